What follows belongs to an exercise in optimizing a design on an open flow for small area, a short achievable clock period and few clock cycles per item; a production flow would make more cautious choices. Where RTL was checked, it was by simulation tests only, not by an equivalence proof against the original. The runs stand in the order in which they began. Some may have run side by side, so a run need not build on the results above it, and the first need not be the original design. The series may have gaps, and a smaller design here may also do less where the tests do not look. The RTL of runs 1, 2, 4, 5 and 12 was laid out without a check of its function. The clock port is modelled as an ideal driver; clocking choices that lean on that would not hold on a real chip.

### constraint.sdc
create_clock -name core_clock -period 17.0 [get_ports {clk}]
set_input_delay 3.4000 -clock core_clock [delete_from_list [all_inputs] [get_ports {clk}]]
set_output_delay 3.4000 -clock core_clock [all_outputs]
set_load 0.01 [all_outputs]
### run.sh
#!/bin/bash
# synth_recipe.tcl (not shown) runs the flow's synth.tcl, then flattens the netlist and writes it again
# the make line also repeats each setting of config.mk as NAME=value (left out here)
make -C /OpenROAD-flow-scripts/flow DESIGN_CONFIG=/design/flow/config.mk WORK_HOME=/design/flow/orfs CLKGATE_MAP_FILE= SYNTH_SCRIPT=/design/flow/synth_recipe.tcl finish
### design.v
module cvt_delta_rv (
    input  wire [7:0] c,
    output reg  signed [7:0] d
);
    always @* begin
        case (c)
            8'd0: d = 8'sd0;
            8'd1: d = -8'sd5;
            8'd2: d = -8'sd10;
            8'd3: d = -8'sd15;
            8'd4: d = -8'sd20;
            8'd5: d = -8'sd25;
            8'd6: d = -8'sd30;
            8'd7: d = -8'sd35;
            8'd8: d = -8'sd40;
            8'd9: d = -8'sd45;
            8'd10: d = -8'sd50;
            8'd11: d = -8'sd55;
            8'd12: d = -8'sd60;
            8'd13: d = 8'sd63;
            8'd14: d = 8'sd58;
            8'd15: d = 8'sd53;
            8'd16: d = -8'sd16;
            8'd17: d = -8'sd21;
            8'd18: d = -8'sd26;
            8'd19: d = -8'sd31;
            8'd20: d = 8'sd28;
            8'd21: d = 8'sd23;
            8'd22: d = 8'sd18;
            8'd23: d = 8'sd13;
            8'd24: d = 8'sd8;
            8'd25: d = 8'sd3;
            8'd26: d = -8'sd2;
            8'd27: d = -8'sd7;
            8'd28: d = -8'sd12;
            8'd29: d = -8'sd17;
            8'd30: d = -8'sd22;
            8'd31: d = -8'sd27;
            8'd32: d = -8'sd32;
            8'd33: d = 8'sd27;
            8'd34: d = 8'sd22;
            8'd35: d = 8'sd17;
            8'd36: d = 8'sd12;
            8'd37: d = 8'sd7;
            8'd38: d = 8'sd2;
            8'd39: d = -8'sd3;
            8'd40: d = -8'sd8;
            8'd41: d = -8'sd13;
            8'd42: d = -8'sd18;
            8'd43: d = -8'sd23;
            8'd44: d = -8'sd28;
            8'd45: d = 8'sd31;
            8'd46: d = 8'sd26;
            8'd47: d = 8'sd21;
            8'd48: d = 8'sd16;
            8'd49: d = 8'sd11;
            8'd50: d = 8'sd6;
            8'd51: d = 8'sd1;
            8'd52: d = -8'sd4;
            8'd53: d = -8'sd9;
            8'd54: d = -8'sd14;
            8'd55: d = -8'sd19;
            8'd56: d = -8'sd24;
            8'd57: d = -8'sd29;
            8'd58: d = 8'sd30;
            8'd59: d = 8'sd25;
            8'd60: d = 8'sd20;
            8'd61: d = 8'sd15;
            8'd62: d = 8'sd10;
            8'd63: d = 8'sd5;
            8'd64: d = 8'sd0;
            8'd65: d = -8'sd5;
            8'd66: d = -8'sd10;
            8'd67: d = -8'sd15;
            8'd68: d = -8'sd20;
            8'd69: d = -8'sd25;
            8'd70: d = -8'sd30;
            8'd71: d = 8'sd29;
            8'd72: d = -8'sd8;
            8'd73: d = -8'sd13;
            8'd74: d = 8'sd14;
            8'd75: d = 8'sd9;
            8'd76: d = 8'sd4;
            8'd77: d = -8'sd1;
            8'd78: d = -8'sd6;
            8'd79: d = -8'sd11;
            8'd80: d = -8'sd16;
            8'd81: d = 8'sd11;
            8'd82: d = 8'sd6;
            8'd83: d = 8'sd1;
            8'd84: d = -8'sd4;
            8'd85: d = -8'sd9;
            8'd86: d = -8'sd14;
            8'd87: d = 8'sd13;
            8'd88: d = 8'sd8;
            8'd89: d = 8'sd3;
            8'd90: d = -8'sd2;
            8'd91: d = -8'sd7;
            8'd92: d = -8'sd12;
            8'd93: d = 8'sd15;
            8'd94: d = 8'sd10;
            8'd95: d = 8'sd5;
            8'd96: d = 8'sd0;
            8'd97: d = -8'sd5;
            8'd98: d = -8'sd10;
            8'd99: d = -8'sd15;
            8'd100: d = -8'sd4;
            8'd101: d = 8'sd7;
            8'd102: d = 8'sd2;
            8'd103: d = -8'sd3;
            8'd104: d = -8'sd8;
            8'd105: d = 8'sd3;
            8'd106: d = -8'sd2;
            8'd107: d = -8'sd7;
            8'd108: d = 8'sd4;
            8'd109: d = -8'sd1;
            8'd110: d = -8'sd6;
            8'd111: d = 8'sd5;
            8'd112: d = 8'sd0;
            8'd113: d = -8'sd5;
            8'd114: d = -8'sd2;
            8'd115: d = 8'sd1;
            8'd116: d = -8'sd4;
            8'd117: d = -8'sd1;
            8'd118: d = 8'sd2;
            8'd119: d = -8'sd3;
            8'd120: d = 8'sd0;
            8'd121: d = -8'sd1;
            8'd122: d = -8'sd2;
            8'd123: d = 8'sd1;
            8'd124: d = 8'sd0;
            8'd125: d = -8'sd1;
            8'd126: d = 8'sd0;
            8'd127: d = 8'sd0;
            8'd128: d = 8'sd0;
            8'd129: d = 8'sd0;
            8'd130: d = 8'sd0;
            8'd131: d = 8'sd1;
            8'd132: d = 8'sd0;
            8'd133: d = -8'sd1;
            8'd134: d = 8'sd2;
            8'd135: d = 8'sd1;
            8'd136: d = 8'sd0;
            8'd137: d = 8'sd3;
            8'd138: d = -8'sd2;
            8'd139: d = 8'sd1;
            8'd140: d = 8'sd4;
            8'd141: d = -8'sd1;
            8'd142: d = 8'sd2;
            8'd143: d = 8'sd5;
            8'd144: d = 8'sd0;
            8'd145: d = -8'sd5;
            8'd146: d = 8'sd6;
            8'd147: d = 8'sd1;
            8'd148: d = -8'sd4;
            8'd149: d = 8'sd7;
            8'd150: d = 8'sd2;
            8'd151: d = -8'sd3;
            8'd152: d = 8'sd8;
            8'd153: d = 8'sd3;
            8'd154: d = -8'sd2;
            8'd155: d = -8'sd7;
            8'd156: d = 8'sd4;
            8'd157: d = 8'sd15;
            8'd158: d = 8'sd10;
            8'd159: d = 8'sd5;
            8'd160: d = 8'sd0;
            8'd161: d = -8'sd5;
            8'd162: d = -8'sd10;
            8'd163: d = -8'sd15;
            8'd164: d = 8'sd12;
            8'd165: d = 8'sd7;
            8'd166: d = 8'sd2;
            8'd167: d = -8'sd3;
            8'd168: d = -8'sd8;
            8'd169: d = -8'sd13;
            8'd170: d = 8'sd14;
            8'd171: d = 8'sd9;
            8'd172: d = 8'sd4;
            8'd173: d = -8'sd1;
            8'd174: d = -8'sd6;
            8'd175: d = -8'sd11;
            8'd176: d = 8'sd16;
            8'd177: d = 8'sd11;
            8'd178: d = 8'sd6;
            8'd179: d = 8'sd1;
            8'd180: d = -8'sd4;
            8'd181: d = -8'sd9;
            8'd182: d = -8'sd14;
            8'd183: d = 8'sd13;
            8'd184: d = 8'sd8;
            8'd185: d = -8'sd29;
            8'd186: d = 8'sd30;
            8'd187: d = 8'sd25;
            8'd188: d = 8'sd20;
            8'd189: d = 8'sd15;
            8'd190: d = 8'sd10;
            8'd191: d = 8'sd5;
            8'd192: d = 8'sd0;
            8'd193: d = -8'sd5;
            8'd194: d = -8'sd10;
            8'd195: d = -8'sd15;
            8'd196: d = -8'sd20;
            8'd197: d = -8'sd25;
            8'd198: d = -8'sd30;
            8'd199: d = 8'sd29;
            8'd200: d = 8'sd24;
            8'd201: d = 8'sd19;
            8'd202: d = 8'sd14;
            8'd203: d = 8'sd9;
            8'd204: d = 8'sd4;
            8'd205: d = -8'sd1;
            8'd206: d = -8'sd6;
            8'd207: d = -8'sd11;
            8'd208: d = -8'sd16;
            8'd209: d = -8'sd21;
            8'd210: d = -8'sd26;
            8'd211: d = -8'sd31;
            8'd212: d = 8'sd28;
            8'd213: d = 8'sd23;
            8'd214: d = 8'sd18;
            8'd215: d = 8'sd13;
            8'd216: d = 8'sd8;
            8'd217: d = 8'sd3;
            8'd218: d = -8'sd2;
            8'd219: d = -8'sd7;
            8'd220: d = -8'sd12;
            8'd221: d = -8'sd17;
            8'd222: d = -8'sd22;
            8'd223: d = -8'sd27;
            8'd224: d = 8'sd32;
            8'd225: d = 8'sd27;
            8'd226: d = 8'sd22;
            8'd227: d = 8'sd17;
            8'd228: d = 8'sd12;
            8'd229: d = 8'sd7;
            8'd230: d = 8'sd2;
            8'd231: d = -8'sd3;
            8'd232: d = -8'sd8;
            8'd233: d = -8'sd13;
            8'd234: d = -8'sd18;
            8'd235: d = -8'sd23;
            8'd236: d = -8'sd28;
            8'd237: d = 8'sd31;
            8'd238: d = 8'sd26;
            8'd239: d = 8'sd21;
            8'd240: d = 8'sd16;
            8'd241: d = -8'sd53;
            8'd242: d = -8'sd58;
            8'd243: d = -8'sd63;
            8'd244: d = 8'sd60;
            8'd245: d = 8'sd55;
            8'd246: d = 8'sd50;
            8'd247: d = 8'sd45;
            8'd248: d = 8'sd40;
            8'd249: d = 8'sd35;
            8'd250: d = 8'sd30;
            8'd251: d = 8'sd25;
            8'd252: d = 8'sd20;
            8'd253: d = 8'sd15;
            8'd254: d = 8'sd10;
            8'd255: d = 8'sd5;
            default: d = 8'sd0;
        endcase
    end
endmodule
module cvt_delta_gu (
    input  wire [7:0] c,
    output reg  signed [7:0] d
);
    always @* begin
        case (c)
            8'd0: d = 8'sd0;
            8'd1: d = 8'sd15;
            8'd2: d = 8'sd30;
            8'd3: d = 8'sd45;
            8'd4: d = 8'sd60;
            8'd5: d = -8'sd53;
            8'd6: d = -8'sd38;
            8'd7: d = -8'sd23;
            8'd8: d = -8'sd8;
            8'd9: d = 8'sd7;
            8'd10: d = 8'sd22;
            8'd11: d = 8'sd37;
            8'd12: d = 8'sd52;
            8'd13: d = -8'sd61;
            8'd14: d = -8'sd46;
            8'd15: d = -8'sd31;
            8'd16: d = -8'sd16;
            8'd17: d = -8'sd1;
            8'd18: d = 8'sd14;
            8'd19: d = 8'sd29;
            8'd20: d = 8'sd44;
            8'd21: d = 8'sd59;
            8'd22: d = -8'sd54;
            8'd23: d = -8'sd39;
            8'd24: d = -8'sd24;
            8'd25: d = -8'sd9;
            8'd26: d = 8'sd6;
            8'd27: d = 8'sd21;
            8'd28: d = 8'sd36;
            8'd29: d = 8'sd51;
            8'd30: d = -8'sd62;
            8'd31: d = -8'sd47;
            8'd32: d = -8'sd32;
            8'd33: d = -8'sd17;
            8'd34: d = -8'sd2;
            8'd35: d = 8'sd13;
            8'd36: d = 8'sd28;
            8'd37: d = 8'sd43;
            8'd38: d = 8'sd58;
            8'd39: d = -8'sd55;
            8'd40: d = -8'sd40;
            8'd41: d = -8'sd25;
            8'd42: d = -8'sd10;
            8'd43: d = 8'sd5;
            8'd44: d = 8'sd20;
            8'd45: d = 8'sd35;
            8'd46: d = 8'sd50;
            8'd47: d = 8'sd1;
            8'd48: d = 8'sd16;
            8'd49: d = 8'sd31;
            8'd50: d = -8'sd18;
            8'd51: d = -8'sd3;
            8'd52: d = 8'sd12;
            8'd53: d = 8'sd27;
            8'd54: d = -8'sd22;
            8'd55: d = -8'sd7;
            8'd56: d = 8'sd8;
            8'd57: d = 8'sd23;
            8'd58: d = -8'sd26;
            8'd59: d = -8'sd11;
            8'd60: d = 8'sd4;
            8'd61: d = 8'sd19;
            8'd62: d = -8'sd30;
            8'd63: d = -8'sd15;
            8'd64: d = 8'sd0;
            8'd65: d = 8'sd15;
            8'd66: d = 8'sd30;
            8'd67: d = -8'sd19;
            8'd68: d = -8'sd4;
            8'd69: d = 8'sd11;
            8'd70: d = 8'sd26;
            8'd71: d = -8'sd23;
            8'd72: d = -8'sd8;
            8'd73: d = 8'sd7;
            8'd74: d = 8'sd22;
            8'd75: d = -8'sd27;
            8'd76: d = -8'sd12;
            8'd77: d = 8'sd3;
            8'd78: d = 8'sd18;
            8'd79: d = -8'sd31;
            8'd80: d = -8'sd16;
            8'd81: d = -8'sd1;
            8'd82: d = 8'sd14;
            8'd83: d = 8'sd29;
            8'd84: d = -8'sd20;
            8'd85: d = -8'sd5;
            8'd86: d = 8'sd10;
            8'd87: d = 8'sd25;
            8'd88: d = 8'sd8;
            8'd89: d = -8'sd9;
            8'd90: d = 8'sd6;
            8'd91: d = -8'sd11;
            8'd92: d = 8'sd4;
            8'd93: d = -8'sd13;
            8'd94: d = 8'sd2;
            8'd95: d = -8'sd15;
            8'd96: d = 8'sd0;
            8'd97: d = 8'sd15;
            8'd98: d = -8'sd2;
            8'd99: d = 8'sd13;
            8'd100: d = -8'sd4;
            8'd101: d = 8'sd11;
            8'd102: d = -8'sd6;
            8'd103: d = 8'sd9;
            8'd104: d = -8'sd8;
            8'd105: d = 8'sd7;
            8'd106: d = -8'sd10;
            8'd107: d = 8'sd5;
            8'd108: d = 8'sd4;
            8'd109: d = 8'sd3;
            8'd110: d = 8'sd2;
            8'd111: d = 8'sd1;
            8'd112: d = 8'sd0;
            8'd113: d = -8'sd1;
            8'd114: d = -8'sd2;
            8'd115: d = -8'sd3;
            8'd116: d = -8'sd4;
            8'd117: d = -8'sd5;
            8'd118: d = 8'sd2;
            8'd119: d = 8'sd1;
            8'd120: d = 8'sd0;
            8'd121: d = -8'sd1;
            8'd122: d = -8'sd2;
            8'd123: d = 8'sd1;
            8'd124: d = 8'sd0;
            8'd125: d = -8'sd1;
            8'd126: d = 8'sd0;
            8'd127: d = 8'sd0;
            8'd128: d = 8'sd0;
            8'd129: d = 8'sd0;
            8'd130: d = 8'sd0;
            8'd131: d = 8'sd1;
            8'd132: d = 8'sd0;
            8'd133: d = -8'sd1;
            8'd134: d = 8'sd2;
            8'd135: d = 8'sd1;
            8'd136: d = 8'sd0;
            8'd137: d = -8'sd1;
            8'd138: d = -8'sd2;
            8'd139: d = 8'sd5;
            8'd140: d = 8'sd4;
            8'd141: d = 8'sd3;
            8'd142: d = 8'sd2;
            8'd143: d = 8'sd1;
            8'd144: d = 8'sd0;
            8'd145: d = -8'sd1;
            8'd146: d = -8'sd2;
            8'd147: d = -8'sd3;
            8'd148: d = -8'sd4;
            8'd149: d = -8'sd5;
            8'd150: d = 8'sd10;
            8'd151: d = -8'sd7;
            8'd152: d = 8'sd8;
            8'd153: d = -8'sd9;
            8'd154: d = 8'sd6;
            8'd155: d = -8'sd11;
            8'd156: d = 8'sd4;
            8'd157: d = -8'sd13;
            8'd158: d = 8'sd2;
            8'd159: d = -8'sd15;
            8'd160: d = 8'sd0;
            8'd161: d = 8'sd15;
            8'd162: d = -8'sd2;
            8'd163: d = 8'sd13;
            8'd164: d = -8'sd4;
            8'd165: d = 8'sd11;
            8'd166: d = -8'sd6;
            8'd167: d = 8'sd9;
            8'd168: d = -8'sd8;
            8'd169: d = -8'sd25;
            8'd170: d = -8'sd10;
            8'd171: d = 8'sd5;
            8'd172: d = 8'sd20;
            8'd173: d = -8'sd29;
            8'd174: d = -8'sd14;
            8'd175: d = 8'sd1;
            8'd176: d = 8'sd16;
            8'd177: d = 8'sd31;
            8'd178: d = -8'sd18;
            8'd179: d = -8'sd3;
            8'd180: d = 8'sd12;
            8'd181: d = 8'sd27;
            8'd182: d = -8'sd22;
            8'd183: d = -8'sd7;
            8'd184: d = 8'sd8;
            8'd185: d = 8'sd23;
            8'd186: d = -8'sd26;
            8'd187: d = -8'sd11;
            8'd188: d = 8'sd4;
            8'd189: d = 8'sd19;
            8'd190: d = -8'sd30;
            8'd191: d = -8'sd15;
            8'd192: d = 8'sd0;
            8'd193: d = 8'sd15;
            8'd194: d = 8'sd30;
            8'd195: d = -8'sd19;
            8'd196: d = -8'sd4;
            8'd197: d = 8'sd11;
            8'd198: d = 8'sd26;
            8'd199: d = -8'sd23;
            8'd200: d = -8'sd8;
            8'd201: d = 8'sd7;
            8'd202: d = 8'sd22;
            8'd203: d = -8'sd27;
            8'd204: d = -8'sd12;
            8'd205: d = 8'sd3;
            8'd206: d = 8'sd18;
            8'd207: d = -8'sd31;
            8'd208: d = -8'sd16;
            8'd209: d = -8'sd1;
            8'd210: d = -8'sd50;
            8'd211: d = -8'sd35;
            8'd212: d = -8'sd20;
            8'd213: d = -8'sd5;
            8'd214: d = 8'sd10;
            8'd215: d = 8'sd25;
            8'd216: d = 8'sd40;
            8'd217: d = 8'sd55;
            8'd218: d = -8'sd58;
            8'd219: d = -8'sd43;
            8'd220: d = -8'sd28;
            8'd221: d = -8'sd13;
            8'd222: d = 8'sd2;
            8'd223: d = 8'sd17;
            8'd224: d = 8'sd32;
            8'd225: d = 8'sd47;
            8'd226: d = 8'sd62;
            8'd227: d = -8'sd51;
            8'd228: d = -8'sd36;
            8'd229: d = -8'sd21;
            8'd230: d = -8'sd6;
            8'd231: d = 8'sd9;
            8'd232: d = 8'sd24;
            8'd233: d = 8'sd39;
            8'd234: d = 8'sd54;
            8'd235: d = -8'sd59;
            8'd236: d = -8'sd44;
            8'd237: d = -8'sd29;
            8'd238: d = -8'sd14;
            8'd239: d = 8'sd1;
            8'd240: d = 8'sd16;
            8'd241: d = 8'sd31;
            8'd242: d = 8'sd46;
            8'd243: d = 8'sd61;
            8'd244: d = -8'sd52;
            8'd245: d = -8'sd37;
            8'd246: d = -8'sd22;
            8'd247: d = -8'sd7;
            8'd248: d = 8'sd8;
            8'd249: d = 8'sd23;
            8'd250: d = 8'sd38;
            8'd251: d = 8'sd53;
            8'd252: d = -8'sd60;
            8'd253: d = -8'sd45;
            8'd254: d = -8'sd30;
            8'd255: d = -8'sd15;
            default: d = 8'sd0;
        endcase
    end
endmodule
module cvt_delta_gv (
    input  wire [7:0] c,
    output reg  signed [7:0] d
);
    always @* begin
        case (c)
            8'd0: d = 8'sd0;
            8'd1: d = 8'sd22;
            8'd2: d = 8'sd44;
            8'd3: d = -8'sd62;
            8'd4: d = -8'sd40;
            8'd5: d = -8'sd18;
            8'd6: d = 8'sd4;
            8'd7: d = 8'sd26;
            8'd8: d = 8'sd48;
            8'd9: d = -8'sd58;
            8'd10: d = -8'sd36;
            8'd11: d = -8'sd14;
            8'd12: d = 8'sd8;
            8'd13: d = 8'sd30;
            8'd14: d = 8'sd52;
            8'd15: d = -8'sd54;
            8'd16: d = -8'sd32;
            8'd17: d = -8'sd10;
            8'd18: d = 8'sd12;
            8'd19: d = -8'sd30;
            8'd20: d = -8'sd8;
            8'd21: d = 8'sd14;
            8'd22: d = -8'sd28;
            8'd23: d = -8'sd6;
            8'd24: d = 8'sd16;
            8'd25: d = -8'sd26;
            8'd26: d = -8'sd4;
            8'd27: d = 8'sd18;
            8'd28: d = -8'sd24;
            8'd29: d = -8'sd2;
            8'd30: d = 8'sd20;
            8'd31: d = -8'sd22;
            8'd32: d = 8'sd0;
            8'd33: d = 8'sd22;
            8'd34: d = -8'sd20;
            8'd35: d = 8'sd2;
            8'd36: d = 8'sd24;
            8'd37: d = -8'sd18;
            8'd38: d = 8'sd4;
            8'd39: d = 8'sd26;
            8'd40: d = -8'sd16;
            8'd41: d = 8'sd6;
            8'd42: d = 8'sd28;
            8'd43: d = -8'sd14;
            8'd44: d = 8'sd8;
            8'd45: d = 8'sd30;
            8'd46: d = -8'sd12;
            8'd47: d = 8'sd10;
            8'd48: d = 8'sd32;
            8'd49: d = -8'sd10;
            8'd50: d = 8'sd12;
            8'd51: d = -8'sd30;
            8'd52: d = -8'sd8;
            8'd53: d = 8'sd14;
            8'd54: d = -8'sd28;
            8'd55: d = -8'sd6;
            8'd56: d = 8'sd16;
            8'd57: d = -8'sd26;
            8'd58: d = -8'sd4;
            8'd59: d = 8'sd18;
            8'd60: d = -8'sd24;
            8'd61: d = -8'sd2;
            8'd62: d = 8'sd20;
            8'd63: d = -8'sd22;
            8'd64: d = 8'sd0;
            8'd65: d = 8'sd22;
            8'd66: d = -8'sd20;
            8'd67: d = 8'sd2;
            8'd68: d = 8'sd24;
            8'd69: d = -8'sd18;
            8'd70: d = 8'sd4;
            8'd71: d = 8'sd26;
            8'd72: d = -8'sd16;
            8'd73: d = 8'sd6;
            8'd74: d = -8'sd4;
            8'd75: d = -8'sd14;
            8'd76: d = 8'sd8;
            8'd77: d = -8'sd2;
            8'd78: d = -8'sd12;
            8'd79: d = 8'sd10;
            8'd80: d = 8'sd0;
            8'd81: d = -8'sd10;
            8'd82: d = 8'sd12;
            8'd83: d = 8'sd2;
            8'd84: d = -8'sd8;
            8'd85: d = 8'sd14;
            8'd86: d = 8'sd4;
            8'd87: d = -8'sd6;
            8'd88: d = 8'sd16;
            8'd89: d = 8'sd6;
            8'd90: d = -8'sd4;
            8'd91: d = -8'sd14;
            8'd92: d = 8'sd8;
            8'd93: d = -8'sd2;
            8'd94: d = -8'sd12;
            8'd95: d = 8'sd10;
            8'd96: d = 8'sd0;
            8'd97: d = -8'sd10;
            8'd98: d = 8'sd12;
            8'd99: d = 8'sd2;
            8'd100: d = -8'sd8;
            8'd101: d = -8'sd2;
            8'd102: d = 8'sd4;
            8'd103: d = -8'sd6;
            8'd104: d = 8'sd0;
            8'd105: d = 8'sd6;
            8'd106: d = -8'sd4;
            8'd107: d = 8'sd2;
            8'd108: d = 8'sd8;
            8'd109: d = -8'sd2;
            8'd110: d = 8'sd4;
            8'd111: d = -8'sd6;
            8'd112: d = 8'sd0;
            8'd113: d = 8'sd6;
            8'd114: d = -8'sd4;
            8'd115: d = 8'sd2;
            8'd116: d = 8'sd0;
            8'd117: d = -8'sd2;
            8'd118: d = 8'sd4;
            8'd119: d = 8'sd2;
            8'd120: d = 8'sd0;
            8'd121: d = -8'sd2;
            8'd122: d = 8'sd0;
            8'd123: d = 8'sd2;
            8'd124: d = 8'sd0;
            8'd125: d = 8'sd0;
            8'd126: d = 8'sd0;
            8'd127: d = 8'sd0;
            8'd128: d = 8'sd0;
            8'd129: d = 8'sd0;
            8'd130: d = 8'sd0;
            8'd131: d = 8'sd0;
            8'd132: d = 8'sd0;
            8'd133: d = -8'sd2;
            8'd134: d = 8'sd0;
            8'd135: d = 8'sd2;
            8'd136: d = 8'sd0;
            8'd137: d = -8'sd2;
            8'd138: d = -8'sd4;
            8'd139: d = 8'sd2;
            8'd140: d = 8'sd0;
            8'd141: d = -8'sd2;
            8'd142: d = 8'sd4;
            8'd143: d = -8'sd6;
            8'd144: d = 8'sd0;
            8'd145: d = 8'sd6;
            8'd146: d = -8'sd4;
            8'd147: d = 8'sd2;
            8'd148: d = -8'sd8;
            8'd149: d = -8'sd2;
            8'd150: d = 8'sd4;
            8'd151: d = -8'sd6;
            8'd152: d = 8'sd0;
            8'd153: d = 8'sd6;
            8'd154: d = -8'sd4;
            8'd155: d = 8'sd2;
            8'd156: d = 8'sd8;
            8'd157: d = -8'sd2;
            8'd158: d = -8'sd12;
            8'd159: d = 8'sd10;
            8'd160: d = 8'sd0;
            8'd161: d = -8'sd10;
            8'd162: d = 8'sd12;
            8'd163: d = 8'sd2;
            8'd164: d = -8'sd8;
            8'd165: d = 8'sd14;
            8'd166: d = 8'sd4;
            8'd167: d = -8'sd6;
            8'd168: d = -8'sd16;
            8'd169: d = 8'sd6;
            8'd170: d = -8'sd4;
            8'd171: d = -8'sd14;
            8'd172: d = 8'sd8;
            8'd173: d = -8'sd2;
            8'd174: d = -8'sd12;
            8'd175: d = 8'sd10;
            8'd176: d = 8'sd0;
            8'd177: d = -8'sd10;
            8'd178: d = 8'sd12;
            8'd179: d = 8'sd2;
            8'd180: d = -8'sd8;
            8'd181: d = 8'sd14;
            8'd182: d = 8'sd4;
            8'd183: d = -8'sd6;
            8'd184: d = 8'sd16;
            8'd185: d = -8'sd26;
            8'd186: d = -8'sd4;
            8'd187: d = 8'sd18;
            8'd188: d = -8'sd24;
            8'd189: d = -8'sd2;
            8'd190: d = 8'sd20;
            8'd191: d = -8'sd22;
            8'd192: d = 8'sd0;
            8'd193: d = 8'sd22;
            8'd194: d = -8'sd20;
            8'd195: d = 8'sd2;
            8'd196: d = 8'sd24;
            8'd197: d = -8'sd18;
            8'd198: d = 8'sd4;
            8'd199: d = 8'sd26;
            8'd200: d = -8'sd16;
            8'd201: d = 8'sd6;
            8'd202: d = 8'sd28;
            8'd203: d = -8'sd14;
            8'd204: d = 8'sd8;
            8'd205: d = 8'sd30;
            8'd206: d = -8'sd12;
            8'd207: d = 8'sd10;
            8'd208: d = -8'sd32;
            8'd209: d = -8'sd10;
            8'd210: d = 8'sd12;
            8'd211: d = -8'sd30;
            8'd212: d = -8'sd8;
            8'd213: d = 8'sd14;
            8'd214: d = -8'sd28;
            8'd215: d = -8'sd6;
            8'd216: d = 8'sd16;
            8'd217: d = -8'sd26;
            8'd218: d = -8'sd4;
            8'd219: d = 8'sd18;
            8'd220: d = -8'sd24;
            8'd221: d = -8'sd2;
            8'd222: d = 8'sd20;
            8'd223: d = -8'sd22;
            8'd224: d = 8'sd0;
            8'd225: d = 8'sd22;
            8'd226: d = -8'sd20;
            8'd227: d = 8'sd2;
            8'd228: d = 8'sd24;
            8'd229: d = -8'sd18;
            8'd230: d = 8'sd4;
            8'd231: d = 8'sd26;
            8'd232: d = -8'sd16;
            8'd233: d = 8'sd6;
            8'd234: d = 8'sd28;
            8'd235: d = -8'sd14;
            8'd236: d = 8'sd8;
            8'd237: d = 8'sd30;
            8'd238: d = -8'sd12;
            8'd239: d = 8'sd10;
            8'd240: d = 8'sd32;
            8'd241: d = 8'sd54;
            8'd242: d = -8'sd52;
            8'd243: d = -8'sd30;
            8'd244: d = -8'sd8;
            8'd245: d = 8'sd14;
            8'd246: d = 8'sd36;
            8'd247: d = 8'sd58;
            8'd248: d = -8'sd48;
            8'd249: d = -8'sd26;
            8'd250: d = -8'sd4;
            8'd251: d = 8'sd18;
            8'd252: d = 8'sd40;
            8'd253: d = 8'sd62;
            8'd254: d = -8'sd44;
            8'd255: d = -8'sd22;
            default: d = 8'sd0;
        endcase
    end
endmodule
module cvt_delta_bu (
    input  wire [7:0] c,
    output reg  signed [7:0] d
);
    always @* begin
        case (c)
            8'd0: d = 8'sd0;
            8'd1: d = 8'sd54;
            8'd2: d = -8'sd20;
            8'd3: d = -8'sd30;
            8'd4: d = 8'sd24;
            8'd5: d = 8'sd14;
            8'd6: d = 8'sd4;
            8'd7: d = -8'sd6;
            8'd8: d = -8'sd16;
            8'd9: d = -8'sd26;
            8'd10: d = 8'sd28;
            8'd11: d = 8'sd18;
            8'd12: d = 8'sd8;
            8'd13: d = -8'sd2;
            8'd14: d = -8'sd12;
            8'd15: d = -8'sd22;
            8'd16: d = -8'sd32;
            8'd17: d = 8'sd22;
            8'd18: d = 8'sd12;
            8'd19: d = 8'sd2;
            8'd20: d = -8'sd8;
            8'd21: d = -8'sd18;
            8'd22: d = -8'sd28;
            8'd23: d = 8'sd26;
            8'd24: d = 8'sd16;
            8'd25: d = 8'sd6;
            8'd26: d = -8'sd4;
            8'd27: d = -8'sd14;
            8'd28: d = -8'sd24;
            8'd29: d = 8'sd30;
            8'd30: d = 8'sd20;
            8'd31: d = 8'sd10;
            8'd32: d = 8'sd0;
            8'd33: d = -8'sd10;
            8'd34: d = -8'sd20;
            8'd35: d = -8'sd30;
            8'd36: d = 8'sd24;
            8'd37: d = 8'sd14;
            8'd38: d = 8'sd4;
            8'd39: d = -8'sd6;
            8'd40: d = -8'sd16;
            8'd41: d = -8'sd26;
            8'd42: d = 8'sd28;
            8'd43: d = 8'sd18;
            8'd44: d = 8'sd8;
            8'd45: d = -8'sd2;
            8'd46: d = -8'sd12;
            8'd47: d = -8'sd22;
            8'd48: d = 8'sd32;
            8'd49: d = 8'sd22;
            8'd50: d = 8'sd12;
            8'd51: d = 8'sd2;
            8'd52: d = -8'sd8;
            8'd53: d = -8'sd18;
            8'd54: d = -8'sd28;
            8'd55: d = 8'sd26;
            8'd56: d = 8'sd16;
            8'd57: d = 8'sd6;
            8'd58: d = -8'sd4;
            8'd59: d = -8'sd14;
            8'd60: d = -8'sd24;
            8'd61: d = 8'sd30;
            8'd62: d = 8'sd20;
            8'd63: d = 8'sd10;
            8'd64: d = 8'sd0;
            8'd65: d = -8'sd10;
            8'd66: d = 8'sd12;
            8'd67: d = 8'sd2;
            8'd68: d = -8'sd8;
            8'd69: d = 8'sd14;
            8'd70: d = 8'sd4;
            8'd71: d = -8'sd6;
            8'd72: d = -8'sd16;
            8'd73: d = 8'sd6;
            8'd74: d = -8'sd4;
            8'd75: d = -8'sd14;
            8'd76: d = 8'sd8;
            8'd77: d = -8'sd2;
            8'd78: d = -8'sd12;
            8'd79: d = 8'sd10;
            8'd80: d = 8'sd0;
            8'd81: d = -8'sd10;
            8'd82: d = 8'sd12;
            8'd83: d = 8'sd2;
            8'd84: d = -8'sd8;
            8'd85: d = 8'sd14;
            8'd86: d = 8'sd4;
            8'd87: d = -8'sd6;
            8'd88: d = 8'sd16;
            8'd89: d = 8'sd6;
            8'd90: d = -8'sd4;
            8'd91: d = -8'sd14;
            8'd92: d = 8'sd8;
            8'd93: d = -8'sd2;
            8'd94: d = -8'sd12;
            8'd95: d = 8'sd10;
            8'd96: d = 8'sd0;
            8'd97: d = 8'sd6;
            8'd98: d = -8'sd4;
            8'd99: d = 8'sd2;
            8'd100: d = -8'sd8;
            8'd101: d = -8'sd2;
            8'd102: d = 8'sd4;
            8'd103: d = -8'sd6;
            8'd104: d = 8'sd0;
            8'd105: d = 8'sd6;
            8'd106: d = -8'sd4;
            8'd107: d = 8'sd2;
            8'd108: d = 8'sd8;
            8'd109: d = -8'sd2;
            8'd110: d = 8'sd4;
            8'd111: d = -8'sd6;
            8'd112: d = 8'sd0;
            8'd113: d = -8'sd2;
            8'd114: d = -8'sd4;
            8'd115: d = 8'sd2;
            8'd116: d = 8'sd0;
            8'd117: d = -8'sd2;
            8'd118: d = 8'sd4;
            8'd119: d = 8'sd2;
            8'd120: d = 8'sd0;
            8'd121: d = -8'sd2;
            8'd122: d = 8'sd0;
            8'd123: d = 8'sd2;
            8'd124: d = 8'sd0;
            8'd125: d = 8'sd0;
            8'd126: d = 8'sd0;
            8'd127: d = 8'sd0;
            8'd128: d = 8'sd0;
            8'd129: d = 8'sd0;
            8'd130: d = 8'sd0;
            8'd131: d = 8'sd0;
            8'd132: d = 8'sd0;
            8'd133: d = -8'sd2;
            8'd134: d = 8'sd0;
            8'd135: d = 8'sd2;
            8'd136: d = 8'sd0;
            8'd137: d = -8'sd2;
            8'd138: d = -8'sd4;
            8'd139: d = 8'sd2;
            8'd140: d = 8'sd0;
            8'd141: d = -8'sd2;
            8'd142: d = 8'sd4;
            8'd143: d = 8'sd2;
            8'd144: d = 8'sd0;
            8'd145: d = 8'sd6;
            8'd146: d = -8'sd4;
            8'd147: d = 8'sd2;
            8'd148: d = -8'sd8;
            8'd149: d = -8'sd2;
            8'd150: d = 8'sd4;
            8'd151: d = -8'sd6;
            8'd152: d = 8'sd0;
            8'd153: d = 8'sd6;
            8'd154: d = -8'sd4;
            8'd155: d = 8'sd2;
            8'd156: d = 8'sd8;
            8'd157: d = -8'sd2;
            8'd158: d = 8'sd4;
            8'd159: d = -8'sd6;
            8'd160: d = 8'sd0;
            8'd161: d = -8'sd10;
            8'd162: d = 8'sd12;
            8'd163: d = 8'sd2;
            8'd164: d = -8'sd8;
            8'd165: d = 8'sd14;
            8'd166: d = 8'sd4;
            8'd167: d = -8'sd6;
            8'd168: d = -8'sd16;
            8'd169: d = 8'sd6;
            8'd170: d = -8'sd4;
            8'd171: d = -8'sd14;
            8'd172: d = 8'sd8;
            8'd173: d = -8'sd2;
            8'd174: d = -8'sd12;
            8'd175: d = 8'sd10;
            8'd176: d = 8'sd0;
            8'd177: d = -8'sd10;
            8'd178: d = 8'sd12;
            8'd179: d = 8'sd2;
            8'd180: d = -8'sd8;
            8'd181: d = 8'sd14;
            8'd182: d = 8'sd4;
            8'd183: d = -8'sd6;
            8'd184: d = 8'sd16;
            8'd185: d = 8'sd6;
            8'd186: d = -8'sd4;
            8'd187: d = -8'sd14;
            8'd188: d = 8'sd8;
            8'd189: d = -8'sd2;
            8'd190: d = -8'sd12;
            8'd191: d = 8'sd10;
            8'd192: d = 8'sd0;
            8'd193: d = -8'sd10;
            8'd194: d = -8'sd20;
            8'd195: d = -8'sd30;
            8'd196: d = 8'sd24;
            8'd197: d = 8'sd14;
            8'd198: d = 8'sd4;
            8'd199: d = -8'sd6;
            8'd200: d = -8'sd16;
            8'd201: d = -8'sd26;
            8'd202: d = 8'sd28;
            8'd203: d = 8'sd18;
            8'd204: d = 8'sd8;
            8'd205: d = -8'sd2;
            8'd206: d = -8'sd12;
            8'd207: d = -8'sd22;
            8'd208: d = -8'sd32;
            8'd209: d = 8'sd22;
            8'd210: d = 8'sd12;
            8'd211: d = 8'sd2;
            8'd212: d = -8'sd8;
            8'd213: d = -8'sd18;
            8'd214: d = -8'sd28;
            8'd215: d = 8'sd26;
            8'd216: d = 8'sd16;
            8'd217: d = 8'sd6;
            8'd218: d = -8'sd4;
            8'd219: d = -8'sd14;
            8'd220: d = -8'sd24;
            8'd221: d = 8'sd30;
            8'd222: d = 8'sd20;
            8'd223: d = 8'sd10;
            8'd224: d = 8'sd0;
            8'd225: d = -8'sd10;
            8'd226: d = -8'sd20;
            8'd227: d = -8'sd30;
            8'd228: d = 8'sd24;
            8'd229: d = 8'sd14;
            8'd230: d = 8'sd4;
            8'd231: d = -8'sd6;
            8'd232: d = -8'sd16;
            8'd233: d = -8'sd26;
            8'd234: d = 8'sd28;
            8'd235: d = 8'sd18;
            8'd236: d = 8'sd8;
            8'd237: d = -8'sd2;
            8'd238: d = -8'sd12;
            8'd239: d = -8'sd22;
            8'd240: d = 8'sd32;
            8'd241: d = 8'sd22;
            8'd242: d = 8'sd12;
            8'd243: d = 8'sd2;
            8'd244: d = -8'sd8;
            8'd245: d = -8'sd18;
            8'd246: d = -8'sd28;
            8'd247: d = 8'sd26;
            8'd248: d = 8'sd16;
            8'd249: d = 8'sd6;
            8'd250: d = -8'sd4;
            8'd251: d = -8'sd14;
            8'd252: d = -8'sd24;
            8'd253: d = 8'sd30;
            8'd254: d = 8'sd20;
            8'd255: d = -8'sd54;
            default: d = 8'sd0;
        endcase
    end
endmodule
module cvt_chroma (
    input  wire [7:0]         cb,
    input  wire [7:0]         cr,
    output wire signed [35:0] prv,
    output wire signed [35:0] pbu,
    output wire signed [35:0] ngu,
    output wire signed [35:0] ngv
);
    wire signed [8:0] su = {~cb[7], ~cb[7], cb[6:0]};
    wire signed [8:0] sv = {~cr[7], ~cr[7], cr[6:0]};
    wire signed [7:0] d_rv, d_gu, d_gv, d_bu;
    cvt_delta_rv t_rv (.c(cr), .d(d_rv));
    cvt_delta_gu t_gu (.c(cb), .d(d_gu));
    cvt_delta_gv t_gv (.c(cr), .d(d_gv));
    cvt_delta_bu t_bu (.c(cb), .d(d_bu));
    wire signed [33:0] m_rv = sv * 34'sh0091EB85 + d_rv;
    wire signed [33:0] m_gu = su * 34'sh00CA3D71 + d_gu;
    wire signed [33:0] m_gv = sv * 34'sh0094BC6A + d_gv;
    wire signed [33:0] m_bu = su * 34'sh00820C4A + d_bu;
    assign prv = {m_rv, 2'b00};
    assign pbu = {m_bu[32:0], 3'b000};
    assign ngu = -{{2{m_gu[33]}}, m_gu};
    assign ngv = -{m_gv[34-1], m_gv, 1'b0};
endmodule
module cvt_round24 (
    input  wire signed [35:0] d,
    output reg  signed [35:0] r
);
    wire [35:0] a = d[35] ? ~d : d;
    reg  [3:0]  sh;
    reg  [35:0] mask;
    reg         g, st, lsb;
    integer i;
    always @* begin
        sh = 4'd0;
        for (i = 24; i < 34; i = i + 1)
            if (a[i]) sh = i - 23;
        mask = ~(36'hFFFFFFFFF << sh);
        g    = 1'b0;
        lsb  = 1'b0;
        for (i = 1; i <= 10; i = i + 1)
            if (sh == i) begin
                g   = d[i-1];
                lsb = d[i];
            end
        st = |(d & (mask >> 1));
        r  = (d & ~mask) + ((g & (st | lsb)) ? (36'd1 << sh) : 36'd0);
    end
endmodule
module cvt_final_a (
    input  wire signed [35:0] x,
    output wire               low,
    output wire               high,
    output wire [23:0]        m,
    output wire [5:0]         ex       
);
    assign low  = x[35] || (x == 36'd0);
    assign high = !x[35] && (x[34:33] != 2'b00);
    wire [32:0] v = x[32:0];
    reg  [5:0]  lz;
    integer i;
    always @* begin
        lz = 6'd0;
        for (i = 0; i < 33; i = i + 1)
            if (v[i]) lz = 6'd32 - i;
    end
    wire [32:0] n   = v << lz;
    wire [23:0] mn  = n[32:9];
    wire        inc = n[8] & ((|n[7:0]) | mn[0]);
    wire [24:0] mr  = {1'b0, mn} + {24'd0, inc};
    wire        c1  = mr[24];
    assign m  = c1 ? 24'h800000 : mr[23:0];
    assign ex = 6'd32 - lz + {5'd0, c1};
endmodule
module cvt_final_b (
    input  wire        low,
    input  wire        high,
    input  wire [23:0] m,
    input  wire [5:0]  ex,
    output wire [31:0] f,
    output wire [7:0]  u
);
    wire [31:0] z   = {m, 8'd0} - {8'd0, m};
    wire [23:0] q   = z[31] ? z[31:8] : z[30:7];
    wire        g2  = z[31] ? z[7] : z[6];
    wire        s2  = z[31] ? (|z[6:0]) : (|z[5:0]);
    wire [24:0] zr  = {1'b0, q} + {24'd0, g2 & (s2 | q[0])};
    wire        c2  = zr[24];
    wire [22:0] fr  = c2 ? 23'd0 : zr[22:0];
    wire [7:0]  e   = 8'd101 + {2'b00, ex} + {7'd0, z[31]} + {7'd0, c2};
    wire [7:0]  ipart = {1'b1, fr[22:16]} >> (8'd134 - e);
    wire        ge1   = e >= 8'd127;
    assign f = low ? 32'd0 : high ? 32'h437F0000 : {1'b0, e, fr};
    assign u = low ? 8'd0  : high ? 8'd255 : (ge1 ? ipart : 8'd0);
endmodule
module cvt_sums (
    input  wire [7:0]         y8,
    input  wire signed [35:0] prv,
    input  wire signed [35:0] pbu,
    input  wire signed [35:0] ngu,
    input  wire signed [35:0] ngv,
    output wire signed [35:0] xr,
    output wire signed [35:0] xg,
    output wire signed [35:0] xb
);
    wire signed [35:0] yf = {3'b000, y8, 25'd0};
    assign xr = yf + prv;
    assign xb = yf + pbu;
    wire signed [35:0] d1 = yf + ngu;
    wire signed [35:0] g1;
    cvt_round24 rnd_g1 (.d(d1), .r(g1));
    assign xg = g1 + ngv;
endmodule
module cvt_chan (
    input  wire               clk,
    input  wire signed [35:0] x,
    output reg  [31:0]        f,
    output reg  [7:0]         u
);
    wire        low, high;
    wire [23:0] m;
    wire [5:0]  ex;
    cvt_final_a fa (.x(x), .low(low), .high(high), .m(m), .ex(ex));
    reg         low_q, high_q;
    reg  [23:0] m_q;
    reg  [5:0]  ex_q;
    always @(posedge clk) begin
        low_q  <= low;
        high_q <= high;
        m_q    <= m;
        ex_q   <= ex;
    end
    wire [31:0] f_d;
    wire [7:0]  u_d;
    cvt_final_b fb (.low(low_q), .high(high_q), .m(m_q), .ex(ex_q), .f(f_d), .u(u_d));
    always @(posedge clk) begin
        f <= f_d;
        u <= u_d;
    end
endmodule
module cvt_pair (
    input  wire        clk,
    input  wire        rst,
    input  wire        in_valid,
    output wire        in_ready,
    input  wire [7:0]  in_y0,
    input  wire [7:0]  in_y1,
    input  wire [7:0]  in_cb_a,
    input  wire [7:0]  in_cr_a,
    input  wire [7:0]  in_cb_b,
    input  wire [7:0]  in_cr_b,
    input  wire        in_interp,
    output wire        out_valid,
    output wire [31:0] out_r0,
    output wire [31:0] out_g0,
    output wire [31:0] out_b0,
    output wire [31:0] out_r1,
    output wire [31:0] out_g1,
    output wire [31:0] out_b1,
    output wire [23:0] out_rgb0_u8,    
    output wire [23:0] out_rgb1_u8
);
    assign in_ready = 1'b1;
    reg [7:0] y0_q, y1_q, cb_a_q, cr_a_q, cb_b_q, cr_b_q;
    reg       interp_q;
    always @(posedge clk) begin
        y0_q     <= in_y0;
        y1_q     <= in_y1;
        cb_a_q   <= in_cb_a;
        cr_a_q   <= in_cr_a;
        cb_b_q   <= in_cb_b;
        cr_b_q   <= in_cr_b;
        interp_q <= in_interp;
    end
    wire [8:0] cb_sum = {1'b0, cb_a_q} + {1'b0, cb_b_q} + 9'd1;
    wire [8:0] cr_sum = {1'b0, cr_a_q} + {1'b0, cr_b_q} + 9'd1;
    wire [7:0] cb = interp_q ? cb_sum[8:1] : cb_a_q;
    wire [7:0] cr = interp_q ? cr_sum[8:1] : cr_a_q;
    wire signed [35:0] prv, pbu, ngu, ngv;
    cvt_chroma chroma (.cb(cb), .cr(cr), .prv(prv), .pbu(pbu), .ngu(ngu), .ngv(ngv));
    reg signed [35:0] prv_q, pbu_q, ngu_q, ngv_q;
    reg [7:0]         y0_s1, y1_s1;
    always @(posedge clk) begin
        prv_q <= prv;
        pbu_q <= pbu;
        ngu_q <= ngu;
        ngv_q <= ngv;
        y0_s1 <= y0_q;
        y1_s1 <= y1_q;
    end
    wire signed [35:0] xr0, xg0, xb0, xr1, xg1, xb1;
    cvt_sums s0 (.y8(y0_s1), .prv(prv_q), .pbu(pbu_q), .ngu(ngu_q), .ngv(ngv_q), .xr(xr0), .xg(xg0), .xb(xb0));
    cvt_sums s1 (.y8(y1_s1), .prv(prv_q), .pbu(pbu_q), .ngu(ngu_q), .ngv(ngv_q), .xr(xr1), .xg(xg1), .xb(xb1));
    reg signed [35:0] xr0_q, xg0_q, xb0_q, xr1_q, xg1_q, xb1_q;
    always @(posedge clk) begin
        xr0_q <= xr0;
        xg0_q <= xg0;
        xb0_q <= xb0;
        xr1_q <= xr1;
        xg1_q <= xg1;
        xb1_q <= xb1;
    end
    cvt_chan ch_r0 (.clk(clk), .x(xr0_q), .f(out_r0), .u(out_rgb0_u8[7:0]));
    cvt_chan ch_g0 (.clk(clk), .x(xg0_q), .f(out_g0), .u(out_rgb0_u8[15:8]));
    cvt_chan ch_b0 (.clk(clk), .x(xb0_q), .f(out_b0), .u(out_rgb0_u8[23:16]));
    cvt_chan ch_r1 (.clk(clk), .x(xr1_q), .f(out_r1), .u(out_rgb1_u8[7:0]));
    cvt_chan ch_g1 (.clk(clk), .x(xg1_q), .f(out_g1), .u(out_rgb1_u8[15:8]));
    cvt_chan ch_b1 (.clk(clk), .x(xb1_q), .f(out_b1), .u(out_rgb1_u8[23:16]));
    reg [4:0] vpipe;
    always @(posedge clk) begin
        if (rst)
            vpipe <= 5'd0;
        else
            vpipe <= {vpipe[3:0], in_valid};
    end
    assign out_valid = vpipe[4];
endmodule
### config.mk
export PLATFORM = sky130hd
export DESIGN_NAME = cvt_pair
export DESIGN_NICKNAME = cvt_pair
export VERILOG_FILES = /design/flow/design.v
export SDC_FILE = /design/flow/constraint.sdc
export NUM_CORES = 4
export LEC_CHECK = 0
export CAP_MARGIN = 20
export CORE_MARGIN = 2
export CORE_UTILIZATION = 20
export PLACE_DENSITY = 0.35
export SLEW_MARGIN = 20
==> results of run 1 <==
## per-stage QoR
stage,worst slack (ns),cells
finish,6.04,15560
global route,5.19,15556
CTS,6.08,15551
detailed placement,6.13,15354
global placement,6.01,15354
floorplan,7.45,10153
## layout by cell type (no fill, tap or decap), types with 36 or more instances in the layout
cell type | Yosys | layout
a211o_1 | 36 | 36
a211oi_1 | 175 | 175
a21boi_0 | 55 | 55
a21o_1 | 178 | 178
a21oi_1 | 734 | 730
a221oi_1 | 43 | 43
a31oi_1 | 132 | 130
and2_1 | 95 | 95
and3_1 | 117 | 117
buf_4 | 14 | 89
clkbuf_16 | 0 | 110
clkdlybuf4s50_1 | 0 | 286
dfxtp_1 | 792 | 792
fa_1 | 173 | 173
ha_1 | 752 | 752
inv_1 | 723 | 723
mux2_2 | 44 | 44
mux2i_1 | 260 | 258
nand2_1 | 726 | 726
nand2b_1 | 105 | 105
nand3_1 | 336 | 336
nand4_1 | 96 | 96
nor2_1 | 959 | 956
nor2b_1 | 98 | 98
nor3_1 | 341 | 339
nor4_1 | 107 | 106
o211ai_1 | 142 | 142
o21a_1 | 100 | 100
o21ai_0 | 497 | 496
o21bai_1 | 74 | 74
o221ai_1 | 39 | 39
o22ai_1 | 54 | 54
o31ai_1 | 69 | 68
or2_2 | 64 | 64
or3_1 | 96 | 96
or4_1 | 37 | 37
xnor2_1 | 523 | 523
xor2_1 | 245 | 245
## final cells by class
cell class                 instances  share of cell area [%]
timing repair buffer             375                    3.86
inverter                         755                    3.10
sequential                       792                    17.3
clock inverter                    61                   0.794
multi-input combinational       8212                    64.5
tap                             5220                    7.14
clock buffer                     136                    3.28
antenna                            9                  0.0246
## cell families after synthesis
group                      share of synthesized area (%)
AOI/OAI and AO/OA                                   23.9
xor gates and xnor gates                            8.53
adders and majority gates                           16.3
buffers and inverters                               5.63
DFF                                                 20.1
muxes                                               4.76
other                                            0.00950
and+or+nand+nor                                     20.8
## flip-flops by register name (all words and copies together), names as in the netlist, 24 cells and up
name and flops:
ch_g0.m_q 24, ch_b1.m_q 24, ch_r1.f 31, ch_g1.m_q 24
ch_g0.f 31, ch_r0.m_q 24, xr0_q 34, ch_b1.f 31
ngu_q 36, ngv_q 34, xg1_q 36, prv_q 34
xb1_q 32, ch_r1.m_q 24, ch_g1.f 31, xg0_q 36
ch_b0.f 31, pbu_q 32, ch_r0.f 31, ch_b0.m_q 24
## final timing paths
path,from,end,depth (start not counted)
worst max-delay path,cb_a_q[0],ngu_q[30],40
worst min-delay path,pbu_q[6],xb1_q[6],0
worst max register to register,cb_a_q[0],ngu_q[30],40
worst min register to register,pbu_q[6],xb1_q[6],0
## metal layers
layer | track usage (%) | up-vias | part of all wire, %
met5 | 0 | - | 0
met4 | 3.08 | 0 | 2.0
met3 | 1.62 | 274 | 4.3
met2 | 22.4 | 1816 | 43
met1 | 20.8 | 36061 | 50
li1 | - | 37019 | -
## Yosys cell counts, drive strengths merged, types with 98 or more instances
cell and n:
inv 733, nor3 350, a21oi 743, xnor2 524
nand2 728, nor2 966, dfxtp 792, o21ai 515
mux2i 260, and3 117, nand3 336, a31oi 132
clkbuf 295, nor2b 98, a21o 178, o211ai 144
a211oi 179, ha 752, o21a 100, buf 99
fa 173, nand2b 105, xor2 245, nor4 118
==> run_results.csv, run 1 <==
group,metric,value,unit
floorplanning,start_util,20.1,%
sta,fin_crit,10.96,ns
place,gp_congestion,0.880,
floorplanning,die_h,633,um
worst_setup_path,slowest_delay,0.87,ns
logic_synthesis,yosys_warnings,8,
logic_synthesis,synth_edf_count,0,
global_routing,antenna_found_initial,7,
sta,finalMaxSlewViolations,0,
final_layout,drive_above_1_share,5.73,%
sta,hold_ws,0.319,ns
route,wl,296,mm
route,drc,0,
clock_tree,cts-root-buf,"clkbuf_16",
route,ant_nets,0,
floorplanning,pin_count,294,
floorplanning,die_area,0.400,mm^2
global_routing,grt_usage,14.3,%
logic_synthesis,ys_seq_elements,792,
floorplanning,rows,230,
place,dpl-instance-area,0.0877,mm^2
route,first_iter_violations,5344,
worst_setup_path,worstPathRequired,17.74,ns
logic_synthesis,synth.top_cell.area_share,20.1,%
worst_setup_path,critPathTopFamily,"compound AO/OA/AOI/OAI gates",
clock_tree,cts_tree,"done",
logic_synthesis,seq_area_frac_synth,20.1,%
worst_setup_path,regToRegSetupSlack,6.04,ns
worst_setup_path,critPathLaunchType,"flip-flop",
global_routing,grt_pass1_wl,456,mm
clock_tree,htree_levels,3,
logic_synthesis,synth.cell_area,0.0791,mm^2
sta,rsz0062_at_grt,"false",
logic_synthesis,synth-main-ff-cell,"dfxtp_1",
worst_setup_path,slowest_stage,"a2111oi_0",
sta,final-hold-violation-count,0,
clock_tree,clock-sinks,792,
floorplanning,die_x,633,um
clock_tree,hold_buffers,0,
clock_tree,clkLatencyLatePin,0.86,ns
worst_setup_path,crit_buf_inv,5,
final_layout,multi_input_area,0.0589,mm^2
global_routing,globalRouteOverflowTotal,0,
route,vias_per_cell,4.83,
worst_hold_path,hp-class,"flip-flop to flip-flop",
worst_setup_path,cp_max_fo,17,
sta,setup_tns,0,ns
floorplanning,coreArea,0.393,mm^2
sta,worstMarginPinSlew,1.15,ns
final_layout,design_area,0.0915,mm^2
worst_setup_path,cp.arrival,11.69,ns
clock_tree,post_cts_resized,0,
logic_synthesis,yosys.area.top_type,"dfxtp_1",
final_layout,register_area,0.0159,mm^2
final_layout,nets,11222,
sta,fin_worst_skew,0.0375,ns
route,wl_per_cell,19.0,um
worst_setup_path,cp_common_cell,"a21oi_1",
worst_setup_path,critical_path_class,"flip-flop to flip-flop",
place,numPortBuffers,286,
logic_synthesis,synth_cells,10136,
sta,clock.fmax,91.3,MHz
final_layout,fill_cells,43454,
run,maxCapViolations,0,
sta,min_period_over_period,64.4,%
sta,finalSetupViolCount,0,
sta,slew-limit-headroom,23.1,%
status,status,"timing/DRC/antenna clean",
route,vias,75170,
final_layout,syn_to_final_growth,15.7,%
global_routing,grt_max_degree,46,
logic_synthesis,async_reset_ff_share,0,%
clock_tree,clk_path_buf_depth,4,
route,dr.pass1.iters,6,
logic_synthesis,synthTopCellsByArea,"dfxtp_1 20%, ha_1 12%, xnor2_1 5.8%",
logic_synthesis,avgSynthCellArea,7.80,um^2
clock_tree,numCtsBuffers,109,
logic_synthesis,synth.distinct_cells,133,
global_routing,grt_pass1_vias,73861,
place,dp_hpwl,238,mm
clock_tree,clkTransAtPathRegs,0.07,ns
worst_setup_path,cp-end-kind,"flip-flop",
clock_tree,cts_setup_buffers,0,
final_layout,fin_util,23.3,%
Power of run 1 is left out: the tool's default activity adds up to more than one toggle a clock period on the data nets, which glitch-free logic cannot reach.
==> run 2, diff against run 1 <==
--- a/design.v
+++ b/design.v
@@ -1067,2 +1067,6 @@
     input  wire [7:0]         cr,
+    input  wire signed [7:0]  d_rv,
+    input  wire signed [7:0]  d_gu,
+    input  wire signed [7:0]  d_gv,
+    input  wire signed [7:0]  d_bu,
     output wire signed [35:0] prv,
@@ -1072,49 +1076,77 @@
 );
-    wire signed [8:0] su = {~cb[7], ~cb[7], cb[6:0]};
-    wire signed [8:0] sv = {~cr[7], ~cr[7], cr[6:0]};
-    wire signed [7:0] d_rv, d_gu, d_gv, d_bu;
-    cvt_delta_rv t_rv (.c(cr), .d(d_rv));
-    cvt_delta_gu t_gu (.c(cb), .d(d_gu));
-    cvt_delta_gv t_gv (.c(cr), .d(d_gv));
-    cvt_delta_bu t_bu (.c(cb), .d(d_bu));
-    wire signed [33:0] m_rv = sv * 34'sh0091EB85 + d_rv;
-    wire signed [33:0] m_gu = su * 34'sh00CA3D71 + d_gu;
-    wire signed [33:0] m_gv = sv * 34'sh0094BC6A + d_gv;
-    wire signed [33:0] m_bu = su * 34'sh00820C4A + d_bu;
-    assign prv = {m_rv, 2'b00};
-    assign pbu = {m_bu[32:0], 3'b000};
-    assign ngu = -{{2{m_gu[33]}}, m_gu};
-    assign ngv = -{m_gv[34-1], m_gv, 1'b0};
-endmodule
-module cvt_round24 (
-    input  wire signed [35:0] d,
-    output reg  signed [35:0] r
-);
-    wire [35:0] a = d[35] ? ~d : d;
-    reg  [3:0]  sh;
-    reg  [35:0] mask;
-    reg         g, st, lsb;
-    integer i;
-    always @* begin
-        sh = 4'd0;
-        for (i = 24; i < 34; i = i + 1)
-            if (a[i]) sh = i - 23;
-        mask = ~(36'hFFFFFFFFF << sh);
-        g    = 1'b0;
-        lsb  = 1'b0;
-        for (i = 1; i <= 10; i = i + 1)
-            if (sh == i) begin
-                g   = d[i-1];
-                lsb = d[i];
-            end
-        st = |(d & (mask >> 1));
-        r  = (d & ~mask) + ((g & (st | lsb)) ? (36'd1 << sh) : 36'd0);
-    end
+    assign prv =
+          ({28'd0, cr} << 2)
+        + ({28'd0, cr} << 4)
+        + ({28'd0, ~cr} << 9)
+        + ({28'd0, ~cr} << 12)
+        + ({28'd0, ~cr} << 14)
+        + ({28'd0, cr} << 19)
+        + ({28'd0, cr} << 22)
+        + ({28'd0, cr} << 25)
+        + ({28'd0, {~d_rv[7], d_rv[6:0]}} << 2)
+        + 36'hEDBD74600;
+    assign pbu =
+          ({28'd0, cb} << 4)
+        + ({28'd0, cb} << 6)
+        + ({28'd0, cb} << 9)
+        + ({28'd0, ~cb} << 13)
+        + ({28'd0, cb} << 15)
+        + ({28'd0, cb} << 20)
+        + ({28'd0, cb} << 26)
+        + ({28'd0, {~d_bu[7], d_bu[6:0]}} << 3)
+        + 36'hDF7AEF400;
+    assign ngu =
+          ({28'd0, ~cb} << 0)
+        + ({28'd0, cb} << 4)
+        + ({28'd0, cb} << 7)
+        + ({28'd0, cb} << 9)
+        + ({28'd0, ~cb} << 14)
+        + ({28'd0, ~cb} << 17)
+        + ({28'd0, ~cb} << 19)
+        + ({28'd0, cb} << 22)
+        + ({28'd0, ~cb} << 24)
+        + ({28'd0, ~{~d_gu[7], d_gu[6:0]}} << 0)
+        + 36'hF5BE8F702;
+    assign ngv =
+          ({28'd0, ~cr} << 2)
+        + ({28'd0, ~cr} << 4)
+        + ({28'd0, cr} << 6)
+        + ({28'd0, ~cr} << 8)
+        + ({28'd0, cr} << 11)
+        + ({28'd0, cr} << 15)
+        + ({28'd0, ~cr} << 17)
+        + ({28'd0, ~cr} << 19)
+        + ({28'd0, ~cr} << 21)
+        + ({28'd0, ~cr} << 24)
+        + ({28'd0, ~{~d_gv[7], d_gv[6:0]}} << 1)
+        + 36'hF6BE55616;
+endmodule
+module cvt_g_err (
+    input  wire [7:0]         y8,
+    input  wire signed [35:0] ngu,
+    output wire [11:0]        w
+);
+    wire [11:0] dh = {3'b000, y8, 1'b0} + ngu[35:24];   
+    wire [9:0]  a  = dh[11] ? ~dh[9:0] : dh[9:0];        
+    wire [10:0] m;
+    genvar i;
+    generate
+        for (i = 0; i < 10; i = i + 1) begin : msk
+            assign m[i] = |a[9:i];
+        end
+    endgenerate
+    assign m[10] = 1'b0;
+    wire [10:0] top = m & ~{1'b0, m[10:1]};              
+    wire [10:0] nxt = {top[9:0], 1'b0};                  
+    wire        g   = |(top & ngu[10:0]);
+    wire        lsb = |(nxt & ngu[10:0]);
+    wire        st  = |({1'b0, m[10:1]} & ngu[10:0]);
+    wire        up  = g & (st | lsb);
+    assign w = {up, (m & ~ngu[10:0]) | (~m & {11{~up}})};
 endmodule
-module cvt_final_a (
+module cvt_lzc (
     input  wire signed [35:0] x,
-    output wire               low,
-    output wire               high,
-    output wire [23:0]        m,
-    output wire [5:0]         ex       
+    output wire               low,      
+    output wire               high,     
+    output reg  [5:0]         lz        
 );
@@ -1122,4 +1154,2 @@
     assign high = !x[35] && (x[34:33] != 2'b00);
-    wire [32:0] v = x[32:0];
-    reg  [5:0]  lz;
     integer i;
@@ -1128,77 +1158,47 @@
         for (i = 0; i < 33; i = i + 1)
-            if (v[i]) lz = 6'd32 - i;
+            if (x[i]) lz = 6'd32 - i;
     end
-    wire [32:0] n   = v << lz;
-    wire [23:0] mn  = n[32:9];
-    wire        inc = n[8] & ((|n[7:0]) | mn[0]);
-    wire [24:0] mr  = {1'b0, mn} + {24'd0, inc};
-    wire        c1  = mr[24];
-    assign m  = c1 ? 24'h800000 : mr[23:0];
-    assign ex = 6'd32 - lz + {5'd0, c1};
 endmodule
-module cvt_final_b (
+module cvt_norm (
+    input  wire [32:0] v,
+    input  wire [5:0]  lz,
+    output wire [23:0] mn,
+    output wire        inc1,
+    output wire [5:0]  ex         
+);
+    wire [32:0] n = v << lz;
+    assign mn   = n[32:9];
+    assign inc1 = n[8] & ((|n[7:0]) | n[9]);
+    assign ex   = 6'd32 - lz;
+endmodule
+module cvt_out_pre (
+    input  wire [23:0] mn,
+    input  wire        inc1,
+    output wire        mode,      
+    output wire        inc2       
+);
+    assign mode = (mn > 24'h808080) || (inc1 && mn == 24'h808080);
+    wire [8:0] zl = {mn[0], {8{inc1}}} - mn[8:0];
+    assign inc2 = mode ? (zl[7] & ((|zl[6:0]) | zl[8])) : (zl[6] & ((|zl[5:0]) | zl[7]));
+endmodule
+module cvt_out (
     input  wire        low,
     input  wire        high,
-    input  wire [23:0] m,
+    input  wire [23:0] mn,
+    input  wire        inc1,
     input  wire [5:0]  ex,
-    output wire [31:0] f,
+    input  wire        mode,
+    input  wire        inc2,
+    output wire [30:0] f,         
     output wire [7:0]  u
 );
-    wire [31:0] z   = {m, 8'd0} - {8'd0, m};
-    wire [23:0] q   = z[31] ? z[31:8] : z[30:7];
-    wire        g2  = z[31] ? z[7] : z[6];
-    wire        s2  = z[31] ? (|z[6:0]) : (|z[5:0]);
-    wire [24:0] zr  = {1'b0, q} + {24'd0, g2 & (s2 | q[0])};
-    wire        c2  = zr[24];
-    wire [22:0] fr  = c2 ? 23'd0 : zr[22:0];
-    wire [7:0]  e   = 8'd101 + {2'b00, ex} + {7'd0, z[31]} + {7'd0, c2};
-    wire [7:0]  ipart = {1'b1, fr[22:16]} >> (8'd134 - e);
-    wire        ge1   = e >= 8'd127;
-    assign f = low ? 32'd0 : high ? 32'h437F0000 : {1'b0, e, fr};
-    assign u = low ? 8'd0  : high ? 8'd255 : (ge1 ? ipart : 8'd0);
-endmodule
-module cvt_sums (
-    input  wire [7:0]         y8,
-    input  wire signed [35:0] prv,
-    input  wire signed [35:0] pbu,
-    input  wire signed [35:0] ngu,
-    input  wire signed [35:0] ngv,
-    output wire signed [35:0] xr,
-    output wire signed [35:0] xg,
-    output wire signed [35:0] xb
-);
-    wire signed [35:0] yf = {3'b000, y8, 25'd0};
-    assign xr = yf + prv;
-    assign xb = yf + pbu;
-    wire signed [35:0] d1 = yf + ngu;
-    wire signed [35:0] g1;
-    cvt_round24 rnd_g1 (.d(d1), .r(g1));
-    assign xg = g1 + ngv;
-endmodule
-module cvt_chan (
-    input  wire               clk,
-    input  wire signed [35:0] x,
-    output reg  [31:0]        f,
-    output reg  [7:0]         u
-);
-    wire        low, high;
-    wire [23:0] m;
-    wire [5:0]  ex;
-    cvt_final_a fa (.x(x), .low(low), .high(high), .m(m), .ex(ex));
-    reg         low_q, high_q;
-    reg  [23:0] m_q;
-    reg  [5:0]  ex_q;
-    always @(posedge clk) begin
-        low_q  <= low;
-        high_q <= high;
-        m_q    <= m;
-        ex_q   <= ex;
-    end
-    wire [31:0] f_d;
-    wire [7:0]  u_d;
-    cvt_final_b fb (.low(low_q), .high(high_q), .m(m_q), .ex(ex_q), .f(f_d), .u(u_d));
-    always @(posedge clk) begin
-        f <= f_d;
-        u <= u_d;
-    end
+    wire [31:0] zp   = {mn, {8{inc1}}} - {8'd0, mn}
+                     + (inc2 ? (mode ? 32'd256 : 32'd128) : 32'd0);
+    wire [22:0] fr   = zp[31] ? zp[30:8] : zp[29:7];
+    wire [7:0]  e0   = 8'd101 + {2'b00, ex};
+    wire [7:0]  e1   = 8'd102 + {2'b00, ex};
+    wire [7:0]  e    = zp[31] ? e1 : e0;
+    wire [7:0]  ipart = (ex >= 6'd25) ? (zp[31:24] >> (6'd32 - ex)) : 8'd0;
+    assign f = low ? 31'd0 : high ? 31'h437F0000 : {e, fr};
+    assign u = low ? 8'd0  : high ? 8'd255 : ipart;
 endmodule
@@ -1242,40 +1242,148 @@
     wire [7:0] cr = interp_q ? cr_sum[8:1] : cr_a_q;
+    wire signed [7:0] d_rv, d_gu, d_gv, d_bu;
+    cvt_delta_rv t_rv (.c(cr), .d(d_rv));
+    cvt_delta_gu t_gu (.c(cb), .d(d_gu));
+    cvt_delta_gv t_gv (.c(cr), .d(d_gv));
+    cvt_delta_bu t_bu (.c(cb), .d(d_bu));
+    reg [7:0]        y0_1, y1_1, cb_1, cr_1;
+    reg signed [7:0] d_rv_1, d_gu_1, d_gv_1, d_bu_1;
+    always @(posedge clk) begin
+        y0_1   <= y0_q;
+        y1_1   <= y1_q;
+        cb_1   <= cb;
+        cr_1   <= cr;
+        d_rv_1 <= d_rv;
+        d_gu_1 <= d_gu;
+        d_gv_1 <= d_gv;
+        d_bu_1 <= d_bu;
+    end
     wire signed [35:0] prv, pbu, ngu, ngv;
-    cvt_chroma chroma (.cb(cb), .cr(cr), .prv(prv), .pbu(pbu), .ngu(ngu), .ngv(ngv));
-    reg signed [35:0] prv_q, pbu_q, ngu_q, ngv_q;
-    reg [7:0]         y0_s1, y1_s1;
-    always @(posedge clk) begin
-        prv_q <= prv;
-        pbu_q <= pbu;
-        ngu_q <= ngu;
-        ngv_q <= ngv;
-        y0_s1 <= y0_q;
-        y1_s1 <= y1_q;
-    end
-    wire signed [35:0] xr0, xg0, xb0, xr1, xg1, xb1;
-    cvt_sums s0 (.y8(y0_s1), .prv(prv_q), .pbu(pbu_q), .ngu(ngu_q), .ngv(ngv_q), .xr(xr0), .xg(xg0), .xb(xb0));
-    cvt_sums s1 (.y8(y1_s1), .prv(prv_q), .pbu(pbu_q), .ngu(ngu_q), .ngv(ngv_q), .xr(xr1), .xg(xg1), .xb(xb1));
-    reg signed [35:0] xr0_q, xg0_q, xb0_q, xr1_q, xg1_q, xb1_q;
-    always @(posedge clk) begin
-        xr0_q <= xr0;
-        xg0_q <= xg0;
-        xb0_q <= xb0;
-        xr1_q <= xr1;
-        xg1_q <= xg1;
-        xb1_q <= xb1;
-    end
-    cvt_chan ch_r0 (.clk(clk), .x(xr0_q), .f(out_r0), .u(out_rgb0_u8[7:0]));
-    cvt_chan ch_g0 (.clk(clk), .x(xg0_q), .f(out_g0), .u(out_rgb0_u8[15:8]));
-    cvt_chan ch_b0 (.clk(clk), .x(xb0_q), .f(out_b0), .u(out_rgb0_u8[23:16]));
-    cvt_chan ch_r1 (.clk(clk), .x(xr1_q), .f(out_r1), .u(out_rgb1_u8[7:0]));
-    cvt_chan ch_g1 (.clk(clk), .x(xg1_q), .f(out_g1), .u(out_rgb1_u8[15:8]));
-    cvt_chan ch_b1 (.clk(clk), .x(xb1_q), .f(out_b1), .u(out_rgb1_u8[23:16]));
-    reg [4:0] vpipe;
+    cvt_chroma chroma (.cb(cb_1), .cr(cr_1), .d_rv(d_rv_1), .d_gu(d_gu_1), .d_gv(d_gv_1),
+        .d_bu(d_bu_1), .prv(prv), .pbu(pbu), .ngu(ngu), .ngv(ngv));
+    reg [7:0]         y0_2, y1_2;
+    reg signed [35:0] prv_2, pbu_2, ngu_2, ngv_2;
+    always @(posedge clk) begin
+        y0_2  <= y0_1;
+        y1_2  <= y1_1;
+        prv_2 <= prv;
+        pbu_2 <= pbu;
+        ngu_2 <= ngu;
+        ngv_2 <= ngv;
+    end
+    wire [11:0] w0, w1;
+    cvt_g_err ge0 (.y8(y0_2), .ngu(ngu_2), .w(w0));
+    cvt_g_err ge1 (.y8(y1_2), .ngu(ngu_2), .w(w1));
+    wire signed [35:0] nuv = ngu_2 + ngv_2 - 36'sd2047;
+    reg [7:0]         y0_3, y1_3;
+    reg signed [35:0] prv_3, pbu_3, nuv_3;
+    reg [11:0]        w0_3, w1_3;
+    always @(posedge clk) begin
+        y0_3  <= y0_2;
+        y1_3  <= y1_2;
+        prv_3 <= prv_2;
+        pbu_3 <= pbu_2;
+        nuv_3 <= nuv;
+        w0_3  <= w0;
+        w1_3  <= w1;
+    end
+    wire signed [35:0] yf0 = {3'b000, y0_3, 25'd0};
+    wire signed [35:0] yf1 = {3'b000, y1_3, 25'd0};
+    wire signed [35:0] xr0 = yf0 + prv_3;
+    wire signed [35:0] xb0 = yf0 + pbu_3;
+    wire signed [35:0] xr1 = yf1 + prv_3;
+    wire signed [35:0] xb1 = yf1 + pbu_3;
+    wire signed [35:0] xg0 = yf0 + nuv_3 + {24'd0, w0_3};
+    wire signed [35:0] xg1 = yf1 + nuv_3 + {24'd0, w1_3};
+    wire       lo_r0, hi_r0, lo_b0, hi_b0, lo_r1, hi_r1, lo_b1, hi_b1;
+    wire [5:0] lz_r0, lz_b0, lz_r1, lz_b1;
+    cvt_lzc lzc_r0 (.x(xr0), .low(lo_r0), .high(hi_r0), .lz(lz_r0));
+    cvt_lzc lzc_b0 (.x(xb0), .low(lo_b0), .high(hi_b0), .lz(lz_b0));
+    cvt_lzc lzc_r1 (.x(xr1), .low(lo_r1), .high(hi_r1), .lz(lz_r1));
+    cvt_lzc lzc_b1 (.x(xb1), .low(lo_b1), .high(hi_b1), .lz(lz_b1));
+    reg [32:0]        vr0_4, vb0_4, vr1_4, vb1_4;
+    reg               lo_r0_4, hi_r0_4, lo_b0_4, hi_b0_4, lo_r1_4, hi_r1_4, lo_b1_4, hi_b1_4;
+    reg [5:0]         lz_r0_4, lz_b0_4, lz_r1_4, lz_b1_4;
+    reg signed [35:0] xg0_4, xg1_4;
+    always @(posedge clk) begin
+        vr0_4   <= xr0[32:0];
+        vb0_4   <= xb0[32:0];
+        vr1_4   <= xr1[32:0];
+        vb1_4   <= xb1[32:0];
+        lo_r0_4 <= lo_r0;
+        hi_r0_4 <= hi_r0;
+        lo_b0_4 <= lo_b0;
+        hi_b0_4 <= hi_b0;
+        lo_r1_4 <= lo_r1;
+        hi_r1_4 <= hi_r1;
+        lo_b1_4 <= lo_b1;
+        hi_b1_4 <= hi_b1;
+        lz_r0_4 <= lz_r0;
+        lz_b0_4 <= lz_b0;
+        lz_r1_4 <= lz_r1;
+        lz_b1_4 <= lz_b1;
+        xg0_4   <= xg0;
+        xg1_4   <= xg1;
+    end
+    wire       lo_g0, hi_g0, lo_g1, hi_g1;
+    wire [5:0] lz_g0, lz_g1;
+    cvt_lzc lzc_g0 (.x(xg0_4), .low(lo_g0), .high(hi_g0), .lz(lz_g0));
+    cvt_lzc lzc_g1 (.x(xg1_4), .low(lo_g1), .high(hi_g1), .lz(lz_g1));
+    wire [23:0] mn_r0, mn_g0, mn_b0, mn_r1, mn_g1, mn_b1;
+    wire        i1_r0, i1_g0, i1_b0, i1_r1, i1_g1, i1_b1;
+    wire [5:0]  ex_r0, ex_g0, ex_b0, ex_r1, ex_g1, ex_b1;
+    cvt_norm nm_r0 (.v(vr0_4),       .lz(lz_r0_4), .mn(mn_r0), .inc1(i1_r0), .ex(ex_r0));
+    cvt_norm nm_g0 (.v(xg0_4[32:0]), .lz(lz_g0),   .mn(mn_g0), .inc1(i1_g0), .ex(ex_g0));
+    cvt_norm nm_b0 (.v(vb0_4),       .lz(lz_b0_4), .mn(mn_b0), .inc1(i1_b0), .ex(ex_b0));
+    cvt_norm nm_r1 (.v(vr1_4),       .lz(lz_r1_4), .mn(mn_r1), .inc1(i1_r1), .ex(ex_r1));
+    cvt_norm nm_g1 (.v(xg1_4[32:0]), .lz(lz_g1),   .mn(mn_g1), .inc1(i1_g1), .ex(ex_g1));
+    cvt_norm nm_b1 (.v(vb1_4),       .lz(lz_b1_4), .mn(mn_b1), .inc1(i1_b1), .ex(ex_b1));
+    wire md_r0, md_g0, md_b0, md_r1, md_g1, md_b1;
+    wire i2_r0, i2_g0, i2_b0, i2_r1, i2_g1, i2_b1;
+    cvt_out_pre op_r0 (.mn(mn_r0), .inc1(i1_r0), .mode(md_r0), .inc2(i2_r0));
+    cvt_out_pre op_g0 (.mn(mn_g0), .inc1(i1_g0), .mode(md_g0), .inc2(i2_g0));
+    cvt_out_pre op_b0 (.mn(mn_b0), .inc1(i1_b0), .mode(md_b0), .inc2(i2_b0));
+    cvt_out_pre op_r1 (.mn(mn_r1), .inc1(i1_r1), .mode(md_r1), .inc2(i2_r1));
+    cvt_out_pre op_g1 (.mn(mn_g1), .inc1(i1_g1), .mode(md_g1), .inc2(i2_g1));
+    cvt_out_pre op_b1 (.mn(mn_b1), .inc1(i1_b1), .mode(md_b1), .inc2(i2_b1));
+    reg [35*6-1:0] c_5;
+    always @(posedge clk)
+        c_5 <= {md_b1, i2_b1, lo_b1_4, hi_b1_4, i1_b1, ex_b1, mn_b1,
+                md_g1, i2_g1, lo_g1,   hi_g1,   i1_g1, ex_g1, mn_g1,
+                md_r1, i2_r1, lo_r1_4, hi_r1_4, i1_r1, ex_r1, mn_r1,
+                md_b0, i2_b0, lo_b0_4, hi_b0_4, i1_b0, ex_b0, mn_b0,
+                md_g0, i2_g0, lo_g0,   hi_g0,   i1_g0, ex_g0, mn_g0,
+                md_r0, i2_r0, lo_r0_4, hi_r0_4, i1_r0, ex_r0, mn_r0};
+    wire [31*6-1:0] f;
+    wire [8*6-1:0]  u;
+    genvar k;
+    generate
+        for (k = 0; k < 6; k = k + 1) begin : ch
+            cvt_out o (.mode(c_5[35*k+34]), .inc2(c_5[35*k+33]),
+                .low(c_5[35*k+32]), .high(c_5[35*k+31]), .inc1(c_5[35*k+30]),
+                .ex(c_5[35*k+24 +: 6]), .mn(c_5[35*k +: 24]),
+                .f(f[31*k +: 31]), .u(u[8*k +: 8]));
+        end
+    endgenerate
+    reg [31*6-1:0] f_6;
+    reg [8*6-1:0]  u_6;
+    always @(posedge clk) begin
+        f_6 <= f;
+        u_6 <= u;
+    end
+    assign out_r0 = {1'b0, f_6[31*0 +: 31]};
+    assign out_g0 = {1'b0, f_6[31*1 +: 31]};
+    assign out_b0 = {1'b0, f_6[31*2 +: 31]};
+    assign out_r1 = {1'b0, f_6[31*3 +: 31]};
+    assign out_g1 = {1'b0, f_6[31*4 +: 31]};
+    assign out_b1 = {1'b0, f_6[31*5 +: 31]};
+    assign out_rgb0_u8 = u_6[23:0];
+    assign out_rgb1_u8 = u_6[47:24];
+    reg [6:0] vpipe;
     always @(posedge clk) begin
         if (rst)
-            vpipe <= 5'd0;
+            vpipe <= 7'd0;
         else
-            vpipe <= {vpipe[3:0], in_valid};
+            vpipe <= {vpipe[5:0], in_valid};
     end
-    assign out_valid = vpipe[4];
+    assign out_valid = vpipe[6];
 endmodule
--- a/config.mk
+++ b/config.mk
@@ -9,4 +9,4 @@
 export CORE_MARGIN = 2
-export CORE_UTILIZATION = 20
-export PLACE_DENSITY = 0.35
+export CORE_UTILIZATION = 50
+export PLACE_DENSITY = 0.6
 export SLEW_MARGIN = 20
==> run 2 against run 1 <==
Non-clock buffer count decreased by 33. Register-to-register slack better by 3.8 ns. Count of clock-buffer cells in the layout grew 12. Die area is 64% lower. Critical path type unchanged. Highest routed layer is now met5.
==> run_results.csv, run 2 <==
group,metric,value,unit
logic_synthesis,yosys.area.top_type,"dfxtp_1",
sta,min_period_over_period,41.9,%
run,maxCapViolations,0,
route,wl_per_cell,17.6,um
global_routing,globalRouteOverflowTotal,0,
logic_synthesis,yosys-top-cells-count,"1,028 x dfxtp_1, 937 x ha_1, 693 x inv_1, 687 x nand2_1, 639 x a21oi_1",
worst_setup_path,critical_path_class,"flip-flop to flip-flop",
sta,clock.fmax,140,MHz
final_layout,drive_above_1_share,5.73,%
logic_synthesis,avgSynthCellArea,8.62,um^2
floorplanning,pin_count,294,
final_layout,top_register,"c_5",
worst_setup_path,cp_max_fo,13,
clock_tree,clk_path_buf_depth,3,
final_layout,final_common_cell,"dfxtp_1",
clock_tree,clkLatencyLatePin,0.75,ns
sta,slew-limit-headroom,22.8,%
place,dp_hpwl,144,mm
worst_setup_path,critPathLaunchType,"flip-flop",
clock_tree,hold_buffers,0,
logic_synthesis,synthTopCellsByArea,"dfxtp_1 29%, ha_1 17%, a21oi_1 4.6%",
final_layout,nets,9421,
logic_synthesis,async_reset_ff_share,0,%
floorplanning,rows,137,
global_routing,grt_pass1_wl,291,mm
logic_synthesis,synth-main-ff-cell,"dfxtp_1",
clock_tree,htree_levels,3,
route,vias,57695,
logic_synthesis,synth_edf_count,0,
route,vias_per_cell,5.60,
sta,setup_tns,0,ns
sta,worstMarginPinSlew,1.16,ns
worst_setup_path,cp-startpoint,"cr_1[3]",
worst_setup_path,slowest_stage,"dfxtp_1",
final_layout,largest_reg_flops,210,
logic_synthesis,synth_cells,8153,
place,gp_congestion,0.937,
route,ant_nets,0,
sta,fin_worst_skew,0.0361,ns
logic_synthesis,synth.distinct_cells,101,
worst_setup_path,cp.arrival,7.73,ns
floorplanning,die_h,379,um
place,numPortBuffers,286,
global_routing,grt_pass1_vias,54575,
floorplanning,coreArea,0.140,mm^2
worst_setup_path,cp_common_cell,"a21oi_1",
clock_tree,clkTransAtPathRegs,0.06,ns
floorplanning,die_x,379,um
route,dr.pass1.iters,6,
worst_setup_path,reg2reg_from,"cr_1[3]",
route,first_iter_violations,4190,
floorplanning,die_area,0.144,mm^2
worst_setup_path,cp-end-kind,"flip-flop",
route,drc,0,
final_layout,syn_to_final_growth,12.2,%
clock_tree,clock-sinks,1028,
clock_tree,numCtsBuffers,112,
worst_setup_path,worstPathRequired,17.61,ns
global_routing,grt_max_degree,47,
worst_setup_path,slowest_delay,0.85,ns
logic_synthesis,yosys_warnings,6,
clock_tree,cts-root-buf,"clkbuf_16",
global_routing,grt_usage,24.8,%
status,status,"timing/DRC/antenna clean",
final_layout,reg.largest.list,"c_5: 210 flops, f_6: 186 flops, u_6: 48 flops",
logic_synthesis,ys_seq_elements,1028,
logic_synthesis,yosysMostFrequentCell,"dfxtp_1",
worst_hold_path,hold_path.startpoint,"pbu_2[6]",
sta,finalSetupViolCount,0,
worst_hold_path,hp-class,"flip-flop to flip-flop",
route,wl,181,mm
clock_tree,cts_tree,"done",
logic_synthesis,synth.cell_area,0.0702,mm^2
final_layout,diodes,0,
clock_tree,cts_setup_buffers,0,
final_layout,fill_cells,12895,
clock_tree,post_cts_resized,0,
sta,finalMaxSlewViolations,0,
sta,fin_crit,7.12,ns
sta,rsz0062_at_grt,"false",
final_layout,final_cell_mix,"1,026 x dfxtp_1, 937 x ha_1, 693 x inv_1",
floorplanning,start_util,50.3,%
logic_synthesis,seq_area_frac_synth,29.3,%
sta,final-hold-violation-count,0,
logic_synthesis,synth.top_cell.area_share,29.3,%
global_routing,antenna_found_initial,12,
[run 2: changes by cell type in the layout (fill, tap and decap cells not counted), sizes merged, moves of 76 or more]
cell,delta
fa,-79
nand3,-192
nor2,-337
dfxtp,+236
xor2,-97
a21oi,-104
nor3,-140
xnor2,-193
o211ai,-92
o21ai,-137
ha,+185
nor4,-76
[run 2: kinds of logic (layout without fill, tap and decap cells)]
family / after synthesis / in the layout / share of synthesized area [%]
multiplexers: 407 / 407 / 7.22
buffers and inverters: 994 / 1267 / 5.43
other: 2 / 7 / 0.0107
flip-flops: 1028 / 1028 / 29.3
AND/OR/NAND/NOR: 2260 / 2260 / 15.1
adder cells (fa/ha/maj): 1031 / 1031 / 19.4
XOR/XNOR: 479 / 479 / 5.98
AO/OA/AOI/OAI: 1952 / 1952 / 17.6
[run 2: worst paths after layout]
| path | endpoint | slack [ns] | cells after the start |
|---|---|---|---|
| setup / recovery | ngv_2[33] | 9.88 | 30 |
| hold / removal | pbu_3[6] | 0.31 | 0 |
| setup reg to reg | ngv_2[33] | 9.88 | 30 |
| hold reg to reg | pbu_3[6] | 0.31 | 0 |
[run 2: worst max-delay path: cells and delay by family (launching register included)]
kind	cells	cell delay [ns]
AOI/OAI and AO/OA	13	2.84
adders and majority gates	5	1.80
DFF	1	0.85
and+or+nand+nor	7	0.75
buffers and inverters	4	0.62
xor gates and xnor gates	1	0.14
[run 2: metrics by stage]
step	std cells	cell area, um^2	setup slack [ns]	utilization (%)	hold WS (ns)
4_1_cts	10306	78800	9.88	56.5	0.311
3_5_place_dp	10099	74900	9.92	53.7	0.312
2_1_floorplan	8158	70300	10.88	-	0.310
5_1_grt	10307	78800	9.19	56.5	0.306
6_report	10307	78800	9.88	56.5	0.310
3_3_place_gp	10099	74900	10.01	53.7	0.311
[run 2: metal layers]
metal / vias up / routed length (um) / track usage, %
li1: 29123 / - / -
met1: 26911 / 88000 / 35.7
met2: 1453 / 80400 / 39.6
met3: 206 / 9340 / 2.65
met4: 2 / 3560 / 5.94
met5: - / 7 / 0
[run 2: cell type report]
type | count | area [um^2] | area share [%]
multi-input combinational | 6136 | 46000 | 58.3
sequential | 1028 | 20600 | 26.1
timing repair buffer | 342 | 3280 | 4.16
clock buffer | 148 | 3190 | 4.05
inverter | 718 | 2700 | 3.42
tap | 1876 | 2350 | 2.98
clock inverter | 59 | 786 | 0.997
Power of run 2 is left out for the same reason.
==> run 3, diff against run 2 <==
--- a/design.v
+++ b/design.v
@@ -1064,2 +1064,174 @@
 endmodule
+module cvt_prod_rv (
+    input  wire [7:0]         c,
+    input  wire signed [7:0]  d,
+    output wire signed [35:0] p
+);
+    wire [15:0] hh = 16'd1 << c[7:4];
+    wire [15:0] hl = 16'd1 << c[3:0];
+    wire [35:0] th =
+          ({36{hh[0]}} & 36'hEDC28F400) |
+          ({36{hh[1]}} & 36'hF00A3D540) |
+          ({36{hh[2]}} & 36'hF251EB680) |
+          ({36{hh[3]}} & 36'hF499997C0) |
+          ({36{hh[4]}} & 36'hF6E147900) |
+          ({36{hh[5]}} & 36'hF928F5A40) |
+          ({36{hh[6]}} & 36'hFB70A3B80) |
+          ({36{hh[7]}} & 36'hFDB851CC0) |
+          ({36{hh[8]}} & 36'hFFFFFFE00) |
+          ({36{hh[9]}} & 36'h0247ADF40) |
+          ({36{hh[10]}} & 36'h048F5C080) |
+          ({36{hh[11]}} & 36'h06D70A1C0) |
+          ({36{hh[12]}} & 36'h091EB8300) |
+          ({36{hh[13]}} & 36'h0B6666440) |
+          ({36{hh[14]}} & 36'h0DAE14580) |
+          ({36{hh[15]}} & 36'h0FF5C26C0);
+    wire [35:0] tl =
+          ({36{hl[0]}} & 36'h000000000) |
+          ({36{hl[1]}} & 36'h00247AE14) |
+          ({36{hl[2]}} & 36'h0048F5C28) |
+          ({36{hl[3]}} & 36'h006D70A3C) |
+          ({36{hl[4]}} & 36'h0091EB850) |
+          ({36{hl[5]}} & 36'h00B666664) |
+          ({36{hl[6]}} & 36'h00DAE1478) |
+          ({36{hl[7]}} & 36'h00FF5C28C) |
+          ({36{hl[8]}} & 36'h0123D70A0) |
+          ({36{hl[9]}} & 36'h014851EB4) |
+          ({36{hl[10]}} & 36'h016CCCCC8) |
+          ({36{hl[11]}} & 36'h019147ADC) |
+          ({36{hl[12]}} & 36'h01B5C28F0) |
+          ({36{hl[13]}} & 36'h01DA3D704) |
+          ({36{hl[14]}} & 36'h01FEB8518) |
+          ({36{hl[15]}} & 36'h02233332C);
+    assign p = th + tl + ({28'd0, {~d[7], d[6:0]}} << 2);
+endmodule
+module cvt_prod_bu (
+    input  wire [7:0]         c,
+    input  wire signed [7:0]  d,
+    output wire signed [35:0] p
+);
+    wire [15:0] hh = 16'd1 << c[7:4];
+    wire [15:0] hl = 16'd1 << c[3:0];
+    wire [35:0] th =
+          ({36{hh[0]}} & 36'hDF7CED400) |
+          ({36{hh[1]}} & 36'hE38D4F900) |
+          ({36{hh[2]}} & 36'hE79DB1E00) |
+          ({36{hh[3]}} & 36'hEBAE14300) |
+          ({36{hh[4]}} & 36'hEFBE76800) |
+          ({36{hh[5]}} & 36'hF3CED8D00) |
+          ({36{hh[6]}} & 36'hF7DF3B200) |
+          ({36{hh[7]}} & 36'hFBEF9D700) |
+          ({36{hh[8]}} & 36'hFFFFFFC00) |
+          ({36{hh[9]}} & 36'h041062100) |
+          ({36{hh[10]}} & 36'h0820C4600) |
+          ({36{hh[11]}} & 36'h0C3126B00) |
+          ({36{hh[12]}} & 36'h104189000) |
+          ({36{hh[13]}} & 36'h1451EB500) |
+          ({36{hh[14]}} & 36'h18624DA00) |
+          ({36{hh[15]}} & 36'h1C72AFF00);
+    wire [35:0] tl =
+          ({36{hl[0]}} & 36'h000000000) |
+          ({36{hl[1]}} & 36'h004106250) |
+          ({36{hl[2]}} & 36'h00820C4A0) |
+          ({36{hl[3]}} & 36'h00C3126F0) |
+          ({36{hl[4]}} & 36'h010418940) |
+          ({36{hl[5]}} & 36'h01451EB90) |
+          ({36{hl[6]}} & 36'h018624DE0) |
+          ({36{hl[7]}} & 36'h01C72B030) |
+          ({36{hl[8]}} & 36'h020831280) |
+          ({36{hl[9]}} & 36'h0249374D0) |
+          ({36{hl[10]}} & 36'h028A3D720) |
+          ({36{hl[11]}} & 36'h02CB43970) |
+          ({36{hl[12]}} & 36'h030C49BC0) |
+          ({36{hl[13]}} & 36'h034D4FE10) |
+          ({36{hl[14]}} & 36'h038E56060) |
+          ({36{hl[15]}} & 36'h03CF5C2B0);
+    assign p = th + tl + ({28'd0, {~d[7], d[6:0]}} << 3);
+endmodule
+module cvt_prod_gu (
+    input  wire [7:0]         c,
+    input  wire signed [7:0]  d,
+    output wire signed [35:0] p
+);
+    wire [15:0] hh = 16'd1 << c[7:4];
+    wire [15:0] hl = 16'd1 << c[3:0];
+    wire [35:0] th =
+          ({36{hh[0]}} & 36'h0651EB801) |
+          ({36{hh[1]}} & 36'h0587AE0F1) |
+          ({36{hh[2]}} & 36'h04BD709E1) |
+          ({36{hh[3]}} & 36'h03F3332D1) |
+          ({36{hh[4]}} & 36'h0328F5BC1) |
+          ({36{hh[5]}} & 36'h025EB84B1) |
+          ({36{hh[6]}} & 36'h01947ADA1) |
+          ({36{hh[7]}} & 36'h00CA3D691) |
+          ({36{hh[8]}} & 36'hFFFFFFF81) |
+          ({36{hh[9]}} & 36'hFF35C2871) |
+          ({36{hh[10]}} & 36'hFE6B85161) |
+          ({36{hh[11]}} & 36'hFDA147A51) |
+          ({36{hh[12]}} & 36'hFCD70A341) |
+          ({36{hh[13]}} & 36'hFC0CCCC31) |
+          ({36{hh[14]}} & 36'hFB428F521) |
+          ({36{hh[15]}} & 36'hFA7851E11);
+    wire [35:0] tl =
+          ({36{hl[0]}} & 36'h000000000) |
+          ({36{hl[1]}} & 36'hFFF35C28F) |
+          ({36{hl[2]}} & 36'hFFE6B851E) |
+          ({36{hl[3]}} & 36'hFFDA147AD) |
+          ({36{hl[4]}} & 36'hFFCD70A3C) |
+          ({36{hl[5]}} & 36'hFFC0CCCCB) |
+          ({36{hl[6]}} & 36'hFFB428F5A) |
+          ({36{hl[7]}} & 36'hFFA7851E9) |
+          ({36{hl[8]}} & 36'hFF9AE1478) |
+          ({36{hl[9]}} & 36'hFF8E3D707) |
+          ({36{hl[10]}} & 36'hFF8199996) |
+          ({36{hl[11]}} & 36'hFF74F5C25) |
+          ({36{hl[12]}} & 36'hFF6851EB4) |
+          ({36{hl[13]}} & 36'hFF5BAE143) |
+          ({36{hl[14]}} & 36'hFF4F0A3D2) |
+          ({36{hl[15]}} & 36'hFF4266661);
+    assign p = th + tl + ({28'd0, ~{~d[7], d[6:0]}} << 0);
+endmodule
+module cvt_prod_gv (
+    input  wire [7:0]         c,
+    input  wire signed [7:0]  d,
+    output wire signed [35:0] p
+);
+    wire [15:0] hh = 16'd1 << c[7:4];
+    wire [15:0] hl = 16'd1 << c[3:0];
+    wire [35:0] th =
+          ({36{hh[0]}} & 36'h094BC6902) |
+          ({36{hh[1]}} & 36'h08224DBC2) |
+          ({36{hh[2]}} & 36'h06F8D4E82) |
+          ({36{hh[3]}} & 36'h05CF5C142) |
+          ({36{hh[4]}} & 36'h04A5E3402) |
+          ({36{hh[5]}} & 36'h037C6A6C2) |
+          ({36{hh[6]}} & 36'h0252F1982) |
+          ({36{hh[7]}} & 36'h012978C42) |
+          ({36{hh[8]}} & 36'hFFFFFFF02) |
+          ({36{hh[9]}} & 36'hFED6871C2) |
+          ({36{hh[10]}} & 36'hFDAD0E482) |
+          ({36{hh[11]}} & 36'hFC8395742) |
+          ({36{hh[12]}} & 36'hFB5A1CA02) |
+          ({36{hh[13]}} & 36'hFA30A3CC2) |
+          ({36{hh[14]}} & 36'hF9072AF82) |
+          ({36{hh[15]}} & 36'hF7DDB2242);
+    wire [35:0] tl =
+          ({36{hl[0]}} & 36'h000000000) |
+          ({36{hl[1]}} & 36'hFFED6872C) |
+          ({36{hl[2]}} & 36'hFFDAD0E58) |
+          ({36{hl[3]}} & 36'hFFC839584) |
+          ({36{hl[4]}} & 36'hFFB5A1CB0) |
+          ({36{hl[5]}} & 36'hFFA30A3DC) |
+          ({36{hl[6]}} & 36'hFF9072B08) |
+          ({36{hl[7]}} & 36'hFF7DDB234) |
+          ({36{hl[8]}} & 36'hFF6B43960) |
+          ({36{hl[9]}} & 36'hFF58AC08C) |
+          ({36{hl[10]}} & 36'hFF46147B8) |
+          ({36{hl[11]}} & 36'hFF337CEE4) |
+          ({36{hl[12]}} & 36'hFF20E5610) |
+          ({36{hl[13]}} & 36'hFF0E4DD3C) |
+          ({36{hl[14]}} & 36'hFEFBB6468) |
+          ({36{hl[15]}} & 36'hFEE91EB94);
+    assign p = th + tl + ({28'd0, ~{~d[7], d[6:0]}} << 1);
+endmodule
 module cvt_chroma (
@@ -1076,48 +1248,6 @@
 );
-    assign prv =
-          ({28'd0, cr} << 2)
-        + ({28'd0, cr} << 4)
-        + ({28'd0, ~cr} << 9)
-        + ({28'd0, ~cr} << 12)
-        + ({28'd0, ~cr} << 14)
-        + ({28'd0, cr} << 19)
-        + ({28'd0, cr} << 22)
-        + ({28'd0, cr} << 25)
-        + ({28'd0, {~d_rv[7], d_rv[6:0]}} << 2)
-        + 36'hEDBD74600;
-    assign pbu =
-          ({28'd0, cb} << 4)
-        + ({28'd0, cb} << 6)
-        + ({28'd0, cb} << 9)
-        + ({28'd0, ~cb} << 13)
-        + ({28'd0, cb} << 15)
-        + ({28'd0, cb} << 20)
-        + ({28'd0, cb} << 26)
-        + ({28'd0, {~d_bu[7], d_bu[6:0]}} << 3)
-        + 36'hDF7AEF400;
-    assign ngu =
-          ({28'd0, ~cb} << 0)
-        + ({28'd0, cb} << 4)
-        + ({28'd0, cb} << 7)
-        + ({28'd0, cb} << 9)
-        + ({28'd0, ~cb} << 14)
-        + ({28'd0, ~cb} << 17)
-        + ({28'd0, ~cb} << 19)
-        + ({28'd0, cb} << 22)
-        + ({28'd0, ~cb} << 24)
-        + ({28'd0, ~{~d_gu[7], d_gu[6:0]}} << 0)
-        + 36'hF5BE8F702;
-    assign ngv =
-          ({28'd0, ~cr} << 2)
-        + ({28'd0, ~cr} << 4)
-        + ({28'd0, cr} << 6)
-        + ({28'd0, ~cr} << 8)
-        + ({28'd0, cr} << 11)
-        + ({28'd0, cr} << 15)
-        + ({28'd0, ~cr} << 17)
-        + ({28'd0, ~cr} << 19)
-        + ({28'd0, ~cr} << 21)
-        + ({28'd0, ~cr} << 24)
-        + ({28'd0, ~{~d_gv[7], d_gv[6:0]}} << 1)
-        + 36'hF6BE55616;
+    cvt_prod_rv p_rv (.c(cr), .d(d_rv), .p(prv));
+    cvt_prod_bu p_bu (.c(cb), .d(d_bu), .p(pbu));
+    cvt_prod_gu p_gu (.c(cb), .d(d_gu), .p(ngu));
+    cvt_prod_gv p_gv (.c(cr), .d(d_gv), .p(ngv));
 endmodule
@@ -1180,4 +1310,11 @@
     assign mode = (mn > 24'h808080) || (inc1 && mn == 24'h808080);
-    wire [8:0] zl = {mn[0], {8{inc1}}} - mn[8:0];
-    assign inc2 = mode ? (zl[7] & ((|zl[6:0]) | zl[8])) : (zl[6] & ((|zl[5:0]) | zl[7]));
+    wire [7:0] r   = mn[7:0];
+    wire       nz7 = |r[6:0];
+    wire       nz6 = |r[5:0];
+    wire       z8  = mn[0] ^ mn[8] ^ (~inc1 & (nz7 | r[7]));
+    wire       z7  = inc1 ? ~r[7] : (r[7] ^ nz7);
+    wire       z6  = inc1 ? ~r[6] : (r[6] ^ nz6);
+    wire       s7  = inc1 ? ~&r[6:0] : nz7;      
+    wire       s6  = inc1 ? ~&r[5:0] : nz6;      
+    assign inc2 = mode ? (z7 & (s7 | z8)) : (z6 & (s6 | z7));
 endmodule
==> run 3 against run 2 <==
Still clean. Synthesized area down 1.0%. Sequential share of layout area up 0.39 points. Cell count fell by 0.39%. Sequential cell count is 1 higher. Non-clock buffer count rose by 7. Core utilization fell by 0.10 points. Largest cell class unchanged.
==> run_results.csv, run 3 <==
group,metric,value,unit
status,status,"timing/DRC/antenna clean",
floorplanning,die_x,377,um
worst_setup_path,cp-end-kind,"flip-flop",
sta,finalMaxSlewViolations,0,
floorplanning,die_area,0.142,mm^2
worst_setup_path,cp.arrival,6.70,ns
place,numPortBuffers,286,
logic_synthesis,async_reset_ff_share,0,%
place,dp_hpwl,150,mm
clock_tree,clock-sinks,1029,
route,wl_per_cell,18.7,um
clock_tree,post_cts_resized,0,
clock_tree,numCtsBuffers,114,
global_routing,grt_pass1_wl,308,mm
final_layout,final_cell_mix,"1,028 x dfxtp_1, 788 x nand2_1, 745 x ha_1",
floorplanning,start_util,50.5,%
place,gp_congestion,0.937,
sta,setup_tns,0,ns
route,drc,0,
clock_tree,hold_buffers,0,
final_layout,design_area,0.0777,mm^2
logic_synthesis,synth.top_cell.area_share,29.6,%
sta,min_period_over_period,35.6,%
logic_synthesis,ys_seq_elements,1029,
route,dr_wl_met3,9.71,mm
logic_synthesis,yosys.area.top_type,"dfxtp_1",
sta,slew-limit-headroom,23.9,%
worst_setup_path,reg2reg_from,"cr_1[4]",
logic_synthesis,avgSynthCellArea,8.39,um^2
final_layout,largest_reg_flops,210,
global_routing,grt_max_degree,44,
worst_setup_path,critical_path_class,"flip-flop to flip-flop",
final_layout,nets,9214,
final_layout,final_common_cell,"dfxtp_1",
logic_synthesis,yosys_warnings,6,
worst_setup_path,rr_endpoint,"ngv_2[32]",
route,wl,192,mm
final_layout,register_area,0.0206,mm^2
worst_hold_path,hold_path.startpoint,"prv_2[27]",
route,vias,59465,
sta,rsz0062_at_grt,"false",
clock_tree,cts-root-buf,"clkbuf_16",
final_layout,top_register,"c_5",
logic_synthesis,seq_area_frac_synth,29.6,%
sta,fin_worst_skew,0.0288,ns
clock_tree,cts_setup_buffers,0,
final_layout,fill_cells,12725,
clock_tree,cts_tree,"done",
global_routing,grt_usage,26.5,%
worst_setup_path,worstPathRequired,17.65,ns
clock_tree,htree_levels,3,
global_routing,globalRouteOverflowTotal,0,
route,first_iter_violations,4411,
logic_synthesis,yosysMostFrequentCell,"dfxtp_1",
final_layout,drive_above_1_share,6.49,%
worst_setup_path,cp_common_cell,"o21ai_0",
route,dr.pass1.iters,6,
run,maxCapViolations,0,
final_layout,syn_to_final_growth,11.8,%
global_routing,grt_pass1_vias,56318,
route,vias_per_cell,5.79,
worst_setup_path,cp_max_fo,17,
worst_setup_path,slowest_delay,0.85,ns
clock_tree,clk_path_buf_depth,3,
sta,finalSetupViolCount,0,
final_layout,multi_input_area,0.0454,mm^2
sta,fin_crit,6.04,ns
logic_synthesis,synth_edf_count,0,
worst_hold_path,hold_depth,0,
worst_hold_path,min_to,"prv_3[27]",
floorplanning,coreArea,0.138,mm^2
floorplanning,die_h,377,um
sta,worstMarginPinSlew,1.14,ns
logic_synthesis,synth-main-ff-cell,"dfxtp_1",
worst_setup_path,ff2ff_path_depth,19,
logic_synthesis,synth.cell_area,0.0695,mm^2
route,top_layer_used,"met4",
sta,clock.fmax,165,MHz
worst_setup_path,path_cells,"clkinv_1 > nand2_1 > nand3_1 > o211ai_1 > o21ai_0 > ha_1 > ha_1 > a21o_1 > a2111oi_0 > o21ai_0 > o21a_1 > o2111ai_1 > a31oi_1 > a41oi_1 > a211o_1 > a21boi_0 > o21ai_0 > nor2b_1 > xnor2_1",
clock_tree,clkTransAtPathRegs,0.07,ns
route,met1Wirelength,93.0,mm
global_routing,antenna_found_initial,5,
clock_tree,clkLatencyLatePin,0.74,ns
route,ant_nets,0,
worst_hold_path,hp-class,"flip-flop to flip-flop",
route,wl_met2,85.4,mm
worst_setup_path,slowest_stage,"a2111oi_0",
floorplanning,pin_count,294,
logic_synthesis,synth.distinct_cells,112,
worst_setup_path,critPathLaunchType,"flip-flop",
floorplanning,rows,136,
logic_synthesis,synth_cells,8289,
final_layout,reg.largest.list,"c_5: 210 flops, f_6: 186 flops, u_6: 48 flops",
logic_synthesis,yosys-top-cells-count,"1,029 x dfxtp_1, 788 x nand2_1, 745 x ha_1, 716 x nor2_1, 624 x a21oi_1",
logic_synthesis,synthTopCellsByArea,"dfxtp_1 30%, ha_1 13%, a21oi_1 4.5%",
sta,final-hold-violation-count,0,
place,dpl-instance-area,0.0736,mm^2
worst_setup_path,regToRegSetupSlack,10.96,ns
final_layout,fin_util,56.4,%
-- run 3: logic make-up after synthesis --
family,count (synthesis),share of synthesized area (%)
adders and majority gates,787,14.6
xor gates and xnor gates,460,5.95
buffers and inverters,949,5.32
other,2,0.0108
DFF,1029,29.6
AOI/OAI and AO/OA,2104,19.8
and+or+nand+nor,2523,17.0
muxes,435,7.73
-- run 3: worst max path at each step --
stage	from	to	slack [ns]	cells past startpoint
finish	cr_1[4]	ngv_2[32]	10.96	19
global route	cr_1[1]	ngv_2[32]	10.37	19
CTS	cr_1[1]	ngv_2[32]	11.12	19
detailed placement	cr_1[1]	ngv_2[32]	11.17	19
global placement	cr_1[4]	ngv_2[32]	11.34	19
floorplan	cr_1[4]	ngv_2[32]	12.33	21
-- run 3: per-stage QoR --
step	hold slack (ns)	setup WS, ns	instances
floorplan	0.310	12.33	8297
finish	0.315	10.96	10267
global placement	0.310	11.34	10053
CTS	0.310	11.12	10266
detailed placement	0.312	11.17	10053
global route	0.315	10.37	10266
-- run 3: worst max-delay path: cells and delay by family, from the launching register on --
kind,cells,cell delay (ns)
AOI/OAI and AO/OA,12,3.25
xor gates and xnor gates,1,0.12
adders and majority gates,2,0.68
buffers and inverters,1,0.41
DFF,1,0.76
and+or+nand+nor,3,0.70
-- run 3: area by class of cell --
cell class / instances / area share (%)
antenna: 1 / 0.00322
multi-input combinational: 6319 / 58.4
sequential: 1029 / 26.5
clock inverter: 69 / 1.19
clock buffer: 144 / 4.05
inverter: 562 / 2.72
timing repair buffer: 349 / 4.29
tap: 1794 / 2.89
-- run 3: routing by layer --
layer	up-vias	GRT usage (%)
met1	27851	37.9
met2	1586	42.5
met3	252	3.07
met4	0	6.10
met5	-	0
li1	29776	-
Testbench counts for the RTL of run 3, summed over its fixed seeds: cycles 16,056, items 16,000.
Power of run 3 is left out for the same reason.
==> run 4, diff against run 3 <==
--- a/design.v
+++ b/design.v
@@ -1067,3 +1067,4 @@
     input  wire signed [7:0]  d,
-    output wire signed [35:0] p
+    output wire [35:0]        ps,
+    output wire [35:0]        pc
 );
@@ -1105,3 +1106,5 @@
           ({36{hl[15]}} & 36'h02233332C);
-    assign p = th + tl + ({28'd0, {~d[7], d[6:0]}} << 2);
+    wire [35:0] dd = {28'd0, {~d[7], d[6:0]}} << 2;
+    assign ps = th ^ tl ^ dd;
+    assign pc = {(th[34:0] & tl[34:0]) | (th[34:0] & dd[34:0]) | (tl[34:0] & dd[34:0]), 1'b0};
 endmodule
@@ -1110,3 +1113,4 @@
     input  wire signed [7:0]  d,
-    output wire signed [35:0] p
+    output wire [35:0]        ps,
+    output wire [35:0]        pc
 );
@@ -1148,3 +1152,5 @@
           ({36{hl[15]}} & 36'h03CF5C2B0);
-    assign p = th + tl + ({28'd0, {~d[7], d[6:0]}} << 3);
+    wire [35:0] dd = {28'd0, {~d[7], d[6:0]}} << 3;
+    assign ps = th ^ tl ^ dd;
+    assign pc = {(th[34:0] & tl[34:0]) | (th[34:0] & dd[34:0]) | (tl[34:0] & dd[34:0]), 1'b0};
 endmodule
@@ -1153,3 +1159,4 @@
     input  wire signed [7:0]  d,
-    output wire signed [35:0] p
+    output wire [35:0]        ps,
+    output wire [35:0]        pc
 );
@@ -1191,3 +1198,5 @@
           ({36{hl[15]}} & 36'hFF4266661);
-    assign p = th + tl + ({28'd0, ~{~d[7], d[6:0]}} << 0);
+    wire [35:0] dd = {28'd0, ~{~d[7], d[6:0]}} << 0;
+    assign ps = th ^ tl ^ dd;
+    assign pc = {(th[34:0] & tl[34:0]) | (th[34:0] & dd[34:0]) | (tl[34:0] & dd[34:0]), 1'b0};
 endmodule
@@ -1196,3 +1205,4 @@
     input  wire signed [7:0]  d,
-    output wire signed [35:0] p
+    output wire [35:0]        ps,
+    output wire [35:0]        pc
 );
@@ -1234,20 +1244,5 @@
           ({36{hl[15]}} & 36'hFEE91EB94);
-    assign p = th + tl + ({28'd0, ~{~d[7], d[6:0]}} << 1);
-endmodule
-module cvt_chroma (
-    input  wire [7:0]         cb,
-    input  wire [7:0]         cr,
-    input  wire signed [7:0]  d_rv,
-    input  wire signed [7:0]  d_gu,
-    input  wire signed [7:0]  d_gv,
-    input  wire signed [7:0]  d_bu,
-    output wire signed [35:0] prv,
-    output wire signed [35:0] pbu,
-    output wire signed [35:0] ngu,
-    output wire signed [35:0] ngv
-);
-    cvt_prod_rv p_rv (.c(cr), .d(d_rv), .p(prv));
-    cvt_prod_bu p_bu (.c(cb), .d(d_bu), .p(pbu));
-    cvt_prod_gu p_gu (.c(cb), .d(d_gu), .p(ngu));
-    cvt_prod_gv p_gv (.c(cr), .d(d_gv), .p(ngv));
+    wire [35:0] dd = {28'd0, ~{~d[7], d[6:0]}} << 1;
+    assign ps = th ^ tl ^ dd;
+    assign pc = {(th[34:0] & tl[34:0]) | (th[34:0] & dd[34:0]) | (tl[34:0] & dd[34:0]), 1'b0};
 endmodule
@@ -1307,3 +1302,5 @@
     output wire        mode,      
-    output wire        inc2       
+    output wire        mode_n,    
+    output wire        r8,        
+    output wire        r7         
 );
@@ -1318,3 +1315,5 @@
     wire       s6  = inc1 ? ~&r[5:0] : nz6;      
-    assign inc2 = mode ? (z7 & (s7 | z8)) : (z6 & (s6 | z7));
+    assign r8     = mode & z7 & (s7 | z8);
+    assign r7     = ~mode & z6 & (s6 | z7);
+    assign mode_n = ~mode;
 endmodule
@@ -1327,3 +1326,5 @@
     input  wire        mode,
-    input  wire        inc2,
+    input  wire        mode_n,
+    input  wire        r8,
+    input  wire        r7,
     output wire [30:0] f,         
@@ -1331,5 +1332,4 @@
 );
-    wire [31:0] zp   = {mn, {8{inc1}}} - {8'd0, mn}
-                     + (inc2 ? (mode ? 32'd256 : 32'd128) : 32'd0);
-    wire [22:0] fr   = zp[31] ? zp[30:8] : zp[29:7];
+    wire [31:0] zp   = {mn, {8{inc1}}} - {8'd0, mn} + {23'd0, r8, r7, 7'd0};
+    wire [22:0] fr   = {mode ? zp[30:20] : zp[29:19], mode_n ? zp[18:7] : zp[19:8]};
     wire [7:0]  e0   = 8'd101 + {2'b00, ex};
@@ -1364,17 +1364,11 @@
     assign in_ready = 1'b1;
-    reg [7:0] y0_q, y1_q, cb_a_q, cr_a_q, cb_b_q, cr_b_q;
-    reg       interp_q;
+    wire [8:0] cb_sum = {1'b0, in_cb_a} + {1'b0, in_cb_b} + 9'd1;
+    wire [8:0] cr_sum = {1'b0, in_cr_a} + {1'b0, in_cr_b} + 9'd1;
+    reg  [7:0] y0_q, y1_q, cb, cr;
     always @(posedge clk) begin
-        y0_q     <= in_y0;
-        y1_q     <= in_y1;
-        cb_a_q   <= in_cb_a;
-        cr_a_q   <= in_cr_a;
-        cb_b_q   <= in_cb_b;
-        cr_b_q   <= in_cr_b;
-        interp_q <= in_interp;
+        y0_q <= in_y0;
+        y1_q <= in_y1;
+        cb   <= in_interp ? cb_sum[8:1] : in_cb_a;
+        cr   <= in_interp ? cr_sum[8:1] : in_cr_a;
     end
-    wire [8:0] cb_sum = {1'b0, cb_a_q} + {1'b0, cb_b_q} + 9'd1;
-    wire [8:0] cr_sum = {1'b0, cr_a_q} + {1'b0, cr_b_q} + 9'd1;
-    wire [7:0] cb = interp_q ? cb_sum[8:1] : cb_a_q;
-    wire [7:0] cr = interp_q ? cr_sum[8:1] : cr_a_q;
     wire signed [7:0] d_rv, d_gu, d_gv, d_bu;
@@ -1396,15 +1390,30 @@
     end
-    wire signed [35:0] prv, pbu, ngu, ngv;
-    cvt_chroma chroma (.cb(cb_1), .cr(cr_1), .d_rv(d_rv_1), .d_gu(d_gu_1), .d_gv(d_gv_1),
-        .d_bu(d_bu_1), .prv(prv), .pbu(pbu), .ngu(ngu), .ngv(ngv));
-    reg [7:0]         y0_2, y1_2;
-    reg signed [35:0] prv_2, pbu_2, ngu_2, ngv_2;
+    wire [35:0] prv_s, prv_c, pbu_s, pbu_c, ngu_s, ngu_c, ngv_s, ngv_c;
+    cvt_prod_rv p_rv (.c(cr_1), .d(d_rv_1), .ps(prv_s), .pc(prv_c));
+    cvt_prod_bu p_bu (.c(cb_1), .d(d_bu_1), .ps(pbu_s), .pc(pbu_c));
+    cvt_prod_gu p_gu (.c(cb_1), .d(d_gu_1), .ps(ngu_s), .pc(ngu_c));
+    cvt_prod_gv p_gv (.c(cr_1), .d(d_gv_1), .ps(ngv_s), .pc(ngv_c));
+    wire [35:0] ngu = ngu_s + ngu_c;
+    wire [35:0] k_s = ngu_s ^ ngu_c ^ ngv_s;
+    wire [35:0] k_c = {(ngu_s[34:0] & ngu_c[34:0]) | (ngu_s[34:0] & ngv_s[34:0]) | (ngu_c[34:0] & ngv_s[34:0]), 1'b0};
+    wire [35:0] nuv_k = 36'hFFFFFF801;    
+    wire [35:0] l_s = k_s ^ k_c ^ ngv_c;
+    wire [35:0] l_c = {(k_s[34:0] & k_c[34:0]) | (k_s[34:0] & ngv_c[34:0]) | (k_c[34:0] & ngv_c[34:0]), 1'b0};
+    wire [35:0] nuv_s = l_s ^ l_c ^ nuv_k;
+    wire [35:0] nuv_c = {(l_s[34:0] & l_c[34:0]) | (l_s[34:0] & nuv_k[34:0]) | (l_c[34:0] & nuv_k[34:0]), 1'b0};
+    reg [7:0]  y0_2, y1_2;
+    reg [35:0] prv_s2, prv_c2, pbu_s2, pbu_c2, ngu_2, nuv_s2, nuv_c2;
     always @(posedge clk) begin
-        y0_2  <= y0_1;
-        y1_2  <= y1_1;
-        prv_2 <= prv;
-        pbu_2 <= pbu;
-        ngu_2 <= ngu;
-        ngv_2 <= ngv;
+        y0_2   <= y0_1;
+        y1_2   <= y1_1;
+        prv_s2 <= prv_s;
+        prv_c2 <= prv_c;
+        pbu_s2 <= pbu_s;
+        pbu_c2 <= pbu_c;
+        ngu_2  <= ngu;
+        nuv_s2 <= nuv_s;
+        nuv_c2 <= nuv_c;
     end
+    wire [35:0] yf0_2 = {3'b000, y0_2, 25'd0};
+    wire [35:0] yf1_2 = {3'b000, y1_2, 25'd0};
     wire [11:0] w0, w1;
@@ -1412,6 +1421,7 @@
     cvt_g_err ge1 (.y8(y1_2), .ngu(ngu_2), .w(w1));
-    wire signed [35:0] nuv = ngu_2 + ngv_2 - 36'sd2047;
-    reg [7:0]         y0_3, y1_3;
-    reg signed [35:0] prv_3, pbu_3, nuv_3;
-    reg [11:0]        w0_3, w1_3;
+    wire [35:0] t0 = yf0_2 + nuv_s2 + nuv_c2;
+    wire [35:0] t1 = yf1_2 + nuv_s2 + nuv_c2;
+    reg [7:0]  y0_3, y1_3;
+    reg [35:0] prv_3, pbu_3, t0_3, t1_3;
+    reg [11:0] w0_3, w1_3;
     always @(posedge clk) begin
@@ -1419,5 +1429,6 @@
         y1_3  <= y1_2;
-        prv_3 <= prv_2;
-        pbu_3 <= pbu_2;
-        nuv_3 <= nuv;
+        prv_3 <= prv_s2 + prv_c2;
+        pbu_3 <= pbu_s2 + pbu_c2;
+        t0_3  <= t0;
+        t1_3  <= t1;
         w0_3  <= w0;
@@ -1425,24 +1436,28 @@
     end
-    wire signed [35:0] yf0 = {3'b000, y0_3, 25'd0};
-    wire signed [35:0] yf1 = {3'b000, y1_3, 25'd0};
-    wire signed [35:0] xr0 = yf0 + prv_3;
-    wire signed [35:0] xb0 = yf0 + pbu_3;
-    wire signed [35:0] xr1 = yf1 + prv_3;
-    wire signed [35:0] xb1 = yf1 + pbu_3;
-    wire signed [35:0] xg0 = yf0 + nuv_3 + {24'd0, w0_3};
-    wire signed [35:0] xg1 = yf1 + nuv_3 + {24'd0, w1_3};
-    wire       lo_r0, hi_r0, lo_b0, hi_b0, lo_r1, hi_r1, lo_b1, hi_b1;
-    wire [5:0] lz_r0, lz_b0, lz_r1, lz_b1;
+    wire [35:0] yf0 = {3'b000, y0_3, 25'd0};
+    wire [35:0] yf1 = {3'b000, y1_3, 25'd0};
+    wire [35:0] xr0 = yf0 + prv_3;
+    wire [35:0] xb0 = yf0 + pbu_3;
+    wire [35:0] xg0 = t0_3 + {24'd0, w0_3};
+    wire [35:0] xr1 = yf1 + prv_3;
+    wire [35:0] xb1 = yf1 + pbu_3;
+    wire [35:0] xg1 = t1_3 + {24'd0, w1_3};
+    wire       lo_r0, hi_r0, lo_g0, hi_g0, lo_b0, hi_b0, lo_r1, hi_r1, lo_g1, hi_g1, lo_b1, hi_b1;
+    wire [5:0] lz_r0, lz_g0, lz_b0, lz_r1, lz_g1, lz_b1;
     cvt_lzc lzc_r0 (.x(xr0), .low(lo_r0), .high(hi_r0), .lz(lz_r0));
+    cvt_lzc lzc_g0 (.x(xg0), .low(lo_g0), .high(hi_g0), .lz(lz_g0));
     cvt_lzc lzc_b0 (.x(xb0), .low(lo_b0), .high(hi_b0), .lz(lz_b0));
     cvt_lzc lzc_r1 (.x(xr1), .low(lo_r1), .high(hi_r1), .lz(lz_r1));
+    cvt_lzc lzc_g1 (.x(xg1), .low(lo_g1), .high(hi_g1), .lz(lz_g1));
     cvt_lzc lzc_b1 (.x(xb1), .low(lo_b1), .high(hi_b1), .lz(lz_b1));
-    reg [32:0]        vr0_4, vb0_4, vr1_4, vb1_4;
-    reg               lo_r0_4, hi_r0_4, lo_b0_4, hi_b0_4, lo_r1_4, hi_r1_4, lo_b1_4, hi_b1_4;
-    reg [5:0]         lz_r0_4, lz_b0_4, lz_r1_4, lz_b1_4;
-    reg signed [35:0] xg0_4, xg1_4;
+    reg [32:0] vr0_4, vg0_4, vb0_4, vr1_4, vg1_4, vb1_4;
+    reg        lo_r0_4, hi_r0_4, lo_g0_4, hi_g0_4, lo_b0_4, hi_b0_4;
+    reg        lo_r1_4, hi_r1_4, lo_g1_4, hi_g1_4, lo_b1_4, hi_b1_4;
+    reg [5:0]  lz_r0_4, lz_g0_4, lz_b0_4, lz_r1_4, lz_g1_4, lz_b1_4;
     always @(posedge clk) begin
         vr0_4   <= xr0[32:0];
+        vg0_4   <= xg0[32:0];
         vb0_4   <= xb0[32:0];
         vr1_4   <= xr1[32:0];
+        vg1_4   <= xg1[32:0];
         vb1_4   <= xb1[32:0];
@@ -1450,2 +1465,4 @@
         hi_r0_4 <= hi_r0;
+        lo_g0_4 <= lo_g0;
+        hi_g0_4 <= hi_g0;
         lo_b0_4 <= lo_b0;
@@ -1454,2 +1471,4 @@
         hi_r1_4 <= hi_r1;
+        lo_g1_4 <= lo_g1;
+        hi_g1_4 <= hi_g1;
         lo_b1_4 <= lo_b1;
@@ -1457,12 +1476,8 @@
         lz_r0_4 <= lz_r0;
+        lz_g0_4 <= lz_g0;
         lz_b0_4 <= lz_b0;
         lz_r1_4 <= lz_r1;
+        lz_g1_4 <= lz_g1;
         lz_b1_4 <= lz_b1;
-        xg0_4   <= xg0;
-        xg1_4   <= xg1;
     end
-    wire       lo_g0, hi_g0, lo_g1, hi_g1;
-    wire [5:0] lz_g0, lz_g1;
-    cvt_lzc lzc_g0 (.x(xg0_4), .low(lo_g0), .high(hi_g0), .lz(lz_g0));
-    cvt_lzc lzc_g1 (.x(xg1_4), .low(lo_g1), .high(hi_g1), .lz(lz_g1));
     wire [23:0] mn_r0, mn_g0, mn_b0, mn_r1, mn_g1, mn_b1;
@@ -1470,24 +1485,26 @@
     wire [5:0]  ex_r0, ex_g0, ex_b0, ex_r1, ex_g1, ex_b1;
-    cvt_norm nm_r0 (.v(vr0_4),       .lz(lz_r0_4), .mn(mn_r0), .inc1(i1_r0), .ex(ex_r0));
-    cvt_norm nm_g0 (.v(xg0_4[32:0]), .lz(lz_g0),   .mn(mn_g0), .inc1(i1_g0), .ex(ex_g0));
-    cvt_norm nm_b0 (.v(vb0_4),       .lz(lz_b0_4), .mn(mn_b0), .inc1(i1_b0), .ex(ex_b0));
-    cvt_norm nm_r1 (.v(vr1_4),       .lz(lz_r1_4), .mn(mn_r1), .inc1(i1_r1), .ex(ex_r1));
-    cvt_norm nm_g1 (.v(xg1_4[32:0]), .lz(lz_g1),   .mn(mn_g1), .inc1(i1_g1), .ex(ex_g1));
-    cvt_norm nm_b1 (.v(vb1_4),       .lz(lz_b1_4), .mn(mn_b1), .inc1(i1_b1), .ex(ex_b1));
+    cvt_norm nm_r0 (.v(vr0_4), .lz(lz_r0_4), .mn(mn_r0), .inc1(i1_r0), .ex(ex_r0));
+    cvt_norm nm_g0 (.v(vg0_4), .lz(lz_g0_4), .mn(mn_g0), .inc1(i1_g0), .ex(ex_g0));
+    cvt_norm nm_b0 (.v(vb0_4), .lz(lz_b0_4), .mn(mn_b0), .inc1(i1_b0), .ex(ex_b0));
+    cvt_norm nm_r1 (.v(vr1_4), .lz(lz_r1_4), .mn(mn_r1), .inc1(i1_r1), .ex(ex_r1));
+    cvt_norm nm_g1 (.v(vg1_4), .lz(lz_g1_4), .mn(mn_g1), .inc1(i1_g1), .ex(ex_g1));
+    cvt_norm nm_b1 (.v(vb1_4), .lz(lz_b1_4), .mn(mn_b1), .inc1(i1_b1), .ex(ex_b1));
     wire md_r0, md_g0, md_b0, md_r1, md_g1, md_b1;
-    wire i2_r0, i2_g0, i2_b0, i2_r1, i2_g1, i2_b1;
-    cvt_out_pre op_r0 (.mn(mn_r0), .inc1(i1_r0), .mode(md_r0), .inc2(i2_r0));
-    cvt_out_pre op_g0 (.mn(mn_g0), .inc1(i1_g0), .mode(md_g0), .inc2(i2_g0));
-    cvt_out_pre op_b0 (.mn(mn_b0), .inc1(i1_b0), .mode(md_b0), .inc2(i2_b0));
-    cvt_out_pre op_r1 (.mn(mn_r1), .inc1(i1_r1), .mode(md_r1), .inc2(i2_r1));
-    cvt_out_pre op_g1 (.mn(mn_g1), .inc1(i1_g1), .mode(md_g1), .inc2(i2_g1));
-    cvt_out_pre op_b1 (.mn(mn_b1), .inc1(i1_b1), .mode(md_b1), .inc2(i2_b1));
-    reg [35*6-1:0] c_5;
+    wire mdn_r0, mdn_g0, mdn_b0, mdn_r1, mdn_g1, mdn_b1;
+    wire r8_r0, r8_g0, r8_b0, r8_r1, r8_g1, r8_b1;
+    wire r7_r0, r7_g0, r7_b0, r7_r1, r7_g1, r7_b1;
+    cvt_out_pre op_r0 (.mn(mn_r0), .inc1(i1_r0), .mode(md_r0), .mode_n(mdn_r0), .r8(r8_r0), .r7(r7_r0));
+    cvt_out_pre op_g0 (.mn(mn_g0), .inc1(i1_g0), .mode(md_g0), .mode_n(mdn_g0), .r8(r8_g0), .r7(r7_g0));
+    cvt_out_pre op_b0 (.mn(mn_b0), .inc1(i1_b0), .mode(md_b0), .mode_n(mdn_b0), .r8(r8_b0), .r7(r7_b0));
+    cvt_out_pre op_r1 (.mn(mn_r1), .inc1(i1_r1), .mode(md_r1), .mode_n(mdn_r1), .r8(r8_r1), .r7(r7_r1));
+    cvt_out_pre op_g1 (.mn(mn_g1), .inc1(i1_g1), .mode(md_g1), .mode_n(mdn_g1), .r8(r8_g1), .r7(r7_g1));
+    cvt_out_pre op_b1 (.mn(mn_b1), .inc1(i1_b1), .mode(md_b1), .mode_n(mdn_b1), .r8(r8_b1), .r7(r7_b1));
+    reg [37*6-1:0] c_5;
     always @(posedge clk)
-        c_5 <= {md_b1, i2_b1, lo_b1_4, hi_b1_4, i1_b1, ex_b1, mn_b1,
-                md_g1, i2_g1, lo_g1,   hi_g1,   i1_g1, ex_g1, mn_g1,
-                md_r1, i2_r1, lo_r1_4, hi_r1_4, i1_r1, ex_r1, mn_r1,
-                md_b0, i2_b0, lo_b0_4, hi_b0_4, i1_b0, ex_b0, mn_b0,
-                md_g0, i2_g0, lo_g0,   hi_g0,   i1_g0, ex_g0, mn_g0,
-                md_r0, i2_r0, lo_r0_4, hi_r0_4, i1_r0, ex_r0, mn_r0};
+        c_5 <= {md_b1, mdn_b1, r8_b1, r7_b1, lo_b1_4, hi_b1_4, i1_b1, ex_b1, mn_b1,
+                md_g1, mdn_g1, r8_g1, r7_g1, lo_g1_4, hi_g1_4,   i1_g1, ex_g1, mn_g1,
+                md_r1, mdn_r1, r8_r1, r7_r1, lo_r1_4, hi_r1_4, i1_r1, ex_r1, mn_r1,
+                md_b0, mdn_b0, r8_b0, r7_b0, lo_b0_4, hi_b0_4, i1_b0, ex_b0, mn_b0,
+                md_g0, mdn_g0, r8_g0, r7_g0, lo_g0_4, hi_g0_4,   i1_g0, ex_g0, mn_g0,
+                md_r0, mdn_r0, r8_r0, r7_r0, lo_r0_4, hi_r0_4, i1_r0, ex_r0, mn_r0};
     wire [31*6-1:0] f;
@@ -1497,5 +1514,6 @@
         for (k = 0; k < 6; k = k + 1) begin : ch
-            cvt_out o (.mode(c_5[35*k+34]), .inc2(c_5[35*k+33]),
-                .low(c_5[35*k+32]), .high(c_5[35*k+31]), .inc1(c_5[35*k+30]),
-                .ex(c_5[35*k+24 +: 6]), .mn(c_5[35*k +: 24]),
+            cvt_out o (.mode(c_5[37*k+36]), .mode_n(c_5[37*k+35]),
+                .r8(c_5[37*k+34]), .r7(c_5[37*k+33]),
+                .low(c_5[37*k+32]), .high(c_5[37*k+31]), .inc1(c_5[37*k+30]),
+                .ex(c_5[37*k+24 +: 6]), .mn(c_5[37*k +: 24]),
                 .f(f[31*k +: 31]), .u(u[8*k +: 8]));
==> run 4 against run 3 <==
Maximum frequency increased by 15%. Synthesized cell count increased by 4.8%. Final area increased by 5.8%. Via count increased by 4.4%. Non-clock buffer count decreased by 19. Sequential share of layout area increased by 0.41 points. Cell count increased by 5.2%. Synthesized area increased by 6.2%. Die area increased by 6.1%. Critical path depth decreased by 1. Setup slack improved by 0.81 ns.
==> run_results.csv, run 4 <==
group,metric,value,unit
clock_tree,cts_setup_buffers,0,
final_layout,top_register,"c_5",
route,top_layer_used,"met5",
floorplanning,start_util,50.2,%
route,dr_wl_met3,11.2,mm
worst_hold_path,hp-class,"flip-flop to flip-flop",
logic_synthesis,synth-main-ff-cell,"dfxtp_1",
worst_setup_path,reg2reg_from,"cb_1[7]",
floorplanning,rows,141,
clock_tree,clock-sinks,1106,
sta,rsz0062_at_grt,"false",
sta,clock.fmax,191,MHz
worst_setup_path,critical_path_class,"flip-flop to flip-flop",
worst_setup_path,ff2ff_path_depth,18,
sta,slew-limit-headroom,28.2,%
global_routing,grt_usage,27.4,%
sta,setup_tns,0,ns
route,ant_nets,0,
clock_tree,numCtsBuffers,121,
final_layout,final_cell_mix,"1,102 x dfxtp_1, 783 x nor2_1, 725 x ha_1",
sta,min_period_over_period,30.8,%
global_routing,globalRouteOverflowTotal,0,
final_layout,reg.largest.list,"c_5: 222 flops, f_6: 186 flops, u_6: 48 flops",
clock_tree,cts_tree,"done",
global_routing,grt_pass1_wl,333,mm
worst_setup_path,regToRegSetupSlack,11.76,ns
worst_setup_path,critPathLaunchType,"flip-flop",
logic_synthesis,synth.cell_area,0.0738,mm^2
worst_setup_path,cp_max_fo,26,
worst_hold_path,hold_depth,0,
worst_setup_path,path_cells,"clkinv_1 > nand2_1 > nor2_1 > a31oi_1 > nor2b_1 > ha_1 > ha_1 > a21o_1 > a21o_1 > a2111oi_0 > nand2_1 > o2111ai_1 > nor2_1 > a211oi_1 > nor3_1 > o31ai_1 > a21oi_1 > o31ai_1",
clock_tree,cts-root-buf,"clkbuf_16",
logic_synthesis,async_reset_ff_share,0,%
place,placed_cells,10567,
route,first_iter_violations,4701,
route,wl_per_cell,19.7,um
clock_tree,htree_levels,3,
sta,fin_worst_skew,0.0597,ns
clock_tree,post_cts_resized,0,
floorplanning,pin_count,294,
worst_setup_path,slowest_delay,0.89,ns
clock_tree,clkTransAtPathRegs,0.06,ns
logic_synthesis,synth.distinct_cells,101,
floorplanning,die_h,388,um
final_layout,syn_to_final_growth,11.4,%
place,gp_congestion,1.02,
route,wl,213,mm
logic_synthesis,avgSynthCellArea,8.50,um^2
worst_hold_path,hold_path.startpoint,"lo_b0_4",
clock_tree,clkLatencyLatePin,0.76,ns
final_layout,drive_above_1_share,6.32,%
logic_synthesis,synth_cells,8685,
worst_setup_path,cp-end-kind,"flip-flop",
place,dp_hpwl,172,mm
logic_synthesis,seq_area_frac_synth,30.0,%
logic_synthesis,yosys.area.top_type,"dfxtp_1",
logic_synthesis,synthTopCellsByArea,"dfxtp_1 30%, ha_1 12%, a21oi_1 4.4%",
global_routing,grt_max_degree,51,
logic_synthesis,synth.top_cell.area_share,30.0,%
worst_setup_path,slowest_stage,"dfxtp_1",
run,maxCapViolations,0,
sta,finalSetupViolCount,0,
final_layout,final_cells,10796,
sta,fin_crit,5.24,ns
route,drc,0,
worst_hold_path,min_to,"c_5[106]",
global_routing,grt_pass1_vias,58682,
route,wl_met2,95.9,mm
final_layout,final_common_cell,"dfxtp_1",
sta,worstMarginPinSlew,1.07,ns
clock_tree,hold_buffers,0,
floorplanning,coreArea,0.147,mm^2
logic_synthesis,synth_edf_count,0,
status,status,"timing/DRC/antenna clean",
final_layout,nets,9658,
floorplanning,die_area,0.151,mm^2
worst_setup_path,rr_endpoint,"ngu_2[35]",
logic_synthesis,ys_seq_elements,1106,
worst_setup_path,worstPathRequired,17.65,ns
route,vias_per_cell,5.75,
route,dr.pass1.iters,7,
clock_tree,clk_path_buf_depth,3,
sta,finalMaxSlewViolations,0,
logic_synthesis,yosys_warnings,6,
sta,final-hold-violation-count,0,
logic_synthesis,yosysMostFrequentCell,"dfxtp_1",
worst_setup_path,critPathTopFamily,"compound AO/OA/AOI/OAI gates",
place,numPortBuffers,286,
worst_setup_path,crit_buf_inv,1,
route,met1Wirelength,98.5,mm
route,vias,62104,
floorplanning,die_x,388,um
worst_setup_path,cp.arrival,5.89,ns
final_layout,largest_reg_flops,222,
global_routing,antenna_found_initial,1,
logic_synthesis,yosys-top-cells-count,"1,106 x dfxtp_1, 783 x nor2_1, 725 x ha_1, 712 x inv_1, 675 x nand2_1",
==> run 4: cell count changes in the layout (fill, tap and decap cells not counted), sizes merged, moves of 28 or more <==
| cell | change |
|---|---|
| o21ai | +39 |
| a21o | +67 |
| dfxtp | +77 |
| nand2 | -114 |
| inv | +170 |
| mux4 | +33 |
| fa | +77 |
| xnor2 | -28 |
| nor2 | +67 |
| xor2 | +28 |
==> run 4: metal layers <==
metal,global-route usage (%),vias to the layer above
li1,-,30966
met1,38.0,29143
met2,44.1,1701
met3,3.27,292
met4,9.28,2
met5,0,-
==> run 4: worst max path at each step <==
stage                     startpoint         endpoint  slack (ns)  cells after the start
final                        cb_1[7]        ngu_2[35]       11.76                     18
after global routing         cb_1[7]        ngu_2[35]       11.30                     18
after CTS                    u_6[19]  out_rgb0_u8[19]       11.78                      1
after detailed placement  in_cb_b[0]            cb[7]       11.19                     10
after global placement    in_cb_b[0]            cb[7]       11.18                     10
after floorplan           in_cr_b[0]            cr[5]       11.76                      8
==> run 4: stage by stage <==
stage | utilization [%] | setup slack (ns) | cell area (um^2) | hold slack, ns
floorplan | - | 11.76 | 73900 | 0.310
global placement | 53.0 | 11.18 | 77900 | 0.310
detailed placement | 53.0 | 11.19 | 77900 | 0.312
CTS | 55.9 | 11.78 | 82200 | 0.319
global route | 55.9 | 11.30 | 82300 | 0.325
finish | 55.9 | 11.76 | 82300 | 0.321
==> run 4: worst reg2reg max path, delay by kind of cell (launching register included) <==
kind	cells	cell delay, ns
AO/OA/AOI/OAI	9	2.37
flip-flops	1	0.89
AND/OR/NAND/NOR	6	0.79
adder cells (fa/ha/maj)	2	0.57
buffers and inverters	1	0.50
==> run 4: kinds of logic (layout without fill, tap and decap cells) <==
family / Yosys count / count (layout) / synth area share [%]
XOR/XNOR: 453 / 453 / 5.39
adder cells (fa/ha/maj): 844 / 844 / 15.5
AO/OA/AOI/OAI: 2197 / 2197 / 19.3
multiplexers: 450 / 450 / 8.02
other: 2 / 12 / 0.0102
buffers and inverters: 1118 / 1289 / 5.83
AND/OR/NAND/NOR: 2515 / 2515 / 16.0
flip-flops: 1106 / 1106 / 30.0
==> run 4: final cells by class <==
type                       instances  area, um^2
clock inverter                    60         866
timing repair buffer             330        3200
multi-input combinational       6469       47400
clock buffer                     165        3450
fill                           13645       64800
tap                             1930        2410
inverter                         734        2760
antenna                            2        5.00
sequential                      1106       22100
Power of run 4 is left out for the same reason.
==> run 5, diff against run 4 <==
--- a/design.v
+++ b/design.v
@@ -1303,4 +1303,3 @@
     output wire        mode_n,    
-    output wire        r8,        
-    output wire        r7         
+    output wire [1:0]  k          
 );
@@ -1315,4 +1314,6 @@
     wire       s6  = inc1 ? ~&r[5:0] : nz6;      
-    assign r8     = mode & z7 & (s7 | z8);
-    assign r7     = ~mode & z6 & (s6 | z7);
+    wire       r8  = mode & z7 & (s7 | z8);      
+    wire       r7  = ~mode & z6 & (s6 | z7);     
+    wire       b7  = ~inc1 & nz7;                
+    assign k      = {r8 | (r7 & ~b7), ~b7 ^ r7};
     assign mode_n = ~mode;
@@ -1327,4 +1328,3 @@
     input  wire        mode_n,
-    input  wire        r8,
-    input  wire        r7,
+    input  wire [1:0]  k,
     output wire [30:0] f,         
@@ -1332,3 +1332,4 @@
 );
-    wire [31:0] zp   = {mn, {8{inc1}}} - {8'd0, mn} + {23'd0, r8, r7, 7'd0};
+    wire [24:0] zh   = {mn, inc1} + {8'hFF, ~mn[23:7]} + {23'd0, k};
+    wire [31:0] zp   = {zh, 7'd0};
     wire [22:0] fr   = {mode ? zp[30:20] : zp[29:19], mode_n ? zp[18:7] : zp[19:8]};
@@ -1493,18 +1494,17 @@
     wire mdn_r0, mdn_g0, mdn_b0, mdn_r1, mdn_g1, mdn_b1;
-    wire r8_r0, r8_g0, r8_b0, r8_r1, r8_g1, r8_b1;
-    wire r7_r0, r7_g0, r7_b0, r7_r1, r7_g1, r7_b1;
-    cvt_out_pre op_r0 (.mn(mn_r0), .inc1(i1_r0), .mode(md_r0), .mode_n(mdn_r0), .r8(r8_r0), .r7(r7_r0));
-    cvt_out_pre op_g0 (.mn(mn_g0), .inc1(i1_g0), .mode(md_g0), .mode_n(mdn_g0), .r8(r8_g0), .r7(r7_g0));
-    cvt_out_pre op_b0 (.mn(mn_b0), .inc1(i1_b0), .mode(md_b0), .mode_n(mdn_b0), .r8(r8_b0), .r7(r7_b0));
-    cvt_out_pre op_r1 (.mn(mn_r1), .inc1(i1_r1), .mode(md_r1), .mode_n(mdn_r1), .r8(r8_r1), .r7(r7_r1));
-    cvt_out_pre op_g1 (.mn(mn_g1), .inc1(i1_g1), .mode(md_g1), .mode_n(mdn_g1), .r8(r8_g1), .r7(r7_g1));
-    cvt_out_pre op_b1 (.mn(mn_b1), .inc1(i1_b1), .mode(md_b1), .mode_n(mdn_b1), .r8(r8_b1), .r7(r7_b1));
+    wire [1:0] k_r0, k_g0, k_b0, k_r1, k_g1, k_b1;
+    cvt_out_pre op_r0 (.mn(mn_r0), .inc1(i1_r0), .mode(md_r0), .mode_n(mdn_r0), .k(k_r0));
+    cvt_out_pre op_g0 (.mn(mn_g0), .inc1(i1_g0), .mode(md_g0), .mode_n(mdn_g0), .k(k_g0));
+    cvt_out_pre op_b0 (.mn(mn_b0), .inc1(i1_b0), .mode(md_b0), .mode_n(mdn_b0), .k(k_b0));
+    cvt_out_pre op_r1 (.mn(mn_r1), .inc1(i1_r1), .mode(md_r1), .mode_n(mdn_r1), .k(k_r1));
+    cvt_out_pre op_g1 (.mn(mn_g1), .inc1(i1_g1), .mode(md_g1), .mode_n(mdn_g1), .k(k_g1));
+    cvt_out_pre op_b1 (.mn(mn_b1), .inc1(i1_b1), .mode(md_b1), .mode_n(mdn_b1), .k(k_b1));
     reg [37*6-1:0] c_5;
     always @(posedge clk)
-        c_5 <= {md_b1, mdn_b1, r8_b1, r7_b1, lo_b1_4, hi_b1_4, i1_b1, ex_b1, mn_b1,
-                md_g1, mdn_g1, r8_g1, r7_g1, lo_g1_4, hi_g1_4,   i1_g1, ex_g1, mn_g1,
-                md_r1, mdn_r1, r8_r1, r7_r1, lo_r1_4, hi_r1_4, i1_r1, ex_r1, mn_r1,
-                md_b0, mdn_b0, r8_b0, r7_b0, lo_b0_4, hi_b0_4, i1_b0, ex_b0, mn_b0,
-                md_g0, mdn_g0, r8_g0, r7_g0, lo_g0_4, hi_g0_4,   i1_g0, ex_g0, mn_g0,
-                md_r0, mdn_r0, r8_r0, r7_r0, lo_r0_4, hi_r0_4, i1_r0, ex_r0, mn_r0};
+        c_5 <= {md_b1, mdn_b1, k_b1, lo_b1_4, hi_b1_4, i1_b1, ex_b1, mn_b1,
+                md_g1, mdn_g1, k_g1, lo_g1_4, hi_g1_4,   i1_g1, ex_g1, mn_g1,
+                md_r1, mdn_r1, k_r1, lo_r1_4, hi_r1_4, i1_r1, ex_r1, mn_r1,
+                md_b0, mdn_b0, k_b0, lo_b0_4, hi_b0_4, i1_b0, ex_b0, mn_b0,
+                md_g0, mdn_g0, k_g0, lo_g0_4, hi_g0_4,   i1_g0, ex_g0, mn_g0,
+                md_r0, mdn_r0, k_r0, lo_r0_4, hi_r0_4, i1_r0, ex_r0, mn_r0};
     wire [31*6-1:0] f;
@@ -1515,3 +1515,3 @@
             cvt_out o (.mode(c_5[37*k+36]), .mode_n(c_5[37*k+35]),
-                .r8(c_5[37*k+34]), .r7(c_5[37*k+33]),
+                .k(c_5[37*k+33 +: 2]),
                 .low(c_5[37*k+32]), .high(c_5[37*k+31]), .inc1(c_5[37*k+30]),
--- a/config.mk
+++ b/config.mk
@@ -9,4 +9,6 @@
 export CORE_MARGIN = 2
-export CORE_UTILIZATION = 50
-export PLACE_DENSITY = 0.6
+export CORE_UTILIZATION = 60
+export CTS_BUF_LIST = sky130_fd_sc_hd__clkbuf_8
+export CTS_CLUSTER_SIZE = 40
+export PLACE_DENSITY = 0.7
 export SLEW_MARGIN = 20
==> run 5 against run 4 <==
Core utilization is 11 points higher. Die area shrank 19%. Still clean. Clock skew is 0.022 ns lower.
==> run_results.csv, run 5 <==
group,metric,value,unit
clock_tree,hold_buffers,0,
final_layout,nets,9167,
worst_setup_path,worstPathRequired,13.60,ns
clock_tree,htree_levels,4,
route,vias,59864,
final_layout,reg.largest.list,"c_5: 222 flops, f_6: 186 flops, u_6: 48 flops",
floorplanning,die_h,350,um
logic_synthesis,synth.distinct_cells,106,
floorplanning,rows,126,
global_routing,antenna_found_initial,4,
logic_synthesis,seq_area_frac_synth,30.9,%
floorplanning,pin_count,294,
logic_synthesis,yosys-top-cells-count,"1,106 x dfxtp_1, 767 x nor2_1, 659 x ha_1, 603 x inv_1, 599 x a21oi_1",
logic_synthesis,synthTopCellsByArea,"dfxtp_1 31%, ha_1 11%, mux4_2 4.6%",
route,first_iter_violations,4795,
global_routing,grt_pass1_vias,56874,
place,numPortBuffers,286,
route,wl,185,mm
final_layout,largest_reg_flops,222,
final_layout,drive_above_1_share,8.06,%
worst_setup_path,slowest_delay,0.59,ns
floorplanning,die_x,350,um
final_layout,fill_cells,9915,
global_routing,grt_usage,29.6,%
worst_setup_path,cp-end-kind,"primary output",
clock_tree,cts_tree,"done",
logic_synthesis,synth_edf_count,0,
sta,rsz0062_at_grt,"false",
worst_hold_path,hp-class,"flip-flop to flip-flop",
logic_synthesis,synth_cells,8175,
logic_synthesis,synth.top_cell.area_share,30.9,%
floorplanning,start_util,60.6,%
final_layout,final_cell_mix,"1,101 x dfxtp_1, 767 x nor2_1, 659 x ha_1",
worst_setup_path,critPathTopFamily,"buffers and inverters",
sta,fin_crit,5.21,ns
sta,fin_worst_skew,0.0380,ns
logic_synthesis,avgSynthCellArea,8.78,um^2
global_routing,grt_pass1_wl,297,mm
worst_setup_path,slowest_stage,"clkdlybuf4s50_1",
floorplanning,die_area,0.122,mm^2
route,ant_nets,0,
sta,min_period_over_period,30.6,%
logic_synthesis,synth.cell_area,0.0718,mm^2
final_layout,syn_to_final_growth,11.0,%
logic_synthesis,yosys.area.top_type,"dfxtp_1",
final_layout,top_register,"c_5",
global_routing,grt_max_degree,44,
clock_tree,cts_setup_buffers,0,
sta,finalMaxSlewViolations,0,
sta,finalSetupViolCount,0,
logic_synthesis,synth-main-ff-cell,"dfxtp_1",
sta,worstMarginPinSlew,1.11,ns
global_routing,globalRouteOverflowTotal,0,
run,maxCapViolations,0,
final_layout,final_common_cell,"dfxtp_1",
sta,clock.fmax,192,MHz
route,wl_per_cell,18.3,um
worst_setup_path,cp_max_fo,1,
floorplanning,coreArea,0.118,mm^2
worst_setup_path,critical_path_class,"flip-flop to primary output",
worst_setup_path,cp.arrival,1.81,ns
logic_synthesis,async_reset_ff_share,0,%
logic_synthesis,yosysMostFrequentCell,"dfxtp_1",
clock_tree,cts-root-buf,"clkbuf_8",
route,vias_per_cell,5.94,
sta,slew-limit-headroom,25.0,%
logic_synthesis,ys_seq_elements,1106,
worst_setup_path,crit_buf_inv,1,
worst_setup_path,path_cells,"clkdlybuf4s50_1",
route,dr.pass1.iters,6,
clock_tree,clkTransAtPathRegs,0.06,ns
clock_tree,numCtsBuffers,181,
status,status,"timing/DRC/antenna clean",
sta,final-hold-violation-count,0,
clock_tree,post_cts_resized,0,
clock_tree,clkLatencyLatePin,0.90,ns
logic_synthesis,yosys_warnings,6,
route,drc,0,
place,dp_hpwl,145,mm
sta,setup_tns,0,ns
place,gp_congestion,0.979,
clock_tree,clock-sinks,1106,
clock_tree,clk_path_buf_depth,3,
worst_setup_path,critPathLaunchType,"flip-flop",
-- run 5: cell families after synthesis --
kind of cell | Yosys count | synth area share [%]
DFF | 1106 | 30.9
and+or+nand+nor | 2339 | 15.4
AOI/OAI and AO/OA | 1953 | 17.5
other | 2 | 0.0105
muxes | 559 | 10.5
buffers and inverters | 987 | 5.30
xor gates and xnor gates | 445 | 5.43
adders and majority gates | 784 | 15.0
-- run 5: metrics by stage --
| stage | util, % | std cells | hold WS (ns) | area [um^2] | worst slack, ns |
|---|---|---|---|---|---|
| 5_1_grt | 67.3 | 10084 | 0.297 | 79700 | 11.72 |
| 4_1_cts | 67.3 | 10082 | 0.299 | 79700 | 11.72 |
| 3_5_place_dp | 63.8 | 9748 | 0.312 | 75500 | 11.20 |
| 2_1_floorplan | - | 8183 | 0.310 | 71800 | 11.74 |
| 6_report | 67.3 | 10086 | 0.313 | 79700 | 11.79 |
| 3_3_place_gp | 63.8 | 9748 | 0.311 | 75500 | 11.19 |
-- run 5: path summary, 6_finish.rpt --
check,start,end,slack [ns],cells past startpoint
min,y1_q[7],y1_1[7],0.31,0
min reg2reg,y1_q[7],y1_1[7],0.31,0
max reg2reg,cb_1[6],ngu_2[33],12.16,15
max,f_6[52],out_g0[21],11.79,1
-- run 5: routing by layer --
metal  vias up  track usage, %  part of all wire (%)
met5         -               0                     0
met2      1820            49.6                    47
met3       334            4.12                   5.4
met1     28265            39.4                    45
met4         0            9.47                   3.0
li1      29445               -                     -
-- run 5: cell type report --
cell class | instances | area [um^2] | area share (%)
antenna | 4 | 10.0 | 0.0126
clock buffer | 214 | 2950 | 3.70
clock inverter | 120 | 1190 | 1.50
inverter | 628 | 2360 | 2.96
multi-input combinational | 6090 | 45900 | 57.6
sequential | 1106 | 22100 | 27.8
tap | 1600 | 2000 | 2.51
timing repair buffer | 324 | 3150 | 3.95
Power of run 5 is left out for the same reason.
==> run 6, diff against run 5 <==
--- a/design.v
+++ b/design.v
@@ -1342,2 +1342,29 @@
 endmodule
+module cvt_add #(parameter N = 36, parameter L = 6) (    
+    input  wire [N-1:0] a,
+    input  wire [N-1:0] b,
+    input  wire         ci,
+    output wire [N-1:0] s
+);
+    wire [N:0] g [0:L];
+    wire [N:0] p [0:L];
+    assign g[0] = {a & b, ci};
+    assign p[0] = {a ^ b, 1'b0};
+    genvar l, i;
+    generate
+        for (l = 0; l < L; l = l + 1) begin : lv
+            for (i = 0; i <= N; i = i + 1) begin : bt
+                if ((i >> l) & 1) begin : n
+                    localparam integer J = ((i >> l) << l) - 1;
+                    assign g[l+1][i] = g[l][i] | (p[l][i] & g[l][J]);
+                    assign p[l+1][i] = p[l][i] & p[l][J];
+                end else begin : w
+                    assign g[l+1][i] = g[l][i];
+                    assign p[l+1][i] = p[l][i];
+                end
+            end
+        end
+    endgenerate
+    assign s = p[0][N:1] ^ g[L][N-1:0];
+endmodule
 module cvt_pair (
@@ -1379,3 +1406,3 @@
     cvt_delta_bu t_bu (.c(cb), .d(d_bu));
-    reg [7:0]        y0_1, y1_1, cb_1, cr_1;
+    reg [7:0]        y0_1, y1_1, cb_1, cr_1, cbn_1, crn_1;
     reg signed [7:0] d_rv_1, d_gu_1, d_gv_1, d_bu_1;
@@ -1386,2 +1413,4 @@
         cr_1   <= cr;
+        cbn_1  <= ~cb;
+        crn_1  <= ~cr;
         d_rv_1 <= d_rv;
@@ -1394,4 +1423,4 @@
     cvt_prod_bu p_bu (.c(cb_1), .d(d_bu_1), .ps(pbu_s), .pc(pbu_c));
-    cvt_prod_gu p_gu (.c(cb_1), .d(d_gu_1), .ps(ngu_s), .pc(ngu_c));
-    cvt_prod_gv p_gv (.c(cr_1), .d(d_gv_1), .ps(ngv_s), .pc(ngv_c));
+    cvt_prod_gu p_gu (.c(~cbn_1), .d(d_gu_1), .ps(ngu_s), .pc(ngu_c));
+    cvt_prod_gv p_gv (.c(~crn_1), .d(d_gv_1), .ps(ngv_s), .pc(ngv_c));
     wire [35:0] ngu = ngu_s + ngu_c;
@@ -1422,4 +1451,12 @@
     cvt_g_err ge1 (.y8(y1_2), .ngu(ngu_2), .w(w1));
-    wire [35:0] t0 = yf0_2 + nuv_s2 + nuv_c2;
-    wire [35:0] t1 = yf1_2 + nuv_s2 + nuv_c2;
+    wire [35:0] prv, pbu;
+    cvt_add #(36) a_prv (.a(prv_s2), .b(prv_c2), .ci(1'b0), .s(prv));
+    cvt_add #(36) a_pbu (.a(pbu_s2), .b(pbu_c2), .ci(1'b0), .s(pbu));
+    wire [35:0] u0_s = yf0_2 ^ nuv_s2 ^ nuv_c2;
+    wire [35:0] u0_c = {(yf0_2[34:0] & nuv_s2[34:0]) | (yf0_2[34:0] & nuv_c2[34:0]) | (nuv_s2[34:0] & nuv_c2[34:0]), 1'b0};
+    wire [35:0] u1_s = yf1_2 ^ nuv_s2 ^ nuv_c2;
+    wire [35:0] u1_c = {(yf1_2[34:0] & nuv_s2[34:0]) | (yf1_2[34:0] & nuv_c2[34:0]) | (nuv_s2[34:0] & nuv_c2[34:0]), 1'b0};
+    wire [35:0] t0, t1;
+    cvt_add #(36) a_t0 (.a(u0_s), .b(u0_c), .ci(1'b0), .s(t0));
+    cvt_add #(36) a_t1 (.a(u1_s), .b(u1_c), .ci(1'b0), .s(t1));
     reg [7:0]  y0_3, y1_3;
@@ -1430,4 +1467,4 @@
         y1_3  <= y1_2;
-        prv_3 <= prv_s2 + prv_c2;
-        pbu_3 <= pbu_s2 + pbu_c2;
+        prv_3 <= prv;
+        pbu_3 <= pbu;
         t0_3  <= t0;
--- a/config.mk
+++ b/config.mk
@@ -10,4 +10,2 @@
 export CORE_UTILIZATION = 60
-export CTS_BUF_LIST = sky130_fd_sc_hd__clkbuf_8
-export CTS_CLUSTER_SIZE = 40
 export PLACE_DENSITY = 0.7
==> run 6 against run 5 <==
First-iteration DRC count is 12% lower. Count of clock-buffer cells in the layout is 71 lower. Maximum frequency is 2.6% higher. Synthesized area is 1.2% lower. Die area is 1.2% lower. Largest cell class unchanged.
==> run_results.csv, run 6 <==
group,metric,value,unit
route,vias,57609,
worst_setup_path,cp_common_cell,"a21o_1",
final_layout,final_cell_mix,"1,117 x dfxtp_1, 778 x nor2_1, 661 x ha_1",
route,drc,0,
global_routing,grt_usage,28.4,%
worst_setup_path,rr_endpoint,"ngu_2[35]",
floorplanning,die_area,0.121,mm^2
floorplanning,coreArea,0.118,mm^2
final_layout,nets,9028,
clock_tree,clock-sinks,1121,
worst_hold_path,hold_depth,0,
route,wl,176,mm
worst_hold_path,hold_path.startpoint,"hi_g1_4",
floorplanning,start_util,60.3,%
worst_setup_path,cp-end-kind,"flip-flop",
sta,rsz0062_at_grt,"false",
logic_synthesis,synthMuxAreaShare,9.73,%
logic_synthesis,synth_cells,8078,
global_routing,antenna_found_initial,1,
final_layout,multi_input_area,0.0445,mm^2
clock_tree,numCtsBuffers,113,
floorplanning,pin_count,294,
final_layout,syn_to_final_growth,10.9,%
sta,clock.fmax,197,MHz
logic_synthesis,yosys.area.top_type,"dfxtp_1",
logic_synthesis,async_reset_ff_share,0,%
clock_tree,hold_buffers,0,
logic_synthesis,synth_edf_count,0,
global_routing,grt_pass1_vias,54527,
final_layout,top_register,"c_5",
place,dp_hpwl,139,mm
worst_hold_path,min_to,"c_5[179]",
floorplanning,rows,126,
sta,fin_crit,5.07,ns
logic_synthesis,synth_fa_ha_area_share,15.5,%
logic_synthesis,yosys.area_share.simple,14.3,%
sta,min_period_over_period,29.8,%
clock_tree,clk_path_buf_depth,3,
worst_setup_path,slowest_delay,0.42,ns
logic_synthesis,synth.distinct_cells,102,
final_layout,register_area,0.0224,mm^2
sta,final-hold-violation-count,0,
final_layout,drive_above_1_share,6.18,%
status,status,"timing/DRC/antenna clean",
final_layout,reg.largest.list,"c_5: 222 flops, f_6: 186 flops, u_6: 48 flops",
worst_setup_path,cp.arrival,5.62,ns
place,numPortBuffers,286,
global_routing,grt_pass1_wl,285,mm
clock_tree,clkLatencyLatePin,0.74,ns
sta,finalMaxSlewViolations,0,
sta,finalSetupViolCount,0,
logic_synthesis,yosys_warnings,7,
sta,slew-limit-headroom,20.7,%
final_layout,fill_cells,9712,
logic_synthesis,synth_xor_area_share,5.45,%
route,first_iter_violations,4213,
logic_synthesis,ys_seq_elements,1121,
sta,worstMarginPinSlew,1.18,ns
worst_setup_path,regToRegSetupSlack,12.07,ns
clock_tree,clkTransAtPathRegs,0.06,ns
logic_synthesis,yosys-top-cells-count,"1,121 x dfxtp_1, 778 x nor2_1, 661 x ha_1, 653 x inv_1, 598 x a21oi_1",
global_routing,grt_max_degree,42,
logic_synthesis,synthTopCellsByArea,"dfxtp_1 32%, ha_1 12%, mux2i_1 5.0%",
place,gp_congestion,0.965,
worst_setup_path,critPathLaunchType,"primary input",
route,wl_per_cell,17.9,um
worst_setup_path,worstPathRequired,17.55,ns
worst_setup_path,reg2reg_from,"cbn_1[0]",
worst_setup_path,critPathTopFamily,"compound AO/OA/AOI/OAI gates",
floorplanning,die_x,348,um
clock_tree,htree_levels,3,
clock_tree,cts_tree,"done",
clock_tree,post_cts_resized,0,
route,dr.pass1.iters,8,
route,vias_per_cell,5.87,
logic_synthesis,synth.top_cell.area_share,31.7,%
clock_tree,cts-root-buf,"clkbuf_16",
worst_setup_path,crit_buf_inv,1,
route,ant_nets,0,
logic_synthesis,synth.cell_area,0.0709,mm^2
logic_synthesis,synth_compound_area_share,17.8,%
logic_synthesis,avgSynthCellArea,8.77,um^2
logic_synthesis,seq_area_frac_synth,31.7,%
logic_synthesis,synth-main-ff-cell,"dfxtp_1",
global_routing,globalRouteOverflowTotal,0,
worst_setup_path,slowest_stage,"fa_1",
worst_setup_path,path_cells,"clkdlybuf4s50_1 > or2_2 > fa_1 > a21o_1 > a21o_1 > a21o_1 > a21oi_1 > nor2b_1 > o21ai_0 > a31oi_1",
final_layout,final_common_cell,"dfxtp_1",
final_layout,largest_reg_flops,222,
sta,fin_worst_skew,0.0335,ns
worst_setup_path,ff2ff_path_depth,15,
final_layout,diodes,0,
run,maxCapViolations,0,
logic_synthesis,synth_comb_area_leader,"compound AO/OA/AOI/OAI gates",
logic_synthesis,yosysMostFrequentCell,"dfxtp_1",
worst_hold_path,hp-class,"flip-flop to flip-flop",
floorplanning,die_h,348,um
worst_setup_path,critical_path_class,"primary input to flip-flop",
worst_setup_path,cp_max_fo,2,
clock_tree,cts_setup_buffers,0,
sta,setup_tns,0,ns
[run 6: cell types whose count changed in the layout (fill, tap and decap cells not counted), sizes merged, moves of 17 or more]
cell,change
o32ai,-22
nor4,-19
clkbuf,-70
mux4,-36
a21o,+23
nand4,-21
o21a,-17
mux2,-24
nand2b,-32
mux2i,+41
nor3,-41
nor2b,+19
[run 6: how the worst max path moves through the flow]
| stage | start | cells after the start | slack (ns) | endpoint |
|---|---|---|---|---|
| 2_1_floorplan | in_cr_b[0] | 8 | 11.76 | cr[5] |
| 3_3_place_gp | in_cb_b[0] | 10 | 11.19 | cb[7] |
| 4_1_cts | u_6[5] | 1 | 11.91 | out_rgb0_u8[5] |
| 3_5_place_dp | in_cr_a[0] | 10 | 11.22 | cr[7] |
| 5_1_grt | cbn_1[0] | 15 | 11.69 | ngu_2[35] |
| 6_report | in_cb_b[0] | 10 | 11.93 | cb[7] |
[run 6: cells by family (layout without fill, tap and decap cells)]
logic type | after synthesis | in the layout
DFF | 1121 | 1121
adders and majority gates | 795 | 795
xor gates and xnor gates | 441 | 441
muxes | 540 | 540
AOI/OAI and AO/OA | 1962 | 1962
other | 2 | 10
and+or+nand+nor | 2195 | 2195
buffers and inverters | 1022 | 1215
[run 6: area by class of cell]
type | instances | share of cell area (%)
timing repair buffer | 316 | 3.95
clock inverter | 70 | 1.22
tap | 1536 | 2.44
sequential | 1121 | 28.5
inverter | 686 | 3.27
multi-input combinational | 5943 | 56.6
clock buffer | 143 | 3.93
[run 6: layer usage]
metal / routed length [um] / track usage (%) / vias up / share of wire, %
li1: - / - / 28689 / -
met1: 82400 / 39.6 / 26946 / 47
met2: 79800 / 46.6 / 1689 / 45
met3: 9570 / 3.37 / 283 / 5.4
met4: 4030 / 7.68 / 2 / 2.3
met5: 10 / 0 / - / 0.0057
[run 6: through the flow]
stage          utilization [%]  instances  instance area [um^2]  setup slack (ns)  hold slack, ns
5_1_grt                   66.9       9815                 78600             11.69           0.318
2_1_floorplan                -       8086                 70900             11.76           0.310
3_5_place_dp              63.4       9601                 74500             11.22           0.312
4_1_cts                   66.8       9814                 78600             11.91           0.319
3_3_place_gp              63.4       9601                 74500             11.19           0.310
6_report                  66.9       9815                 78600             11.93           0.323
[run 6: worst reg2reg max path: cells and delay by family (launching register included)]
kind	cells	cell delay [ns]
buffers and inverters	1	0.60
AOI/OAI and AO/OA	10	1.92
adders and majority gates	3	1.32
DFF	1	0.83
and+or+nand+nor	1	0.18
Testbench counts for the RTL of run 6, summed over its fixed seeds: cycles 16,056, items 16,000.
Power of run 6 is left out for the same reason.
==> run 7, diff against run 6 <==
==> flow/run.sh (new file) <==
#!/bin/bash
# The standard layout, with the port buffers made from buf_2 cells instead of
# the buffer buffer_ports picks by default (a slow delay cell).
# standard.sh's full output goes to standard.log in this folder.
set -euo pipefail
export BUFFER_PORTS_ARGS="-buffer_cell sky130_fd_sc_hd__buf_2"
bash standard.sh finish > standard.log 2>&1
==> standard.sh (new file) <==
#!/bin/bash
# synth_recipe.tcl (not shown) runs the flow's synth.tcl, then flattens the netlist and writes it again
# the make line also repeats each setting of config.mk as NAME=value (left out here)
make -C /OpenROAD-flow-scripts/flow DESIGN_CONFIG=/design/flow/config.mk WORK_HOME=/design/flow/orfs CLKGATE_MAP_FILE= SYNTH_SCRIPT=/design/flow/synth_recipe.tcl "${@:-finish}"
removed: run.sh
==> run 7 against run 6 <==
Still clean on timing, DRC and antenna. Final area fell by 1.7%. Critical path depth rose by 5. Synthesized area did not move. Die area did not move. Non-clock buffer count fell by 1. Worst hold slack barely moved. Cell count barely moved. Sequential share of layout area rose by 0.49 points. Count of clock-buffer cells in the layout fell by 6. Critical endpoint is now ngu_2[31].
==> run_results.csv, run 7 <==
group,metric,value,unit
logic_synthesis,yosys.area.top_type,"dfxtp_1",
place,dpl-instance-area,0.0731,mm^2
sta,fin_worst_skew,0.0388,ns
route,vias_per_cell,5.84,
floorplanning,die_area,0.121,mm^2
route,vias,57330,
final_layout,top_register,"c_5",
final_layout,fill_cells,9932,
sta,setup_tns,0,ns
final_layout,syn_to_final_growth,9.08,%
floorplanning,die_h,348,um
clock_tree,cts_setup_buffers,0,
clock_tree,hold_buffers,0,
logic_synthesis,yosysMostFrequentCell,"dfxtp_1",
sta,fin_crit,4.84,ns
clock_tree,clkTransAtPathRegs,0.06,ns
global_routing,antenna_found_initial,6,
logic_synthesis,synth.cell_area,0.0709,mm^2
route,wl_per_cell,18.1,um
worst_setup_path,critical_path_class,"flip-flop to flip-flop",
logic_synthesis,synth_edf_count,0,
worst_setup_path,critPathLaunchType,"flip-flop",
logic_synthesis,yosys-top-cells-count,"1,121 x dfxtp_1, 778 x nor2_1, 661 x ha_1, 653 x inv_1, 598 x a21oi_1",
sta,fin_ws,12.16,ns
route,wl_met2,80.5,mm
final_layout,final_cell_mix,"1,118 x dfxtp_1, 778 x nor2_1, 661 x ha_1",
final_layout,final_common_cell,"dfxtp_1",
clock_tree,htree_levels,3,
floorplanning,pin_count,294,
final_layout,drive_above_1_share,9.69,%
sta,finalMaxSlewViolations,0,
logic_synthesis,avgSynthCellArea,8.77,um^2
logic_synthesis,synth.distinct_cells,102,
final_layout,largest_reg_flops,222,
logic_synthesis,synth-main-ff-cell,"dfxtp_1",
clock_tree,clock-sinks,1121,
clock_tree,cts-root-buf,"clkbuf_16",
global_routing,grt_pass1_vias,54656,
logic_synthesis,synthTopCellsByArea,"dfxtp_1 32%, ha_1 12%, mux2i_1 5.0%",
final_layout,reg.largest.list,"c_5: 222 flops, f_6: 186 flops, u_6: 48 flops",
clock_tree,numCtsBuffers,115,
place,numPortBuffers,286,
route,dr_wl_met3,9.46,mm
place,place_ws,11.48,ns
logic_synthesis,synth_cells,8078,
global_routing,grt_pass1_wl,286,mm
floorplanning,rows,126,
route,met1Wirelength,83.7,mm
worst_setup_path,cp-end-kind,"flip-flop",
logic_synthesis,ys_seq_elements,1121,
floorplanning,die_x,348,um
route,dr.pass1.iters,9,
worst_hold_path,hp-class,"flip-flop to flip-flop",
floorplanning,start_util,60.3,%
route,wl,177,mm
global_routing,globalRouteOverflowTotal,0,
sta,final-hold-violation-count,0,
logic_synthesis,synth.top_cell.area_share,31.7,%
clock_tree,clkLatencyLatePin,0.74,ns
route,drc,0,
worst_setup_path,cp.arrival,5.49,ns
route,ant_nets,0,
clock_tree,clk_path_buf_depth,3,
status,status,"timing/DRC/antenna clean",
route,first_iter_violations,4405,
worst_setup_path,worstPathRequired,17.64,ns
logic_synthesis,yosys_warnings,7,
place,gp_congestion,0.939,
final_layout,nets,9029,
clock_tree,cts_tree,"done",
sta,rsz0062_at_grt,"false",
global_routing,grt_usage,28.6,%
logic_synthesis,async_reset_ff_share,0,%
global_routing,grt_max_degree,42,
clock_tree,post_cts_resized,0,
sta,worstMarginPinSlew,1.06,ns
run,maxCapViolations,0,
worst_hold_path,hold_path.startpoint,"y0_1[7]",
sta,clock.fmax,206,MHz
place,dp_hpwl,139,mm
worst_setup_path,cp_max_fo,22,
sta,slew-limit-headroom,28.3,%
worst_setup_path,cp-startpoint,"cbn_1[0]",
final_layout,design_area,0.0773,mm^2
route,top_layer_used,"met5",
logic_synthesis,seq_area_frac_synth,31.7,%
sta,finalSetupViolCount,0,
floorplanning,coreArea,0.118,mm^2
worst_setup_path,reg2reg_from,"cbn_1[0]",
sta,min_period_over_period,28.5,%
==> run 7: cell counts after synthesis <==
Identical to the previous run, type by type.
==> run 7: worst paths after layout <==
check | to | slack [ns] | depth (start not counted)
min | y0_2[7] | 0.32 | 0
max reg2reg | ngu_2[31] | 12.16 | 15
max | ngu_2[31] | 12.16 | 15
min reg2reg | y0_2[7] | 0.32 | 0
==> run 7: final cells by class <==
type,count,area (um^2),area share (%)
Timing Repair Buffer,315,1650,2.13
Multi-Input combinational cell,5943,44500,57.6
Inverter,686,2570,3.33
Clock inverter,77,1100,1.42
Antenna cell,2,5.00,0.00647
Tap cell,1536,1920,2.49
Clock buffer,137,3090,4.00
Sequential cell,1121,22400,29.0
==> run 7: cells by family after synthesis <==
family,synth area share (%)
xor+xnor,5.45
flops,31.7
compound gates,17.8
buf+inv,5.57
other cells,0.0106
mux,9.73
fa+ha+maj,15.5
simple gates,14.3
==> run 7: per-layer routing <==
layer	vias up	global-route usage, %
li1	28670	-
met1	26882	40.1
met2	1537	46.9
met3	235	3.54
met4	6	7.32
met5	-	0
==> run 7: worst max-delay path: stages, from the launching register on <==
cell,delay (ns)
dfxtp_1,0.81
clkinv_1,0.56
fa_1,0.60
ha_1,0.25
fa_1,0.48
a21o_1,0.18
a21oi_1,0.22
o21bai_1,0.10
a21oi_1,0.23
o21bai_1,0.13
a21oi_1,0.14
o31ai_1,0.13
a211oi_1,0.42
o21ai_0,0.19
a21oi_1,0.21
xnor2_1,0.13
==> run 7: per-stage QoR <==
stage | cells | hold slack (ns) | utilization [%]
floorplan | 8086 | 0.310 | -
global placement | 9601 | 0.310 | 62.2
detailed placement | 9601 | 0.312 | 62.2
CTS | 9815 | 0.325 | 65.7
global route | 9816 | 0.329 | 65.7
finish | 9817 | 0.323 | 65.7
Power of run 7 is left out for the same reason.
==> run 8, diff against run 7 <==
--- a/design.v
+++ b/design.v
@@ -1289,2 +1289,3 @@
     input  wire [5:0]  lz,
+    input  wire        high,      
     output wire [23:0] mn,
@@ -1294,5 +1295,5 @@
     wire [32:0] n = v << lz;
-    assign mn   = n[32:9];
-    assign inc1 = n[8] & ((|n[7:0]) | n[9]);
-    assign ex   = 6'd32 - lz;
+    assign mn   = n[32:9] | {24{high}};
+    assign inc1 = (n[8] & ((|n[7:0]) | n[9])) | high;
+    assign ex   = high ? 6'd32 : 6'd32 - lz;
 endmodule
@@ -1322,3 +1323,2 @@
     input  wire        low,
-    input  wire        high,
     input  wire [23:0] mn,
@@ -1339,4 +1339,4 @@
     wire [7:0]  ipart = (ex >= 6'd25) ? (zp[31:24] >> (6'd32 - ex)) : 8'd0;
-    assign f = low ? 31'd0 : high ? 31'h437F0000 : {e, fr};
-    assign u = low ? 8'd0  : high ? 8'd255 : ipart;
+    assign f = low ? 31'd0 : {e, fr};
+    assign u = low ? 8'd0  : ipart;
 endmodule
@@ -1523,8 +1523,8 @@
     wire [5:0]  ex_r0, ex_g0, ex_b0, ex_r1, ex_g1, ex_b1;
-    cvt_norm nm_r0 (.v(vr0_4), .lz(lz_r0_4), .mn(mn_r0), .inc1(i1_r0), .ex(ex_r0));
-    cvt_norm nm_g0 (.v(vg0_4), .lz(lz_g0_4), .mn(mn_g0), .inc1(i1_g0), .ex(ex_g0));
-    cvt_norm nm_b0 (.v(vb0_4), .lz(lz_b0_4), .mn(mn_b0), .inc1(i1_b0), .ex(ex_b0));
-    cvt_norm nm_r1 (.v(vr1_4), .lz(lz_r1_4), .mn(mn_r1), .inc1(i1_r1), .ex(ex_r1));
-    cvt_norm nm_g1 (.v(vg1_4), .lz(lz_g1_4), .mn(mn_g1), .inc1(i1_g1), .ex(ex_g1));
-    cvt_norm nm_b1 (.v(vb1_4), .lz(lz_b1_4), .mn(mn_b1), .inc1(i1_b1), .ex(ex_b1));
+    cvt_norm nm_r0 (.v(vr0_4), .lz(lz_r0_4), .high(hi_r0_4), .mn(mn_r0), .inc1(i1_r0), .ex(ex_r0));
+    cvt_norm nm_g0 (.v(vg0_4), .lz(lz_g0_4), .high(hi_g0_4), .mn(mn_g0), .inc1(i1_g0), .ex(ex_g0));
+    cvt_norm nm_b0 (.v(vb0_4), .lz(lz_b0_4), .high(hi_b0_4), .mn(mn_b0), .inc1(i1_b0), .ex(ex_b0));
+    cvt_norm nm_r1 (.v(vr1_4), .lz(lz_r1_4), .high(hi_r1_4), .mn(mn_r1), .inc1(i1_r1), .ex(ex_r1));
+    cvt_norm nm_g1 (.v(vg1_4), .lz(lz_g1_4), .high(hi_g1_4), .mn(mn_g1), .inc1(i1_g1), .ex(ex_g1));
+    cvt_norm nm_b1 (.v(vb1_4), .lz(lz_b1_4), .high(hi_b1_4), .mn(mn_b1), .inc1(i1_b1), .ex(ex_b1));
     wire md_r0, md_g0, md_b0, md_r1, md_g1, md_b1;
@@ -1538,10 +1538,10 @@
     cvt_out_pre op_b1 (.mn(mn_b1), .inc1(i1_b1), .mode(md_b1), .mode_n(mdn_b1), .k(k_b1));
-    reg [37*6-1:0] c_5;
+    reg [36*6-1:0] c_5;
     always @(posedge clk)
-        c_5 <= {md_b1, mdn_b1, k_b1, lo_b1_4, hi_b1_4, i1_b1, ex_b1, mn_b1,
-                md_g1, mdn_g1, k_g1, lo_g1_4, hi_g1_4,   i1_g1, ex_g1, mn_g1,
-                md_r1, mdn_r1, k_r1, lo_r1_4, hi_r1_4, i1_r1, ex_r1, mn_r1,
-                md_b0, mdn_b0, k_b0, lo_b0_4, hi_b0_4, i1_b0, ex_b0, mn_b0,
-                md_g0, mdn_g0, k_g0, lo_g0_4, hi_g0_4,   i1_g0, ex_g0, mn_g0,
-                md_r0, mdn_r0, k_r0, lo_r0_4, hi_r0_4, i1_r0, ex_r0, mn_r0};
+        c_5 <= {md_b1, mdn_b1, k_b1, lo_b1_4, i1_b1, ex_b1, mn_b1,
+                md_g1, mdn_g1, k_g1, lo_g1_4, i1_g1, ex_g1, mn_g1,
+                md_r1, mdn_r1, k_r1, lo_r1_4, i1_r1, ex_r1, mn_r1,
+                md_b0, mdn_b0, k_b0, lo_b0_4, i1_b0, ex_b0, mn_b0,
+                md_g0, mdn_g0, k_g0, lo_g0_4, i1_g0, ex_g0, mn_g0,
+                md_r0, mdn_r0, k_r0, lo_r0_4, i1_r0, ex_r0, mn_r0};
     wire [31*6-1:0] f;
@@ -1551,6 +1551,6 @@
         for (k = 0; k < 6; k = k + 1) begin : ch
-            cvt_out o (.mode(c_5[37*k+36]), .mode_n(c_5[37*k+35]),
-                .k(c_5[37*k+33 +: 2]),
-                .low(c_5[37*k+32]), .high(c_5[37*k+31]), .inc1(c_5[37*k+30]),
-                .ex(c_5[37*k+24 +: 6]), .mn(c_5[37*k +: 24]),
+            cvt_out o (.mode(c_5[36*k+35]), .mode_n(c_5[36*k+34]),
+                .k(c_5[36*k+32 +: 2]),
+                .low(c_5[36*k+31]), .inc1(c_5[36*k+30]),
+                .ex(c_5[36*k+24 +: 6]), .mn(c_5[36*k +: 24]),
                 .f(f[31*k +: 31]), .u(u[8*k +: 8]));
--- a/config.mk
+++ b/config.mk
@@ -7,2 +7,3 @@
 export LEC_CHECK = 0
+export ABC_AREA = 1
 export CAP_MARGIN = 20
==> run 8 against run 7 <==
Register-to-register slack lost 0.04 ns. Still clean on timing, DRC and antenna. Synthesized cell count grew 14%. Largest cell class unchanged. Critical path depth grew 2. Sequential cell count shrank 6. Critical endpoint is now c_5[177].
==> run_results.csv, run 8 <==
group,metric,value,unit
status,status,"timing/DRC/antenna clean",
route,drc,0,
worst_setup_path,worstPathRequired,17.59,ns
sta,finalMaxSlewViolations,0,
clock_tree,cts_setup_buffers,0,
route,dr.pass1.iters,8,
place,dp_hpwl,146,mm
final_layout,drive_above_1_share,6.55,%
sta,finalSetupViolCount,0,
logic_synthesis,synth.cell_area,0.0679,mm^2
floorplanning,die_area,0.116,mm^2
worst_hold_path,hp-class,"flip-flop to flip-flop",
logic_synthesis,synth_cells,9175,
clock_tree,cts_tree,"done",
route,first_iter_violations,4801,
logic_synthesis,synth_compound_area_share,16.0,%
floorplanning,coreArea,0.112,mm^2
logic_synthesis,synth.top_cell.area_share,32.9,%
logic_synthesis,avgSynthCellArea,7.40,um^2
clock_tree,post_cts_resized,0,
logic_synthesis,synth_xor_area_share,5.13,%
global_routing,grt_pass1_vias,55451,
logic_synthesis,synth_edf_count,0,
floorplanning,rows,123,
worst_setup_path,critPathLaunchType,"flip-flop",
clock_tree,htree_levels,3,
route,ant_nets,0,
floorplanning,die_h,340,um
sta,min_period_over_period,28.7,%
sta,worstMarginPinSlew,0.983,ns
global_routing,globalRouteOverflowTotal,0,
logic_synthesis,yosys_warnings,7,
route,wl,181,mm
logic_synthesis,ys_seq_elements,1115,
worst_setup_path,cp_max_fo,36,
final_layout,reg.largest.list,"c_5: 216 flops, f_6: 186 flops, u_6: 48 flops",
final_layout,final_cell_mix,"1,836 x nand2_1, 1,338 x inv_1, 1,115 x dfxtp_1",
route,wl_per_cell,16.5,um
sta,setup_tns,0,ns
logic_synthesis,synth-main-ff-cell,"dfxtp_1",
logic_synthesis,synth.distinct_cells,78,
clock_tree,clkLatencyLatePin,0.71,ns
logic_synthesis,synthMuxAreaShare,0.855,%
run,maxCapViolations,0,
clock_tree,clkTransAtPathRegs,0.07,ns
floorplanning,die_x,340,um
clock_tree,clock-sinks,1115,
route,vias_per_cell,5.49,
sta,hold_ws,0.323,ns
floorplanning,pin_count,294,
logic_synthesis,async_reset_ff_share,0,%
global_routing,grt_max_degree,56,
sta,fin_crit,4.88,ns
global_routing,grt_usage,30.2,%
logic_synthesis,synth_comb_area_leader,"simple AND/OR/NAND/NOR gates",
final_layout,largest_reg_flops,216,
sta,rsz0062_at_grt,"false",
sta,final-hold-violation-count,0,
logic_synthesis,synthTopCellsByArea,"dfxtp_1 33%, ha_1 12%, nand2_1 10%",
logic_synthesis,yosys-top-cells-count,"1,836 x nand2_1, 1,338 x inv_1, 1,115 x dfxtp_1, 788 x nor2_1, 765 x o21ai_0",
place,gp_congestion,1.01,
final_layout,top_register,"c_5",
sta,slew-limit-headroom,34.2,%
clock_tree,hold_buffers,0,
worst_setup_path,cp-end-kind,"flip-flop",
route,vias,60060,
sta,clock.fmax,205,MHz
logic_synthesis,yosys.area_share.simple,19.9,%
final_layout,final_common_cell,"nand2_1",
clock_tree,cts-root-buf,"clkbuf_16",
clock_tree,numCtsBuffers,114,
logic_synthesis,seq_area_frac_synth,32.9,%
global_routing,antenna_found_initial,2,
final_layout,nets,10188,
worst_setup_path,cp.arrival,5.47,ns
logic_synthesis,synth_fa_ha_area_share,16.1,%
logic_synthesis,yosysMostFrequentCell,"nand2_1",
global_routing,grt_pass1_wl,288,mm
floorplanning,start_util,60.5,%
sta,fin_worst_skew,0.0231,ns
clock_tree,clk_path_buf_depth,3,
logic_synthesis,yosys.area.top_type,"dfxtp_1",
worst_setup_path,critical_path_class,"flip-flop to flip-flop",
place,numPortBuffers,286,
final_layout,syn_to_final_growth,9.41,%
==> run 8: changes by cell type after synthesis, moves of 85 or more <==
cell	change
mux4_2	-112
xor2_1	+137
inv_1	+685
a21o_1	-134
o21ai_0	+394
nand3_1	+206
a211oi_1	-85
nand2_1	+1275
nor2b_1	-109
mux2i_1	-296
xnor2_1	-195
==> run 8: kinds of logic (layout without fill, tap and decap cells) <==
kind of cell	count (synthesis)	after routing
other	2	12
flip-flops	1115	1115
buffers and inverters	1621	1873
AO/OA/AOI/OAI	1906	1906
adder cells (fa/ha/maj)	794	794
multiplexers	58	58
AND/OR/NAND/NOR	3290	3290
XOR/XNOR	389	389
==> run 8: critical path, cell delays in order (launching register included) <==
cell      delay, ns
dfxtp_1        0.90
clkinv_1       0.97
o21ai_0        0.61
nand2_1        0.09
nand2_1        0.12
nand2_1        0.05
o21ai_0        0.14
o21ai_0        0.21
nor4_1         0.31
nand4_1        0.17
nor2_1         0.21
ha_1           0.27
nand2_1        0.07
o21ai_0        0.11
a21oi_1        0.14
nor3_1         0.07
ha_1           0.18
o21bai_1       0.14
==> run 8: final cells by class <==
class	count	area (um^2)
diodes	2	5.00
clock buffers	141	3110
clock inverters	68	925
fillers	9880	38000
inverters	1367	5130
multi-input cells	6447	39400
flip-flops and latches	1115	22300
well taps	1500	1880
repair buffers	297	1510
==> run 8: worst paths after layout <==
check | start | to | slack, ns | cells past startpoint
max | lz_g1_4[1] | c_5[177] | 12.12 | 17
max reg2reg | lz_g1_4[1] | c_5[177] | 12.12 | 17
min | y0_q[6] | y0_1[6] | 0.32 | 0
min reg2reg | y0_q[6] | y0_1[6] | 0.32 | 0
==> run 8: metrics by stage <==
step	std cells	setup WS, ns	cell area, um^2	util (%)
2_1_floorplan	9183	12.25	68000	-
3_3_place_gp	10726	11.88	70300	62.6
3_5_place_dp	10726	11.93	70300	62.6
4_1_cts	10935	12.17	74300	66.1
5_1_grt	10935	11.57	74300	66.1
6_report	10937	12.12	74300	66.2
==> run 8: routing by layer <==
layer,vias to the layer above,global-route usage (%),share of wire (%),wire length (um)
li1,30283,-,-,-
met1,27414,42.7,47,85300
met2,2043,48.4,44,79200
met3,318,3.68,6.1,11000
met4,2,9.05,2.8,5080
met5,-,0,0.0083,15
Testbench counts for the RTL of run 8, summed over its fixed seeds: cycles 16,056, items 16,000.
Power of run 8 is not shown: the default activity estimate is doubtful for this run.
==> run 9, diff against run 8 <==
--- a/config.mk
+++ b/config.mk
@@ -12,2 +12,2 @@
 export PLACE_DENSITY = 0.7
-export SLEW_MARGIN = 20
+export SLEW_MARGIN = 60
==> run 9 against run 8 <==
Core utilization down 0.11 points. First-iteration DRC count rose by 0.27%. Still clean. Maximum frequency grew 3.1%. Count of clock-buffer cells in the layout increased by 1. Via count about the same. Sequential cell count unchanged. Clock skew down 0.0039 ns. Wire length barely moved. Critical path depth is 16 lower.
==> run_results.csv, run 9 <==
group,metric,value,unit
global_routing,grt_usage,30.3,%
logic_synthesis,synthTopCellsByArea,"dfxtp_1 33%, ha_1 12%, nand2_1 10%",
sta,finalMaxSlewViolations,0,
global_routing,grt_max_degree,56,
sta,finalSetupViolCount,0,
final_layout,diodes,0,
final_layout,top_register,"c_5",
final_layout,fill_cells,9871,
worst_setup_path,cp-end-kind,"primary output",
final_layout,largest_reg_flops,216,
final_layout,nets,10188,
logic_synthesis,yosys_warnings,7,
logic_synthesis,yosys-top-cells-count,"1,836 x nand2_1, 1,338 x inv_1, 1,115 x dfxtp_1, 788 x nor2_1, 765 x o21ai_0",
worst_setup_path,worstPathRequired,13.60,ns
global_routing,grt_pass1_vias,55685,
route,ant_nets,0,
place,dp_hpwl,146,mm
worst_setup_path,slowest_stage,"dfxtp_1",
sta,rsz0062_at_grt,"false",
route,dr.pass1.iters,8,
logic_synthesis,ys_seq_elements,1115,
logic_synthesis,synth_xor_area_share,5.13,%
logic_synthesis,synth_compound_area_share,16.0,%
worst_setup_path,critical_path_class,"flip-flop to primary output",
logic_synthesis,yosys.area.top_type,"dfxtp_1",
logic_synthesis,synth.cell_area,0.0679,mm^2
place,placed_cells,10727,
sta,min_period_over_period,27.8,%
worst_hold_path,hold_depth,0,
clock_tree,hold_buffers,0,
clock_tree,clk_path_buf_depth,3,
run,maxCapViolations,0,
clock_tree,numCtsBuffers,113,
floorplanning,start_util,60.5,%
logic_synthesis,async_reset_ff_share,0,%
place,numPortBuffers,286,
logic_synthesis,synth_cells,9175,
global_routing,antenna_found_initial,3,
logic_synthesis,synth_edf_count,0,
logic_synthesis,synth.distinct_cells,78,
floorplanning,die_x,340,um
logic_synthesis,avgSynthCellArea,7.40,um^2
sta,worstMarginPinSlew,0.584,ns
status,status,"timing/DRC/antenna clean",
sta,clock.fmax,211,MHz
route,vias,60014,
route,wl_per_cell,16.5,um
worst_setup_path,crit_buf_inv,1,
final_layout,final_cells,10932,
logic_synthesis,synth_comb_area_leader,"simple AND/OR/NAND/NOR gates",
floorplanning,rows,123,
logic_synthesis,synth.top_cell.area_share,32.9,%
sta,slew-limit-headroom,60.6,%
global_routing,grt_pass1_wl,289,mm
floorplanning,pin_count,294,
sta,fin_crit,4.73,ns
clock_tree,htree_levels,3,
worst_setup_path,path_cells,"buf_2",
clock_tree,clock-sinks,1115,
final_layout,drive_above_1_share,7.12,%
route,wl,181,mm
logic_synthesis,seq_area_frac_synth,32.9,%
route,drc,0,
sta,setup_tns,0,ns
global_routing,globalRouteOverflowTotal,0,
clock_tree,cts_tree,"done",
place,gp_congestion,1.01,
floorplanning,die_area,0.116,mm^2
clock_tree,cts-root-buf,"clkbuf_16",
final_layout,syn_to_final_growth,9.22,%
floorplanning,die_h,340,um
logic_synthesis,yosysMostFrequentCell,"nand2_1",
worst_setup_path,cp.arrival,1.33,ns
final_layout,final_cell_mix,"1,836 x nand2_1, 1,324 x inv_1, 1,089 x dfxtp_1",
clock_tree,post_cts_resized,0,
place,dpl-instance-area,0.0704,mm^2
logic_synthesis,synth-main-ff-cell,"dfxtp_1",
final_layout,final_common_cell,"nand2_1",
worst_setup_path,crit_cells,1,
worst_setup_path,ff2ff_path_depth,25,
logic_synthesis,yosys.area_share.simple,19.9,%
route,first_iter_violations,4814,
logic_synthesis,synth_fa_ha_area_share,16.1,%
worst_hold_path,hp-class,"flip-flop to flip-flop",
floorplanning,coreArea,0.112,mm^2
sta,final-hold-violation-count,0,
worst_setup_path,slowest_delay,0.44,ns
clock_tree,cts_setup_buffers,0,
clock_tree,clkTransAtPathRegs,0.07,ns
worst_setup_path,cp_max_fo,1,
final_layout,design_area,0.0742,mm^2
route,vias_per_cell,5.49,
clock_tree,clkLatencyLatePin,0.72,ns
sta,fin_worst_skew,0.0192,ns
final_layout,fin_util,66.0,%
worst_setup_path,critPathTopFamily,"flip-flops",
logic_synthesis,synthMuxAreaShare,0.855,%
worst_setup_path,critPathLaunchType,"flip-flop",
final_layout,reg.largest.list,"c_5: 216 flops, f_6: 186 flops, u_6: 48 flops",
==> run 9: through the flow <==
step | hold slack (ns) | worst slack [ns]
6_report | 0.322 | 12.27
5_1_grt | 0.328 | 11.97
4_1_cts | 0.320 | 12.25
3_5_place_dp | 0.312 | 11.92
3_3_place_gp | 0.310 | 11.88
2_1_floorplan | 0.310 | 12.25
==> run 9: kinds of logic after synthesis <==
family	Yosys count
AND/OR/NAND/NOR	3290
buffers and inverters	1621
flip-flops	1115
multiplexers	58
other	2
AO/OA/AOI/OAI	1906
adder cells (fa/ha/maj)	794
XOR/XNOR	389
==> run 9: routing by layer <==
metal | vias to the layer above | global-route usage [%] | share of wire (%)
met5 | - | 0 | 0
met4 | 0 | 9.30 | 3.0
met3 | 333 | 3.25 | 6.1
met2 | 2011 | 48.4 | 44
met1 | 27374 | 43.0 | 47
li1 | 30296 | - | -
==> run 9: final timing paths <==
path | start | end | slack, ns
max | f_6[87] | out_b0[25] | 12.27
min | nuv_s2[0] | t1_3[0] | 0.32
min reg2reg | nuv_s2[0] | t1_3[0] | 0.32
max reg2reg | cbn_1[0] | ngu_2[34] | 12.43
==> run 9: worst reg2reg max path, stage by stage, from the launching register on <==
cell	delay [ns]
dfxtp_1	0.47
inv_1	0.20
nor2_1	0.17
inv_1	0.09
nor2_1	0.22
nor2_1	0.09
o211ai_1	0.26
ha_1	0.39
ha_1	0.31
a31oi_1	0.12
o21ai_0	0.31
nand3_1	0.11
nand2_1	0.11
nand3_1	0.08
nand2_1	0.10
nand3_1	0.08
nand2_1	0.07
nand2_1	0.04
o21ai_0	0.21
a31oi_1	0.13
nor3_1	0.21
nor2_1	0.10
o21ai_0	0.30
nand3_1	0.12
nand2_1	0.08
o21ai_0	0.07
==> run 9: layout make-up <==
cell class              count  area (um^2)  area share (%)
clock buffers             142         3060            4.12
inverters                1367         5130            6.92
clock inverters            63          711           0.958
multi-input cells        6447        39500            53.3
flip-flops and latches   1115        22400            30.1
well taps                1500         1880            2.53
repair buffers            298         1520            2.05
Power of run 9 is not shown: the default activity estimate is doubtful for this run.
==> run 10, diff against run 9 <==
--- a/config.mk
+++ b/config.mk
@@ -11,2 +11,4 @@
 export CORE_UTILIZATION = 60
+export CTS_CLUSTER_DIAMETER = 70
+export CTS_CLUSTER_SIZE = 30
 export PLACE_DENSITY = 0.7
==> run 10 against run 9 <==
Synthesized area unchanged. Worst hold slack better by 0.013 ns. Global-route usage down 0.24 points. Synthesized cell count unchanged. Sequential share of layout area up 0.30 points.
==> run_results.csv, run 10 <==
group,metric,value,unit
clock_tree,cts_setup_buffers,0,
final_layout,register_area,0.0224,mm^2
global_routing,grt_pass1_wl,287,mm
logic_synthesis,yosys-top-cells-count,"1,836 x nand2_1, 1,338 x inv_1, 1,115 x dfxtp_1, 788 x nor2_1, 765 x o21ai_0",
global_routing,grt_max_degree,56,
sta,setup_tns,0,ns
floorplanning,die_h,340,um
sta,slew-limit-headroom,59.6,%
floorplanning,start_util,60.5,%
final_layout,final_common_cell,"nand2_1",
logic_synthesis,synth_xor_area_share,5.13,%
final_layout,largest_reg_flops,216,
route,dr.pass1.iters,10,
clock_tree,numCtsBuffers,76,
worst_setup_path,worstPathRequired,13.60,ns
clock_tree,clock-sinks,1115,
logic_synthesis,async_reset_ff_share,0,%
route,drc,0,
route,ant_nets,0,
logic_synthesis,synth_comb_area_leader,"simple AND/OR/NAND/NOR gates",
worst_setup_path,cp_max_fo,1,
worst_setup_path,cp.arrival,1.29,ns
route,vias,59685,
logic_synthesis,yosys.area_share.simple,19.9,%
logic_synthesis,yosys_warnings,7,
floorplanning,coreArea,0.112,mm^2
final_layout,syn_to_final_growth,8.16,%
logic_synthesis,synthMuxAreaShare,0.855,%
logic_synthesis,synth-main-ff-cell,"dfxtp_1",
final_layout,top_register,"c_5",
clock_tree,post_cts_resized,0,
route,first_iter_violations,4922,
global_routing,globalRouteOverflowTotal,0,
clock_tree,cts_tree,"done",
clock_tree,clkTransAtPathRegs,0.09,ns
status,status,"timing/DRC/antenna clean",
clock_tree,htree_levels,3,
worst_setup_path,cp-startpoint,"f_6[87]",
global_routing,grt_usage,30.0,%
worst_setup_path,slowest_stage,"dfxtp_1",
worst_setup_path,path_cells,"buf_2",
floorplanning,die_x,340,um
logic_synthesis,synth_cells,9175,
route,wl,179,mm
worst_hold_path,hp-class,"flip-flop to flip-flop",
final_layout,drive_above_1_share,6.65,%
global_routing,grt_pass1_vias,55028,
clock_tree,clkLatencyLatePin,0.70,ns
logic_synthesis,avgSynthCellArea,7.40,um^2
logic_synthesis,synth_fa_ha_area_share,16.1,%
worst_setup_path,slowest_delay,0.44,ns
sta,finalMaxSlewViolations,0,
place,numPortBuffers,286,
sta,worstMarginPinSlew,0.600,ns
sta,clock.fmax,213,MHz
logic_synthesis,yosysMostFrequentCell,"nand2_1",
worst_setup_path,critPathLaunchType,"flip-flop",
sta,fin_crit,4.69,ns
logic_synthesis,ys_seq_elements,1115,
final_layout,fill_cells,10015,
worst_hold_path,hold_path.startpoint,"lo_r1_4",
worst_setup_path,cp-end-kind,"primary output",
sta,fin_worst_skew,0.0601,ns
final_layout,multi_input_area,0.0395,mm^2
floorplanning,rows,123,
logic_synthesis,synth_edf_count,0,
worst_setup_path,reg2reg_from,"cbn_1[0]",
worst_setup_path,crit_buf_inv,1,
logic_synthesis,synth.cell_area,0.0679,mm^2
logic_synthesis,seq_area_frac_synth,32.9,%
logic_synthesis,yosys.area.top_type,"dfxtp_1",
worst_setup_path,critical_path_class,"flip-flop to primary output",
final_layout,reg.largest.list,"c_5: 216 flops, f_6: 186 flops, u_6: 48 flops",
clock_tree,clk_path_buf_depth,3,
logic_synthesis,synth.top_cell.area_share,32.9,%
route,wl_per_cell,16.5,um
clock_tree,hold_buffers,0,
global_routing,antenna_found_initial,2,
final_layout,final_cell_mix,"1,836 x nand2_1, 1,324 x inv_1, 1,090 x dfxtp_1",
sta,rsz0062_at_grt,"false",
final_layout,nets,10151,
floorplanning,pin_count,294,
sta,finalSetupViolCount,0,
floorplanning,die_area,0.116,mm^2
logic_synthesis,synth.distinct_cells,78,
sta,final-hold-violation-count,0,
clock_tree,cts-root-buf,"clkbuf_16",
run,maxCapViolations,0,
route,vias_per_cell,5.49,
sta,min_period_over_period,27.6,%
logic_synthesis,synth_compound_area_share,16.0,%
place,gp_congestion,1.01,
place,dp_hpwl,146,mm
worst_setup_path,critPathTopFamily,"flip-flops",
logic_synthesis,synthTopCellsByArea,"dfxtp_1 33%, ha_1 12%, nand2_1 10%",
## run 10: cell types whose count changed in the layout (fill, tap and decap cells not counted), sizes merged
cell	delta
bufinv	-8
clkbuf	-58
clkinv	-4
clkinvlp	-8
diode	+1
inv	+14
## run 10: layout make-up
type	count	share of cell area, %
well taps	1500	2.55
diodes	1	0.00341
repair buffers	298	2.07
inverters	1367	6.99
clock buffers	84	2.74
flip-flops and latches	1115	30.4
multi-input cells	6447	53.8
clock inverters	57	1.40
## run 10: per-stage QoR
stage | util [%] | hold WS (ns) | setup slack (ns) | area [um^2] | cells
4_1_cts | 65.3 | 0.334 | 12.27 | 73400 | 10868
3_3_place_gp | 62.6 | 0.310 | 11.88 | 70300 | 10726
5_1_grt | 65.4 | 0.339 | 11.95 | 73500 | 10868
3_5_place_dp | 62.6 | 0.312 | 11.92 | 70400 | 10727
6_report | 65.4 | 0.335 | 12.31 | 73500 | 10869
2_1_floorplan | - | 0.310 | 12.25 | 68000 | 9183
## run 10: cell families after synthesis
kind of cell	count (synthesis)
XOR/XNOR	389
adder cells (fa/ha/maj)	794
AND/OR/NAND/NOR	3290
other	2
AO/OA/AOI/OAI	1906
buffers and inverters	1621
flip-flops	1115
multiplexers	58
## run 10: per-layer routing
metal,GRT usage [%],vias to the layer above,share of wire (%)
li1,-,30168,-
met3,3.51,305,5.9
met2,48.2,1918,44
met5,0,-,0.0073
met1,42.7,27292,48
met4,8.25,2,2.9
## run 10: final timing paths
check / cells after the start / slack (ns) / endpoint
hold / removal: 0 / 0.34 / c_5[139]
hold reg to reg: 0 / 0.34 / c_5[139]
setup / recovery: 1 / 12.31 / out_b0[25]
setup reg to reg: 25 / 12.34 / ngu_2[34]
## run 10: worst reg2reg max path, cell delays in order, from the launching register on
cell,delay [ns]
dfxtp_1,0.48
inv_1,0.20
nor2_1,0.16
inv_1,0.09
nor2_1,0.25
nor2_1,0.10
o211ai_1,0.26
ha_1,0.39
ha_1,0.31
a31oi_1,0.12
o21ai_0,0.30
nand3_1,0.11
nand2_1,0.11
nand3_1,0.08
nand2_1,0.10
nand3_1,0.08
nand2_1,0.07
nand2_1,0.04
o21ai_0,0.21
a31oi_1,0.13
nor3_1,0.25
nor2_1,0.11
o21ai_0,0.31
nand3_1,0.12
nand2_1,0.08
o21ai_0,0.08
Power of run 10 is not shown: the default activity estimate is doubtful for this run.
==> run 11, diff against run 10 <==
--- a/config.mk
+++ b/config.mk
@@ -8,8 +8,6 @@
 export ABC_AREA = 1
-export CAP_MARGIN = 20
+export CAP_MARGIN = 40
 export CORE_MARGIN = 2
 export CORE_UTILIZATION = 60
-export CTS_CLUSTER_DIAMETER = 70
-export CTS_CLUSTER_SIZE = 30
 export PLACE_DENSITY = 0.7
-export SLEW_MARGIN = 60
+export SLEW_MARGIN = 80
==> run 11 against run 10 <==
Die area stayed put. Register-to-register slack worse by 0.29 ns. Core utilization is 4.1 points higher. Worst hold slack worse by 0.013 ns. Critical path type is now flip-flop to flip-flop. Sequential share of layout area is 1.5 points lower. Critical path depth is 27 higher. Final area is 6.3% higher.
==> run_results.csv, run 11 <==
group,metric,value,unit
route,wl,184,mm
logic_synthesis,ys_seq_elements,1115,
worst_hold_path,hp-class,"flip-flop to flip-flop",
clock_tree,clk_path_buf_depth,3,
logic_synthesis,synth.distinct_cells,78,
logic_synthesis,yosys_warnings,7,
logic_synthesis,async_reset_ff_share,0,%
final_layout,reg.largest.list,"c_5: 216 flops, f_6: 186 flops, u_6: 48 flops",
sta,hold_ws,0.322,ns
route,dr.pass1.iters,6,
global_routing,grt_max_degree,56,
logic_synthesis,synth.cell_area,0.0679,mm^2
sta,rsz0062_at_grt,"false",
logic_synthesis,yosys.area.top_type,"dfxtp_1",
place,dp_hpwl,148,mm
sta,finalSetupViolCount,0,
logic_synthesis,seq_area_frac_synth,32.9,%
floorplanning,rows,123,
floorplanning,pin_count,294,
global_routing,antenna_found_initial,3,
sta,min_period_over_period,29.1,%
clock_tree,numCtsBuffers,112,
final_layout,syn_to_final_growth,15.0,%
logic_synthesis,synth-main-ff-cell,"dfxtp_1",
clock_tree,clock-sinks,1115,
place,numPortBuffers,286,
clock_tree,cts_tree,"done",
logic_synthesis,synth.top_cell.area_share,32.9,%
final_layout,register_area,0.0226,mm^2
route,drc,0,
clock_tree,clkLatencyLatePin,0.72,ns
worst_setup_path,worstPathRequired,17.58,ns
final_layout,final_common_cell,"nand2_1",
worst_setup_path,cp-end-kind,"flip-flop",
logic_synthesis,avgSynthCellArea,7.40,um^2
floorplanning,die_h,340,um
worst_setup_path,critPathLaunchType,"flip-flop",
route,wl_per_cell,16.7,um
floorplanning,coreArea,0.112,mm^2
sta,final-hold-violation-count,0,
worst_hold_path,hold_depth,0,
worst_setup_path,critical_path_class,"flip-flop to flip-flop",
final_layout,largest_reg_flops,216,
final_layout,fill_cells,9366,
route,vias,60584,
final_layout,top_register,"c_5",
logic_synthesis,synthTopCellsByArea,"dfxtp_1 33%, ha_1 12%, nand2_1 10%",
logic_synthesis,synth_edf_count,0,
place,gp_congestion,1.01,
sta,fin_worst_skew,0.0168,ns
final_layout,drive_above_1_share,13.8,%
floorplanning,die_x,340,um
route,first_iter_violations,4869,
clock_tree,cts_setup_buffers,0,
worst_setup_path,slowest_stage,"dfxtp_2",
status,status,"timing/DRC/antenna clean",
worst_setup_path,cp_common_cell,"nand2_1",
sta,setup_tns,0,ns
global_routing,grt_pass1_wl,293,mm
worst_setup_path,slowest_delay,0.45,ns
floorplanning,start_util,60.5,%
final_layout,final_cell_mix,"1,830 x nand2_1, 1,279 x inv_1, 988 x dfxtp_1",
worst_setup_path,cp_max_fo,8,
worst_setup_path,cp.arrival,5.53,ns
final_layout,nets,10252,
global_routing,grt_pass1_vias,56514,
worst_setup_path,ff2ff_path_depth,28,
clock_tree,clkTransAtPathRegs,0.07,ns
route,vias_per_cell,5.51,
route,ant_nets,0,
sta,fin_crit,4.95,ns
sta,finalMaxSlewViolations,0,
global_routing,grt_usage,30.6,%
sta,clock.fmax,202,MHz
floorplanning,die_area,0.116,mm^2
final_layout,multi_input_area,0.0423,mm^2
clock_tree,cts-root-buf,"clkbuf_16",
run,maxCapViolations,0,
clock_tree,htree_levels,3,
clock_tree,post_cts_resized,0,
clock_tree,hold_buffers,0,
global_routing,globalRouteOverflowTotal,0,
logic_synthesis,yosysMostFrequentCell,"nand2_1",
logic_synthesis,yosys-top-cells-count,"1,836 x nand2_1, 1,338 x inv_1, 1,115 x dfxtp_1, 788 x nor2_1, 765 x o21ai_0",
worst_setup_path,regToRegSetupSlack,12.05,ns
logic_synthesis,synth_cells,9175,
-- run 11: cell count changes in the layout (fill, tap and decap cells not counted), sizes merged --
cell / before / now
clkdlybuf4s25: 0 / 7
clkdlybuf4s50: 0 / 11
inv: 1381 / 1361
clkbuf: 84 / 148
bufinv: 2 / 12
buf: 298 / 341
clkinv: 39 / 53
clkinvlp: 2 / 7
-- run 11: final timing paths --
kind	from	end
max	cbn_1[0]	ngu_2[34]
min	y0_1[0]	y0_2[0]
max reg2reg	cbn_1[0]	ngu_2[34]
min reg2reg	y0_1[0]	y0_2[0]
-- run 11: critical path, delay by kind of cell (launching register included) --
family,cells,cell delay (ns)
flops,1,0.45
buf+inv,5,0.88
compound gates,7,1.16
fa+ha+maj,2,0.61
simple gates,14,1.71
-- run 11: logic make-up (layout without fill, tap and decap cells) --
logic type	count (synthesis)	count (layout)	synth area share, %
compound gates	1906	1906	16.0
xor+xnor	389	389	5.13
fa+ha+maj	794	794	16.1
buf+inv	1621	1940	9.12
flops	1115	1115	32.9
mux	58	58	0.855
other cells	2	11	0.0111
simple gates	3290	3290	19.9
-- run 11: layout make-up --
cell class                      instances  area share [%]
Clock buffer                          144            4.13
Inverter                             1367            6.70
Timing Repair Buffer                  363            2.67
Clock inverter                         66            1.00
Sequential cell                      1115            28.9
Tap cell                             1500            2.40
Multi-Input combinational cell       6447            54.2
Antenna cell                            1         0.00320
-- run 11: metal layers --
metal	GRT usage [%]	share of wire, %
met3	3.52	5.9
met2	49.1	44
met4	9.39	2.9
met5	0	0.0071
met1	43.2	47
-- run 11: metrics by stage --
step	area, um^2	utilization (%)	setup slack (ns)	cells
after CTS	76800	68.4	12.23	10986
after global placement	70300	62.6	11.88	10726
after floorplan	68000	-	12.25	9183
after detailed placement	72800	64.8	11.94	10776
final	78100	69.5	12.05	11003
after global routing	78100	69.5	11.74	11002
Power of run 11 is left out: the tool's default activity adds up to more than one toggle a clock period on the data nets, which glitch-free logic cannot reach.
==> run 12, diff against run 11 <==
--- a/design.v
+++ b/design.v
@@ -1406,3 +1406,3 @@
     cvt_delta_bu t_bu (.c(cb), .d(d_bu));
-    reg [7:0]        y0_1, y1_1, cb_1, cr_1, cbn_1, crn_1;
+    reg [7:0]        y0_1, y1_1, cb_1, cr_1;
     reg signed [7:0] d_rv_1, d_gu_1, d_gv_1, d_bu_1;
@@ -1413,4 +1413,2 @@
         cr_1   <= cr;
-        cbn_1  <= ~cb;
-        crn_1  <= ~cr;
         d_rv_1 <= d_rv;
@@ -1423,4 +1421,4 @@
     cvt_prod_bu p_bu (.c(cb_1), .d(d_bu_1), .ps(pbu_s), .pc(pbu_c));
-    cvt_prod_gu p_gu (.c(~cbn_1), .d(d_gu_1), .ps(ngu_s), .pc(ngu_c));
-    cvt_prod_gv p_gv (.c(~crn_1), .d(d_gv_1), .ps(ngv_s), .pc(ngv_c));
+    cvt_prod_gu p_gu (.c(cb_1), .d(d_gu_1), .ps(ngu_s), .pc(ngu_c));
+    cvt_prod_gv p_gv (.c(cr_1), .d(d_gv_1), .ps(ngv_s), .pc(ngv_c));
     wire [35:0] ngu = ngu_s + ngu_c;
--- a/config.mk
+++ b/config.mk
@@ -8,3 +8,3 @@
 export ABC_AREA = 1
-export CAP_MARGIN = 40
+export CAP_MARGIN = 20
 export CORE_MARGIN = 2
@@ -12,2 +12,2 @@
 export PLACE_DENSITY = 0.7
-export SLEW_MARGIN = 80
+export SLEW_MARGIN = 60
==> run 12 against run 11 <==
Maximum frequency decreased by 7.4%. Final area decreased by 5.7%. Clock skew increased by 0.012 ns. Highest routed layer unchanged. Non-clock buffer count decreased by 62. Cell count decreased by 1.5%. Still clean. Setup slack got worse by 0.40 ns. Critical path type unchanged. Count of clock-buffer cells in the layout increased by 4. Die area decreased by 1.4%. Largest cell class unchanged.
==> run_results.csv, run 12 <==
group,metric,value,unit
clock_tree,post_cts_resized,0,
logic_synthesis,async_reset_ff_share,0,%
final_layout,final_common_cell,"nand2_1",
sta,slew-limit-headroom,59.0,%
run,maxCapViolations,0,
worst_setup_path,reg2reg_from,"cb_1[1]",
worst_setup_path,critPathLaunchType,"flip-flop",
place,gp_congestion,0.994,
logic_synthesis,synthTopCellsByArea,"dfxtp_1 33%, ha_1 12%, nand2_1 10%",
logic_synthesis,yosysMostFrequentCell,"nand2_1",
route,vias,60326,
route,ant_nets,0,
floorplanning,die_h,338,um
clock_tree,clkTransAtPathRegs,0.06,ns
clock_tree,cts_tree,"done",
logic_synthesis,yosys.area.top_type,"dfxtp_1",
floorplanning,rows,122,
final_layout,syn_to_final_growth,9.88,%
final_layout,largest_reg_flops,216,
worst_setup_path,worstPathRequired,17.61,ns
global_routing,antenna_found_initial,4,
logic_synthesis,seq_area_frac_synth,32.8,%
final_layout,nets,10096,
logic_synthesis,yosys-top-cells-count,"1,807 x nand2_1, 1,329 x inv_1, 1,099 x dfxtp_1, 794 x nor2_1, 745 x o21ai_0",
sta,fin_worst_skew,0.0291,ns
global_routing,globalRouteOverflowTotal,0,
sta,rsz0062_at_grt,"false",
place,numPortBuffers,286,
route,dr.pass1.iters,6,
place,dp_hpwl,152,mm
sta,setup_tns,0,ns
worst_hold_path,hold_path.startpoint,"lo_g0_4",
final_layout,reg.largest.list,"c_5: 216 flops, f_6: 186 flops, u_6: 48 flops",
worst_setup_path,cp-startpoint,"cb_1[1]",
clock_tree,htree_levels,3,
clock_tree,numCtsBuffers,113,
sta,fin_crit,5.35,ns
clock_tree,hold_buffers,0,
route,wl,188,mm
floorplanning,die_area,0.114,mm^2
clock_tree,clock-sinks,1099,
logic_synthesis,yosys_warnings,7,
sta,worstMarginPinSlew,0.615,ns
route,drc,0,
final_layout,top_register,"c_5",
sta,clock.fmax,187,MHz
worst_setup_path,cp_max_fo,10,
sta,min_period_over_period,31.5,%
final_layout,fill_cells,9600,
logic_synthesis,ys_seq_elements,1099,
floorplanning,pin_count,294,
clock_tree,clk_path_buf_depth,3,
logic_synthesis,synth.top_cell.area_share,32.8,%
worst_setup_path,cp.arrival,5.96,ns
global_routing,grt_usage,31.8,%
global_routing,grt_pass1_wl,299,mm
worst_setup_path,cp-end-kind,"flip-flop",
worst_hold_path,hp-class,"flip-flop to flip-flop",
status,status,"timing/DRC/antenna clean",
floorplanning,coreArea,0.111,mm^2
clock_tree,cts-root-buf,"clkbuf_16",
route,wl_per_cell,17.4,um
route,vias_per_cell,5.57,
logic_synthesis,synth_edf_count,0,
logic_synthesis,synth_cells,9061,
clock_tree,clkLatencyLatePin,0.73,ns
route,first_iter_violations,5084,
sta,final-hold-violation-count,0,
logic_synthesis,synth.cell_area,0.0670,mm^2
worst_setup_path,critical_path_class,"flip-flop to flip-flop",
clock_tree,cts_setup_buffers,0,
final_layout,final_cell_mix,"1,806 x nand2_1, 1,313 x inv_1, 1,076 x dfxtp_1",
floorplanning,start_util,60.5,%
sta,finalSetupViolCount,0,
final_layout,drive_above_1_share,6.98,%
global_routing,grt_pass1_vias,56842,
floorplanning,die_x,338,um
global_routing,grt_max_degree,58,
logic_synthesis,synth-main-ff-cell,"dfxtp_1",
logic_synthesis,synth.distinct_cells,73,
logic_synthesis,avgSynthCellArea,7.39,um^2
sta,finalMaxSlewViolations,0,
run 12: critical path, stage by stage, from the launching register on:
cell and delay, ns:
dfxtp_1 0.59, nor2_1 0.22, inv_1 0.15, nor2_1 0.07
inv_1 0.14, nand2_1 0.09, nor2_1 0.27, nand4_1 0.23
ha_1 0.41, inv_1 0.08, fa_1 0.44, o21ai_0 0.30
a21oi_1 0.12, o21bai_1 0.21, a21boi_0 0.18, o21ai_0 0.21
a21boi_0 0.12, o21ai_0 0.15, a21boi_0 0.11, o211ai_1 0.27
a21boi_0 0.25, o21ai_0 0.31, a21oi_1 0.11, nor2_1 0.18
nor2_1 0.06
run 12: cells by family (layout without fill, tap and decap cells):
| kind of cell | after synthesis | count (layout) | synth area share [%] |
|---|---|---|---|
| AND/OR/NAND/NOR | 3251 | 3251 | 19.9 |
| XOR/XNOR | 366 | 366 | 4.85 |
| multiplexers | 63 | 63 | 0.941 |
| other | 2 | 11 | 0.0112 |
| flip-flops | 1099 | 1099 | 32.8 |
| buffers and inverters | 1599 | 1874 | 9.08 |
| AO/OA/AOI/OAI | 1887 | 1887 | 16.0 |
| adder cells (fa/ha/maj) | 794 | 794 | 16.3 |
run 12: area by class of cell:
cell class,instances,area [um^2],area share [%]
diodes,1,2.50,0.00340
clock buffers,148,3220,4.37
clock inverters,61,810,1.10
inverters,1364,5120,6.96
multi-input cells,6371,39000,53.0
flip-flops and latches,1099,22000,29.9
well taps,1488,1860,2.53
repair buffers,301,1540,2.09
run 12: metrics by stage:
step | cell area [um^2] | setup WS (ns) | std cells | hold WS, ns | utilization, %
floorplan | 67000 | 12.25 | 9069 | 0.310 | -
global placement | 69500 | 11.80 | 10622 | 0.309 | 62.8
detailed placement | 69500 | 11.62 | 10622 | 0.312 | 62.8
CTS | 73600 | 11.60 | 10831 | 0.302 | 66.5
global route | 73600 | 11.11 | 10832 | 0.315 | 66.5
finish | 73600 | 11.65 | 10833 | 0.312 | 66.5
run 12: metal layers:
metal  wire, um  vias to the layer above  share of wire, %  GRT usage (%)
met5         40                        -             0.021              0
met4       5570                        6               3.0           9.31
met3      13300                      336               7.1           5.44
met2      84800                     2097                45           52.1
met1      84300                    27867                45           43.1
li1           -                    30020                 -              -
run 12: final timing paths:
check | endpoint | slack (ns) | cells after the start
hold reg to reg | c_5[67] | 0.31 | 0
hold / removal | c_5[67] | 0.31 | 0
setup reg to reg | ngu_2[33] | 11.65 | 24
setup / recovery | ngu_2[33] | 11.65 | 24
Power of run 12 is not shown: the default activity estimate is doubtful for this run.
==> run 13, diff against run 12 <==
--- a/design.v
+++ b/design.v
@@ -1406,3 +1406,3 @@
     cvt_delta_bu t_bu (.c(cb), .d(d_bu));
-    reg [7:0]        y0_1, y1_1, cb_1, cr_1;
+    reg [7:0]        y0_1, y1_1, cb_1, cr_1, cbn_1, crn_1;
     reg signed [7:0] d_rv_1, d_gu_1, d_gv_1, d_bu_1;
@@ -1413,2 +1413,4 @@
         cr_1   <= cr;
+        cbn_1  <= ~cb;
+        crn_1  <= ~cr;
         d_rv_1 <= d_rv;
@@ -1421,4 +1423,4 @@
     cvt_prod_bu p_bu (.c(cb_1), .d(d_bu_1), .ps(pbu_s), .pc(pbu_c));
-    cvt_prod_gu p_gu (.c(cb_1), .d(d_gu_1), .ps(ngu_s), .pc(ngu_c));
-    cvt_prod_gv p_gv (.c(cr_1), .d(d_gv_1), .ps(ngv_s), .pc(ngv_c));
+    cvt_prod_gu p_gu (.c(~cbn_1), .d(d_gu_1), .ps(ngu_s), .pc(ngu_c));
+    cvt_prod_gv p_gv (.c(~crn_1), .d(d_gv_1), .ps(ngv_s), .pc(ngv_c));
     wire [35:0] ngu = ngu_s + ngu_c;
--- a/config.mk
+++ b/config.mk
@@ -10,4 +10,4 @@
 export CORE_MARGIN = 2
-export CORE_UTILIZATION = 60
-export PLACE_DENSITY = 0.7
+export CORE_UTILIZATION = 70
+export PLACE_DENSITY = 0.8
 export SLEW_MARGIN = 60
==> run 13 against run 12 <==
Final area up 0.17%. Clock skew down 0.014 ns. Die area down 13%. Sequential share of layout area up 0.39 points. Worst hold slack better by 0.0081 ns. Highest routed layer unchanged.
==> run_results.csv, run 13 <==
group,metric,value,unit
status,status,"timing/DRC/antenna clean",
worst_setup_path,cp.arrival,5.33,ns
clock_tree,clkTransAtPathRegs,0.07,ns
global_routing,antenna_found_initial,7,
worst_setup_path,slowest_stage,"dfxtp_1",
worst_setup_path,critical_path_class,"flip-flop to flip-flop",
floorplanning,rows,114,
sta,clock.fmax,210,MHz
sta,hold_ws,0.320,ns
floorplanning,start_util,70.4,%
final_layout,top_register,"c_5",
worst_setup_path,crit_buf_inv,3,
sta,min_period_over_period,28.1,%
logic_synthesis,yosysMostFrequentCell,"nand2_1",
sta,worstMarginPinSlew,0.602,ns
logic_synthesis,synth.top_cell.area_share,32.9,%
final_layout,fill_cells,6926,
sta,finalSetupViolCount,0,
worst_setup_path,critPathLaunchType,"flip-flop",
global_routing,grt_pass1_vias,60258,
logic_synthesis,synthTopCellsByArea,"dfxtp_1 33%, ha_1 12%, nand2_1 10%",
global_routing,grt_max_degree,56,
sta,finalMaxSlewViolations,0,
logic_synthesis,synth.cell_area,0.0679,mm^2
final_layout,nets,10181,
floorplanning,die_area,0.0995,mm^2
place,numPortBuffers,286,
global_routing,grt_pass1_wl,306,mm
worst_setup_path,slowest_delay,0.64,ns
floorplanning,die_x,316,um
worst_setup_path,cp-end-kind,"flip-flop",
worst_setup_path,critPathTopFamily,"compound AO/OA/AOI/OAI gates",
clock_tree,post_cts_resized,0,
worst_hold_path,hp-class,"flip-flop to flip-flop",
clock_tree,cts-root-buf,"clkbuf_16",
place,gp_congestion,1.04,
run,maxCapViolations,0,
logic_synthesis,synth-main-ff-cell,"dfxtp_1",
sta,final-hold-violation-count,0,
global_routing,globalRouteOverflowTotal,0,
logic_synthesis,yosys.area.top_type,"dfxtp_1",
route,wl_per_cell,18.0,um
route,vias_per_cell,5.91,
sta,fin_worst_skew,0.0148,ns
floorplanning,pin_count,294,
floorplanning,coreArea,0.0964,mm^2
logic_synthesis,synth_edf_count,0,
route,drc,0,
worst_setup_path,worstPathRequired,17.56,ns
final_layout,final_cell_mix,"1,836 x nand2_1, 1,323 x inv_1, 1,090 x dfxtp_1",
sta,rsz0062_at_grt,"false",
worst_setup_path,path_cells,"inv_1 > nor2_1 > inv_1 > nor2_1 > nor2_1 > nand4_1 > fa_1 > ha_1 > nand2_1 > o21ai_0 > nand3_1 > nand2_1 > nand2_1 > o311ai_0 > inv_1 > o21ai_0 > a31oi_1 > o31ai_1 > and2_1 > o22ai_1",
floorplanning,die_h,316,um
clock_tree,clk_path_buf_depth,3,
route,vias,63249,
sta,slew-limit-headroom,59.8,%
clock_tree,htree_levels,3,
route,wl,193,mm
clock_tree,numCtsBuffers,108,
clock_tree,cts_setup_buffers,0,
logic_synthesis,yosys-top-cells-count,"1,836 x nand2_1, 1,338 x inv_1, 1,115 x dfxtp_1, 788 x nor2_1, 765 x o21ai_0",
final_layout,syn_to_final_growth,8.57,%
clock_tree,hold_buffers,0,
route,first_iter_violations,7148,
logic_synthesis,ys_seq_elements,1115,
route,dr.pass1.iters,8,
logic_synthesis,avgSynthCellArea,7.40,um^2
global_routing,grt_usage,37.5,%
sta,setup_tns,0,ns
final_layout,fin_util,76.5,%
place,dp_hpwl,148,mm
route,ant_nets,0,
clock_tree,clkLatencyLatePin,0.70,ns
logic_synthesis,synth_cells,9175,
clock_tree,clock-sinks,1115,
final_layout,largest_reg_flops,216,
worst_setup_path,cp_max_fo,16,
clock_tree,cts_tree,"done",
logic_synthesis,yosys_warnings,7,
logic_synthesis,async_reset_ff_share,0,%
final_layout,drive_above_1_share,7.02,%
logic_synthesis,seq_area_frac_synth,32.9,%
sta,fin_crit,4.77,ns
final_layout,reg.largest.list,"c_5: 216 flops, f_6: 186 flops, u_6: 48 flops",
final_layout,final_common_cell,"nand2_1",
logic_synthesis,synth.distinct_cells,78,
-- run 13: final cells by class --
type | instances | area [um^2] | share of cell area, %
clock buffer | 140 | 3080 | 4.17
antenna | 1 | 2.50 | 0.00339
inverter | 1367 | 5130 | 6.96
tap | 1276 | 1600 | 2.16
sequential | 1115 | 22400 | 30.3
clock inverter | 59 | 579 | 0.786
timing repair buffer | 296 | 1510 | 2.05
multi-input combinational | 6447 | 39500 | 53.6
-- run 13: worst paths after layout --
path / start / endpoint / slack, ns / cells past startpoint
max: cbn_1[7] / ngu_2[33] / 12.23 / 20
min: lo_b1_4 / c_5[211] / 0.32 / 0
max reg2reg: cbn_1[7] / ngu_2[33] / 12.23 / 20
min reg2reg: lo_b1_4 / c_5[211] / 0.32 / 0
-- run 13: per-layer routing --
metal	vias up	GRT usage [%]	routed length, um
met3	667	5.37	16100
met2	3325	62.9	88300
li1	30245	-	-
met5	-	0	19
met1	29008	47.2	78300
met4	4	18.8	10000
-- run 13: cells by family after synthesis --
group | synth area share [%]
flip-flops | 32.9
adder cells (fa/ha/maj) | 16.1
AO/OA/AOI/OAI | 16.0
multiplexers | 0.855
other | 0.0111
XOR/XNOR | 5.13
AND/OR/NAND/NOR | 19.9
buffers and inverters | 9.12
-- run 13: per-stage QoR --
step,instances,area (um^2),setup slack (ns)
final,10701,73700,12.23
after global routing,10700,73700,11.82
after CTS,10700,73700,12.32
after detailed placement,10501,70100,11.94
after global placement,10500,70000,11.95
after floorplan,9183,68000,12.25
-- run 13: worst reg2reg max path: cells and delay by family, from the launching register on --
kind	cells	cell delay, ns
flip-flops	1	0.64
AND/OR/NAND/NOR	9	1.21
AO/OA/AOI/OAI	6	1.49
buffers and inverters	3	0.38
adder cells (fa/ha/maj)	2	0.91
Testbench counts for the RTL of run 13, summed over its fixed seeds: cycles 16,056, items 16,000.
Power of run 13 is left out: the tool's default activity adds up to more than one toggle a clock period on the data nets, which glitch-free logic cannot reach.
==> run 14, diff against run 13 <==
--- a/design.v
+++ b/design.v
@@ -1250,6 +1250,8 @@
     input  wire [7:0]         y8,
-    input  wire signed [35:0] ngu,
+    input  wire [11:0]        ngu_hi,
+    input  wire               c24,
+    input  wire [10:0]        ngu_lo,
     output wire [11:0]        w
 );
-    wire [11:0] dh = {3'b000, y8, 1'b0} + ngu[35:24];   
+    wire [11:0] dh = {3'b000, y8, 1'b0} + ngu_hi + {11'd0, c24};   
     wire [9:0]  a  = dh[11] ? ~dh[9:0] : dh[9:0];        
@@ -1265,7 +1267,7 @@
     wire [10:0] nxt = {top[9:0], 1'b0};                  
-    wire        g   = |(top & ngu[10:0]);
-    wire        lsb = |(nxt & ngu[10:0]);
-    wire        st  = |({1'b0, m[10:1]} & ngu[10:0]);
+    wire        g   = |(top & ngu_lo);
+    wire        lsb = |(nxt & ngu_lo);
+    wire        st  = |({1'b0, m[10:1]} & ngu_lo);
     wire        up  = g & (st | lsb);
-    assign w = {up, (m & ~ngu[10:0]) | (~m & {11{~up}})};
+    assign w = {up, (m & ~ngu_lo) | (~m & {11{~up}})};
 endmodule
@@ -1425,3 +1427,4 @@
     cvt_prod_gv p_gv (.c(~crn_1), .d(d_gv_1), .ps(ngv_s), .pc(ngv_c));
-    wire [35:0] ngu = ngu_s + ngu_c;
+    wire [24:0] ngu_l = {1'b0, ngu_s[23:0]} + {1'b0, ngu_c[23:0]};
+    wire [11:0] ngu_h = ngu_s[35:24] + ngu_c[35:24];
     wire [35:0] k_s = ngu_s ^ ngu_c ^ ngv_s;
@@ -1434,3 +1437,6 @@
     reg [7:0]  y0_2, y1_2;
-    reg [35:0] prv_s2, prv_c2, pbu_s2, pbu_c2, ngu_2, nuv_s2, nuv_c2;
+    reg [35:0] prv_s2, prv_c2, pbu_s2, pbu_c2, nuv_s2, nuv_c2;
+    reg [11:0] ngu_h2;
+    reg        c24_2;
+    reg [10:0] ngu_l2;
     always @(posedge clk) begin
@@ -1442,3 +1448,5 @@
         pbu_c2 <= pbu_c;
-        ngu_2  <= ngu;
+        ngu_h2 <= ngu_h;
+        c24_2  <= ngu_l[24];
+        ngu_l2 <= ngu_l[10:0];
         nuv_s2 <= nuv_s;
@@ -1449,4 +1457,4 @@
     wire [11:0] w0, w1;
-    cvt_g_err ge0 (.y8(y0_2), .ngu(ngu_2), .w(w0));
-    cvt_g_err ge1 (.y8(y1_2), .ngu(ngu_2), .w(w1));
+    cvt_g_err ge0 (.y8(y0_2), .ngu_hi(ngu_h2), .c24(c24_2), .ngu_lo(ngu_l2), .w(w0));
+    cvt_g_err ge1 (.y8(y1_2), .ngu_hi(ngu_h2), .c24(c24_2), .ngu_lo(ngu_l2), .w(w1));
     wire [35:0] prv, pbu;
--- a/config.mk
+++ b/config.mk
@@ -10,4 +10,6 @@
 export CORE_MARGIN = 2
-export CORE_UTILIZATION = 70
-export PLACE_DENSITY = 0.8
+export CORE_UTILIZATION = 60
+export CTS_CLUSTER_DIAMETER = 70
+export CTS_CLUSTER_SIZE = 30
+export PLACE_DENSITY = 0.7
 export SLEW_MARGIN = 60
==> run 14 against run 13 <==
Still clean on timing, DRC and antenna. First-iteration DRC count is 42% lower. Cell count is 0.64% higher. Critical path depth down 19. Register-to-register slack better by 0.55 ns. Count of clock-buffer cells in the layout fell by 58. Synthesized cell count fell by 1.1%. Synthesized area shrank 0.78%. Clock skew up 0.031 ns.
==> run_results.csv, run 14 <==
group,metric,value,unit
route,wl,174,mm
sta,min_period_over_period,27.0,%
place,gp_congestion,1.01,
clock_tree,clk_path_buf_depth,3,
sta,fin_worst_skew,0.0458,ns
clock_tree,clkTransAtPathRegs,0.10,ns
logic_synthesis,yosys.area.top_type,"dfxtp_1",
logic_synthesis,seq_area_frac_synth,33.1,%
sta,clock.fmax,217,MHz
final_layout,final_cell_mix,"1,814 x nand2_1, 1,306 x inv_1, 1,094 x dfxtp_1",
route,wl_per_cell,16.1,um
worst_setup_path,critical_path_class,"flip-flop to primary output",
sta,setup_tns,0,ns
route,dr.pass1.iters,6,
clock_tree,cts-root-buf,"clkbuf_16",
logic_synthesis,yosys_warnings,7,
sta,final-hold-violation-count,0,
floorplanning,start_util,60.7,%
logic_synthesis,synth_fa_ha_area_share,16.3,%
final_layout,design_area,0.0729,mm^2
global_routing,met2_usage,50.0,%
global_routing,grt.busiest_layer,"met2",
final_layout,reg.largest.list,"c_5: 216 flops, f_6: 186 flops, u_6: 48 flops",
global_routing,antenna_found_initial,6,
worst_setup_path,critPathLaunchType,"flip-flop",
final_layout,nets,10067,
worst_hold_path,hp-class,"flip-flop to flip-flop",
sta,finalMaxSlewViolations,0,
final_layout,final_common_cell,"nand2_1",
clock_tree,clock-sinks,1116,
logic_synthesis,synth.top_cell.area_share,33.1,%
worst_setup_path,path_cells,"buf_2",
logic_synthesis,async_reset_ff_share,0,%
worst_setup_path,cp-end-kind,"primary output",
logic_synthesis,avgSynthCellArea,7.43,um^2
logic_synthesis,synth_cells,9077,
floorplanning,die_area,0.115,mm^2
floorplanning,coreArea,0.111,mm^2
final_layout,syn_to_final_growth,8.16,%
logic_synthesis,ys_seq_elements,1116,
route,vias_per_cell,5.49,
logic_synthesis,yosys-top-cells-count,"1,814 x nand2_1, 1,323 x inv_1, 1,116 x dfxtp_1, 785 x o21ai_0, 758 x nor2_1",
clock_tree,post_cts_resized,0,
clock_tree,hold_buffers,0,
place,numPortBuffers,286,
global_routing,use_met1,39.2,%
route,vias,59139,
floorplanning,die_x,339,um
global_routing,grt_pass1_wl,283,mm
clock_tree,cts_setup_buffers,0,
clock_tree,htree_levels,3,
route,ant_nets,0,
logic_synthesis,synth_edf_count,0,
worst_setup_path,slowest_delay,0.36,ns
logic_synthesis,synth_xor_area_share,4.93,%
route,drc,0,
clock_tree,cts_tree,"done",
worst_setup_path,worstPathRequired,13.60,ns
final_layout,largest_reg_flops,216,
global_routing,grt_pass1_vias,56266,
global_routing,met3_usage,3.64,%
logic_synthesis,yosys.area_share.simple,19.5,%
worst_setup_path,slowest_stage,"dfxtp_1",
place,placed_cells,10628,
sta,fin_crit,4.60,ns
logic_synthesis,synth.cell_area,0.0674,mm^2
logic_synthesis,synth_comb_area_leader,"simple AND/OR/NAND/NOR gates",
floorplanning,die_h,339,um
logic_synthesis,synthMuxAreaShare,0.802,%
final_layout,drive_above_1_share,6.47,%
sta,finalSetupViolCount,0,
sta,rsz0062_at_grt,"false",
global_routing,globalRouteOverflowTotal,0,
logic_synthesis,synthTopCellsByArea,"dfxtp_1 33%, ha_1 12%, nand2_1 10%",
floorplanning,pin_count,294,
route,first_iter_violations,4133,
sta,worstMarginPinSlew,0.614,ns
clock_tree,clkLatencyLatePin,0.69,ns
global_routing,grt_usage,29.6,%
final_layout,top_register,"c_5",
place,dp_hpwl,141,mm
worst_setup_path,cp.arrival,1.20,ns
sta,slew-limit-headroom,58.6,%
logic_synthesis,synth.distinct_cells,74,
logic_synthesis,yosysMostFrequentCell,"nand2_1",
final_layout,final_cells,10769,
sta,hold_ws,0.318,ns
status,status,"timing/DRC/antenna clean",
floorplanning,rows,122,
logic_synthesis,synth_compound_area_share,16.3,%
logic_synthesis,synth-main-ff-cell,"dfxtp_1",
clock_tree,numCtsBuffers,77,
worst_setup_path,crit_buf_inv,1,
run,maxCapViolations,0,
global_routing,grt_max_degree,58,
worst_setup_path,cp_max_fo,1,
worst_setup_path,critPathTopFamily,"flip-flops",
place,dpl-instance-area,0.0699,mm^2
## run 14: kinds of logic after synthesis
| family | count (synthesis) |
|---|---|
| and+or+nand+nor | 3201 |
| AOI/OAI and AO/OA | 1931 |
| buffers and inverters | 1601 |
| DFF | 1116 |
| adders and majority gates | 796 |
| xor gates and xnor gates | 376 |
| muxes | 54 |
| other | 2 |
## run 14: final timing paths
kind                  from         end  slack (ns)  depth (start not counted)
setup reg to reg  c_5[108]     u_6[24]       12.78                         20
hold reg to reg    y1_1[2]     y1_2[2]        0.32                          0
setup / recovery   f_6[57]  out_g0[26]       12.40                          1
hold / removal     y1_1[2]     y1_2[2]        0.32                          0
## run 14: final cells by class
class | count | area (um^2)
Multi-Input combinational cell | 6368 | 39100
Fill cell | 9878 | 38100
Sequential cell | 1116 | 22400
Inverter | 1355 | 5090
Clock buffer | 82 | 1990
Tap cell | 1488 | 1860
Timing Repair Buffer | 301 | 1540
Clock inverter | 58 | 986
Antenna cell | 1 | 2.50
## run 14: routing by layer
metal	up-vias	wire length, um
li1	29956	-
met1	27081	78300
met2	1768	80300
met3	326	9890
met4	8	5290
met5	-	48
## run 14: through the flow
step	setup WS, ns	util [%]
after global placement	11.92	62.9
after floorplan	12.25	-
after CTS	12.36	65.7
after detailed placement	11.95	63.0
after global routing	12.36	65.7
final	12.40	65.7
Testbench counts for the RTL of run 14, summed over its fixed seeds: cycles 16,056, items 16,000.
Power of run 14 is not shown: the default activity estimate is doubtful for this run.
==> run 15, diff against run 14 <==
--- a/config.mk
+++ b/config.mk
@@ -14,2 +14,2 @@
 export PLACE_DENSITY = 0.7
-export SLEW_MARGIN = 60
+export SLEW_MARGIN = 70
==> run 15 against run 14 <==
Still clean on timing, DRC and antenna. Count of clock-buffer cells in the layout grew 2. Via count about the same. Wire length increased by 0.14%. Register-to-register slack is essentially flat. Final area rose by 0.82%. First-iteration DRC count is 2.7% higher. Sequential share of layout area shrank 0.18 points. Setup slack lost 0.018 ns. Maximum frequency decreased by 0.38%. Clock skew fell by 0.0036 ns. Sequential cell count is the same. Highest routed layer unchanged.
==> run_results.csv, run 15 <==
group,metric,value,unit
clock_tree,clk_path_buf_depth,3,
final_layout,largest_reg_flops,216,
floorplanning,coreArea,0.111,mm^2
worst_hold_path,hp-class,"flip-flop to flip-flop",
global_routing,grt_pass1_vias,56167,
route,ant_nets,0,
logic_synthesis,synthTopCellsByArea,"dfxtp_1 33%, ha_1 12%, nand2_1 10%",
route,dr.pass1.iters,6,
logic_synthesis,yosys_warnings,7,
route,wl_met2,81.4,mm
logic_synthesis,avgSynthCellArea,7.43,um^2
place,place_ws,11.95,ns
global_routing,grt_usage,29.5,%
worst_setup_path,cp_max_fo,1,
floorplanning,start_util,60.7,%
final_layout,drive_above_1_share,7.49,%
logic_synthesis,ys_seq_elements,1116,
sta,finalMaxSlewViolations,0,
place,dp_hpwl,140,mm
place,numPortBuffers,286,
logic_synthesis,async_reset_ff_share,0,%
clock_tree,post_cts_resized,0,
worst_setup_path,crit_buf_inv,1,
logic_synthesis,synth.cell_area,0.0674,mm^2
route,vias_per_cell,5.49,
global_routing,antenna_found_initial,7,
worst_setup_path,worstPathRequired,13.60,ns
sta,min_period_over_period,27.2,%
global_routing,globalRouteOverflowTotal,0,
final_layout,final_common_cell,"nand2_1",
sta,fin_crit,4.62,ns
route,vias,59186,
logic_synthesis,yosys.area.top_type,"dfxtp_1",
clock_tree,cts-root-buf,"clkbuf_16",
final_layout,top_register,"c_5",
route,wl,174,mm
clock_tree,clkTransAtPathRegs,0.09,ns
logic_synthesis,synth_edf_count,0,
logic_synthesis,synth_cells,9077,
clock_tree,numCtsBuffers,80,
worst_setup_path,slowest_delay,0.37,ns
worst_setup_path,critPathLaunchType,"flip-flop",
status,status,"timing/DRC/antenna clean",
route,top_layer_used,"met5",
clock_tree,clock-sinks,1116,
logic_synthesis,yosysMostFrequentCell,"nand2_1",
route,met1Wirelength,78.4,mm
final_layout,nets,10071,
logic_synthesis,seq_area_frac_synth,33.1,%
place,gp_congestion,1.01,
floorplanning,die_area,0.115,mm^2
final_layout,fill_cells,9802,
run,maxCapViolations,0,
worst_setup_path,critPathTopFamily,"flip-flops",
sta,fin_ws,12.38,ns
clock_tree,clkLatencyLatePin,0.71,ns
worst_setup_path,cp.arrival,1.22,ns
logic_synthesis,synth.distinct_cells,74,
global_routing,grt_max_degree,58,
final_layout,reg.largest.list,"c_5: 216 flops, f_6: 186 flops, u_6: 48 flops",
final_layout,multi_input_area,0.0394,mm^2
worst_setup_path,path_cells,"buf_2",
route,drc,0,
sta,clock.fmax,217,MHz
sta,fin_worst_skew,0.0422,ns
final_layout,syn_to_final_growth,9.04,%
clock_tree,hold_buffers,0,
route,wl_per_cell,16.1,um
logic_synthesis,synth-main-ff-cell,"dfxtp_1",
worst_setup_path,cp-end-kind,"primary output",
worst_setup_path,critical_path_class,"flip-flop to primary output",
route,first_iter_violations,4243,
floorplanning,die_h,339,um
sta,setup_tns,0,ns
logic_synthesis,yosys-top-cells-count,"1,814 x nand2_1, 1,323 x inv_1, 1,116 x dfxtp_1, 785 x o21ai_0, 758 x nor2_1",
global_routing,grt_pass1_wl,283,mm
final_layout,final_cells,10779,
floorplanning,die_x,339,um
worst_setup_path,slowest_stage,"dfxtp_1",
final_layout,final_cell_mix,"1,814 x nand2_1, 1,299 x inv_1, 1,068 x dfxtp_1",
sta,final-hold-violation-count,0,
clock_tree,cts_setup_buffers,0,
clock_tree,htree_levels,3,
clock_tree,cts_tree,"done",
logic_synthesis,synth.top_cell.area_share,33.1,%
floorplanning,rows,122,
final_layout,register_area,0.0224,mm^2
place,placed_cells,10629,
floorplanning,pin_count,294,
sta,rsz0062_at_grt,"false",
sta,finalSetupViolCount,0,
route,dr_wl_met3,9.48,mm
## run 15: cell count changes in the layout (fill, tap and decap cells not counted), sizes merged
cell	delta
buf	+1
bufinv	-2
clkbuf	+2
clkinv	+7
inv	+2
## run 15: metrics by stage
step | util, % | hold slack [ns] | cell area (um^2)
floorplan | - | 0.310 | 67400
global placement | 62.9 | 0.310 | 69800
detailed placement | 63.3 | 0.312 | 70200
CTS | 66.1 | 0.332 | 73400
global route | 66.2 | 0.339 | 73500
finish | 66.2 | 0.331 | 73500
## run 15: routing by layer
metal  vias to the layer above  track usage (%)
met3                       290             3.41
met5                         -                0
li1                      29978                -
met4                         8             8.13
met1                     27134             39.3
met2                      1776             50.7
## run 15: cell type report
| cell class | instances | area share (%) |
|---|---|---|
| tap | 1488 | 2.53 |
| clock inverter | 65 | 1.54 |
| antenna | 1 | 0.00340 |
| inverter | 1355 | 6.95 |
| sequential | 1116 | 30.5 |
| clock buffer | 84 | 2.79 |
| multi-input combinational | 6368 | 53.6 |
| timing repair buffer | 302 | 2.13 |
## run 15: kinds of logic (layout without fill, tap and decap cells)
| group | after synthesis | in the layout | synth area share [%] |
|---|---|---|---|
| AOI/OAI and AO/OA | 1931 | 1931 | 16.3 |
| muxes | 54 | 54 | 0.802 |
| buffers and inverters | 1601 | 1806 | 9.03 |
| adders and majority gates | 796 | 796 | 16.3 |
| DFF | 1116 | 1116 | 33.1 |
| xor gates and xnor gates | 376 | 376 | 4.93 |
| and+or+nand+nor | 3201 | 3201 | 19.5 |
| other | 2 | 11 | 0.0111 |
## run 15: path summary, 6_finish.rpt
| kind | startpoint | slack [ns] | cells after the start | endpoint |
|---|---|---|---|---|
| worst max-delay path | f_6[57] | 12.38 | 1 | out_g0[26] |
| worst min-delay path | lo_r0_4 | 0.33 | 0 | c_5[31] |
| worst max register to register | cbn_1[3] | 12.78 | 22 | c24_2 |
| worst min register to register | lo_r0_4 | 0.33 | 0 | c_5[31] |
Power of run 15 is not shown: the default activity estimate is doubtful for this run.
==> run 16, diff against run 15 <==
==> flow/run.sh (replaced) <==
#!/bin/bash
# The standard layout, with two changes:
#  - the port buffers are buf_2 cells instead of the buffer buffer_ports picks
#    by default (a slow delay cell);
#  - after clock-tree synthesis, the registers that drive the output-port
#    buffers are given drive strength 2 (same cell type), then the placement is
#    legalised again, before routing.
# Each step's full output goes to its own log file in this folder.
set -euo pipefail
export BUFFER_PORTS_ARGS="-buffer_cell sky130_fd_sc_hd__buf_2"
bash standard.sh cts > standard_cts.log 2>&1
openroad -no_init -exit flow/upsize_out.tcl > upsize_out.log 2>&1
bash standard.sh finish > standard_finish.log 2>&1
==> flow/upsize_out.tcl (new file) <==
# Give the registers that drive output-port buffers drive strength 2.
set odb_file orfs/results/sky130hd/cvt_pair/base/4_cts.odb
read_db $odb_file
set db [ord::get_db]
set block [ord::get_db_block]
set m2 [$db findMaster sky130_fd_sc_hd__dfxtp_2]
set n 0
foreach bt [$block getBTerms] {
  if {[$bt getIoType] != "OUTPUT"} { continue }
  set net [$bt getNet]
  if {$net == "NULL"} { continue }
  set buf ""
  foreach it [$net getITerms] { if {[$it isOutputSignal]} { set buf [$it getInst] } }
  if {$buf == ""} { continue }
  set n2 ""
  foreach it [$buf getITerms] { if {[$it isInputSignal]} { set n2 [$it getNet] } }
  if {$n2 == "" || $n2 == "NULL"} { continue }
  foreach it [$n2 getITerms] {
    if {[$it isOutputSignal]} {
      set drv [$it getInst]
      if {[[$drv getMaster] getName] == "sky130_fd_sc_hd__dfxtp_1"} {
        $drv swapMaster $m2
        incr n
      }
    }
  }
}
puts "upsized $n output registers"
detailed_placement
check_placement -verbose
write_db $odb_file
==> run 16 against run 15 <==
Synthesized cell count is the same. Largest cell class unchanged. Clock skew grew 0.0020 ns. Critical path depth is the same. Critical path type unchanged. Sequential cell count is the same. Worst hold slack is essentially flat. Wire length grew 0.33%. Highest routed layer unchanged. First-iteration DRC count grew 1.9%. Maximum frequency grew 0.79%.
==> run_results.csv, run 16 <==
group,metric,value,unit
clock_tree,cts_tree,"done",
logic_synthesis,synth.distinct_cells,74,
clock_tree,clock-sinks,1116,
sta,fin_ws,12.42,ns
floorplanning,start_util,60.7,%
status,status,"timing/DRC/antenna clean",
sta,finalSetupViolCount,0,
final_layout,final_common_cell,"nand2_1",
worst_setup_path,path_cells,"buf_2",
clock_tree,hold_buffers,0,
sta,fin_worst_skew,0.0442,ns
sta,rsz0062_at_grt,"false",
place,place_ws,11.95,ns
final_layout,syn_to_final_growth,9.48,%
final_layout,final_cell_mix,"1,814 x nand2_1, 1,299 x inv_1, 832 x dfxtp_1",
logic_synthesis,yosys_warnings,7,
worst_setup_path,crit_buf_inv,1,
route,wl,175,mm
global_routing,grt_pass1_vias,56253,
route,drc,0,
sta,min_period_over_period,26.9,%
worst_setup_path,crit_cells,1,
route,vias,59231,
clock_tree,clk_path_buf_depth,3,
worst_hold_path,hold_path.startpoint,"y1_1[2]",
logic_synthesis,synth.top_cell.area_share,33.1,%
floorplanning,coreArea,0.111,mm^2
floorplanning,die_x,339,um
clock_tree,post_cts_resized,0,
worst_hold_path,hp-class,"flip-flop to flip-flop",
worst_setup_path,regToRegSetupSlack,12.79,ns
clock_tree,cts-root-buf,"clkbuf_16",
final_layout,drive_above_1_share,10.0,%
final_layout,nets,10071,
place,gp_congestion,1.01,
final_layout,top_register,"c_5",
worst_setup_path,cp_max_fo,1,
global_routing,grt_max_degree,58,
logic_synthesis,avgSynthCellArea,7.43,um^2
final_layout,reg.largest.list,"c_5: 216 flops, f_6: 186 flops, u_6: 48 flops",
logic_synthesis,ys_seq_elements,1116,
worst_setup_path,slowest_stage,"dfxtp_2",
sta,setup_tns,0,ns
route,dr.pass1.iters,6,
worst_setup_path,cp-end-kind,"primary output",
route,ant_nets,0,
route,wl_met2,81.7,mm
logic_synthesis,synth_edf_count,0,
place,numPortBuffers,286,
clock_tree,numCtsBuffers,80,
place,dpl-instance-area,0.0702,mm^2
floorplanning,die_h,339,um
worst_setup_path,cp.arrival,1.18,ns
worst_setup_path,slowest_delay,0.35,ns
floorplanning,die_area,0.115,mm^2
logic_synthesis,synth_cells,9077,
place,dp_hpwl,140,mm
logic_synthesis,synthTopCellsByArea,"dfxtp_1 33%, ha_1 12%, nand2_1 10%",
clock_tree,cts_setup_buffers,0,
route,wl_per_cell,16.2,um
clock_tree,clkLatencyLatePin,0.71,ns
global_routing,globalRouteOverflowTotal,0,
worst_setup_path,critical_path_class,"flip-flop to primary output",
logic_synthesis,async_reset_ff_share,0,%
route,dr_wl_met3,9.29,mm
clock_tree,clkTransAtPathRegs,0.10,ns
worst_hold_path,min_to,"y1_2[2]",
sta,fin_crit,4.58,ns
logic_synthesis,yosys-top-cells-count,"1,814 x nand2_1, 1,323 x inv_1, 1,116 x dfxtp_1, 785 x o21ai_0, 758 x nor2_1",
logic_synthesis,seq_area_frac_synth,33.1,%
floorplanning,rows,122,
worst_setup_path,critPathLaunchType,"flip-flop",
logic_synthesis,synth.cell_area,0.0674,mm^2
logic_synthesis,yosys.area.top_type,"dfxtp_1",
run,maxCapViolations,0,
worst_setup_path,critPathTopFamily,"flip-flops",
floorplanning,pin_count,294,
final_layout,largest_reg_flops,216,
global_routing,grt_usage,29.6,%
sta,finalMaxSlewViolations,0,
route,met1Wirelength,78.8,mm
final_layout,design_area,0.0738,mm^2
logic_synthesis,yosysMostFrequentCell,"nand2_1",
worst_setup_path,reg2reg_from,"cbn_1[3]",
worst_setup_path,rr_endpoint,"c24_2",
worst_setup_path,ff2ff_path_depth,22,
sta,final-hold-violation-count,0,
logic_synthesis,synth-main-ff-cell,"dfxtp_1",
worst_hold_path,hold_depth,0,
global_routing,antenna_found_initial,8,
worst_setup_path,worstPathRequired,13.60,ns
clock_tree,htree_levels,3,
route,first_iter_violations,4325,
route,top_layer_used,"met5",
route,vias_per_cell,5.50,
global_routing,grt_pass1_wl,283,mm
sta,clock.fmax,218,MHz
[run 16: cell types whose count changed in the layout (fill, tap and decap cells not counted)]
| cell | change |
|---|---|
| dfxtp_1 | -236 |
| dfxtp_2 | +236 |
[run 16: cell type report]
class | count | area [um^2]
Antenna cell | 1 | 2.50
Inverter | 1355 | 5110
Clock inverter | 65 | 1130
Tap cell | 1488 | 1860
Timing Repair Buffer | 302 | 1560
Multi-Input combinational cell | 6368 | 39400
Clock buffer | 84 | 2050
Fill cell | 9738 | 37200
Sequential cell | 1116 | 22700
[run 16: per-stage QoR]
stage | hold WS (ns) | util (%) | std cells
detailed placement | 0.312 | 63.3 | 10629
CTS | 0.332 | 66.1 | 10778
global route | 0.339 | 66.5 | 10779
floorplan | 0.310 | - | 9085
finish | 0.331 | 66.5 | 10779
global placement | 0.310 | 62.9 | 10628
[run 16: layer usage]
| metal | global-route usage (%) | vias up |
|---|---|---|
| met5 | 0 | - |
| met4 | 8.14 | 8 |
| met3 | 3.42 | 301 |
| met2 | 50.9 | 1746 |
| met1 | 39.3 | 27203 |
| li1 | - | 29973 |
[run 16: cell families after synthesis]
family | synth area share (%)
mux | 0.802
simple gates | 19.5
xor+xnor | 4.93
fa+ha+maj | 16.3
flops | 33.1
other cells | 0.0111
compound gates | 16.3
buf+inv | 9.03
[run 16: how the worst max path moves through the flow]
| stage | slack (ns) | from | endpoint |
|---|---|---|---|
| detailed placement | 11.95 | in_cr_a[1] | cr[6] |
| global placement | 11.92 | in_cb_a[1] | cb[6] |
| global route | 12.37 | u_6[8] | out_rgb0_u8[8] |
| CTS | 12.35 | f_6[57] | out_g0[26] |
| floorplan | 12.25 | in_cb_a[2] | cb[6] |
| finish | 12.42 | f_6[57] | out_g0[26] |
Power of run 16 is not shown: the default activity estimate is doubtful for this run.
==> run 17, diff against run 16 <==
--- a/design.v
+++ b/design.v
@@ -1297,4 +1297,12 @@
     wire [32:0] n = v << lz;
+    wire [7:0]  pre;
+    genvar j;
+    generate
+        for (j = 0; j < 8; j = j + 1) begin : po
+            assign pre[j] = |v[j:0];
+        end
+    endgenerate
+    wire        st   = (lz < 6'd8) ? pre[3'd7 - lz[2:0]] : 1'b0;
     assign mn   = n[32:9] | {24{high}};
-    assign inc1 = (n[8] & ((|n[7:0]) | n[9])) | high;
+    assign inc1 = (n[8] & (st | n[9])) | high;
     assign ex   = high ? 6'd32 : 6'd32 - lz;
@@ -1305,3 +1313,2 @@
     output wire        mode,      
-    output wire        mode_n,    
     output wire [1:0]  k          
@@ -1321,3 +1328,2 @@
     assign k      = {r8 | (r7 & ~b7), ~b7 ^ r7};
-    assign mode_n = ~mode;
 endmodule
@@ -1329,3 +1335,2 @@
     input  wire        mode,
-    input  wire        mode_n,
     input  wire [1:0]  k,
@@ -1336,3 +1341,3 @@
     wire [31:0] zp   = {zh, 7'd0};
-    wire [22:0] fr   = {mode ? zp[30:20] : zp[29:19], mode_n ? zp[18:7] : zp[19:8]};
+    wire [22:0] fr   = mode ? zp[30:8] : zp[29:7];
     wire [7:0]  e0   = 8'd101 + {2'b00, ex};
@@ -1538,18 +1543,17 @@
     wire md_r0, md_g0, md_b0, md_r1, md_g1, md_b1;
-    wire mdn_r0, mdn_g0, mdn_b0, mdn_r1, mdn_g1, mdn_b1;
     wire [1:0] k_r0, k_g0, k_b0, k_r1, k_g1, k_b1;
-    cvt_out_pre op_r0 (.mn(mn_r0), .inc1(i1_r0), .mode(md_r0), .mode_n(mdn_r0), .k(k_r0));
-    cvt_out_pre op_g0 (.mn(mn_g0), .inc1(i1_g0), .mode(md_g0), .mode_n(mdn_g0), .k(k_g0));
-    cvt_out_pre op_b0 (.mn(mn_b0), .inc1(i1_b0), .mode(md_b0), .mode_n(mdn_b0), .k(k_b0));
-    cvt_out_pre op_r1 (.mn(mn_r1), .inc1(i1_r1), .mode(md_r1), .mode_n(mdn_r1), .k(k_r1));
-    cvt_out_pre op_g1 (.mn(mn_g1), .inc1(i1_g1), .mode(md_g1), .mode_n(mdn_g1), .k(k_g1));
-    cvt_out_pre op_b1 (.mn(mn_b1), .inc1(i1_b1), .mode(md_b1), .mode_n(mdn_b1), .k(k_b1));
-    reg [36*6-1:0] c_5;
+    cvt_out_pre op_r0 (.mn(mn_r0), .inc1(i1_r0), .mode(md_r0), .k(k_r0));
+    cvt_out_pre op_g0 (.mn(mn_g0), .inc1(i1_g0), .mode(md_g0), .k(k_g0));
+    cvt_out_pre op_b0 (.mn(mn_b0), .inc1(i1_b0), .mode(md_b0), .k(k_b0));
+    cvt_out_pre op_r1 (.mn(mn_r1), .inc1(i1_r1), .mode(md_r1), .k(k_r1));
+    cvt_out_pre op_g1 (.mn(mn_g1), .inc1(i1_g1), .mode(md_g1), .k(k_g1));
+    cvt_out_pre op_b1 (.mn(mn_b1), .inc1(i1_b1), .mode(md_b1), .k(k_b1));
+    reg [35*6-1:0] c_5;
     always @(posedge clk)
-        c_5 <= {md_b1, mdn_b1, k_b1, lo_b1_4, i1_b1, ex_b1, mn_b1,
-                md_g1, mdn_g1, k_g1, lo_g1_4, i1_g1, ex_g1, mn_g1,
-                md_r1, mdn_r1, k_r1, lo_r1_4, i1_r1, ex_r1, mn_r1,
-                md_b0, mdn_b0, k_b0, lo_b0_4, i1_b0, ex_b0, mn_b0,
-                md_g0, mdn_g0, k_g0, lo_g0_4, i1_g0, ex_g0, mn_g0,
-                md_r0, mdn_r0, k_r0, lo_r0_4, i1_r0, ex_r0, mn_r0};
+        c_5 <= {md_b1, k_b1, lo_b1_4, i1_b1, ex_b1, mn_b1,
+                md_g1, k_g1, lo_g1_4, i1_g1, ex_g1, mn_g1,
+                md_r1, k_r1, lo_r1_4, i1_r1, ex_r1, mn_r1,
+                md_b0, k_b0, lo_b0_4, i1_b0, ex_b0, mn_b0,
+                md_g0, k_g0, lo_g0_4, i1_g0, ex_g0, mn_g0,
+                md_r0, k_r0, lo_r0_4, i1_r0, ex_r0, mn_r0};
     wire [31*6-1:0] f;
@@ -1559,6 +1563,6 @@
         for (k = 0; k < 6; k = k + 1) begin : ch
-            cvt_out o (.mode(c_5[36*k+35]), .mode_n(c_5[36*k+34]),
-                .k(c_5[36*k+32 +: 2]),
-                .low(c_5[36*k+31]), .inc1(c_5[36*k+30]),
-                .ex(c_5[36*k+24 +: 6]), .mn(c_5[36*k +: 24]),
+            cvt_out o (.mode(c_5[35*k+34]),
+                .k(c_5[35*k+32 +: 2]),
+                .low(c_5[35*k+31]), .inc1(c_5[35*k+30]),
+                .ex(c_5[35*k+24 +: 6]), .mn(c_5[35*k +: 24]),
                 .f(f[31*k +: 31]), .u(u[8*k +: 8]));
--- a/config.mk
+++ b/config.mk
@@ -14,2 +14,2 @@
 export PLACE_DENSITY = 0.7
-export SLEW_MARGIN = 70
+export SLEW_MARGIN = 60
==> run 17 against run 16 <==
Register-to-register slack worse by 0.10 ns. Synthesized area is 0.53% higher. Count of clock-buffer cells in the layout is 3 lower. Cell count is 0.86% higher. Sequential cell count is 6 lower. Setup slack worse by 0.0014 ns. Synthesized cell count is 0.99% higher. Largest cell class unchanged. Final area is 0.10% lower. Worst hold slack worse by 0.012 ns. Clock skew is 0.0036 ns higher. Wire length is 1.1% higher. Die area is 0.52% higher.
==> run_results.csv, run 17 <==
group,metric,value,unit
worst_setup_path,crit_path_end,"out_rgb1_u8[11]",
logic_synthesis,yosys-top-cells-count,"1,790 x nand2_1, 1,334 x inv_1, 1,110 x dfxtp_1, 836 x nor2_1, 790 x o21ai_0",
logic_synthesis,synth_cells,9167,
floorplanning,die_x,340,um
floorplanning,rows,123,
sta,final-hold-violation-count,0,
sta,worstMarginPinSlew,0.569,ns
global_routing,antenna_found_initial,6,
sta,slew-limit-headroom,61.4,%
clock_tree,htree_levels,3,
worst_setup_path,ff2ff_path_depth,25,
logic_synthesis,async_reset_ff_share,0,%
route,first_iter_violations,4758,
logic_synthesis,synth.distinct_cells,76,
worst_setup_path,rr_endpoint,"u_6[40]",
route,drc,0,
route,wl_per_cell,16.2,um
worst_setup_path,regToRegSetupSlack,12.69,ns
clock_tree,clkLatencyLatePin,0.72,ns
final_layout,drive_above_1_share,9.05,%
clock_tree,cts-root-buf,"clkbuf_16",
final_layout,reg.largest.list,"c_5: 210 flops, f_6: 186 flops, u_6: 48 flops",
clock_tree,clkTransAtPathRegs,0.10,ns
floorplanning,die_h,340,um
global_routing,grt_max_degree,57,
worst_setup_path,slowest_stage,"dfxtp_2",
logic_synthesis,synth.cell_area,0.0678,mm^2
final_layout,diodes,0,
clock_tree,cts_tree,"done",
worst_setup_path,cp-startpoint,"u_6[35]",
worst_setup_path,critPathTopFamily,"flip-flops",
floorplanning,die_area,0.116,mm^2
worst_setup_path,crit_cells,1,
clock_tree,post_cts_resized,0,
global_routing,grt_usage,29.8,%
clock_tree,clk_path_buf_depth,3,
sta,finalMaxSlewViolations,0,
worst_hold_path,hold_path.startpoint,"nuv_s2[0]",
logic_synthesis,synth.top_cell.area_share,32.8,%
route,dr.pass1.iters,6,
sta,min_period_over_period,26.9,%
final_layout,final_common_cell,"nand2_1",
route,vias,60058,
place,dp_hpwl,142,mm
sta,setup_tns,0,ns
clock_tree,clock-sinks,1110,
worst_setup_path,cp_max_fo,1,
final_layout,top_register,"c_5",
logic_synthesis,ys_seq_elements,1110,
logic_synthesis,yosys.area.top_type,"dfxtp_1",
logic_synthesis,synth-main-ff-cell,"dfxtp_1",
worst_hold_path,hp-class,"flip-flop to flip-flop",
worst_setup_path,slowest_delay,0.33,ns
sta,fin_crit,4.58,ns
place,numPortBuffers,286,
logic_synthesis,seq_area_frac_synth,32.8,%
route,vias_per_cell,5.52,
global_routing,globalRouteOverflowTotal,0,
worst_setup_path,worstPathRequired,13.60,ns
sta,fin_worst_skew,0.0478,ns
floorplanning,pin_count,294,
worst_setup_path,cp.arrival,1.18,ns
worst_setup_path,critPathLaunchType,"flip-flop",
worst_setup_path,crit_buf_inv,1,
clock_tree,hold_buffers,0,
worst_setup_path,reg2reg_from,"c_5[183]",
route,ant_nets,0,
run,maxCapViolations,0,
sta,rsz0062_at_grt,"false",
place,gp_congestion,0.973,
logic_synthesis,synthTopCellsByArea,"dfxtp_1 33%, ha_1 12%, nand2_1 9.9%",
logic_synthesis,synth_edf_count,0,
final_layout,syn_to_final_growth,8.80,%
worst_setup_path,path_cells,"buf_2",
worst_setup_path,critical_path_class,"flip-flop to primary output",
logic_synthesis,yosysMostFrequentCell,"nand2_1",
final_layout,largest_reg_flops,210,
floorplanning,coreArea,0.112,mm^2
sta,clock.fmax,218,MHz
final_layout,final_cell_mix,"1,790 x nand2_1, 1,308 x inv_1, 847 x dfxtp_1",
global_routing,grt_pass1_vias,56875,
sta,finalSetupViolCount,0,
final_layout,nets,10159,
route,wl,176,mm
floorplanning,start_util,60.4,%
logic_synthesis,avgSynthCellArea,7.39,um^2
global_routing,grt_pass1_wl,287,mm
clock_tree,numCtsBuffers,78,
clock_tree,cts_setup_buffers,0,
worst_setup_path,cp-end-kind,"primary output",
logic_synthesis,yosys_warnings,7,
status,status,"timing/DRC/antenna clean",
-- run 17: layer usage --
layer  wire [um]  vias to the layer above  global-route usage, %
met4        4710                        8                   8.30
met1       79600                    27613                   39.9
li1            -                    30290                      -
met2       81900                     1837                   50.7
met3       10200                      310                   3.59
met5          47                        -                      0
-- run 17: worst min-delay path by stage --
stage	to	cells past startpoint	slack, ns
2_1_floorplan	c_5[101]	0	0.31
3_3_place_gp	y0_1[4]	0	0.31
3_5_place_dp	t1_3[0]	0	0.31
4_1_cts	t1_3[0]	0	0.32
5_1_grt	t1_3[0]	0	0.32
6_report	t1_3[0]	0	0.32
-- run 17: metrics by stage --
step | util [%] | instances | hold slack [ns] | area (um^2) | setup slack (ns)
after floorplan | - | 9175 | 0.310 | 67800 | 12.25
after global placement | 62.6 | 10730 | 0.310 | 70200 | 11.90
after detailed placement | 62.6 | 10731 | 0.312 | 70300 | 11.91
after CTS | 65.4 | 10872 | 0.318 | 73400 | 12.33
after global routing | 65.7 | 10872 | 0.325 | 73700 | 12.22
final | 65.7 | 10872 | 0.318 | 73700 | 12.42
-- run 17: kinds of logic after synthesis --
kind of cell	after synthesis	share of synthesized area [%]
and+or+nand+nor	3295	20.0
AOI/OAI and AO/OA	1922	16.2
buffers and inverters	1611	9.03
DFF	1110	32.8
adders and majority gates	796	16.2
xor gates and xnor gates	375	4.89
muxes	56	0.827
other	2	0.0111
-- run 17: cell type report --
class	count	area, um^2
Multi-Input combinational cell	6454	39500
Fill cell	9954	38500
Sequential cell	1110	22600
Inverter	1363	5120
Clock buffer	81	1990
Tap cell	1500	1880
Timing Repair Buffer	304	1560
Clock inverter	60	1100
Testbench counts for the RTL of run 17, summed over its fixed seeds: cycles 16,056, items 16,000.
Power of run 17 is not shown: the default activity estimate is doubtful for this run.

afterwards: timing with drivers on the ports:
The flow's constraints put no driver on any port. The routed layouts listed below were extracted and timed again, unchanged, in two steps.
Step 1 assumes that a clkbuf_16 drives the clock port and a buf_2 every other input.
Step 2 moves the port delays by t, midway between the first and last clock arrival at a register: inputs arrive t later, outputs are due t later. That takes back most of the time a late clock gives input paths.
Three values: ideal ports, drivers, drivers and shift; two values: the first two.
run | t, ns | setup slack, ns | worst setup path at the end | clock arrival spread, ns | worst data-port slew with drivers (ns)
run 1 | 0.939 | 6.045 / 6.045 / 6.045 | register to register | 0.045 / 0.046 | 0.12
run 2 | 0.802 | 9.881 / 9.881 / 9.881 | register to register | 0.039 / 0.040 | 0.13
run 3 | 0.807 | 10.956 / 10.956 / 10.956 | register to register | 0.029 / 0.029 | 0.06
run 4 | 0.812 | 11.763 / 11.763 / 11.192 | input to register | 0.068 / 0.068 | 0.10
run 5 | 0.956 | 11.795 / 11.722 / 11.180 | input to register | 0.043 / 0.043 | 0.06
run 6 | 0.800 | 11.928 / 11.903 / 11.184 | input to register | 0.051 / 0.051 | 0.06
run 7 | 0.791 | 12.157 / 12.157 / 11.461 | input to register | 0.042 / 0.042 | 0.06
run 8 | 0.772 | 12.118 / 12.118 / 11.937 | input to register | 0.028 / 0.028 | 0.13
run 9 | 0.782 | 12.266 / 12.189 / 11.920 | input to register | 0.022 / 0.022 | 0.13
run 10 | 0.745 | 12.305 / 12.233 / 11.937 | input to register | 0.061 / 0.060 | 0.13
run 11 | 0.782 | 12.047 / 12.047 / 11.926 | input to register | 0.023 / 0.023 | 0.12
run 12 | 0.794 | 11.649 / 11.649 / 11.649 | register to register | 0.032 / 0.032 | 0.05
run 13 | 0.766 | 12.228 / 12.228 / 11.925 | input to register | 0.016 / 0.017 | 0.04
run 14 | 0.751 | 12.402 / 12.322 / 11.909 | input to register | 0.051 / 0.052 | 0.07
run 15 | 0.764 | 12.385 / 12.307 / 11.910 | input to register | 0.047 / 0.047 | 0.07
run 16 | 0.762 | 12.421 / 12.343 / 11.891 | input to register | 0.047 / 0.047 | 0.07
run 17 | 0.770 | 12.419 / 12.343 / 11.882 | input to register | 0.050 / 0.051 | 0.07
After both steps setup and hold are still met in every run listed. For run 6, which loses most, drivers alone change the setup slack by -0.025 ns; drivers and shift together by -0.744 ns.
